What follows belongs to an exercise in optimizing a design on an open flow for small area, a short achievable clock period and few clock cycles per item; a production flow would make more cautious choices.
At most, simulation tests tie the RTL to the original design; equivalence was not proved.
Order is by start time. A run may have started before the one above it ended, and the first run may already hold edits.
The series may have gaps, and a smaller design here may also do less where the tests do not look.
No functional check of the RTL was part of run 1.
Power figures rest on the tool's default switching activity, not on a simulated workload.

==> run.sh <==
#!/bin/bash
# synth_recipe.tcl (not shown) runs the flow's synth.tcl, then flattens the netlist and writes it again
# the make line also repeats each setting of config.mk as NAME=value (left out here)
make -C /OpenROAD-flow-scripts/flow DESIGN_CONFIG=/design/flow/config.mk WORK_HOME=/design/flow/orfs CLKGATE_MAP_FILE= SYNTH_SCRIPT=/design/flow/synth_recipe.tcl finish
==> constraint.sdc <==
create_clock -name core_clock -period 18.0 [get_ports {clk}]
set_input_delay 3.6000 -clock core_clock [delete_from_list [all_inputs] [get_ports {clk}]]
set_output_delay 3.6000 -clock core_clock [all_outputs]
set_load 0.01 [all_outputs]
==> design.v <==
module bcm_gamma (
    input  wire [7:0] v,
    output reg  [7:0] g
);
    always @(*) begin
        case (v)
            8'd0: g = 8'd0;
            8'd1: g = 8'd0;
            8'd2: g = 8'd0;
            8'd3: g = 8'd0;
            8'd4: g = 8'd0;
            8'd5: g = 8'd0;
            8'd6: g = 8'd0;
            8'd7: g = 8'd0;
            8'd8: g = 8'd0;
            8'd9: g = 8'd0;
            8'd10: g = 8'd0;
            8'd11: g = 8'd0;
            8'd12: g = 8'd0;
            8'd13: g = 8'd0;
            8'd14: g = 8'd0;
            8'd15: g = 8'd1;
            8'd16: g = 8'd1;
            8'd17: g = 8'd1;
            8'd18: g = 8'd1;
            8'd19: g = 8'd1;
            8'd20: g = 8'd1;
            8'd21: g = 8'd1;
            8'd22: g = 8'd1;
            8'd23: g = 8'd1;
            8'd24: g = 8'd1;
            8'd25: g = 8'd2;
            8'd26: g = 8'd2;
            8'd27: g = 8'd2;
            8'd28: g = 8'd2;
            8'd29: g = 8'd2;
            8'd30: g = 8'd2;
            8'd31: g = 8'd2;
            8'd32: g = 8'd3;
            8'd33: g = 8'd3;
            8'd34: g = 8'd3;
            8'd35: g = 8'd3;
            8'd36: g = 8'd3;
            8'd37: g = 8'd4;
            8'd38: g = 8'd4;
            8'd39: g = 8'd4;
            8'd40: g = 8'd4;
            8'd41: g = 8'd5;
            8'd42: g = 8'd5;
            8'd43: g = 8'd5;
            8'd44: g = 8'd5;
            8'd45: g = 8'd6;
            8'd46: g = 8'd6;
            8'd47: g = 8'd6;
            8'd48: g = 8'd6;
            8'd49: g = 8'd7;
            8'd50: g = 8'd7;
            8'd51: g = 8'd7;
            8'd52: g = 8'd8;
            8'd53: g = 8'd8;
            8'd54: g = 8'd8;
            8'd55: g = 8'd9;
            8'd56: g = 8'd9;
            8'd57: g = 8'd9;
            8'd58: g = 8'd10;
            8'd59: g = 8'd10;
            8'd60: g = 8'd11;
            8'd61: g = 8'd11;
            8'd62: g = 8'd11;
            8'd63: g = 8'd12;
            8'd64: g = 8'd12;
            8'd65: g = 8'd13;
            8'd66: g = 8'd13;
            8'd67: g = 8'd13;
            8'd68: g = 8'd14;
            8'd69: g = 8'd14;
            8'd70: g = 8'd15;
            8'd71: g = 8'd15;
            8'd72: g = 8'd16;
            8'd73: g = 8'd16;
            8'd74: g = 8'd17;
            8'd75: g = 8'd17;
            8'd76: g = 8'd18;
            8'd77: g = 8'd18;
            8'd78: g = 8'd19;
            8'd79: g = 8'd19;
            8'd80: g = 8'd20;
            8'd81: g = 8'd20;
            8'd82: g = 8'd21;
            8'd83: g = 8'd22;
            8'd84: g = 8'd22;
            8'd85: g = 8'd23;
            8'd86: g = 8'd23;
            8'd87: g = 8'd24;
            8'd88: g = 8'd25;
            8'd89: g = 8'd25;
            8'd90: g = 8'd26;
            8'd91: g = 8'd26;
            8'd92: g = 8'd27;
            8'd93: g = 8'd28;
            8'd94: g = 8'd28;
            8'd95: g = 8'd29;
            8'd96: g = 8'd30;
            8'd97: g = 8'd30;
            8'd98: g = 8'd31;
            8'd99: g = 8'd32;
            8'd100: g = 8'd33;
            8'd101: g = 8'd33;
            8'd102: g = 8'd34;
            8'd103: g = 8'd35;
            8'd104: g = 8'd35;
            8'd105: g = 8'd36;
            8'd106: g = 8'd37;
            8'd107: g = 8'd38;
            8'd108: g = 8'd39;
            8'd109: g = 8'd39;
            8'd110: g = 8'd40;
            8'd111: g = 8'd41;
            8'd112: g = 8'd42;
            8'd113: g = 8'd43;
            8'd114: g = 8'd43;
            8'd115: g = 8'd44;
            8'd116: g = 8'd45;
            8'd117: g = 8'd46;
            8'd118: g = 8'd47;
            8'd119: g = 8'd48;
            8'd120: g = 8'd49;
            8'd121: g = 8'd49;
            8'd122: g = 8'd50;
            8'd123: g = 8'd51;
            8'd124: g = 8'd52;
            8'd125: g = 8'd53;
            8'd126: g = 8'd54;
            8'd127: g = 8'd55;
            8'd128: g = 8'd56;
            8'd129: g = 8'd57;
            8'd130: g = 8'd58;
            8'd131: g = 8'd59;
            8'd132: g = 8'd60;
            8'd133: g = 8'd61;
            8'd134: g = 8'd62;
            8'd135: g = 8'd63;
            8'd136: g = 8'd64;
            8'd137: g = 8'd65;
            8'd138: g = 8'd66;
            8'd139: g = 8'd67;
            8'd140: g = 8'd68;
            8'd141: g = 8'd69;
            8'd142: g = 8'd70;
            8'd143: g = 8'd71;
            8'd144: g = 8'd73;
            8'd145: g = 8'd74;
            8'd146: g = 8'd75;
            8'd147: g = 8'd76;
            8'd148: g = 8'd77;
            8'd149: g = 8'd78;
            8'd150: g = 8'd79;
            8'd151: g = 8'd81;
            8'd152: g = 8'd82;
            8'd153: g = 8'd83;
            8'd154: g = 8'd84;
            8'd155: g = 8'd85;
            8'd156: g = 8'd87;
            8'd157: g = 8'd88;
            8'd158: g = 8'd89;
            8'd159: g = 8'd90;
            8'd160: g = 8'd91;
            8'd161: g = 8'd93;
            8'd162: g = 8'd94;
            8'd163: g = 8'd95;
            8'd164: g = 8'd97;
            8'd165: g = 8'd98;
            8'd166: g = 8'd99;
            8'd167: g = 8'd100;
            8'd168: g = 8'd102;
            8'd169: g = 8'd103;
            8'd170: g = 8'd105;
            8'd171: g = 8'd106;
            8'd172: g = 8'd107;
            8'd173: g = 8'd109;
            8'd174: g = 8'd110;
            8'd175: g = 8'd111;
            8'd176: g = 8'd113;
            8'd177: g = 8'd114;
            8'd178: g = 8'd116;
            8'd179: g = 8'd117;
            8'd180: g = 8'd119;
            8'd181: g = 8'd120;
            8'd182: g = 8'd121;
            8'd183: g = 8'd123;
            8'd184: g = 8'd124;
            8'd185: g = 8'd126;
            8'd186: g = 8'd127;
            8'd187: g = 8'd129;
            8'd188: g = 8'd130;
            8'd189: g = 8'd132;
            8'd190: g = 8'd133;
            8'd191: g = 8'd135;
            8'd192: g = 8'd137;
            8'd193: g = 8'd138;
            8'd194: g = 8'd140;
            8'd195: g = 8'd141;
            8'd196: g = 8'd143;
            8'd197: g = 8'd145;
            8'd198: g = 8'd146;
            8'd199: g = 8'd148;
            8'd200: g = 8'd149;
            8'd201: g = 8'd151;
            8'd202: g = 8'd153;
            8'd203: g = 8'd154;
            8'd204: g = 8'd156;
            8'd205: g = 8'd158;
            8'd206: g = 8'd159;
            8'd207: g = 8'd161;
            8'd208: g = 8'd163;
            8'd209: g = 8'd165;
            8'd210: g = 8'd166;
            8'd211: g = 8'd168;
            8'd212: g = 8'd170;
            8'd213: g = 8'd172;
            8'd214: g = 8'd173;
            8'd215: g = 8'd175;
            8'd216: g = 8'd177;
            8'd217: g = 8'd179;
            8'd218: g = 8'd181;
            8'd219: g = 8'd182;
            8'd220: g = 8'd184;
            8'd221: g = 8'd186;
            8'd222: g = 8'd188;
            8'd223: g = 8'd190;
            8'd224: g = 8'd192;
            8'd225: g = 8'd194;
            8'd226: g = 8'd196;
            8'd227: g = 8'd197;
            8'd228: g = 8'd199;
            8'd229: g = 8'd201;
            8'd230: g = 8'd203;
            8'd231: g = 8'd205;
            8'd232: g = 8'd207;
            8'd233: g = 8'd209;
            8'd234: g = 8'd211;
            8'd235: g = 8'd213;
            8'd236: g = 8'd215;
            8'd237: g = 8'd217;
            8'd238: g = 8'd219;
            8'd239: g = 8'd221;
            8'd240: g = 8'd223;
            8'd241: g = 8'd225;
            8'd242: g = 8'd227;
            8'd243: g = 8'd229;
            8'd244: g = 8'd231;
            8'd245: g = 8'd234;
            8'd246: g = 8'd236;
            8'd247: g = 8'd238;
            8'd248: g = 8'd240;
            8'd249: g = 8'd242;
            8'd250: g = 8'd244;
            8'd251: g = 8'd246;
            8'd252: g = 8'd248;
            8'd253: g = 8'd251;
            8'd254: g = 8'd253;
            8'd255: g = 8'd255;
            default: g = 8'd0;
        endcase
    end
endmodule
module bcm_encoder (
    input  wire        clk,
    input  wire        rst,
    input  wire        cmd_valid,
    output wire        cmd_ready,
    input  wire [1:0]  cmd_op,
    input  wire [2:0]  cmd_t,
    input  wire [1:0]  cmd_mode,
    input  wire [5:0]  cmd_x,
    input  wire [3:0]  cmd_row,
    input  wire [23:0] cmd_top,
    input  wire [23:0] cmd_bot,
    input  wire [31:0] cmd_val,
    output wire        wr_valid,
    input  wire        wr_ready,
    output wire [12:0] wr_addr,
    output wire [15:0] wr_data,
    output wire        rsp_valid,
    output wire [7:0]  rsp_data
);
    localparam [1:0] OP_ENCODE = 2'd0;
    localparam [1:0] OP_SETBRIGHT = 2'd1;
    localparam [1:0] OP_GETBRIGHT = 2'd2;
    localparam [1:0] MODE_NONE = 2'd0;
    localparam [1:0] MODE_MODIFIED = 2'd2;
    localparam [6:0] W = 7'd64;
    localparam [3:0] PREV_ROW0 = 4'd15;
    localparam [1:0] S_IDLE = 2'd0;
    localparam [1:0] S_ENC = 2'd1;
    localparam [1:0] S_RSP = 2'd2;
    reg [1:0] state;
    reg [6:0] percent;
    reg [6:0] duty;
    reg        set_q;         
    reg [1:0]  mode_q;
    reg [31:0] val_q;
    reg [2:0]  t_q;
    reg [5:0]  x_q;
    reg [3:0]  row_q;
    reg [7:0]  r1_q, g1_q, b1_q, r2_q, g2_q, b2_q;
    reg [2:0]  j;
    wire [7:0] top_r = cmd_top[23:16];
    wire [7:0] top_g = cmd_top[15:8];
    wire [7:0] top_b = cmd_top[7:0];
    wire [7:0] bot_r = cmd_bot[23:16];
    wire [7:0] bot_g = cmd_bot[15:8];
    wire [7:0] bot_b = cmd_bot[7:0];
    wire [7:0] gam_top_r, gam_top_g, gam_top_b;
    wire [7:0] gam_bot_r, gam_bot_g, gam_bot_b;
    bcm_gamma u_gam_tr (.v(top_r), .g(gam_top_r));
    bcm_gamma u_gam_tg (.v(top_g), .g(gam_top_g));
    bcm_gamma u_gam_tb (.v(top_b), .g(gam_top_b));
    bcm_gamma u_gam_br (.v(bot_r), .g(gam_bot_r));
    bcm_gamma u_gam_bg (.v(bot_g), .g(gam_bot_g));
    bcm_gamma u_gam_bb (.v(bot_b), .g(gam_bot_b));
    wire corr_en = (cmd_mode != MODE_NONE);
    wire signed [31:0] val_s = val_q;
    wire [6:0] pct_clamped = (val_s < 0)              ? 7'd0 :
                             (val_s > 32'sd100)       ? 7'd100 :
                                                        val_q[6:0];
    wire [12:0] lin_num = pct_clamped * W + 13'd50;
    wire [6:0]  lin     = lin_num / 13'd100;
    wire [13:0] idx_num = lin * 14'd255 + 14'd32;
    wire [7:0]  idx     = idx_num / 14'd64;
    wire [7:0]  gam_duty;
    bcm_gamma u_gam_duty (.v(idx), .g(gam_duty));
    wire [14:0] cb_num  = gam_duty * 15'd64 + 15'd127;
    wire [6:0]  corr_b  = cb_num / 15'd255;
    reg [6:0] duty_new;
    always @(*) begin
        if (mode_q == MODE_NONE)
            duty_new = lin;
        else if (mode_q == MODE_MODIFIED)
            duty_new = (lin == 7'd0) ? 7'd0 : ((corr_b == 7'd0) ? 7'd1 : corr_b);
        else
            duty_new = corr_b;
    end
    wire [3:0] row_addr = (j != 3'd0) ? row_q :
                          (row_q == 4'd0) ? PREV_ROW0 : (row_q - 4'd1);
    wire [6:0] x7 = {1'b0, x_q};
    wire       fine = (j != 3'd0) && (j <= t_q);
    wire [3:0] shamt = {1'b0, t_q} - {1'b0, j} + 4'd1;
    wire [6:0] fine_thr = duty >> shamt;
    wire       oe_coarse = !fine && (x7 >= duty);
    wire       oe_fine = fine && (x7 >= fine_thr);
    wire       last_col = (x_q == 6'd63);
    wire       oe = oe_coarse || oe_fine || (x_q == 6'd0) || last_col;
    wire       lat = last_col;
    assign wr_data = {3'b000, 1'b0, row_addr, oe, lat,
                      b2_q[j], g2_q[j], r2_q[j], b1_q[j], g1_q[j], r1_q[j]};
    assign wr_addr = {row_q, j, x_q[5:1], ~x_q[0]};
    assign wr_valid = (state == S_ENC);
    assign cmd_ready = (state == S_IDLE);
    assign rsp_valid = (state == S_RSP);
    assign rsp_data = {1'b0, percent};
    always @(posedge clk) begin
        if (rst) begin
            state <= S_IDLE;
            percent <= 7'd100;
            duty <= W;
            j <= 3'd0;
        end else begin
            case (state)
                S_IDLE: begin
                    if (cmd_valid) begin
                        mode_q <= cmd_mode;
                        val_q <= cmd_val;
                        t_q <= cmd_t;
                        x_q <= cmd_x;
                        row_q <= cmd_row;
                        r1_q <= corr_en ? gam_top_r : top_r;
                        g1_q <= corr_en ? gam_top_g : top_g;
                        b1_q <= corr_en ? gam_top_b : top_b;
                        r2_q <= corr_en ? gam_bot_r : bot_r;
                        g2_q <= corr_en ? gam_bot_g : bot_g;
                        b2_q <= corr_en ? gam_bot_b : bot_b;
                        j <= 3'd0;
                        set_q <= (cmd_op == OP_SETBRIGHT);
                        case (cmd_op)
                            OP_ENCODE: state <= S_ENC;
                            OP_SETBRIGHT, OP_GETBRIGHT: state <= S_RSP;
                            default: state <= S_IDLE;
                        endcase
                    end
                end
                S_ENC: begin
                    if (wr_ready) begin
                        j <= j + 3'd1;
                        if (j == 3'd7)
                            state <= S_IDLE;
                    end
                end
                S_RSP: begin
                    if (set_q) begin
                        percent <= pct_clamped;
                        duty <= duty_new;
                    end
                    state <= S_IDLE;
                end
                default: state <= S_IDLE;
            endcase
        end
    end
endmodule
==> config.mk <==
export PLATFORM = sky130hd
export DESIGN_NAME = bcm_encoder
export DESIGN_NICKNAME = bcm_encoder
export VERILOG_FILES = /design/flow/design.v
export SDC_FILE = /design/flow/constraint.sdc
export NUM_CORES = 4
export LEC_CHECK = 0
export CAP_MARGIN = 20
export CORE_MARGIN = 2
export CORE_UTILIZATION = 40
export SLEW_MARGIN = 20
==> results of run 1 <==
[critical path, delay by kind of cell, from the launching register on]
kind | cells | cell delay, ns
buffers and inverters | 9 | 1.49
flip-flops | 1 | 0.43
adder cells (fa/ha/maj) | 11 | 3.66
AO/OA/AOI/OAI | 26 | 6.77
multiplexers | 1 | 0.34
AND/OR/NAND/NOR | 19 | 3.80
XOR/XNOR | 2 | 0.52
[layer usage]
metal / track usage / wire (um) / up-vias
met5: 0 / 13 / -
met4: 0.0666 / 1470 / 2
met3: 0.0370 / 5710 / 120
met2: 0.395 / 32800 / 1181
met1: 0.358 / 31900 / 11000
li1: - / - / 11102
[where the power goes]
part           internal, uW  switching (uW)  total, uW
clock                   235             142        378
combinational           207             340        547
sequential              307            6.34        313
[worst max path at each step]
stage                   start      end  slack [ns]
finish               val_q[4]  duty[4]        0.89
global route        val_q[31]  duty[0]       -0.10
CTS                  val_q[3]  duty[0]        0.04
detailed placement   val_q[3]  duty[4]        0.07
global placement     val_q[3]  duty[4]        0.27
floorplan            val_q[3]  duty[0]        0.03
[through the flow]
stage,instances,setup TNS (ns)
5_1_grt,3636,-0.151
4_1_cts,3631,0
6_report,3636,0
2_1_floorplan,2934,0
3_5_place_dp,3599,0
3_3_place_gp,3599,0
[area by class of cell]
cell class / count / area, um2
clock buffer: 17 / 425
multi-input combinational: 2402 / 16500
tap: 688 / 861
fill: 5259 / 28600
timing repair buffer: 243 / 2170
clock inverter: 15 / 214
sequential: 115 / 3260
inverter: 156 / 586
[flip-flops by register name, summed over array words and instances (netlist names), 4 cells and up]
name / cells
val_q: 32
g1_q: 8
duty: 7
r1_q: 8
g2_q: 8
x_q: 6
b2_q: 8
r2_q: 8
percent: 7
b1_q: 8
row_q: 4
[layout by cell type (no fill, tap or decap), types with 13 or more instances in the layout]
| master | count |
|---|---|
| nor2_1 | 261 |
| buf_4 | 106 |
| a22oi_1 | 16 |
| clkdlybuf4s50_1 | 133 |
| a2111oi_0 | 13 |
| nor3_1 | 77 |
| or3_1 | 16 |
| a311oi_1 | 25 |
| mux2i_1 | 35 |
| o311ai_0 | 21 |
| nand4_1 | 13 |
| ha_1 | 144 |
| o2111ai_1 | 17 |
| clkbuf_16 | 17 |
| or2_2 | 13 |
| nor4_1 | 20 |
| inv_1 | 137 |
| edfxtp_1 | 96 |
| and3_1 | 19 |
| fa_1 | 23 |
| dfxtp_1 | 19 |
| a21o_1 | 21 |
| o221ai_1 | 31 |
| nand2b_1 | 19 |
| a21oi_1 | 257 |
| nand3_1 | 91 |
| o22ai_1 | 38 |
| mux4_2 | 26 |
| a211oi_1 | 91 |
| nand2_1 | 314 |
| o31ai_1 | 25 |
| and2_1 | 22 |
| o21ai_0 | 262 |
| a221oi_1 | 24 |
| xnor2_1 | 19 |
| a31oi_1 | 41 |
| nor2b_1 | 23 |
| o211ai_1 | 64 |
[kinds of logic (layout without fill, tap and decap cells)]
kind of cell    Yosys count  after routing  synth area share
buf+inv                 417            431            0.0832
other cells               1              5          0.000177
flops                   115            115             0.154
fa+ha+maj               173            173             0.110
xor+xnor                 36             36            0.0156
simple gates            974            974             0.218
compound gates         1138           1138             0.367
mux                      76             76            0.0522
[repair_timing]
action,4_1_cts,5_1_grt
setup buffers,0,5
pin swaps,0,9
resized for setup,1,41
setup endpoints to repair,1,6
==> results.json, run 1 <==
{
  "clk_latency_ns": 0.44,
  "grt_overflow": 0,
  "drv_cap": 0,
  "vias": 23405,
  "pwr_density_cell_mw_per_mm2": 51.6,
  "cts_hold_buffers": 0,
  "post-route-period-util": 0.950,
  "htree_levels": 4,
  "pre_cts_ws_ns": 0.0699,
  "p_leak_uw": 0.00883,
  "grt_pass1_vias": 21244,
  "path_clk_slew_ns": 0.07,
  "drt_iter0_markers": 2819,
  "hold_end": "percent[1]",
  "clockBufferDepth": 2,
  "die_area_mm2": 0.0549,
  "post-dp-hpwl_um": 51300,
  "slew_viol_final": 0,
  "rows": 84,
  "grt_pass1_wl_um": 114000,
  "ys_ff_latch": 115,
  "worstPathRequired_ns": 18.34,
  "avgSynthCellArea_um2": 7.24,
  "clock.fmax_mhz": 58.5,
  "regToRegSetupSlack_ns": 0.89,
  "hold_slack_ns": 0.461,
  "async_flop_share": 0,
  "peakVddDrop_uv": 62.8,
  "timing.slew.headroom": 0.271,
  "track_usage": 0.251,
  "core-area_mm2": 0.0526,
  "drcViolationCount": 0,
  "arrival_ns": 17.45,
  "netlist_top_cells_area": "edfxtp_1 (14%), ha_1 (8.8%), o21ai_0 (6.2%), a21oi_1 (6.1%), nand2_1 (5.6%)",
  "synth.cell_area_mm2": 0.0212,
  "design_area_mm2": 0.0240,
  "fin_skew_ns": 0.0134,
  "crit_fanout": 17,
  "synth-edff-count": 96,
  "clock_tree.root_cell": "clkbuf_16",
  "ys_seq_area_frac": 0.154,
  "hold_path.class": "reg -> reg",
  "setup_slack_ns": 0.895,
  "synth_warnings": 2,
  "worst_r2r_startpoint": "val_q[4]",
  "dr.pass1.iters": 6,
  "post-synth-top-count-cell": "nand2_1",
  "io_buffers": 135,
  "worst-setup-path-type": "reg -> reg",
  "ant_nets": 0,
  "hold_start": "percent[1]",
  "cts_tree": "done",
  "crit_path_start_kind": "register",
  "p_total_uw": 1240,
  "slowest_stage": "fa_1",
  "post-synth-top-area-cell": "edfxtp_1",
  "final_layout_size_suffix_gt1_frac": 0.108,
  "rr_endpoint": "duty[4]",
  "reg2regPathDepth": 68,
  "finalSetupViolations": 0,
  "netlist_instances": 2930,
  "grt_start_max_net_pins": 68,
  "hold_viol_final": 0,
  "status": "complete, no violations",
  "fp.dieH_um": 234,
  "nets": 3208,
  "critPathCaptureType": "register",
  "period_needed_ns": 17.11,
  "cpMostUsedCell": "ha_1",
  "antenna_found_initial": 1,
  "postRouteWirelength_um": 71900,
  "via_per_inst": 6.44,
  "die_w_um": 234,
  "syn_to_final_growth_pct": 13.0,
  "synthTopCellsByCount": "nand2_1 (314), nor2_1 (266), o21ai_0 (264)",
  "routedWlPerCell_um": 19.8,
  "start_util": 0.404,
  "yosysUniqueCellTypes": 142,
  "clock_sinks": 115,
  "antenna_cells": 0,
  "numCtsBuffers": 17,
  "gp_congestion": 0.993,
  "place_area_mm2": 0.0231,
  "critPathMaxStageDelay_ns": 0.49,
  "ioPinCount": 141,
  "hold_path_depth": 2,
  "tightest_slew_ns": 1.09,
  "final_core_util": 0.456,
  "synth_top_area_frac": 0.136,
  "ys.flop_type": "edfxtp_1"
}
==> run 2, diff against run 1 <==
--- a/design.v
+++ b/design.v
@@ -289,122 +289,427 @@
     localparam [1:0] OP_GETBRIGHT = 2'd2;
-    localparam [1:0] MODE_NONE = 2'd0;
-    localparam [1:0] MODE_MODIFIED = 2'd2;
-    localparam [6:0] W = 7'd64;
-    localparam [3:0] PREV_ROW0 = 4'd15;
-    localparam [1:0] S_IDLE = 2'd0;
-    localparam [1:0] S_ENC = 2'd1;
-    localparam [1:0] S_RSP = 2'd2;
-    reg [1:0] state;
+    function [6:0] duty_of;
+        input [1:0] m;
+        input [6:0] p;
+        begin
+            case ({m, p})
+            {2'd0, 7'd0}: duty_of = 7'd0;
+            {2'd0, 7'd1}: duty_of = 7'd1;
+            {2'd0, 7'd2}: duty_of = 7'd1;
+            {2'd0, 7'd3}: duty_of = 7'd2;
+            {2'd0, 7'd4}: duty_of = 7'd3;
+            {2'd0, 7'd5}: duty_of = 7'd3;
+            {2'd0, 7'd6}: duty_of = 7'd4;
+            {2'd0, 7'd7}: duty_of = 7'd4;
+            {2'd0, 7'd8}: duty_of = 7'd5;
+            {2'd0, 7'd9}: duty_of = 7'd6;
+            {2'd0, 7'd10}: duty_of = 7'd6;
+            {2'd0, 7'd11}: duty_of = 7'd7;
+            {2'd0, 7'd12}: duty_of = 7'd8;
+            {2'd0, 7'd13}: duty_of = 7'd8;
+            {2'd0, 7'd14}: duty_of = 7'd9;
+            {2'd0, 7'd15}: duty_of = 7'd10;
+            {2'd0, 7'd16}: duty_of = 7'd10;
+            {2'd0, 7'd17}: duty_of = 7'd11;
+            {2'd0, 7'd18}: duty_of = 7'd12;
+            {2'd0, 7'd19}: duty_of = 7'd12;
+            {2'd0, 7'd20}: duty_of = 7'd13;
+            {2'd0, 7'd21}: duty_of = 7'd13;
+            {2'd0, 7'd22}: duty_of = 7'd14;
+            {2'd0, 7'd23}: duty_of = 7'd15;
+            {2'd0, 7'd24}: duty_of = 7'd15;
+            {2'd0, 7'd25}: duty_of = 7'd16;
+            {2'd0, 7'd26}: duty_of = 7'd17;
+            {2'd0, 7'd27}: duty_of = 7'd17;
+            {2'd0, 7'd28}: duty_of = 7'd18;
+            {2'd0, 7'd29}: duty_of = 7'd19;
+            {2'd0, 7'd30}: duty_of = 7'd19;
+            {2'd0, 7'd31}: duty_of = 7'd20;
+            {2'd0, 7'd32}: duty_of = 7'd20;
+            {2'd0, 7'd33}: duty_of = 7'd21;
+            {2'd0, 7'd34}: duty_of = 7'd22;
+            {2'd0, 7'd35}: duty_of = 7'd22;
+            {2'd0, 7'd36}: duty_of = 7'd23;
+            {2'd0, 7'd37}: duty_of = 7'd24;
+            {2'd0, 7'd38}: duty_of = 7'd24;
+            {2'd0, 7'd39}: duty_of = 7'd25;
+            {2'd0, 7'd40}: duty_of = 7'd26;
+            {2'd0, 7'd41}: duty_of = 7'd26;
+            {2'd0, 7'd42}: duty_of = 7'd27;
+            {2'd0, 7'd43}: duty_of = 7'd28;
+            {2'd0, 7'd44}: duty_of = 7'd28;
+            {2'd0, 7'd45}: duty_of = 7'd29;
+            {2'd0, 7'd46}: duty_of = 7'd29;
+            {2'd0, 7'd47}: duty_of = 7'd30;
+            {2'd0, 7'd48}: duty_of = 7'd31;
+            {2'd0, 7'd49}: duty_of = 7'd31;
+            {2'd0, 7'd50}: duty_of = 7'd32;
+            {2'd0, 7'd51}: duty_of = 7'd33;
+            {2'd0, 7'd52}: duty_of = 7'd33;
+            {2'd0, 7'd53}: duty_of = 7'd34;
+            {2'd0, 7'd54}: duty_of = 7'd35;
+            {2'd0, 7'd55}: duty_of = 7'd35;
+            {2'd0, 7'd56}: duty_of = 7'd36;
+            {2'd0, 7'd57}: duty_of = 7'd36;
+            {2'd0, 7'd58}: duty_of = 7'd37;
+            {2'd0, 7'd59}: duty_of = 7'd38;
+            {2'd0, 7'd60}: duty_of = 7'd38;
+            {2'd0, 7'd61}: duty_of = 7'd39;
+            {2'd0, 7'd62}: duty_of = 7'd40;
+            {2'd0, 7'd63}: duty_of = 7'd40;
+            {2'd0, 7'd64}: duty_of = 7'd41;
+            {2'd0, 7'd65}: duty_of = 7'd42;
+            {2'd0, 7'd66}: duty_of = 7'd42;
+            {2'd0, 7'd67}: duty_of = 7'd43;
+            {2'd0, 7'd68}: duty_of = 7'd44;
+            {2'd0, 7'd69}: duty_of = 7'd44;
+            {2'd0, 7'd70}: duty_of = 7'd45;
+            {2'd0, 7'd71}: duty_of = 7'd45;
+            {2'd0, 7'd72}: duty_of = 7'd46;
+            {2'd0, 7'd73}: duty_of = 7'd47;
+            {2'd0, 7'd74}: duty_of = 7'd47;
+            {2'd0, 7'd75}: duty_of = 7'd48;
+            {2'd0, 7'd76}: duty_of = 7'd49;
+            {2'd0, 7'd77}: duty_of = 7'd49;
+            {2'd0, 7'd78}: duty_of = 7'd50;
+            {2'd0, 7'd79}: duty_of = 7'd51;
+            {2'd0, 7'd80}: duty_of = 7'd51;
+            {2'd0, 7'd81}: duty_of = 7'd52;
+            {2'd0, 7'd82}: duty_of = 7'd52;
+            {2'd0, 7'd83}: duty_of = 7'd53;
+            {2'd0, 7'd84}: duty_of = 7'd54;
+            {2'd0, 7'd85}: duty_of = 7'd54;
+            {2'd0, 7'd86}: duty_of = 7'd55;
+            {2'd0, 7'd87}: duty_of = 7'd56;
+            {2'd0, 7'd88}: duty_of = 7'd56;
+            {2'd0, 7'd89}: duty_of = 7'd57;
+            {2'd0, 7'd90}: duty_of = 7'd58;
+            {2'd0, 7'd91}: duty_of = 7'd58;
+            {2'd0, 7'd92}: duty_of = 7'd59;
+            {2'd0, 7'd93}: duty_of = 7'd60;
+            {2'd0, 7'd94}: duty_of = 7'd60;
+            {2'd0, 7'd95}: duty_of = 7'd61;
+            {2'd0, 7'd96}: duty_of = 7'd61;
+            {2'd0, 7'd97}: duty_of = 7'd62;
+            {2'd0, 7'd98}: duty_of = 7'd63;
+            {2'd0, 7'd99}: duty_of = 7'd63;
+            {2'd0, 7'd100}: duty_of = 7'd64;
+            {2'd1, 7'd0}: duty_of = 7'd0;
+            {2'd1, 7'd1}: duty_of = 7'd0;
+            {2'd1, 7'd2}: duty_of = 7'd0;
+            {2'd1, 7'd3}: duty_of = 7'd0;
+            {2'd1, 7'd4}: duty_of = 7'd0;
+            {2'd1, 7'd5}: duty_of = 7'd0;
+            {2'd1, 7'd6}: duty_of = 7'd0;
+            {2'd1, 7'd7}: duty_of = 7'd0;
+            {2'd1, 7'd8}: duty_of = 7'd0;
+            {2'd1, 7'd9}: duty_of = 7'd0;
+            {2'd1, 7'd10}: duty_of = 7'd0;
+            {2'd1, 7'd11}: duty_of = 7'd1;
+            {2'd1, 7'd12}: duty_of = 7'd1;
+            {2'd1, 7'd13}: duty_of = 7'd1;
+            {2'd1, 7'd14}: duty_of = 7'd1;
+            {2'd1, 7'd15}: duty_of = 7'd1;
+            {2'd1, 7'd16}: duty_of = 7'd1;
+            {2'd1, 7'd17}: duty_of = 7'd1;
+            {2'd1, 7'd18}: duty_of = 7'd2;
+            {2'd1, 7'd19}: duty_of = 7'd2;
+            {2'd1, 7'd20}: duty_of = 7'd2;
+            {2'd1, 7'd21}: duty_of = 7'd2;
+            {2'd1, 7'd22}: duty_of = 7'd2;
+            {2'd1, 7'd23}: duty_of = 7'd3;
+            {2'd1, 7'd24}: duty_of = 7'd3;
+            {2'd1, 7'd25}: duty_of = 7'd3;
+            {2'd1, 7'd26}: duty_of = 7'd4;
+            {2'd1, 7'd27}: duty_of = 7'd4;
+            {2'd1, 7'd28}: duty_of = 7'd4;
+            {2'd1, 7'd29}: duty_of = 7'd5;
+            {2'd1, 7'd30}: duty_of = 7'd5;
+            {2'd1, 7'd31}: duty_of = 7'd5;
+            {2'd1, 7'd32}: duty_of = 7'd5;
+            {2'd1, 7'd33}: duty_of = 7'd6;
+            {2'd1, 7'd34}: duty_of = 7'd6;
+            {2'd1, 7'd35}: duty_of = 7'd6;
+            {2'd1, 7'd36}: duty_of = 7'd7;
+            {2'd1, 7'd37}: duty_of = 7'd8;
+            {2'd1, 7'd38}: duty_of = 7'd8;
+            {2'd1, 7'd39}: duty_of = 7'd8;
+            {2'd1, 7'd40}: duty_of = 7'd9;
+            {2'd1, 7'd41}: duty_of = 7'd9;
+            {2'd1, 7'd42}: duty_of = 7'd10;
+            {2'd1, 7'd43}: duty_of = 7'd11;
+            {2'd1, 7'd44}: duty_of = 7'd11;
+            {2'd1, 7'd45}: duty_of = 7'd11;
+            {2'd1, 7'd46}: duty_of = 7'd11;
+            {2'd1, 7'd47}: duty_of = 7'd12;
+            {2'd1, 7'd48}: duty_of = 7'd13;
+            {2'd1, 7'd49}: duty_of = 7'd13;
+            {2'd1, 7'd50}: duty_of = 7'd14;
+            {2'd1, 7'd51}: duty_of = 7'd15;
+            {2'd1, 7'd52}: duty_of = 7'd15;
+            {2'd1, 7'd53}: duty_of = 7'd16;
+            {2'd1, 7'd54}: duty_of = 7'd17;
+            {2'd1, 7'd55}: duty_of = 7'd17;
+            {2'd1, 7'd56}: duty_of = 7'd18;
+            {2'd1, 7'd57}: duty_of = 7'd18;
+            {2'd1, 7'd58}: duty_of = 7'd19;
+            {2'd1, 7'd59}: duty_of = 7'd20;
+            {2'd1, 7'd60}: duty_of = 7'd20;
+            {2'd1, 7'd61}: duty_of = 7'd21;
+            {2'd1, 7'd62}: duty_of = 7'd23;
+            {2'd1, 7'd63}: duty_of = 7'd23;
+            {2'd1, 7'd64}: duty_of = 7'd24;
+            {2'd1, 7'd65}: duty_of = 7'd25;
+            {2'd1, 7'd66}: duty_of = 7'd25;
+            {2'd1, 7'd67}: duty_of = 7'd27;
+            {2'd1, 7'd68}: duty_of = 7'd28;
+            {2'd1, 7'd69}: duty_of = 7'd28;
+            {2'd1, 7'd70}: duty_of = 7'd29;
+            {2'd1, 7'd71}: duty_of = 7'd29;
+            {2'd1, 7'd72}: duty_of = 7'd31;
+            {2'd1, 7'd73}: duty_of = 7'd32;
+            {2'd1, 7'd74}: duty_of = 7'd32;
+            {2'd1, 7'd75}: duty_of = 7'd34;
+            {2'd1, 7'd76}: duty_of = 7'd35;
+            {2'd1, 7'd77}: duty_of = 7'd35;
+            {2'd1, 7'd78}: duty_of = 7'd37;
+            {2'd1, 7'd79}: duty_of = 7'd39;
+            {2'd1, 7'd80}: duty_of = 7'd39;
+            {2'd1, 7'd81}: duty_of = 7'd40;
+            {2'd1, 7'd82}: duty_of = 7'd40;
+            {2'd1, 7'd83}: duty_of = 7'd42;
+            {2'd1, 7'd84}: duty_of = 7'd44;
+            {2'd1, 7'd85}: duty_of = 7'd44;
+            {2'd1, 7'd86}: duty_of = 7'd46;
+            {2'd1, 7'd87}: duty_of = 7'd48;
+            {2'd1, 7'd88}: duty_of = 7'd48;
+            {2'd1, 7'd89}: duty_of = 7'd49;
+            {2'd1, 7'd90}: duty_of = 7'd51;
+            {2'd1, 7'd91}: duty_of = 7'd51;
+            {2'd1, 7'd92}: duty_of = 7'd53;
+            {2'd1, 7'd93}: duty_of = 7'd55;
+            {2'd1, 7'd94}: duty_of = 7'd55;
+            {2'd1, 7'd95}: duty_of = 7'd57;
+            {2'd1, 7'd96}: duty_of = 7'd57;
+            {2'd1, 7'd97}: duty_of = 7'd60;
+            {2'd1, 7'd98}: duty_of = 7'd62;
+            {2'd1, 7'd99}: duty_of = 7'd62;
+            {2'd1, 7'd100}: duty_of = 7'd64;
+            {2'd2, 7'd0}: duty_of = 7'd0;
+            {2'd2, 7'd1}: duty_of = 7'd1;
+            {2'd2, 7'd2}: duty_of = 7'd1;
+            {2'd2, 7'd3}: duty_of = 7'd1;
+            {2'd2, 7'd4}: duty_of = 7'd1;
+            {2'd2, 7'd5}: duty_of = 7'd1;
+            {2'd2, 7'd6}: duty_of = 7'd1;
+            {2'd2, 7'd7}: duty_of = 7'd1;
+            {2'd2, 7'd8}: duty_of = 7'd1;
+            {2'd2, 7'd9}: duty_of = 7'd1;
+            {2'd2, 7'd10}: duty_of = 7'd1;
+            {2'd2, 7'd11}: duty_of = 7'd1;
+            {2'd2, 7'd12}: duty_of = 7'd1;
+            {2'd2, 7'd13}: duty_of = 7'd1;
+            {2'd2, 7'd14}: duty_of = 7'd1;
+            {2'd2, 7'd15}: duty_of = 7'd1;
+            {2'd2, 7'd16}: duty_of = 7'd1;
+            {2'd2, 7'd17}: duty_of = 7'd1;
+            {2'd2, 7'd18}: duty_of = 7'd2;
+            {2'd2, 7'd19}: duty_of = 7'd2;
+            {2'd2, 7'd20}: duty_of = 7'd2;
+            {2'd2, 7'd21}: duty_of = 7'd2;
+            {2'd2, 7'd22}: duty_of = 7'd2;
+            {2'd2, 7'd23}: duty_of = 7'd3;
+            {2'd2, 7'd24}: duty_of = 7'd3;
+            {2'd2, 7'd25}: duty_of = 7'd3;
+            {2'd2, 7'd26}: duty_of = 7'd4;
+            {2'd2, 7'd27}: duty_of = 7'd4;
+            {2'd2, 7'd28}: duty_of = 7'd4;
+            {2'd2, 7'd29}: duty_of = 7'd5;
+            {2'd2, 7'd30}: duty_of = 7'd5;
+            {2'd2, 7'd31}: duty_of = 7'd5;
+            {2'd2, 7'd32}: duty_of = 7'd5;
+            {2'd2, 7'd33}: duty_of = 7'd6;
+            {2'd2, 7'd34}: duty_of = 7'd6;
+            {2'd2, 7'd35}: duty_of = 7'd6;
+            {2'd2, 7'd36}: duty_of = 7'd7;
+            {2'd2, 7'd37}: duty_of = 7'd8;
+            {2'd2, 7'd38}: duty_of = 7'd8;
+            {2'd2, 7'd39}: duty_of = 7'd8;
+            {2'd2, 7'd40}: duty_of = 7'd9;
+            {2'd2, 7'd41}: duty_of = 7'd9;
+            {2'd2, 7'd42}: duty_of = 7'd10;
+            {2'd2, 7'd43}: duty_of = 7'd11;
+            {2'd2, 7'd44}: duty_of = 7'd11;
+            {2'd2, 7'd45}: duty_of = 7'd11;
+            {2'd2, 7'd46}: duty_of = 7'd11;
+            {2'd2, 7'd47}: duty_of = 7'd12;
+            {2'd2, 7'd48}: duty_of = 7'd13;
+            {2'd2, 7'd49}: duty_of = 7'd13;
+            {2'd2, 7'd50}: duty_of = 7'd14;
+            {2'd2, 7'd51}: duty_of = 7'd15;
+            {2'd2, 7'd52}: duty_of = 7'd15;
+            {2'd2, 7'd53}: duty_of = 7'd16;
+            {2'd2, 7'd54}: duty_of = 7'd17;
+            {2'd2, 7'd55}: duty_of = 7'd17;
+            {2'd2, 7'd56}: duty_of = 7'd18;
+            {2'd2, 7'd57}: duty_of = 7'd18;
+            {2'd2, 7'd58}: duty_of = 7'd19;
+            {2'd2, 7'd59}: duty_of = 7'd20;
+            {2'd2, 7'd60}: duty_of = 7'd20;
+            {2'd2, 7'd61}: duty_of = 7'd21;
+            {2'd2, 7'd62}: duty_of = 7'd23;
+            {2'd2, 7'd63}: duty_of = 7'd23;
+            {2'd2, 7'd64}: duty_of = 7'd24;
+            {2'd2, 7'd65}: duty_of = 7'd25;
+            {2'd2, 7'd66}: duty_of = 7'd25;
+            {2'd2, 7'd67}: duty_of = 7'd27;
+            {2'd2, 7'd68}: duty_of = 7'd28;
+            {2'd2, 7'd69}: duty_of = 7'd28;
+            {2'd2, 7'd70}: duty_of = 7'd29;
+            {2'd2, 7'd71}: duty_of = 7'd29;
+            {2'd2, 7'd72}: duty_of = 7'd31;
+            {2'd2, 7'd73}: duty_of = 7'd32;
+            {2'd2, 7'd74}: duty_of = 7'd32;
+            {2'd2, 7'd75}: duty_of = 7'd34;
+            {2'd2, 7'd76}: duty_of = 7'd35;
+            {2'd2, 7'd77}: duty_of = 7'd35;
+            {2'd2, 7'd78}: duty_of = 7'd37;
+            {2'd2, 7'd79}: duty_of = 7'd39;
+            {2'd2, 7'd80}: duty_of = 7'd39;
+            {2'd2, 7'd81}: duty_of = 7'd40;
+            {2'd2, 7'd82}: duty_of = 7'd40;
+            {2'd2, 7'd83}: duty_of = 7'd42;
+            {2'd2, 7'd84}: duty_of = 7'd44;
+            {2'd2, 7'd85}: duty_of = 7'd44;
+            {2'd2, 7'd86}: duty_of = 7'd46;
+            {2'd2, 7'd87}: duty_of = 7'd48;
+            {2'd2, 7'd88}: duty_of = 7'd48;
+            {2'd2, 7'd89}: duty_of = 7'd49;
+            {2'd2, 7'd90}: duty_of = 7'd51;
+            {2'd2, 7'd91}: duty_of = 7'd51;
+            {2'd2, 7'd92}: duty_of = 7'd53;
+            {2'd2, 7'd93}: duty_of = 7'd55;
+            {2'd2, 7'd94}: duty_of = 7'd55;
+            {2'd2, 7'd95}: duty_of = 7'd57;
+            {2'd2, 7'd96}: duty_of = 7'd57;
+            {2'd2, 7'd97}: duty_of = 7'd60;
+            {2'd2, 7'd98}: duty_of = 7'd62;
+            {2'd2, 7'd99}: duty_of = 7'd62;
+            {2'd2, 7'd100}: duty_of = 7'd64;
+            default: duty_of = 7'd0;
+            endcase
+        end
+    endfunction
     reg [6:0] percent;
     reg [6:0] duty;
-    reg        set_q;         
-    reg [1:0]  mode_q;
-    reg [31:0] val_q;
-    reg [2:0]  t_q;
-    reg [5:0]  x_q;
-    reg [3:0]  row_q;
-    reg [7:0]  r1_q, g1_q, b1_q, r2_q, g2_q, b2_q;
-    reg [2:0]  j;
-    wire [7:0] top_r = cmd_top[23:16];
-    wire [7:0] top_g = cmd_top[15:8];
-    wire [7:0] top_b = cmd_top[7:0];
-    wire [7:0] bot_r = cmd_bot[23:16];
-    wire [7:0] bot_g = cmd_bot[15:8];
-    wire [7:0] bot_b = cmd_bot[7:0];
-    wire [7:0] gam_top_r, gam_top_g, gam_top_b;
-    wire [7:0] gam_bot_r, gam_bot_g, gam_bot_b;
-    bcm_gamma u_gam_tr (.v(top_r), .g(gam_top_r));
-    bcm_gamma u_gam_tg (.v(top_g), .g(gam_top_g));
-    bcm_gamma u_gam_tb (.v(top_b), .g(gam_top_b));
-    bcm_gamma u_gam_br (.v(bot_r), .g(gam_bot_r));
-    bcm_gamma u_gam_bg (.v(bot_g), .g(gam_bot_g));
-    bcm_gamma u_gam_bb (.v(bot_b), .g(gam_bot_b));
-    wire corr_en = (cmd_mode != MODE_NONE);
-    wire signed [31:0] val_s = val_q;
-    wire [6:0] pct_clamped = (val_s < 0)              ? 7'd0 :
-                             (val_s > 32'sd100)       ? 7'd100 :
-                                                        val_q[6:0];
-    wire [12:0] lin_num = pct_clamped * W + 13'd50;
-    wire [6:0]  lin     = lin_num / 13'd100;
-    wire [13:0] idx_num = lin * 14'd255 + 14'd32;
-    wire [7:0]  idx     = idx_num / 14'd64;
-    wire [7:0]  gam_duty;
-    bcm_gamma u_gam_duty (.v(idx), .g(gam_duty));
-    wire [14:0] cb_num  = gam_duty * 15'd64 + 15'd127;
-    wire [6:0]  corr_b  = cb_num / 15'd255;
-    reg [6:0] duty_new;
-    always @(*) begin
-        if (mode_q == MODE_NONE)
-            duty_new = lin;
-        else if (mode_q == MODE_MODIFIED)
-            duty_new = (lin == 7'd0) ? 7'd0 : ((corr_b == 7'd0) ? 7'd1 : corr_b);
-        else
-            duty_new = corr_b;
-    end
-    wire [3:0] row_addr = (j != 3'd0) ? row_q :
-                          (row_q == 4'd0) ? PREV_ROW0 : (row_q - 4'd1);
-    wire [6:0] x7 = {1'b0, x_q};
-    wire       fine = (j != 3'd0) && (j <= t_q);
-    wire [3:0] shamt = {1'b0, t_q} - {1'b0, j} + 4'd1;
-    wire [6:0] fine_thr = duty >> shamt;
-    wire       oe_coarse = !fine && (x7 >= duty);
-    wire       oe_fine = fine && (x7 >= fine_thr);
-    wire       last_col = (x_q == 6'd63);
-    wire       oe = oe_coarse || oe_fine || (x_q == 6'd0) || last_col;
-    wire       lat = last_col;
-    assign wr_data = {3'b000, 1'b0, row_addr, oe, lat,
-                      b2_q[j], g2_q[j], r2_q[j], b1_q[j], g1_q[j], r1_q[j]};
-    assign wr_addr = {row_q, j, x_q[5:1], ~x_q[0]};
-    assign wr_valid = (state == S_ENC);
-    assign cmd_ready = (state == S_IDLE);
-    assign rsp_valid = (state == S_RSP);
-    assign rsp_data = {1'b0, percent};
+    reg       rsp_q;
+    reg [47:0] c_ring;      
+    reg [2:0]  c_ph;        
+    reg        c_done;      
+    reg        c_busy;
+    reg        c_free;      
+    reg        c_set;       
+    reg [1:0]  c_mode;
+    reg [2:0]  c_t;
+    reg [5:0]  c_x;
+    reg [3:0]  c_row;
+    reg [47:0] o_ch;        
+    reg        o_valid;
+    reg [2:0]  o_j;
+    reg [3:0]  o_row;
+    reg [5:0]  o_x;
+    reg [2:0]  o_t;
+    reg [3:0]  o_a;         
+    reg        o_lat;
+    reg        o_oe;
+    wire take = cmd_valid && c_free;
+    wire xfer = o_valid && wr_ready;
+    wire o_last = o_valid && (o_j == 3'd7);
+    wire o_room = !o_valid || (o_last && wr_ready);
+    wire aligned = (c_ph == 3'd0);
+    wire c_gam = (c_mode != 2'd0) && !c_set;
+    wire move  = c_busy && !c_set && aligned && (c_done || !c_gam) && o_room;
+    wire apply = c_busy && c_set && aligned && o_room;
+    wire       val_big = (|cmd_val[30:7]) || (cmd_val[6:0] > 7'd100);
+    wire [6:0] val_clamp = cmd_val[31] ? 7'd0 : (val_big ? 7'd100 : cmd_val[6:0]);
+    wire [47:0] ring_in = {cmd_bot[7:0], cmd_bot[15:8], cmd_bot[23:16],
+                           cmd_top[7:0], cmd_top[15:8],
+                           (cmd_op == OP_SETBRIGHT) ? {1'b0, val_clamp} : cmd_top[23:16]};
+    wire [7:0] gam_out;
+    bcm_gamma u_gam (.v(c_ring[7:0]), .g(gam_out));
+    wire [7:0] rot_in = (c_gam && !c_done) ? gam_out : c_ring[7:0];
+    wire        oe_sel_c = move;
+    wire [5:0]  oe_x = oe_sel_c ? c_x : o_x;
+    wire        oe_fine = !oe_sel_c && (o_j < o_t);       
+    wire [2:0]  oe_sh = o_t - o_j;                       
+    wire [6:0]  oe_thr = oe_fine ? (duty >> oe_sh) : duty;
+    wire        oe_next = (oe_x == 6'd0) || (oe_x == 6'd63) || ({1'b0, oe_x} >= oe_thr);
     always @(posedge clk) begin
+        if (take) begin
+            c_ring <= ring_in;
+            c_ph <= 3'd0;
+            c_done <= 1'b0;
+        end else begin
+            c_ring <= {rot_in, c_ring[47:8]};
+            c_ph <= (c_ph >= 3'd5) ? 3'd0 : c_ph + 3'd1;
+            if (c_ph == 3'd5)
+                c_done <= 1'b1;
+        end
+        if (take) begin
+            c_set <= (cmd_op == OP_SETBRIGHT);
+            c_mode <= cmd_mode;
+            c_t <= cmd_t;
+            c_x <= cmd_x;
+            c_row <= cmd_row;
+        end
+        if (move) begin
+            o_ch <= c_ring;
+            o_row <= c_row;
+            o_x <= c_x;
+            o_t <= c_t;
+            o_a <= c_row - 4'd1;
+            o_lat <= (c_x == 6'd63);
+        end else if (xfer) begin
+            o_ch <= {1'b0, o_ch[47:41], 1'b0, o_ch[39:33], 1'b0, o_ch[31:25],
+                     1'b0, o_ch[23:17], 1'b0, o_ch[15:9], 1'b0, o_ch[7:1]};
+            o_a <= o_row;
+        end
+        if (move || xfer)
+            o_oe <= oe_next;
+        if (move)
+            o_j <= 3'd0;
+        else if (xfer)
+            o_j <= o_j + 3'd1;
+        if (apply) begin
+            percent <= c_ring[6:0];
+            duty <= duty_of((c_mode == 2'd3) ? 2'd1 : c_mode, c_ring[6:0]);
+        end
         if (rst) begin
-            state <= S_IDLE;
+            c_busy <= 1'b0;
+            c_free <= 1'b1;
+            o_valid <= 1'b0;
+            rsp_q <= 1'b0;
             percent <= 7'd100;
-            duty <= W;
-            j <= 3'd0;
+            duty <= 7'd64;
         end else begin
-            case (state)
-                S_IDLE: begin
-                    if (cmd_valid) begin
-                        mode_q <= cmd_mode;
-                        val_q <= cmd_val;
-                        t_q <= cmd_t;
-                        x_q <= cmd_x;
-                        row_q <= cmd_row;
-                        r1_q <= corr_en ? gam_top_r : top_r;
-                        g1_q <= corr_en ? gam_top_g : top_g;
-                        b1_q <= corr_en ? gam_top_b : top_b;
-                        r2_q <= corr_en ? gam_bot_r : bot_r;
-                        g2_q <= corr_en ? gam_bot_g : bot_g;
-                        b2_q <= corr_en ? gam_bot_b : bot_b;
-                        j <= 3'd0;
-                        set_q <= (cmd_op == OP_SETBRIGHT);
-                        case (cmd_op)
-                            OP_ENCODE: state <= S_ENC;
-                            OP_SETBRIGHT, OP_GETBRIGHT: state <= S_RSP;
-                            default: state <= S_IDLE;
-                        endcase
-                    end
-                end
-                S_ENC: begin
-                    if (wr_ready) begin
-                        j <= j + 3'd1;
-                        if (j == 3'd7)
-                            state <= S_IDLE;
-                    end
-                end
-                S_RSP: begin
-                    if (set_q) begin
-                        percent <= pct_clamped;
-                        duty <= duty_new;
-                    end
-                    state <= S_IDLE;
-                end
-                default: state <= S_IDLE;
-            endcase
+            if (take && (cmd_op == OP_ENCODE || cmd_op == OP_SETBRIGHT)) begin
+                c_busy <= 1'b1;
+                c_free <= 1'b0;
+            end else if (move || apply) begin
+                c_busy <= 1'b0;
+                c_free <= 1'b1;
+            end
+            if (move)
+                o_valid <= 1'b1;
+            else if (o_last && wr_ready)
+                o_valid <= 1'b0;
+            rsp_q <= take && (cmd_op == OP_SETBRIGHT || cmd_op == OP_GETBRIGHT);
         end
     end
+    assign cmd_ready = c_free;
+    assign wr_valid = o_valid;
+    assign wr_addr = {o_row, o_j, o_x[5:1], ~o_x[0]};
+    assign wr_data = {4'b0000, o_a, o_oe, o_lat,
+                      o_ch[40], o_ch[32], o_ch[24], o_ch[16], o_ch[8], o_ch[0]};
+    assign rsp_valid = rsp_q;
+    assign rsp_data = {1'b0, percent};
 endmodule
==> run 2 against run 1 <==
- largest power group is now sequential cells
- synthesized cell count fell by 60%
- register-to-register slack improved by 13 ns
- clock power fell by about 10%
- clock-buffer cell count grew 2
- still clean
- setup slack better by 10 ns
==> results.json, run 2 <==
{
  "peakVddDrop_uv": 70.2,
  "die_w_um": 160,
  "finalSetupViolations": 0,
  "antenna_cells": 0,
  "rsz0062_at_grt": "false",
  "dr.pass1.iters": 5,
  "ys_ff_latch": 164,
  "nets": 1381,
  "clock.fmax_mhz": 144,
  "grt_start_max_net_pins": 69,
  "netlist_instances": 1159,
  "gp_congestion": 0.899,
  "synth_xor_area_frac": 0.00905,
  "htree_levels": 4,
  "slowest_stage": "clkdlybuf4s50_1",
  "grt_overflow": 0,
  "synth.cell_area_mm2": 0.00968,
  "cts_resized": 0,
  "ant_nets": 0,
  "netlist_top_cells_area": "edfxtp_1 (24%), dfxtp_1 (18%), nand2_1 (12%), ha_1 (6.1%), o21ai_0 (4.0%)",
  "period_needed_ns": 6.94,
  "synth_compound_area_frac": 0.180,
  "fillers": 2282,
  "tns_ns": 0,
  "yosysUniqueCellTypes": 82,
  "synth_warnings": 2,
  "worstPathRequired_ns": 18.35,
  "critPathMaxStageDelay_ns": 0.50,
  "crit_path_cell_trace": "clkdlybuf4s50_1 > ha_1 > nor2b_1 > or3_1 > nor4_1 > or2_1 > buf_4 > inv_2 > nand2_1 > nand2_1 > a2111oi_0 > o21ai_0 > a32oi_1",
  "post-route-period-util": 0.385,
  "start_util": 0.410,
  "clock_sinks": 164,
  "hold_path.class": "reg -> reg",
  "synth-edff-count": 77,
  "synth_simple_gate_area_share": 0.216,
  "synth_comb_area_leader": "simple AND/OR/NAND/NOR gates",
  "drt_iter0_markers": 610,
  "fp.dieH_um": 160,
  "crit_fanout": 34,
  "arrival_ns": 7.28,
  "ys.flop_type": "dfxtp_1",
  "avgSynthCellArea_um2": 8.35,
  "timing.slew.headroom": 0.403,
  "post-cts-setup-buffers": 0,
  "slew_viol_final": 0,
  "ys_seq_area_frac": 0.419,
  "grt_pass1_wl_um": 43500,
  "numCtsBuffers": 17,
  "grt_pass1_vias": 8044,
  "postRouteWirelength_um": 27500,
  "post-synth-top-count-cell": "nand2_1",
  "drcViolationCount": 0,
  "core-area_mm2": 0.0236,
  "tightest_slew_ns": 0.895,
  "clock_tree.root_cell": "clkbuf_16",
  "critPathCaptureType": "register",
  "post-dp-hpwl_um": 18900,
  "io_buffers": 135,
  "via_per_inst": 5.50,
  "cpLargestDelayFamily": "buffers and inverters",
  "antenna_found_initial": 0,
  "rows": 56,
  "synthTopCellsByCount": "nand2_1 (320), dfxtp_1 (87), edfxtp_1 (77), o21ai_0 (77), a21oi_1 (71)",
  "p_leak_uw": 0.00462,
  "die_area_mm2": 0.0255,
  "async_flop_share": 0,
  "status": "complete, no violations",
  "path_clk_slew_ns": 0.07,
  "synth_top_area_frac": 0.239,
  "drv_cap": 0,
  "cts_hold_buffers": 0,
  "final_common_cell": "nand2_1",
  "ioPinCount": 141,
  "vias": 8603,
  "final_layout_size_suffix_gt1_frac": 0.0667,
  "syn_to_final_growth_pct": 20.3,
  "routedWlPerCell_um": 17.6,
  "cpMostUsedCell": "nand2_1",
  "worst-setup-path-type": "in -> reg",
  "cp.buffers_inverters": 3,
  "final_cell_mix": "nand2_1 (320), clkdlybuf4s50_1 (135), dfxtp_1 (87)",
  "clk_latency_ns": 0.43,
  "post-synth-top-area-cell": "edfxtp_1",
  "clockBufferDepth": 2,
  "hold_slack_ns": 0.426,
  "fin_skew_ns": 0.0123,
  "track_usage": 0.211,
  "synth_mux_area_frac": 0.0434,
  "crit_path_start_kind": "primary input",
  "pwr_density_cell_mw_per_mm2": 100,
  "hold_viol_final": 0,
  "synthAdderAreaFrac": 0.0640,
  "cts_tree": "done"
}
## run 2: stage by stage
stage	util	area, um2	power [uW]	setup WS (ns)	instances
floorplan	-	9700	721	11.66	1163
global placement	0.470	11100	834	10.65	1532
detailed placement	0.470	11100	834	10.71	1532
CTS	0.493	11700	1170	11.16	1564
global route	0.493	11700	1240	10.85	1564
finish	0.493	11700	1170	11.06	1564
## run 2: logic make-up (layout without fill, tap and decap cells)
logic type / after synthesis / count (layout)
XOR/XNOR: 10 / 10
flip-flops: 164 / 164
other: 1 / 5
AND/OR/NAND/NOR: 486 / 486
buffers and inverters: 143 / 225
adder cells (fa/ha/maj): 49 / 49
AO/OA/AOI/OAI: 273 / 273
multiplexers: 33 / 33
## run 2: where the power goes
part	internal, uW	switching (uW)
registers	430	28.0
logic	152	220
clock network	182	158
total	764	406
## run 2: cell type report
class                   instances  area [um2]  share of cell area
inverters                      42         170              0.0146
repair buffers                151        1470               0.126
flip-flops and latches        164        4050               0.348
clock inverters                13         121              0.0104
multi-input cells             856        5000               0.429
clock buffers                  19         433              0.0372
well taps                     319         399              0.0343
## run 2: path summary, 6_finish.rpt
kind	slack (ns)	depth (start not counted)	startpoint	end
hold reg to reg	0.43	0	c_t[1]	o_t[1]
hold / removal	0.43	0	c_t[1]	o_t[1]
setup reg to reg	14.21	17	c_ph[0]	o_oe
setup / recovery	11.06	13	cmd_op[0]	gam_out[0]
## run 2: layer usage
metal / GRT usage / share of wire
met5: 0 / 0
met4: 0.0574 / 0.017
met3: 0.0346 / 0.053
met2: 0.343 / 0.48
met1: 0.290 / 0.45
Testbench counts for the RTL of run 2, summed over its fixed seeds: cycles 131,208, items 16,384.
==> run 3, diff against run 2 <==
==> design.v (replaced) <==
module bcm_gamma(v, y);
  input [7:0] v;
  wire [7:0] v;
  output [7:0] y;
  wire [7:0] y;
  wire _0_;
  wire _100_;
  wire _101_;
  wire _102_;
  wire _103_;
  wire _104_;
  wire _105_;
  wire _106_;
  wire _107_;
  wire _108_;
  wire _109_;
  wire _10_;
  wire _110_;
  wire _111_;
  wire _112_;
  wire _113_;
  wire _114_;
  wire _115_;
  wire _116_;
  wire _117_;
  wire _118_;
  wire _119_;
  wire _11_;
  wire _120_;
  wire _121_;
  wire _122_;
  wire _123_;
  wire _124_;
  wire _125_;
  wire _126_;
  wire _127_;
  wire _128_;
  wire _129_;
  wire _12_;
  wire _130_;
  wire _131_;
  wire _132_;
  wire _133_;
  wire _134_;
  wire _135_;
  wire _136_;
  wire _137_;
  wire _138_;
  wire _139_;
  wire _13_;
  wire _140_;
  wire _141_;
  wire _142_;
  wire _143_;
  wire _144_;
  wire _145_;
  wire _146_;
  wire _147_;
  wire _148_;
  wire _149_;
  wire _14_;
  wire _150_;
  wire _151_;
  wire _152_;
  wire _153_;
  wire _154_;
  wire _155_;
  wire _156_;
  wire _157_;
  wire _158_;
  wire _159_;
  wire _15_;
  wire _160_;
  wire _161_;
  wire _162_;
  wire _163_;
  wire _164_;
  wire _165_;
  wire _166_;
  wire _167_;
  wire _168_;
  wire _169_;
  wire _16_;
  wire _170_;
  wire _171_;
  wire _172_;
  wire _173_;
  wire _174_;
  wire _175_;
  wire _176_;
  wire _177_;
  wire _178_;
  wire _179_;
  wire _17_;
  wire _180_;
  wire _181_;
  wire _182_;
  wire _183_;
  wire _184_;
  wire _185_;
  wire _186_;
  wire _187_;
  wire _188_;
  wire _189_;
  wire _18_;
  wire _190_;
  wire _191_;
  wire _192_;
  wire _193_;
  wire _194_;
  wire _195_;
  wire _196_;
  wire _197_;
  wire _198_;
  wire _199_;
  wire _19_;
  wire _1_;
  wire _200_;
  wire _201_;
  wire _202_;
  wire _203_;
  wire _204_;
  wire _205_;
  wire _206_;
  wire _207_;
  wire _208_;
  wire _209_;
  wire _20_;
  wire _210_;
  wire _211_;
  wire _212_;
  wire _213_;
  wire _214_;
  wire _215_;
  wire _216_;
  wire _217_;
  wire _218_;
  wire _219_;
  wire _21_;
  wire _220_;
  wire _221_;
  wire _222_;
  wire _223_;
  wire _224_;
  wire _225_;
  wire _226_;
  wire _227_;
  wire _228_;
  wire _229_;
  wire _22_;
  wire _230_;
  wire _231_;
  wire _232_;
  wire _233_;
  wire _234_;
  wire _235_;
  wire _236_;
  wire _237_;
  wire _238_;
  wire _239_;
  wire _23_;
  wire _240_;
  wire _241_;
  wire _242_;
  wire _243_;
  wire _244_;
  wire _245_;
  wire _246_;
  wire _247_;
  wire _248_;
  wire _249_;
  wire _24_;
  wire _250_;
  wire _251_;
  wire _252_;
  wire _253_;
  wire _254_;
  wire _255_;
  wire _256_;
  wire _257_;
  wire _258_;
  wire _259_;
  wire _25_;
  wire _260_;
  wire _261_;
  wire _262_;
  wire _263_;
  wire _264_;
  wire _265_;
  wire _266_;
  wire _267_;
  wire _268_;
  wire _269_;
  wire _26_;
  wire _270_;
  wire _271_;
  wire _272_;
  wire _273_;
  wire _274_;
  wire _275_;
  wire _276_;
  wire _277_;
  wire _278_;
  wire _279_;
  wire _27_;
  wire _28_;
  wire _29_;
  wire _2_;
  wire _30_;
  wire _31_;
  wire _32_;
  wire _33_;
  wire _34_;
  wire _35_;
  wire _36_;
  wire _37_;
  wire _38_;
  wire _39_;
  wire _3_;
  wire _40_;
  wire _41_;
  wire _42_;
  wire _43_;
  wire _44_;
  wire _45_;
  wire _46_;
  wire _47_;
  wire _48_;
  wire _49_;
  wire _4_;
  wire _50_;
  wire _51_;
  wire _52_;
  wire _53_;
  wire _54_;
  wire _55_;
  wire _56_;
  wire _57_;
  wire _58_;
  wire _59_;
  wire _5_;
  wire _60_;
  wire _61_;
  wire _62_;
  wire _63_;
  wire _64_;
  wire _65_;
  wire _66_;
  wire _67_;
  wire _68_;
  wire _69_;
  wire _6_;
  wire _70_;
  wire _71_;
  wire _72_;
  wire _73_;
  wire _74_;
  wire _75_;
  wire _76_;
  wire _77_;
  wire _78_;
  wire _79_;
  wire _7_;
  wire _80_;
  wire _81_;
  wire _82_;
  wire _83_;
  wire _84_;
  wire _85_;
  wire _86_;
  wire _87_;
  wire _88_;
  wire _89_;
  wire _8_;
  wire _90_;
  wire _91_;
  wire _92_;
  wire _93_;
  wire _94_;
  wire _95_;
  wire _96_;
  wire _97_;
  wire _98_;
  wire _99_;
  wire _9_;
  assign _263_ = 4'h8 >> v[1:0];
  assign _262_ = 4'h1 >> { _263_, v[2] };
  assign _261_ = 4'h2 >> { _262_, v[3] };
  assign _260_ = 4'h2 >> v[6:5];
  assign _259_ = 4'h1 >> v[3:2];
  assign _258_ = 4'h2 >> { _259_, v[4] };
  assign _257_ = 4'h8 >> { _258_, _260_ };
  assign _256_ = 4'h8 >> { _257_, _261_ };
  assign _255_ = 4'h1 >> { v[3], v[4] };
  assign _254_ = 4'h4 >> { _255_, v[5] };
  assign _253_ = 4'h1 >> { _254_, v[6] };
  assign _252_ = 4'h1 >> { _253_, v[5] };
  assign _251_ = 4'h2 >> { _252_, v[7] };
  assign y[6] = 4'h4 >> { _251_, _256_ };
  assign _250_ = 4'h8 >> { _255_, _262_ };
  assign _249_ = 4'h2 >> { _250_, v[5] };
  assign _248_ = 4'h2 >> v[7:6];
  assign _247_ = 4'h8 >> { _248_, _249_ };
  assign _246_ = 4'h1 >> { _259_, v[4] };
  assign _245_ = 4'h2 >> { _261_, v[4] };
  assign _244_ = 4'h1 >> { _245_, _246_ };
  assign _243_ = 4'h2 >> { _244_, v[5] };
  assign _242_ = 4'h2 >> { _243_, _253_ };
  assign _241_ = 4'h8 >> { _263_, v[2] };
  assign _240_ = 4'h8 >> { _241_, v[3] };
  assign _239_ = 4'h1 >> { _240_, v[4] };
  assign _238_ = 4'h1 >> { _239_, v[5] };
  assign _237_ = 4'h4 >> { v[3], v[0] };
  assign _236_ = 4'h2 >> { _237_, v[4] };
  assign _235_ = 4'h1 >> v[1:0];
  assign _234_ = 4'h4 >> { _235_, v[2] };
  assign _233_ = 4'h8 >> { _234_, v[4] };
  assign _232_ = 4'h1 >> { _233_, _236_ };
  assign _231_ = 4'h4 >> v[1:0];
  assign _230_ = 4'h2 >> v[1:0];
  assign _229_ = 4'h4 >> { _230_, v[2] };
  assign _228_ = 4'h2 >> { v[0], v[2] };
  assign _227_ = 4'h1 >> { _228_, v[3] };
  assign _226_ = 4'h4 >> { _227_, _229_ };
  assign _225_ = 4'h4 >> { _226_, _231_ };
  assign _224_ = 4'h1 >> { _225_, _232_ };
  assign _223_ = 4'h4 >> { _259_, v[0] };
  assign _222_ = 4'h2 >> { _223_, v[4] };
  assign _221_ = 4'h2 >> { _222_, v[6] };
  assign _220_ = 4'h4 >> { _221_, _224_ };
  assign _219_ = 4'h4 >> { _220_, _238_ };
  assign _218_ = 4'h2 >> { _219_, v[7] };
  assign _217_ = 4'h4 >> { _218_, _242_ };
  assign y[5] = 4'he >> { _217_, _247_ };
  assign _216_ = 4'h1 >> { _241_, v[3] };
  assign _215_ = 4'h2 >> { _216_, v[4] };
  assign _214_ = 4'h1 >> { _215_, _255_ };
  assign _213_ = 4'h1 >> { _214_, v[5] };
  assign _212_ = 4'h2 >> { _246_, v[5] };
  assign _211_ = 4'h4 >> { _212_, _261_ };
  assign _210_ = 4'h1 >> { _211_, _213_ };
  assign _209_ = 4'h1 >> { _210_, v[6] };
  assign _208_ = 4'h2 >> { _235_, v[2] };
  assign _207_ = 4'h1 >> { _208_, v[3] };
  assign _206_ = 4'h1 >> { _207_, _261_ };
  assign _205_ = 4'h1 >> { _208_, _234_ };
  assign _204_ = 4'h1 >> { v[1], v[2] };
  assign _203_ = 4'h2 >> { _204_, _205_ };
  assign _202_ = 4'h8 >> { _203_, v[3] };
  assign _201_ = 4'h1 >> { _202_, _206_ };
  assign _200_ = 4'h1 >> { _201_, v[4] };
  assign _199_ = 4'h1 >> { _235_, _263_ };
  assign _198_ = 4'h1 >> { _199_, v[4] };
  assign _197_ = 4'h2 >> { _198_, v[3] };
  assign _196_ = 4'h1 >> { _197_, v[5] };
  assign _195_ = 4'h4 >> { _196_, _200_ };
  assign _194_ = 4'h2 >> { _234_, v[3] };
  assign _193_ = 4'h2 >> { _233_, v[5] };
  assign _192_ = 4'h4 >> { _193_, _194_ };
  assign _191_ = 4'h2 >> { _192_, v[6] };
  assign _190_ = 4'h4 >> { _191_, _195_ };
  assign _189_ = 4'h1 >> { _190_, _209_ };
  assign _188_ = 4'h2 >> { _189_, v[7] };
  assign _187_ = 4'h2 >> { _215_, _249_ };
  assign _186_ = 4'h4 >> { _248_, _254_ };
  assign _185_ = 4'h4 >> { _186_, _187_ };
  assign y[4] = 4'he >> { _185_, _188_ };
  assign _184_ = 4'h8 >> { v[1], v[2] };
  assign _183_ = 4'h1 >> { _184_, _262_ };
  assign _182_ = 4'h1 >> { _235_, v[3] };
  assign _181_ = 4'h4 >> { _182_, _183_ };
  assign _180_ = 4'h8 >> { _183_, v[3] };
  assign _179_ = 4'h1 >> { _180_, v[4] };
  assign _178_ = 4'h4 >> { _179_, _181_ };
  assign _177_ = 4'h4 >> { _178_, _234_ };
  assign _176_ = 4'h1 >> { _207_, v[4] };
  assign _175_ = 4'h1 >> { _176_, _177_ };
  assign _174_ = 4'h8 >> { _184_, v[3] };
  assign _173_ = 4'h1 >> { _174_, _175_ };
  assign _172_ = 4'h2 >> { _215_, v[5] };
  assign _171_ = 4'h4 >> { _172_, _173_ };
  assign _170_ = 4'h1 >> { _171_, _213_ };
  assign _169_ = 4'h2 >> { _170_, v[6] };
  assign _168_ = 4'h1 >> { _169_, _257_ };
  assign _167_ = 4'h1 >> { _168_, v[7] };
  assign _166_ = 4'h1 >> { _175_, _205_ };
  assign _165_ = 4'h4 >> { _216_, _262_ };
  assign _164_ = 4'h2 >> { _165_, v[4] };
  assign _163_ = 4'h2 >> { _199_, v[2] };
  assign _162_ = 4'h1 >> { _163_, _229_ };
  assign _161_ = 4'h1 >> { _162_, v[3] };
  assign _160_ = 4'h2 >> { _161_, v[4] };
  assign _159_ = 4'h1 >> { _160_, _164_ };
  assign _158_ = 4'h4 >> { _235_, v[3] };
  assign _157_ = 4'h1 >> { _158_, v[2] };
  assign _156_ = 4'h1 >> { _157_, _159_ };
  assign _155_ = 4'h1 >> { _156_, _166_ };
  assign _154_ = 4'h2 >> { _155_, v[5] };
  assign _153_ = 4'h4 >> { _164_, v[2] };
  assign _152_ = 4'h2 >> { _204_, v[3] };
  assign _151_ = 4'h4 >> { _152_, _241_ };
  assign _150_ = 4'h2 >> { _151_, _176_ };
  assign _149_ = 4'h1 >> { _150_, v[5] };
  assign _148_ = 4'h4 >> { _149_, _153_ };
  assign _147_ = 4'h2 >> { _148_, v[6] };
  assign _146_ = 4'h4 >> { _147_, _154_ };
  assign _145_ = 4'h8 >> { _201_, v[4] };
  assign _144_ = 4'h1 >> { _216_, _255_ };
  assign _143_ = 4'h4 >> { _144_, _145_ };
  assign _142_ = 4'h1 >> { _143_, v[5] };
  assign _141_ = 4'h1 >> { _152_, _259_ };
  assign _140_ = 4'h1 >> { _141_, v[4] };
  assign _139_ = 4'h8 >> { _206_, v[4] };
  assign _138_ = 4'h1 >> { _139_, _140_ };
  assign _137_ = 4'h2 >> { _138_, v[5] };
  assign _136_ = 4'h1 >> { _137_, v[6] };
  assign _135_ = 4'h4 >> { _136_, _142_ };
  assign _134_ = 4'h2 >> { _135_, v[7] };
  assign _133_ = 4'h4 >> { _134_, _146_ };
  assign y[3] = 4'he >> { _133_, _167_ };
  assign _132_ = 4'h4 >> { _162_, _235_ };
  assign _131_ = 4'h2 >> { _132_, v[3] };
  assign _130_ = 4'h4 >> { _199_, v[3] };
  assign _129_ = 4'h2 >> { _130_, v[4] };
  assign _128_ = 4'h4 >> { _129_, _131_ };
  assign _127_ = 4'h4 >> { v[0], v[2] };
  assign _126_ = 4'h1 >> { _127_, _228_ };
  assign _125_ = 4'h8 >> { _126_, v[3] };
  assign _124_ = 4'h1 >> { _125_, _163_ };
  assign _123_ = 4'h4 >> { _124_, _203_ };
  assign _122_ = 4'h1 >> { _123_, v[3] };
  assign _121_ = 4'h4 >> { v[3], v[1] };
  assign _120_ = 4'h1 >> { _121_, _228_ };
  assign _119_ = 4'h4 >> { _120_, _122_ };
  assign _118_ = 4'h2 >> { _119_, v[3] };
  assign _117_ = 4'h8 >> { _199_, v[2] };
  assign _116_ = 4'h2 >> { _117_, _182_ };
  assign _115_ = 4'h2 >> { _116_, v[4] };
  assign _114_ = 4'h4 >> { _115_, _118_ };
  assign _113_ = 4'h1 >> { _114_, _128_ };
  assign _112_ = 4'h1 >> { _113_, _230_ };
  assign _111_ = 4'h8 >> { _125_, _199_ };
  assign _110_ = 4'h1 >> { _111_, v[4] };
  assign _109_ = 4'h4 >> { _110_, _123_ };
  assign _108_ = 4'h1 >> { _109_, _112_ };
  assign _107_ = 4'h2 >> { _108_, v[5] };
  assign _106_ = 4'h1 >> { _122_, v[4] };
  assign _105_ = 4'h4 >> { _106_, _118_ };
  assign _104_ = 4'h8 >> { v[3], v[1] };
  assign _103_ = 4'h2 >> { _104_, _129_ };
  assign _102_ = 4'h4 >> { _103_, _184_ };
  assign _101_ = 4'h1 >> { _102_, v[5] };
  assign _100_ = 4'h4 >> { _101_, _105_ };
  assign _99_ = 4'h2 >> { _100_, v[6] };
  assign _98_ = 4'h4 >> { _99_, _107_ };
  assign _97_ = 4'h4 >> { _203_, _261_ };
  assign _96_ = 4'h2 >> { _203_, v[3] };
  assign _95_ = 4'h2 >> { _96_, v[4] };
  assign _94_ = 4'h4 >> { _95_, _97_ };
  assign _93_ = 4'h1 >> { _116_, v[4] };
  assign _92_ = 4'h4 >> { _93_, _96_ };
  assign _91_ = 4'h2 >> { _92_, v[5] };
  assign _90_ = 4'h4 >> { _91_, _94_ };
  assign _89_ = 4'h4 >> { _164_, _202_ };
  assign _88_ = 4'h1 >> { v[2], v[4] };
  assign _87_ = 4'h1 >> { _88_, v[5] };
  assign _86_ = 4'h4 >> { _87_, _89_ };
  assign _85_ = 4'h1 >> { _86_, v[6] };
  assign _84_ = 4'h4 >> { _85_, _90_ };
  assign _83_ = 4'h1 >> { _84_, _98_ };
  assign _82_ = 4'h2 >> { _83_, v[7] };
  assign _81_ = 4'h2 >> { _184_, _194_ };
  assign _80_ = 4'h1 >> { _81_, _175_ };
  assign _264_ = 4'h8 >> v[3:2];
  assign _265_ = 4'h2 >> { _264_, _164_ };
  assign _266_ = 4'h2 >> { _265_, v[5] };
  assign _267_ = 4'h4 >> { _266_, _80_ };
  assign _268_ = 4'h1 >> { _267_, _142_ };
  assign _269_ = 4'h2 >> { _268_, v[6] };
  assign _270_ = 4'h2 >> { _240_, _258_ };
  assign _271_ = 4'h2 >> { _208_, _255_ };
  assign _272_ = 4'h2 >> { _271_, _260_ };
  assign _273_ = 4'h4 >> { _272_, _270_ };
  assign _274_ = 4'h1 >> { _273_, v[7] };
  assign _275_ = 4'h4 >> { _274_, _269_ };
  assign y[2] = 4'h1 >> { _275_, _82_ };
  assign _276_ = 4'h4 >> { _103_, _119_ };
  assign _277_ = 4'h2 >> { _177_, v[5] };
  assign _278_ = 4'h4 >> { _277_, _276_ };
  assign _279_ = 4'h2 >> { _86_, v[6] };
  assign _0_ = 4'h4 >> { _279_, _278_ };
  assign _1_ = 4'h2 >> { _151_, _258_ };
  assign _2_ = 4'h2 >> { _1_, v[5] };
  assign _3_ = 4'h4 >> { _2_, _200_ };
  assign _4_ = 4'h8 >> { _194_, v[4] };
  assign _5_ = 4'h4 >> { _4_, v[5] };
  assign _6_ = 4'h1 >> { _5_, v[6] };
  assign _7_ = 4'h4 >> { _6_, _3_ };
  assign _8_ = 4'h1 >> { _7_, v[7] };
  assign _9_ = 4'h4 >> { _8_, _0_ };
  assign _10_ = 4'h1 >> { v[1], v[4] };
  assign _11_ = 4'h1 >> { _10_, v[5] };
  assign _12_ = 4'h4 >> { _11_, _128_ };
  assign _13_ = 4'h4 >> { _231_, v[2] };
  assign _14_ = 4'h2 >> { _13_, _162_ };
  assign _15_ = 4'h2 >> { _14_, _222_ };
  assign _16_ = 4'h4 >> { _110_, _161_ };
  assign _17_ = 4'h1 >> { _16_, _15_ };
  assign _18_ = 4'h2 >> { _17_, v[5] };
  assign _19_ = 4'h1 >> { _18_, v[6] };
  assign _20_ = 4'h4 >> { _19_, _12_ };
  assign _21_ = 4'h1 >> { _184_, v[5] };
  assign _22_ = 4'h8 >> { _21_, v[0] };
  assign _23_ = 4'h1 >> { _21_, v[0] };
  assign _24_ = 4'h2 >> { _23_, v[3] };
  assign _25_ = 4'h4 >> { _24_, _22_ };
  assign _26_ = 4'h1 >> { _226_, v[4] };
  assign _27_ = 4'h4 >> { _26_, _25_ };
  assign _28_ = 4'h1 >> { v[1], v[5] };
  assign _29_ = 4'h2 >> { _28_, _126_ };
  assign _30_ = 4'h2 >> { _29_, _182_ };
  assign _31_ = 4'h2 >> { _30_, _236_ };
  assign _32_ = 4'h2 >> { _31_, v[6] };
  assign _33_ = 4'h4 >> { _32_, _27_ };
  assign _34_ = 4'h2 >> { _33_, v[7] };
  assign _35_ = 4'h4 >> { _34_, _20_ };
  assign y[1] = 4'he >> { _35_, _9_ };
  assign _36_ = 4'h2 >> { _128_, _160_ };
  assign _37_ = 4'h1 >> { _116_, v[1] };
  assign _38_ = 4'h1 >> { _37_, v[4] };
  assign _39_ = 4'h1 >> { _38_, v[5] };
  assign _40_ = 4'h4 >> { _39_, _36_ };
  assign _41_ = 4'h8 >> { _126_, _182_ };
  assign _42_ = 4'h2 >> { _41_, _124_ };
  assign _43_ = 4'h1 >> { _42_, v[4] };
  assign _44_ = 4'h2 >> { _224_, v[5] };
  assign _45_ = 4'h4 >> { _44_, _43_ };
  assign _46_ = 4'h1 >> { _45_, _40_ };
  assign _47_ = 4'h2 >> { _46_, v[6] };
  assign _48_ = 4'h2 >> { _166_, v[5] };
  assign _49_ = 4'h4 >> { _48_, _114_ };
  assign _50_ = 4'h2 >> { _4_, _238_ };
  assign _51_ = 4'h1 >> { _50_, v[6] };
  assign _52_ = 4'h4 >> { _51_, _49_ };
  assign _53_ = 4'h1 >> { _52_, _47_ };
  assign _54_ = 4'h1 >> { _53_, v[7] };
  assign _55_ = 4'h2 >> { _230_, v[3] };
  assign _56_ = 4'h8 >> { _55_, _14_ };
  assign _57_ = 4'h1 >> { _41_, v[4] };
  assign _58_ = 4'h4 >> { _57_, _56_ };
  assign _59_ = 4'h1 >> { _58_, v[6] };
  assign _60_ = 4'h4 >> { _59_, _112_ };
  assign _61_ = 4'h2 >> { _145_, v[6] };
  assign _62_ = 4'h8 >> { _61_, _175_ };
  assign _63_ = 4'h2 >> { _62_, v[5] };
  assign _64_ = 4'h4 >> { _63_, _60_ };
  assign _65_ = 4'h1 >> { _94_, _139_ };
  assign _66_ = 4'h1 >> { _65_, _183_ };
  assign _67_ = 4'h2 >> { _178_, v[6] };
  assign _68_ = 4'h4 >> { _67_, _66_ };
  assign _69_ = 4'h8 >> { _216_, v[0] };
  assign _70_ = 4'h2 >> { _125_, v[4] };
  assign _71_ = 4'h4 >> { _70_, _69_ };
  assign _72_ = 4'h4 >> { v[0], v[4] };
  assign _73_ = 4'h1 >> { _72_, v[6] };
  assign _74_ = 4'h4 >> { _73_, _71_ };
  assign _75_ = 4'h1 >> { _74_, v[5] };
  assign _76_ = 4'h4 >> { _75_, _68_ };
  assign _77_ = 4'h2 >> { _76_, v[7] };
  assign _78_ = 4'h4 >> { _77_, _64_ };
  assign y[0] = 4'h1 >> { _78_, _54_ };
  assign _79_ = 4'h1 >> { _256_, v[6] };
  assign y[7] = 4'h2 >> { _79_, v[7] };
endmodule
module bcm_lin(p, y);
  input [6:0] p;
  wire [6:0] p;
  output [6:0] y;
  wire [6:0] y;
  wire _0_;
  wire _10_;
  wire _11_;
  wire _12_;
  wire _13_;
  wire _14_;
  wire _15_;
  wire _16_;
  wire _17_;
  wire _18_;
  wire _19_;
  wire _1_;
  wire _20_;
  wire _21_;
  wire _22_;
  wire _23_;
  wire _24_;
  wire _25_;
  wire _26_;
  wire _27_;
  wire _28_;
  wire _29_;
  wire _2_;
  wire _30_;
  wire _31_;
  wire _32_;
  wire _33_;
  wire _34_;
  wire _35_;
  wire _36_;
  wire _37_;
  wire _38_;
  wire _39_;
  wire _3_;
  wire _40_;
  wire _41_;
  wire _42_;
  wire _43_;
  wire _44_;
  wire _45_;
  wire _46_;
  wire _47_;
  wire _48_;
  wire _49_;
  wire _4_;
  wire _50_;
  wire _51_;
  wire _52_;
  wire _53_;
  wire _54_;
  wire _55_;
  wire _56_;
  wire _57_;
  wire _58_;
  wire _59_;
  wire _5_;
  wire _60_;
  wire _61_;
  wire _62_;
  wire _63_;
  wire _64_;
  wire _65_;
  wire _66_;
  wire _67_;
  wire _68_;
  wire _69_;
  wire _6_;
  wire _70_;
  wire _71_;
  wire _72_;
  wire _73_;
  wire _74_;
  wire _75_;
  wire _76_;
  wire _77_;
  wire _78_;
  wire _79_;
  wire _7_;
  wire _80_;
  wire _81_;
  wire _82_;
  wire _83_;
  wire _84_;
  wire _85_;
  wire _86_;
  wire _87_;
  wire _88_;
  wire _89_;
  wire _8_;
  wire _90_;
  wire _91_;
  wire _92_;
  wire _93_;
  wire _9_;
  assign _73_ = 4'h2 >> { _74_, p[5] };
  assign _72_ = 4'h8 >> { _73_, p[6] };
  assign y[5] = 4'h1 >> { _72_, _75_ };
  assign _71_ = 4'h1 >> { p[4], p[6] };
  assign _70_ = 4'h1 >> { p[2], p[5] };
  assign _69_ = 4'h2 >> { p[1], p[3] };
  assign _68_ = 4'h4 >> { p[1], p[3] };
  assign _67_ = 4'h1 >> { _68_, _69_ };
  assign _66_ = 4'h2 >> { _67_, _70_ };
  assign _65_ = 4'h8 >> { p[1], p[3] };
  assign _64_ = 4'h4 >> { _65_, _70_ };
  assign _63_ = 4'h4 >> { _64_, _77_ };
  assign _62_ = 4'h4 >> { p[1], p[2] };
  assign _61_ = 4'h8 >> { _62_, p[4] };
  assign _60_ = 4'h1 >> { _61_, _63_ };
  assign _59_ = 4'h4 >> { _60_, _66_ };
  assign _58_ = 4'h1 >> { _59_, p[0] };
  assign _57_ = 4'h1 >> { p[4], p[5] };
  assign _56_ = 4'h2 >> { _57_, p[2] };
  assign _55_ = 4'h1 >> { _56_, _67_ };
  assign _54_ = 4'h2 >> { _64_, p[0] };
  assign _53_ = 4'h4 >> { _54_, _55_ };
  assign _52_ = 4'h2 >> { p[1], p[2] };
  assign _51_ = 4'h4 >> { _52_, p[3] };
  assign _50_ = 4'h4 >> { _77_, p[3] };
  assign _49_ = 4'h1 >> { _50_, _51_ };
  assign _48_ = 4'h4 >> { _49_, _53_ };
  assign _47_ = 4'h4 >> { _48_, _58_ };
  assign _46_ = 4'h8 >> { _51_, p[5] };
  assign _45_ = 4'h8 >> { _46_, p[0] };
  assign _44_ = 4'h1 >> { _45_, p[6] };
  assign _43_ = 4'h4 >> { _44_, _47_ };
  assign _42_ = 4'h1 >> { _51_, _62_ };
  assign _41_ = 4'h1 >> { _42_, p[4] };
  assign _40_ = 4'h8 >> { _42_, p[4] };
  assign _39_ = 4'h1 >> { _40_, _41_ };
  assign _38_ = 4'h2 >> { _39_, p[0] };
  assign _37_ = 4'h2 >> { _62_, p[4] };
  assign _36_ = 4'h2 >> { _52_, p[3] };
  assign _35_ = 4'h4 >> { _36_, _37_ };
  assign _34_ = 4'h2 >> { _36_, _37_ };
  assign _33_ = 4'h1 >> { _34_, _35_ };
  assign _32_ = 4'h1 >> { _33_, _72_ };
  assign _31_ = 4'h4 >> { _32_, _38_ };
  assign _30_ = 4'h1 >> { _31_, _43_ };
  assign _29_ = 4'h1 >> { _39_, _74_ };
  assign _28_ = 4'h8 >> { _29_, _30_ };
  assign _27_ = 4'h8 >> { _51_, p[4] };
  assign _26_ = 4'h2 >> { _69_, p[4] };
  assign _25_ = 4'h1 >> { _26_, p[2] };
  assign _24_ = 4'h1 >> { _25_, _68_ };
  assign _23_ = 4'h4 >> { _24_, _27_ };
  assign _22_ = 4'h8 >> { _23_, _28_ };
  assign _21_ = 4'h1 >> { _23_, _28_ };
  assign _20_ = 4'h1 >> { _21_, _22_ };
  assign _19_ = 4'h1 >> p[1:0];
  assign _18_ = 4'h4 >> { _19_, p[2] };
  assign _17_ = 4'h2 >> { p[6], p[3] };
  assign _16_ = 4'h4 >> { _17_, _18_ };
  assign _15_ = 4'h2 >> { _16_, p[4] };
  assign _14_ = 4'h2 >> { _15_, y[5] };
  assign _13_ = 4'h4 >> { _14_, _20_ };
  assign _12_ = 4'h8 >> { _15_, _75_ };
  assign _11_ = 4'h1 >> { _12_, _13_ };
  assign _10_ = 4'h4 >> { _11_, _71_ };
  assign _9_ = 4'h4 >> { _10_, p[5] };
  assign _8_ = 4'h2 >> { _76_, p[5] };
  assign _7_ = 4'h4 >> { _8_, _10_ };
  assign y[4] = 4'he >> { _7_, _9_ };
  assign _6_ = 4'h2 >> { _19_, _74_ };
  assign _5_ = 4'h2 >> { _6_, _30_ };
  assign _4_ = 4'h2 >> { _29_, _43_ };
  assign y[1] = 4'h1 >> { _4_, _5_ };
  assign _3_ = 4'h8 >> { _57_, _79_ };
  assign _2_ = 4'h1 >> { _3_, _73_ };
  assign _1_ = 4'h1 >> { _2_, p[6] };
  assign _0_ = 4'h2 >> { _1_, _20_ };
  assign _93_ = 4'h1 >> { _2_, _20_ };
  assign y[2] = 4'h1 >> { _93_, _0_ };
  assign _92_ = 4'h1 >> y[2:1];
  assign _91_ = 4'h1 >> { _92_, p[3] };
  assign _90_ = 4'h2 >> { _70_, _71_ };
  assign _89_ = 4'h4 >> p[6:5];
  assign _88_ = 4'h8 >> { _89_, p[4] };
  assign _87_ = 4'h1 >> { _88_, _90_ };
  assign _86_ = 4'h1 >> { _87_, _91_ };
  assign y[3] = 4'hd >> { _86_, _11_ };
  assign _85_ = 4'h1 >> { p[0], p[3] };
  assign _84_ = 4'h8 >> { _85_, _61_ };
  assign _83_ = 4'h2 >> { _84_, _43_ };
  assign _82_ = 4'h2 >> { _73_, p[6] };
  assign _81_ = 4'h8 >> { _82_, _47_ };
  assign y[0] = 4'he >> { _81_, _83_ };
  assign _80_ = 4'h4 >> { _46_, p[0] };
  assign y[6] = 4'h8 >> { _80_, _28_ };
  assign _79_ = 4'h1 >> { p[2], p[3] };
  assign _78_ = 4'h4 >> { _79_, p[1] };
  assign _77_ = 4'h8 >> { p[4], p[5] };
  assign _76_ = 4'h4 >> { _77_, _78_ };
  assign _75_ = 4'h1 >> { _76_, p[6] };
  assign _74_ = 4'h4 >> { _79_, p[4] };
endmodule
module bcm_cb(d, y);
  input [6:0] d;
  wire [6:0] d;
  output [6:0] y;
  wire [6:0] y;
  wire _0_;
  wire _10_;
  wire _11_;
  wire _12_;
  wire _13_;
  wire _14_;
  wire _15_;
  wire _16_;
  wire _17_;
  wire _18_;
  wire _19_;
  wire _1_;
  wire _20_;
  wire _21_;
  wire _22_;
  wire _23_;
  wire _24_;
  wire _25_;
  wire _26_;
  wire _27_;
  wire _28_;
  wire _29_;
  wire _2_;
  wire _30_;
  wire _31_;
  wire _32_;
  wire _33_;
  wire _34_;
  wire _35_;
  wire _36_;
  wire _37_;
  wire _38_;
  wire _39_;
  wire _3_;
  wire _40_;
  wire _41_;
  wire _42_;
  wire _43_;
  wire _44_;
  wire _45_;
  wire _46_;
  wire _47_;
  wire _48_;
  wire _49_;
  wire _4_;
  wire _50_;
  wire _51_;
  wire _52_;
  wire _53_;
  wire _54_;
  wire _55_;
  wire _56_;
  wire _57_;
  wire _58_;
  wire _59_;
  wire _5_;
  wire _60_;
  wire _61_;
  wire _62_;
  wire _63_;
  wire _64_;
  wire _65_;
  wire _66_;
  wire _67_;
  wire _68_;
  wire _69_;
  wire _6_;
  wire _70_;
  wire _71_;
  wire _72_;
  wire _73_;
  wire _74_;
  wire _75_;
  wire _76_;
  wire _77_;
  wire _78_;
  wire _79_;
  wire _7_;
  wire _80_;
  wire _81_;
  wire _8_;
  wire _9_;
  assign _51_ = 4'h4 >> { _54_, d[0] };
  assign _50_ = 4'h1 >> { _51_, _52_ };
  assign _49_ = 4'h1 >> { _50_, _53_ };
  assign _48_ = 4'h4 >> { d[3], d[1] };
  assign _47_ = 4'h8 >> { _48_, _49_ };
  assign _46_ = 4'h1 >> { d[1], d[2] };
  assign _45_ = 4'h1 >> { _46_, d[3] };
  assign _44_ = 4'h2 >> { _45_, _63_ };
  assign _43_ = 4'h1 >> { _44_, _56_ };
  assign _42_ = 4'h2 >> { _43_, _67_ };
  assign _41_ = 4'h4 >> { _42_, _47_ };
  assign _40_ = 4'h1 >> { d[5], d[6] };
  assign _39_ = 4'h8 >> { d[3], d[4] };
  assign _38_ = 4'h8 >> { _39_, _40_ };
  assign y[3] = 4'he >> { _38_, _41_ };
  assign _37_ = 4'h1 >> { _52_, d[3] };
  assign _36_ = 4'h2 >> { d[1], d[4] };
  assign _35_ = 4'h2 >> { _36_, d[2] };
  assign _34_ = 4'h1 >> { _35_, _37_ };
  assign _33_ = 4'h4 >> { _34_, _49_ };
  assign _32_ = 4'h1 >> { _33_, d[1] };
  assign _31_ = 4'h1 >> { _59_, d[2] };
  assign _30_ = 4'h2 >> { _31_, d[1] };
  assign _29_ = 4'h8 >> { _66_, d[4] };
  assign _28_ = 4'h1 >> { _29_, _30_ };
  assign _27_ = 4'h4 >> { _28_, _32_ };
  assign _26_ = 4'h1 >> { _62_, d[6] };
  assign _25_ = 4'h2 >> { _48_, _56_ };
  assign _24_ = 4'h1 >> { _59_, d[5] };
  assign _23_ = 4'h4 >> { _24_, _25_ };
  assign _22_ = 4'h8 >> { _61_, d[5] };
  assign _21_ = 4'h4 >> { _22_, _55_ };
  assign _20_ = 4'h1 >> { _21_, _23_ };
  assign _19_ = 4'h8 >> { _20_, _26_ };
  assign y[2] = 4'h4 >> { _19_, _27_ };
  assign _18_ = 4'h1 >> { d[3], d[0] };
  assign _17_ = 4'h1 >> { _49_, _59_ };
  assign _16_ = 4'h1 >> { _17_, _18_ };
  assign _15_ = 4'h2 >> { _43_, _66_ };
  assign _14_ = 4'h2 >> { _56_, _61_ };
  assign _13_ = 4'h2 >> { _14_, d[5] };
  assign _12_ = 4'h4 >> { _13_, _15_ };
  assign _11_ = 4'h4 >> { _12_, _16_ };
  assign _10_ = 4'h2 >> { _25_, _65_ };
  assign _9_ = 4'h1 >> { _29_, _59_ };
  assign _8_ = 4'h1 >> { _37_, d[2] };
  assign _68_ = 4'h4 >> { _8_, _9_ };
  assign _69_ = 4'h8 >> { _37_, _56_ };
  assign _70_ = 4'h1 >> { _69_, d[5] };
  assign _71_ = 4'h4 >> { _70_, _68_ };
  assign _72_ = 4'h4 >> { _71_, _10_ };
  assign _73_ = 4'h1 >> { _72_, d[6] };
  assign y[1] = 4'h4 >> { _73_, _11_ };
  assign _74_ = 4'h8 >> { _55_, d[3] };
  assign _75_ = 4'h2 >> { _74_, _31_ };
  assign _76_ = 4'h4 >> { _75_, _16_ };
  assign _77_ = 4'h1 >> { _34_, _66_ };
  assign _78_ = 4'h2 >> { _77_, _40_ };
  assign _79_ = 4'h4 >> { _78_, _76_ };
  assign _80_ = 4'h8 >> { _74_, d[0] };
  assign _81_ = 4'h1 >> { _80_, _51_ };
  assign _0_ = 4'h1 >> { _81_, d[1] };
  assign _1_ = 4'h2 >> { _64_, _67_ };
  assign _2_ = 4'h4 >> { _18_, d[4] };
  assign _3_ = 4'h1 >> { _2_, _25_ };
  assign _4_ = 4'h8 >> { _3_, _1_ };
  assign _5_ = 4'h4 >> { _4_, _0_ };
  assign y[0] = 4'he >> { _5_, _79_ };
  assign _6_ = 4'h8 >> { _46_, d[6] };
  assign _7_ = 4'h8 >> { _6_, _18_ };
  assign y[6] = 4'h8 >> { _7_, _71_ };
  assign _67_ = 4'h4 >> { d[5], d[6] };
  assign _66_ = 4'h8 >> d[1:0];
  assign _65_ = 4'h8 >> d[3:2];
  assign _64_ = 4'h8 >> { _65_, _66_ };
  assign _63_ = 4'h1 >> { _64_, d[4] };
  assign y[5] = 4'h2 >> { _63_, _67_ };
  assign _62_ = 4'h4 >> { _64_, d[4] };
  assign _61_ = 4'h1 >> { d[3], d[1] };
  assign _60_ = 4'h4 >> { _61_, d[2] };
  assign _59_ = 4'h2 >> { d[3], d[4] };
  assign _58_ = 4'h2 >> { _59_, _67_ };
  assign _57_ = 4'h4 >> { _58_, _60_ };
  assign y[4] = 4'h4 >> { _57_, _62_ };
  assign _56_ = 4'h8 >> { d[2], d[4] };
  assign _55_ = 4'h1 >> { d[2], d[4] };
  assign _54_ = 4'h1 >> { _55_, _56_ };
  assign _53_ = 4'h4 >> { _54_, d[1] };
  assign _52_ = 4'h1 >> d[1:0];
endmodule
module bcm_encoder (
    input  wire        clk,
    input  wire        rst,
    input  wire        cmd_valid,
    output wire        cmd_ready,
    input  wire [1:0]  cmd_op,
    input  wire [2:0]  cmd_t,
    input  wire [1:0]  cmd_mode,
    input  wire [5:0]  cmd_x,
    input  wire [3:0]  cmd_row,
    input  wire [23:0] cmd_top,
    input  wire [23:0] cmd_bot,
    input  wire [31:0] cmd_val,
    output wire        wr_valid,
    input  wire        wr_ready,
    output wire [12:0] wr_addr,
    output wire [15:0] wr_data,
    output wire        rsp_valid,
    output wire [7:0]  rsp_data
);
    localparam [1:0] OP_ENCODE = 2'd0;
    localparam [1:0] OP_SETBRIGHT = 2'd1;
    localparam [1:0] OP_GETBRIGHT = 2'd2;
    reg [6:0] percent;
    reg [6:0] duty;
    reg       rsp_q;
    reg [47:0] c_ring;      
    reg [2:0]  c_ph;        
    reg        c_done;      
    reg        c_busy;
    reg        c_free;      
    reg        c_set;       
    reg [1:0]  c_mode;
    reg [2:0]  c_t;
    reg [5:0]  c_x;
    reg [3:0]  c_row;
    reg [47:0] o_ch;        
    reg        o_valid;
    reg [2:0]  o_j;
    reg [3:0]  o_row;
    reg [5:0]  o_x;
    reg [2:0]  o_t;
    reg [3:0]  o_a;         
    reg        o_lat;
    reg        o_oe;
    wire take = cmd_valid && c_free;
    wire xfer = o_valid && wr_ready;
    wire o_last = o_valid && (o_j == 3'd7);
    wire o_room = !o_valid || (o_last && wr_ready);
    wire aligned = (c_ph == 3'd0);
    wire c_gam = (c_mode != 2'd0) && !c_set;
    wire move  = c_busy && !c_set && aligned && (c_done || !c_gam) && o_room;
    wire apply = c_busy && c_set && aligned && o_room;
    wire       val_big = (|cmd_val[30:7]) || (cmd_val[6:0] > 7'd100);
    wire [6:0] val_clamp = cmd_val[31] ? 7'd0 : (val_big ? 7'd100 : cmd_val[6:0]);
    wire [47:0] ring_in = {cmd_bot[7:0], cmd_bot[15:8], cmd_bot[23:16],
                           cmd_top[7:0], cmd_top[15:8],
                           (cmd_op == OP_SETBRIGHT) ? {1'b0, val_clamp} : cmd_top[23:16]};
    wire [7:0] gam_out;
    bcm_gamma u_gam (.v(c_ring[7:0]), .y(gam_out));
    wire [7:0] rot_in = (c_gam && !c_done) ? gam_out : c_ring[7:0];
    wire [6:0] d_lin, d_cb;
    bcm_lin u_lin (.p(c_ring[6:0]), .y(d_lin));
    bcm_cb  u_cb  (.d(d_lin), .y(d_cb));
    wire [6:0] duty_new = (c_mode == 2'd0) ? d_lin :
                          (c_mode == 2'd2 && d_lin != 7'd0 && d_cb == 7'd0) ? 7'd1 : d_cb;
    wire        oe_sel_c = move;
    wire [5:0]  oe_x = oe_sel_c ? c_x : o_x;
    wire        oe_fine = !oe_sel_c && (o_j < o_t);       
    wire [2:0]  oe_sh = o_t - o_j;                       
    wire [6:0]  oe_thr = oe_fine ? (duty >> oe_sh) : duty;
    wire        oe_next = (oe_x == 6'd0) || (oe_x == 6'd63) || ({1'b0, oe_x} >= oe_thr);
    always @(posedge clk) begin
        if (take) begin
            c_ring <= ring_in;
            c_ph <= 3'd0;
            c_done <= 1'b0;
        end else begin
            c_ring <= {rot_in, c_ring[47:8]};
            c_ph <= (c_ph >= 3'd5) ? 3'd0 : c_ph + 3'd1;
            if (c_ph == 3'd5)
                c_done <= 1'b1;
        end
        if (take) begin
            c_set <= (cmd_op == OP_SETBRIGHT);
            c_mode <= cmd_mode;
            c_t <= cmd_t;
            c_x <= cmd_x;
            c_row <= cmd_row;
        end
        if (move) begin
            o_ch <= c_ring;
            o_row <= c_row;
            o_x <= c_x;
            o_t <= c_t;
            o_a <= c_row - 4'd1;
            o_lat <= (c_x == 6'd63);
        end else if (xfer) begin
            o_ch <= {1'b0, o_ch[47:41], 1'b0, o_ch[39:33], 1'b0, o_ch[31:25],
                     1'b0, o_ch[23:17], 1'b0, o_ch[15:9], 1'b0, o_ch[7:1]};
            o_a <= o_row;
        end
        if (move || xfer)
            o_oe <= oe_next;
        if (move)
            o_j <= 3'd0;
        else if (xfer)
            o_j <= o_j + 3'd1;
        if (apply) begin
            percent <= c_ring[6:0];
            duty <= duty_new;
        end
        if (rst) begin
            c_busy <= 1'b0;
            c_free <= 1'b1;
            o_valid <= 1'b0;
            rsp_q <= 1'b0;
            percent <= 7'd100;
            duty <= 7'd64;
        end else begin
            if (take && (cmd_op == OP_ENCODE || cmd_op == OP_SETBRIGHT)) begin
                c_busy <= 1'b1;
                c_free <= 1'b0;
            end else if (move || apply) begin
                c_busy <= 1'b0;
                c_free <= 1'b1;
            end
            if (move)
                o_valid <= 1'b1;
            else if (o_last && wr_ready)
                o_valid <= 1'b0;
            rsp_q <= take && (cmd_op == OP_SETBRIGHT || cmd_op == OP_GETBRIGHT);
        end
    end
    assign cmd_ready = c_free;
    assign wr_valid = o_valid;
    assign wr_addr = {o_row, o_j, o_x[5:1], ~o_x[0]};
    assign wr_data = {4'b0000, o_a, o_oe, o_lat,
                      o_ch[40], o_ch[32], o_ch[24], o_ch[16], o_ch[8], o_ch[0]};
    assign rsp_valid = rsp_q;
    assign rsp_data = {1'b0, percent};
endmodule
--- a/config.mk
+++ b/config.mk
@@ -7,2 +7,3 @@
 export LEC_CHECK = 0
+export ABC_AREA = 1
 export CAP_MARGIN = 20
==> run 3 against run 2 <==
- still clean on timing, DRC and antenna
- synthesized cell count shrank 4.2%
- cell area decreased by 8.0%
- worst hold slack got worse by 0.0042 ns
- register-to-register slack lost 1.0 ns
- clock skew increased by 0.0024 ns
- routed wire length down 14%
- fmax shrank 2.6%
- first-iteration DRC count increased by 23%
- global-route usage down 0.052 points
- cell count fell by 4.0%
- critical endpoint is now o_oe
- largest cell class unchanged
==> results.json, run 3 <==
{
  "clock_tree.root_cell": "clkbuf_16",
  "cts_tree": "done",
  "p_leak_uw": 0.00464,
  "synth.cell_area_mm2": 0.00866,
  "peakVddDrop_uv": 69.7,
  "post-synth-top-count-cell": "nand2_1",
  "fp.dieH_um": 151,
  "critPathCaptureType": "register",
  "synth_xor_area_frac": 0.00506,
  "grt_overflow": 0,
  "grt_pass1_vias": 7301,
  "final_layout_size_suffix_gt1_frac": 0.0831,
  "netlist_top_cells_area": "edfxtp_1 (27%), dfxtp_1 (18%), nand2_1 (15%), o21ai_0 (5.3%), inv_1 (4.2%)",
  "timing.slew.headroom": 0.461,
  "avgSynthCellArea_um2": 7.80,
  "grt_pass1_wl_um": 37200,
  "finalSetupViolations": 0,
  "fin_skew_ns": 0.0147,
  "synth_compound_area_frac": 0.147,
  "via_per_inst": 5.19,
  "critPathMaxStageDelay_ns": 0.54,
  "synth-edff-count": 77,
  "period_needed_ns": 7.12,
  "fillers": 2074,
  "worstPathRequired_ns": 18.16,
  "arrival_ns": 7.27,
  "track_usage": 0.210,
  "antenna_found_initial": 0,
  "regToRegSetupSlack_ns": 13.19,
  "routedWlPerCell_um": 15.7,
  "ys.flop_type": "dfxtp_1",
  "tightest_slew_ns": 0.807,
  "crit_path_start_kind": "primary input",
  "nets": 1345,
  "io_buffers": 135,
  "synth_comb_area_leader": "simple AND/OR/NAND/NOR gates",
  "hold_path.class": "reg -> reg",
  "grt_start_max_net_pins": 59,
  "ioPinCount": 141,
  "worst-setup-path-type": "in -> reg",
  "ys_seq_area_frac": 0.450,
  "rows": 53,
  "yosysUniqueCellTypes": 56,
  "path_clk_slew_ns": 0.07,
  "synthTopCellsByCount": "nand2_1 (347), inv_1 (98), o21ai_0 (91)",
  "dr.pass1.iters": 5,
  "htree_levels": 4,
  "crit_fanout": 58,
  "post-dp-hpwl_um": 16800,
  "tns_ns": 0,
  "numCtsBuffers": 17,
  "drv_cap": 0,
  "cts_resized": 0,
  "netlist_instances": 1110,
  "final_common_cell": "nand2_1",
  "clk_latency_ns": 0.43,
  "clockBufferDepth": 2,
  "post-cts-setup-buffers": 0,
  "drcViolationCount": 0,
  "rsz0062_at_grt": "false",
  "syn_to_final_growth_pct": 23.8,
  "core-area_mm2": 0.0212,
  "ant_nets": 0,
  "clock.fmax_mhz": 140,
  "hold_path_depth": 0,
  "drt_iter0_markers": 748,
  "antenna_cells": 0,
  "pwr_density_cell_mw_per_mm2": 116,
  "synth_warnings": 1,
  "gp_congestion": 0.932,
  "vias": 7797,
  "postRouteWirelength_um": 23600,
  "synth_simple_gate_area_share": 0.266,
  "slowest_stage": "buf_4",
  "hold_viol_final": 0,
  "slew_viol_final": 0,
  "die_w_um": 151,
  "async_flop_share": 0,
  "die_area_mm2": 0.0228,
  "ys_ff_latch": 156,
  "final_cell_mix": "nand2_1 (347), clkdlybuf4s50_1 (135), inv_1 (98)",
  "cts_hold_buffers": 0,
  "synth_mux_area_frac": 0.00260,
  "synth_top_area_frac": 0.267,
  "crit_path_cell_trace": "clkdlybuf4s50_1 > nand2_1 > a21oi_4 > buf_4 > inv_2 > buf_4 > nand2_1 > inv_1 > nor2_1 > a31oi_1 > ha_1 > a21boi_0 > o21ai_0 > a21oi_1 > o311ai_0 > o311ai_1",
  "synthAdderAreaFrac": 0.0442,
  "start_util": 0.409,
  "post-synth-top-area-cell": "edfxtp_1",
  "reg2regPathDepth": 18,
  "status": "complete, no violations",
  "clock_sinks": 156,
  "p_total_uw": 1250,
  "post-route-period-util": 0.395
}
==> run 3: changes by cell type after synthesis, moves of 14 or more <==
cell | before | now
nand4_1 | 3 | 17
a21oi_1 | 71 | 56
inv_1 | 36 | 98
a211oi_1 | 19 | 2
nand2_1 | 320 | 347
o21ai_0 | 77 | 91
mux2i_1 | 24 | 0
ha_1 | 47 | 29
clkbuf_1 | 54 | 36
nand3_1 | 24 | 42
==> run 3: logic make-up (layout without fill, tap and decap cells) <==
kind of cell,after synthesis,in the layout
other,1,5
AOI/OAI and AO/OA,215,215
muxes,2,2
and+or+nand+nor,527,527
adders and majority gates,30,30
buffers and inverters,174,287
DFF,156,156
xor gates and xnor gates,5,5
==> run 3: path summary, 6_finish.rpt <==
path	startpoint	end
worst min-delay path	c_t[0]	o_t[0]
worst max-delay path	wr_ready	o_oe
worst max register to register	c_mode[1]	o_oe
worst min register to register	c_t[0]	o_t[0]
==> run 3: critical path: cells and delay by family <==
family / cells / cell delay, ns
fa+ha+maj: 1 / 0.24
buf+inv: 5 / 1.88
simple gates: 3 / 0.50
compound gates: 7 / 1.00
==> run 3: cell type report <==
type,instances,area [um2],area share
flip-flops and latches,156,3890,0.363
inverters,112,420,0.0392
clock inverters,13,133,0.0124
multi-input cells,784,4070,0.380
well taps,275,344,0.0321
repair buffers,143,1410,0.132
clock buffers,19,443,0.0413
==> run 3: per-layer routing <==
layer | wire, um | GRT usage
met5 | 0 | 0
met2 | 10700 | 0.335
met3 | 1630 | 0.0392
met1 | 10800 | 0.293
met4 | 495 | 0.0607
==> run 3: power breakdown <==
| group | internal [uW] | switching, uW |
|---|---|---|
| registers | 419 | 32.8 |
| clock network | 197 | 153 |
| logic | 168 | 277 |
| total | 784 | 463 |
==> run 3: per-stage QoR <==
stage	setup WS, ns	cells	hold slack, ns	utilization	cell area (um2)
after floorplan	11.75	1114	0.400	-	8670
after global placement	10.50	1470	0.401	0.479	10100
after detailed placement	10.46	1470	0.408	0.479	10100
after CTS	10.88	1502	0.424	0.506	10700
after global routing	10.36	1502	0.430	0.507	10700
final	10.88	1502	0.422	0.507	10700
Testbench counts for the RTL of run 3, summed over its fixed seeds: cycles 131,208, items 16,384.
==> run 4, diff against run 3 <==
==> flow/run.sh (new file) <==
#!/bin/bash
# Standard ORFS layout (standard.sh), with two changes to how it is made:
#  - port buffers are sky130_fd_sc_hd__buf_1 instead of the default delay buffer;
#  - CTS inserts no dummy loads.
# The full output of the layout goes to flow_standard.log in this folder.
set -euo pipefail
export BUFFER_PORTS_ARGS="-buffer_cell sky130_fd_sc_hd__buf_1"
export CTS_ARGS="-sink_clustering_enable -repair_clock_nets -dont_use_dummy_load"
bash standard.sh > flow_standard.log 2>&1
==> standard.sh (new file) <==
#!/bin/bash
# synth_recipe.tcl (not shown) runs the flow's synth.tcl, then flattens the netlist and writes it again
# the make line also repeats each setting of config.mk as NAME=value (left out here)
make -C /OpenROAD-flow-scripts/flow DESIGN_CONFIG=/design/flow/config.mk WORK_HOME=/design/flow/orfs CLKGATE_MAP_FILE= SYNTH_SCRIPT=/design/flow/synth_recipe.tcl "${@:-finish}"
removed: run.sh
==> run 4 against run 3 <==
- register-to-register slack gained 0.09 ns
- still clean
- total power shrank 7.3%
- sequential share of layout area increased by 3.7 points
- cell area decreased by 9.3%
- non-clock buffer count is the same
- setup slack improved by 0.41 ns
- combinational power shrank 7.0%
- sequential cell count did not move
- fmax increased by 6.1%
==> results.json, run 4 <==
{
  "avgSynthCellArea_um2": 7.80,
  "netlist_top_cells_area": "edfxtp_1 (27%), dfxtp_1 (18%), nand2_1 (15%), o21ai_0 (5.3%), inv_1 (4.2%)",
  "tightest_slew_ns": 0.790,
  "clock.fmax_mhz": 149,
  "clkPwrFrac": 0.252,
  "post-synth-top-area-cell": "edfxtp_1",
  "cts_resized": 0,
  "final_common_cell": "nand2_1",
  "final_layout_size_suffix_gt1_frac": 0.0726,
  "pwr_density_cell_mw_per_mm2": 119,
  "p_int_uw": 723,
  "path_clk_slew_ns": 0.06,
  "cp.buffers_inverters": 5,
  "ys_ff_latch": 156,
  "post-synth-top-count-cell": "nand2_1",
  "ys.flop_type": "dfxtp_1",
  "critPathMaxStageDelay_ns": 0.54,
  "design_area_mm2": 0.00972,
  "post-dp-hpwl_um": 16300,
  "fp.dieH_um": 151,
  "start_util": 0.409,
  "antenna_cells": 0,
  "ys_seq_area_frac": 0.450,
  "die_area_mm2": 0.0228,
  "vias": 7727,
  "crit_fanout": 61,
  "yosysUniqueCellTypes": 56,
  "p_leak_uw": 0.00420,
  "via_per_inst": 5.20,
  "synth_warnings": 1,
  "ant_nets": 0,
  "clock_tree.root_cell": "clkbuf_16",
  "arrival_ns": 6.85,
  "pre_cts_ws_ns": 10.86,
  "netlist_instances": 1110,
  "startpoint": "wr_ready",
  "nets": 1345,
  "gp_congestion": 0.944,
  "finalSetupViolations": 0,
  "slew_viol_final": 0,
  "ioPinCount": 141,
  "status": "complete, no violations",
  "grt_pass1_wl_um": 36300,
  "synth-edff-count": 77,
  "track_usage": 0.203,
  "fillers": 2121,
  "critPathCaptureType": "register",
  "final_cell_mix": "nand2_1 (347), buf_1 (135), inv_1 (98)",
  "cts_tree": "done",
  "crit_path_start_kind": "primary input",
  "fin_skew_ns": 0.0244,
  "hold_viol_final": 0,
  "drt_iter0_markers": 738,
  "routedWlPerCell_um": 15.3,
  "grt_start_max_net_pins": 62,
  "swShare": 0.375,
  "period_needed_ns": 6.71,
  "hold_slack_ns": 0.420,
  "instances_no_fill": 1487,
  "worst-setup-path-type": "in -> reg",
  "drcViolationCount": 0,
  "p_seq_frac": 0.390,
  "place_area_mm2": 0.00929,
  "combPwrFrac": 0.358,
  "rsz0062_at_grt": "false",
  "rows": 53,
  "synth_top_area_frac": 0.267,
  "cpLargestDelayFamily": "buffers and inverters",
  "async_flop_share": 0,
  "core-area_mm2": 0.0212,
  "crit_path_cell_trace": "buf_1 > nand2_1 > a21oi_4 > buf_4 > inv_2 > buf_4 > nand2_1 > inv_1 > nor2_1 > a31oi_1 > ha_1 > a21boi_0 > o21ai_0 > a21oi_1 > o311ai_0 > o311ai_1",
  "tns_ns": 0,
  "slowest_stage": "buf_4",
  "grt_overflow": 0,
  "hold_path.class": "reg -> reg",
  "post-cts-setup-buffers": 0,
  "htree_levels": 4,
  "post-route-period-util": 0.373,
  "worstPathRequired_ns": 18.15,
  "peakVddDrop_uv": 55.1,
  "postRouteWirelength_um": 22800,
  "syn_to_final_growth_pct": 12.3,
  "dr.pass1.iters": 6,
  "drv_cap": 0,
  "cts_hold_buffers": 0,
  "synthTopCellsByCount": "nand2_1 (347), inv_1 (98), o21ai_0 (91)",
  "hold_start": "c_t[0]",
  "clock_sinks": 156,
  "die_w_um": 151,
  "antenna_found_initial": 1,
  "clockBufferDepth": 2,
  "io_buffers": 135,
  "worst_r2r_startpoint": "c_mode[1]",
  "synth.cell_area_mm2": 0.00866,
  "timing.slew.headroom": 0.472,
  "p_sw_uw": 434,
  "placedCellCount": 1470,
  "clk_latency_ns": 0.43,
  "numCtsBuffers": 17,
  "grt_pass1_vias": 7231,
  "setup_slack_ns": 11.29
}
-- run 4: changes by cell type in the layout (fill, tap and decap cells not counted) --
cell             delta
clkbuf_1            -1
clkbuf_8            -1
clkinvlp_4          -1
clkinv_4            -5
inv_8               -1
clkinv_2            -1
inv_6               -4
clkdlybuf4s50_1   -135
bufinv_16           -1
buf_1             +135
-- run 4: cells by family after synthesis --
family                     share of synthesized area
buffers and inverters                         0.0851
xor gates and xnor gates                     0.00506
DFF                                            0.450
AOI/OAI and AO/OA                              0.147
other                                       0.000433
muxes                                        0.00260
and+or+nand+nor                                0.266
adders and majority gates                     0.0442
-- run 4: cell type report --
type | instances | area [um2] | share of cell area
clock buffers | 17 | 425 | 0.0438
inverters | 112 | 420 | 0.0432
multi-input cells | 784 | 4070 | 0.419
flip-flops and latches | 156 | 3890 | 0.401
well taps | 275 | 344 | 0.0354
repair buffers | 143 | 567 | 0.0583
-- run 4: path summary, 6_finish.rpt --
check | end | slack (ns) | depth (start not counted)
worst max-delay path | o_oe | 11.29 | 16
worst min-delay path | o_t[0] | 0.42 | 0
worst max register to register | o_oe | 13.28 | 18
worst min register to register | o_t[0] | 0.42 | 0
-- run 4: power groups by stage --
stage          logic (uW)  registers, uW  clock network (uW)
6_report              414            451                 291
5_1_grt               472            456                 309
4_1_cts               411            451                 297
3_5_place_dp          408            458                   0
3_3_place_gp          407            459                   0
2_1_floorplan         322            448                   0
-- run 4: layer usage --
layer,share of wire,track usage
met5,0.00044,0
met4,0.017,0.0636
met3,0.064,0.0377
met2,0.47,0.332
met1,0.45,0.273
-- run 4: worst reg2reg max path, cell delays in order, from the launching register on --
cell	delay, ns
edfxtp_1	0.34
nor2_1	0.15
nor3_2	0.56
inv_2	0.16
nand2_1	0.26
a21oi_4	0.04
buf_4	0.28
inv_2	0.34
buf_4	0.54
nand2_1	0.31
inv_1	0.24
nor2_1	0.06
a31oi_1	0.14
ha_1	0.24
a21boi_0	0.12
o21ai_0	0.16
a21oi_1	0.08
o311ai_0	0.30
o311ai_1	0.16
-- run 4: stage by stage --
stage	util	total power [uW]
finish	0.460	1160
global route	0.460	1240
CTS	0.459	1160
detailed placement	0.439	866
global placement	0.439	866
floorplan	-	769
==> run 5, diff against run 4 <==
--- a/design.v
+++ b/design.v
@@ -993,3 +993,3 @@
     reg [5:0]  o_x;
-    reg [2:0]  o_t;
+    reg [2:0]  o_s;         
     reg [3:0]  o_a;         
@@ -1018,10 +1018,7 @@
                           (c_mode == 2'd2 && d_lin != 7'd0 && d_cb == 7'd0) ? 7'd1 : d_cb;
-    wire        oe_sel_c = move;
-    wire [5:0]  oe_x = oe_sel_c ? c_x : o_x;
-    wire        oe_fine = !oe_sel_c && (o_j < o_t);       
-    wire [2:0]  oe_sh = o_t - o_j;                       
-    wire [6:0]  oe_thr = oe_fine ? (duty >> oe_sh) : duty;
-    wire        oe_next = (oe_x == 6'd0) || (oe_x == 6'd63) || ({1'b0, oe_x} >= oe_thr);
+    wire        oe_m = (c_x == 6'd0) || (c_x == 6'd63) || ({1'b0, c_x} >= duty);
+    wire [6:0]  oe_thr = (o_s != 3'd0) ? (duty >> o_s) : duty;  
+    wire        oe_n = (o_x == 6'd0) || o_lat || ({1'b0, o_x} >= oe_thr);
     always @(posedge clk) begin
-        if (take) begin
+        if (c_free) begin
             c_ring <= ring_in;
@@ -1035,3 +1032,3 @@
         end
-        if (take) begin
+        if (c_free) begin
             c_set <= (cmd_op == OP_SETBRIGHT);
@@ -1046,3 +1043,3 @@
             o_x <= c_x;
-            o_t <= c_t;
+            o_s <= c_t;
             o_a <= c_row - 4'd1;
@@ -1053,5 +1050,9 @@
             o_a <= o_row;
+            if (o_s != 3'd0)
+                o_s <= o_s - 3'd1;
         end
-        if (move || xfer)
-            o_oe <= oe_next;
+        if (move)
+            o_oe <= oe_m;
+        else if (xfer)
+            o_oe <= oe_n;
         if (move)
==> run 5 against run 4 <==
- via count fell by 2.7%
- combinational power fell by 32%
- fmax rose by 31%
- sequential power fell by 5.1%
- clock power fell by 2%
- cell area barely moved
- largest cell class is now sequential cells
- clock-buffer cell count did not move
- still clean
==> results.json, run 5 <==
{
  "nets": 1310,
  "critPathCaptureType": "register",
  "slew_viol_final": 0,
  "drv_cap": 0,
  "status": "complete, no violations",
  "ioPinCount": 141,
  "finalSetupViolations": 0,
  "clock_sinks": 156,
  "fin_skew_ns": 0.0182,
  "cp.buffers_inverters": 5,
  "htree_levels": 4,
  "final_common_cell": "nand2_1",
  "post-synth-top-area-cell": "edfxtp_1",
  "synth.cell_area_mm2": 0.00871,
  "ys.flop_type": "edfxtp_1",
  "arrival_ns": 5.24,
  "gp_congestion": 0.880,
  "fp.dieH_um": 152,
  "netlist_top_cells_area": "edfxtp_1 (29%), dfxtp_1 (17%), nand2_1 (9.7%), o21ai_0 (8.6%), inv_1 (5.6%)",
  "antenna_found_initial": 1,
  "timing.slew.headroom": 0.362,
  "postRouteWirelength_um": 23300,
  "routedWlPerCell_um": 16.1,
  "grt_start_max_net_pins": 96,
  "crit_path_start_kind": "primary input",
  "grt_pass1_wl_um": 36100,
  "yosysUniqueCellTypes": 53,
  "crit_path_cell_trace": "buf_1 > nand2_1 > nand2_1 > inv_1 > nor2_1 > buf_4 > inv_2 > buf_4 > o21ai_0",
  "p_leak_uw": 0.00414,
  "fillers": 2146,
  "cts_resized": 0,
  "peakVddDrop_uv": 58.1,
  "die_w_um": 152,
  "post-dp-hpwl_um": 16900,
  "grt_overflow": 0,
  "tightest_slew_ns": 0.955,
  "p_total_uw": 994,
  "synthTopCellsByCount": "nand2_1 (226), o21ai_0 (149), inv_1 (130)",
  "slowest_stage": "buf_4",
  "numCtsBuffers": 17,
  "drt_iter0_markers": 585,
  "synth_top_area_frac": 0.286,
  "path_clk_slew_ns": 0.07,
  "io_buffers": 135,
  "synth_warnings": 1,
  "vias": 7521,
  "placedCellCount": 1431,
  "clk_latency_ns": 0.41,
  "cts_hold_buffers": 0,
  "tns_ns": 0,
  "clock.fmax_mhz": 196,
  "netlist_instances": 1076,
  "ys_ff_latch": 156,
  "core-area_mm2": 0.0212,
  "hold_path.class": "reg -> reg",
  "clock_tree.root_cell": "clkbuf_16",
  "antenna_cells": 0,
  "post-cts-setup-buffers": 0,
  "clockBufferDepth": 2,
  "grt_pass1_vias": 7038,
  "rows": 53,
  "async_flop_share": 0,
  "place_area_mm2": 0.00930,
  "worst-setup-path-type": "in -> reg",
  "pwr_density_cell_mw_per_mm2": 102,
  "cts_tree": "done",
  "final_layout_size_suffix_gt1_frac": 0.0648,
  "final_cell_mix": "nand2_1 (226), o21ai_0 (148), buf_1 (135)",
  "hold_viol_final": 0,
  "track_usage": 0.202,
  "critPathMaxStageDelay_ns": 0.65,
  "start_util": 0.410,
  "syn_to_final_growth_pct": 11.7,
  "drcViolationCount": 0,
  "period_needed_ns": 5.11,
  "design_area_mm2": 0.00973,
  "crit_fanout": 91,
  "synth-edff-count": 83,
  "avgSynthCellArea_um2": 8.09,
  "ys_seq_area_frac": 0.454,
  "dr.pass1.iters": 5,
  "die_area_mm2": 0.0230,
  "ant_nets": 0,
  "cpLargestDelayFamily": "buffers and inverters",
  "rsz0062_at_grt": "false",
  "post-synth-top-count-cell": "nand2_1",
  "worstPathRequired_ns": 18.12,
  "post-route-period-util": 0.284,
  "instances_no_fill": 1448,
  "via_per_inst": 5.19
}
## run 5: cells by family (layout without fill, tap and decap cells)
kind of cell             count (synthesis)  in the layout  synth area share
AND/OR/NAND/NOR                        393            393             0.202
AO/OA/AOI/OAI                          280            280             0.185
buffers and inverters                  205            298             0.101
flip-flops                             156            156             0.454
adder cells (fa/ha/maj)                 34             34            0.0489
XOR/XNOR                                 5              5           0.00503
multiplexers                             2              2           0.00259
other                                    1              5          0.000431
## run 5: final cells by class
class                           instances  area, um2  area share
Sequential cell                       156       3960       0.407
Tap cell                              275        344      0.0354
Timing Repair Buffer                  141        552      0.0567
Multi-Input combinational cell        719       3910       0.402
Inverter                              140        539      0.0554
Clock buffer                           17        425      0.0437
## run 5: metrics by stage
stage / hold WS, ns / worst slack, ns / util
finish: 0.451 / 12.89 / 0.458
global route: 0.468 / 12.67 / 0.458
CTS: 0.455 / 12.88 / 0.458
detailed placement: 0.455 / 12.45 / 0.438
global placement: 0.450 / 12.52 / 0.438
floorplan: 0.431 / 11.48 / -
## run 5: per-layer routing
layer | global-route usage | wire length [um] | vias to the layer above | share of wire
li1 | - | - | 3815 | -
met1 | 0.269 | 10500 | 3440 | 0.45
met2 | 0.344 | 11100 | 249 | 0.48
met3 | 0.0380 | 1510 | 15 | 0.065
met4 | 0.0421 | 174 | 2 | 0.0075
met5 | 0 | 13 | - | 0.00056
## run 5: power by group
group	internal [uW]	total, uW	switching, uW
clock network	164	285	122
logic	92.6	280	187
registers	405	428	23.5
total	661	994	332
## run 5: worst min-delay path, stage by stage (launching register included)
cell and delay [ns]:
dfxtp_1 0.29, inv_1 0.05, o21ai_0 0.06
## run 5: final timing paths
check,depth (start not counted),to,slack (ns),startpoint
setup / recovery,9,o_ch[27],12.89,wr_ready
hold / removal,2,c_ring[28],0.45,c_ring[36]
hold reg to reg,2,c_ring[28],0.45,c_ring[36]
setup reg to reg,20,duty[0],13.59,c_ring[6]
Testbench counts for the RTL of run 5, summed over its fixed seeds: cycles 131,208, items 16,384.
==> run 6, diff against run 5 <==
==> flow/run.sh (replaced) <==
#!/bin/bash
# Standard ORFS layout (standard.sh), with changes to how it is made:
#  - port buffers are sky130_fd_sc_hd__buf_1 instead of the default delay buffer;
#  - CTS inserts no dummy loads;
#  - timing repair aims for a setup slack margin of 13 ns (the SDC is unchanged).
# The full output of the layout goes to flow_standard.log in this folder.
set -euo pipefail
export BUFFER_PORTS_ARGS="-buffer_cell sky130_fd_sc_hd__buf_1"
export CTS_ARGS="-sink_clustering_enable -repair_clock_nets -dont_use_dummy_load"
export SETUP_SLACK_MARGIN=13
bash standard.sh > flow_standard.log 2>&1
==> run 6 against run 5 <==
- sequential cell count unchanged
- total power increased by 0.25%
- clock skew increased by 0.016 ns
- via count increased by 1.1%
==> results.json, run 6 <==
{
  "hold_slack_ns": 0.450,
  "crit_fanout": 86,
  "timing.slew.headroom": 0.357,
  "worstPathRequired_ns": 18.14,
  "ys_ff_latch": 156,
  "drv_cap": 0,
  "ys_seq_area_frac": 0.454,
  "post-synth-top-area-cell": "edfxtp_1",
  "post-synth-top-count-cell": "nand2_1",
  "period_needed_ns": 4.75,
  "grt_pass1_vias": 7100,
  "async_flop_share": 0,
  "final_cell_mix": "nand2_1 (226), o21ai_0 (148), buf_1 (135)",
  "clk_latency_ns": 0.43,
  "arrival_ns": 4.88,
  "drcViolationCount": 0,
  "grt_overflow": 0,
  "cts_tree": "done",
  "gp_congestion": 0.937,
  "tns_ns": 0,
  "ant_nets": 0,
  "clockBufferDepth": 2,
  "synth-edff-count": 83,
  "yosysUniqueCellTypes": 53,
  "antenna_cells": 0,
  "path_clk_slew_ns": 0.06,
  "pwr_density_cell_mw_per_mm2": 102,
  "worst-setup-path-type": "in -> reg",
  "netlist_top_cells_area": "edfxtp_1 (29%), dfxtp_1 (17%), nand2_1 (9.7%), o21ai_0 (8.6%), inv_1 (5.6%)",
  "synth_warnings": 1,
  "fin_skew_ns": 0.0338,
  "synth_top_area_frac": 0.286,
  "vias": 7603,
  "die_w_um": 152,
  "synth.cell_area_mm2": 0.00871,
  "slew_viol_final": 0,
  "rows": 53,
  "hold_viol_final": 0,
  "dr.pass1.iters": 6,
  "p_int_uw": 662,
  "netlist_instances": 1076,
  "clkPwrFrac": 0.289,
  "antenna_found_initial": 0,
  "core-area_mm2": 0.0212,
  "synthTopCellsByCount": "nand2_1 (226), o21ai_0 (149), inv_1 (130)",
  "avgSynthCellArea_um2": 8.09,
  "placedCellCount": 1433,
  "grt_start_max_net_pins": 97,
  "rsz0062_at_grt": "false",
  "drt_iter0_markers": 625,
  "final_layout_size_suffix_gt1_frac": 0.0672,
  "grt_pass1_wl_um": 35900,
  "tightest_slew_ns": 0.964,
  "final_common_cell": "nand2_1",
  "clock.fmax_mhz": 211,
  "final_core_util": 0.459,
  "post-dp-hpwl_um": 16500,
  "hold_path.class": "reg -> reg",
  "clock_tree.root_cell": "clkbuf_16",
  "swShare": 0.336,
  "combPwrFrac": 0.286,
  "crit_path_start_kind": "primary input",
  "fp.dieH_um": 152,
  "p_seq_frac": 0.425,
  "instances_no_fill": 1450,
  "post-route-period-util": 0.264,
  "track_usage": 0.201,
  "seq_area_mm2": 0.00396,
  "via_per_inst": 5.24,
  "start_util": 0.410,
  "routedWlPerCell_um": 15.7,
  "finalSetupViolations": 0,
  "p_leak_uw": 0.00415,
  "syn_to_final_growth_pct": 12.0,
  "peakVddDrop_uv": 65.0,
  "ioPinCount": 141,
  "nets": 1312,
  "postRouteWirelength_um": 22700,
  "die_area_mm2": 0.0230,
  "clock_sinks": 156,
  "htree_levels": 4,
  "numCtsBuffers": 17,
  "fillers": 2140,
  "p_total_uw": 996,
  "critPathCaptureType": "register",
  "p_sw_uw": 334,
  "status": "complete, no violations",
  "multiInputGateArea_mm2": 0.00391,
  "io_buffers": 135,
  "ys.flop_type": "edfxtp_1"
}
-- run 6: repair_timing --
item                                    CTS  global route
hold buffers                              0             0
gates resized for setup                   0             2
endpoints found under the setup margin    0            48
setup buffers                             0             0
-- run 6: metal layers --
layer,track usage,vias to the layer above,wire length (um)
met3,0.0392,27,1630
met1,0.263,3472,9940
met5,0,-,0
met2,0.338,292,10800
li1,-,3812,-
met4,0.0579,0,357
-- run 6: worst paths after layout --
path | from | endpoint | slack, ns | cells after the start
worst max-delay path | wr_ready | o_ch[45] | 13.25 | 8
worst min-delay path | c_ring[43] | c_ring[35] | 0.45 | 2
worst max register to register | c_ring[6] | duty[0] | 13.69 | 20
worst min register to register | c_ring[43] | c_ring[35] | 0.45 | 2
-- run 6: critical path: stages --
cell	delay [ns]
buf_1	0.10
nand2_1	0.07
nand2_1	0.06
inv_1	0.10
nor2_1	0.07
inv_2	0.22
buf_6	0.46
o21ai_0	0.16
-- run 6: cell families (layout without fill, tap and decap cells) --
logic type,count (synthesis),count (layout),share of synthesized area
AO/OA/AOI/OAI,280,280,0.185
other,1,5,0.000431
multiplexers,2,2,0.00259
flip-flops,156,156,0.454
AND/OR/NAND/NOR,393,393,0.202
buffers and inverters,205,300,0.101
adder cells (fa/ha/maj),34,34,0.0489
XOR/XNOR,5,5,0.00503
-- run 6: power groups by stage --
stage | sequential [uW] | combinational (uW) | clock [uW]
after detailed placement | 430 | 282 | 0
after global placement | 431 | 281 | 0
final | 423 | 285 | 288
after CTS | 423 | 283 | 293
after global routing | 427 | 322 | 309
after floorplan | 426 | 212 | 0
-- run 6: layout make-up --
class / instances / area share
inverter: 140 / 0.0553
tap: 275 / 0.0353
clock buffer: 17 / 0.0436
multi-input combinational: 719 / 0.401
sequential: 156 / 0.406
timing repair buffer: 143 / 0.0585
-- run 6: per-stage QoR --
step | setup WS (ns) | cell area (um2)
after floorplan | 13.01 | 8730
after global placement | 12.72 | 9320
after detailed placement | 12.66 | 9320
after CTS | 13.06 | 9740
after global routing | 13.05 | 9750
final | 13.25 | 9750
==> run 7, diff against run 6 <==
==> flow/run.sh (replaced) <==
#!/bin/bash
# ORFS layout through standard.sh, with these changes to how it is made:
#  - synthesis: the standard script, but ABC maps the logic with an area
#    script (strash; dch -f; amap) and Yosys does not extract half/full adders.
#    Registers are mapped before ABC runs, so they are the standard ones;
#  - port buffers are sky130_fd_sc_hd__buf_1 instead of the default delay buffer;
#  - CTS inserts no dummy loads;
#  - timing repair aims for a setup slack margin of 13 ns (the SDC is unchanged).
# Each step's full output goes to a log file in this folder.
set -euo pipefail
W=$PWD
rm -rf "$W/scripts_area"
cp -r "$FLOW_HOME/scripts" "$W/scripts_area"
printf 'strash\ndch -f\namap\ntopo\n' > "$W/scripts_area/abc_area.script"
export BUFFER_PORTS_ARGS="-buffer_cell sky130_fd_sc_hd__buf_1"
export CTS_ARGS="-sink_clustering_enable -repair_clock_nets -dont_use_dummy_load"
export SETUP_SLACK_MARGIN=13
bash standard.sh SCRIPTS_DIR="$W/scripts_area" ADDER_MAP_FILE= synth > flow_synth.log 2>&1
bash standard.sh > flow_layout.log 2>&1
==> run 7 against run 6 <==
- cell area fell by 7.1%
- global-route usage rose by 1.5 points
- total power fell by 3.3%
- utilization rose by 2.7 points
- synthesized cell count fell by 26%
- still clean
- highest routed layer unchanged
- clock-buffer cell count did not move
- sequential power rose by 0.9%
- clock power fell by 1%
==> results.json, run 7 <==
{
  "status": "complete, no violations",
  "worst_r2r_startpoint": "c_ring[3]",
  "synth_top_area_frac": 0.329,
  "clock.fmax_mhz": 202,
  "hold_viol_final": 0,
  "grt_overflow": 0,
  "post-synth-top-count-cell": "nor2_1",
  "rows": 50,
  "p_leak_uw": 0.00304,
  "ys.flop_type": "edfxtp_1",
  "die_area_mm2": 0.0200,
  "rsz0062_at_grt": "false",
  "yosysUniqueCellTypes": 48,
  "cts_tree": "done",
  "crit_path_start_kind": "primary input",
  "post-route-period-util": 0.274,
  "numCtsBuffers": 17,
  "place_area_mm2": 0.00839,
  "fillers": 1741,
  "path_clk_slew_ns": 0.07,
  "grt_start_max_net_pins": 66,
  "cpLargestDelayFamily": "simple AND/OR/NAND/NOR gates",
  "tightest_slew_ns": 0.891,
  "design_area_mm2": 0.00906,
  "vias": 6944,
  "core-area_mm2": 0.0186,
  "critPathCaptureType": "register",
  "arrival_ns": 5.04,
  "worst-setup-path-type": "in -> reg",
  "hold_start": "c_ring[47]",
  "crit_fanout": 39,
  "clk_latency_ns": 0.42,
  "hold_path.class": "reg -> reg",
  "startpoint": "wr_ready",
  "setup_slack_ns": 13.06,
  "ant_nets": 0,
  "instances_no_fill": 1189,
  "final_layout_size_suffix_gt1_frac": 0.0775,
  "cp.buffers_inverters": 2,
  "slew_viol_final": 0,
  "synth-edff-count": 83,
  "crit_path_cell_trace": "buf_1 > and3_4 > nand2_4 > o21a_4 > nor2_4 > buf_12 > o31a_1",
  "via_per_inst": 5.84,
  "antenna_found_initial": 0,
  "placedCellCount": 1160,
  "worstPathRequired_ns": 18.10,
  "routedWlPerCell_um": 18.4,
  "pwr_density_cell_mw_per_mm2": 106,
  "grt_pass1_vias": 6391,
  "drv_cap": 0,
  "async_flop_share": 0,
  "pre_cts_ws_ns": 12.00,
  "ys_seq_area_frac": 0.523,
  "ioPinCount": 141,
  "io_buffers": 135,
  "drt_iter0_markers": 839,
  "post-dp-hpwl_um": 14700,
  "gp_congestion": 0.951,
  "final_common_cell": "nor2_1",
  "htree_levels": 4,
  "period_needed_ns": 4.94,
  "clockBufferDepth": 2,
  "synthTopCellsByCount": "nor2_1 (156), edfxtp_1 (83), dfxtp_1 (73)",
  "fin_skew_ns": 0.0249,
  "timing.slew.headroom": 0.403,
  "tns_ns": 0,
  "postRouteWirelength_um": 21800,
  "netlist_top_cells_area": "edfxtp_1 (33%), dfxtp_1 (19%), o22a_1 (8.1%), nor2_1 (7.7%), o21ai_0 (3.6%)",
  "final_cell_mix": "nor2_1 (150), buf_1 (135), edfxtp_1 (83)",
  "final_core_util": 0.486,
  "antenna_cells": 0,
  "die_w_um": 142,
  "post-synth-top-area-cell": "edfxtp_1",
  "peakVddDrop_uv": 39.7,
  "grt_pass1_wl_um": 34000,
  "drcViolationCount": 0,
  "finalSetupViolations": 0,
  "nets": 1058,
  "start_util": 0.406,
  "syn_to_final_growth_pct": 19.8,
  "netlist_instances": 797,
  "synth.cell_area_mm2": 0.00756,
  "clock_sinks": 156,
  "critPathMaxStageDelay_ns": 0.26,
  "dr.pass1.iters": 7,
  "fp.dieH_um": 142,
  "synth_warnings": 1,
  "slowest_stage": "buf_12",
  "track_usage": 0.216,
  "ys_ff_latch": 156,
  "avgSynthCellArea_um2": 9.49,
  "clock_tree.root_cell": "clkbuf_16"
}
## run 7: changes by cell type in the layout (fill, tap and decap cells not counted), moves of 39 or more
cell      previous run  this run
o22a_1               0        70
o21ai_0            148        44
clkinv_1             2        45
nand3_1             47         8
nor2_1              57       150
inv_1              129         0
nand2_1            226        42
## run 7: area by class of cell
| cell class | count | area [um2] | area share |
|---|---|---|---|
| repair buffers | 155 | 722 | 0.0797 |
| multi-input cells | 569 | 3390 | 0.374 |
| inverters | 58 | 268 | 0.0295 |
| flip-flops and latches | 156 | 3960 | 0.437 |
| well taps | 234 | 293 | 0.0323 |
| clock buffers | 17 | 425 | 0.0469 |
## run 7: worst reg2reg max path: cells and delay by family, from the launching register on
| family | cells | cell delay (ns) |
|---|---|---|
| buffers and inverters | 5 | 0.75 |
| and+or+nand+nor | 14 | 2.12 |
| AOI/OAI and AO/OA | 8 | 1.32 |
| DFF | 1 | 0.32 |
## run 7: logic make-up after synthesis
kind of cell / count (synthesis) / synth area share
buffers and inverters: 76 / 0.0466
flip-flops: 156 / 0.523
AO/OA/AOI/OAI: 285 / 0.270
other: 1 / 0.000496
AND/OR/NAND/NOR: 279 / 0.160
## run 7: through the flow
step                      power, uW  hold slack, ns
after floorplan                 587           0.424
after global placement          659           0.439
after detailed placement        655           0.445
after CTS                       944           0.432
after global routing           1010           0.455
final                           963           0.421
## run 7: timing repair
item | CTS | global route
pin swaps | 1 | 2
setup buffers | 3 | 8
cloned | 1 | 0
gates resized for setup | 20 | 31
hold buffers | 0 | 0
endpoints found under the setup margin | 83 | 4
## run 7: path summary, 6_finish.rpt
check	end	slack (ns)	cells after the start
min	c_ring[39]	0.42	2
min reg2reg	c_ring[39]	0.42	2
max	o_s[0]	13.06	7
max reg2reg	duty[0]	13.36	27
## run 7: per-layer routing
layer | GRT usage | part of all wire | vias up
met1 | 0.300 | 0.45 | 3275
li1 | - | - | 3344
met5 | 0 | 0 | -
met4 | 0.0616 | 0.015 | 0
met2 | 0.343 | 0.47 | 294
met3 | 0.0466 | 0.069 | 31
## run 7: where the power goes
group | leakage [uW] | total (uW) | internal [uW] | switching [uW]
combinational | 0.00145 | 252 | 92.6 | 159
sequential | 0.00138 | 427 | 405 | 22.6
clock | 0.000209 | 284 | 164 | 120
==> run 8, diff against run 7 <==
--- a/flow/run.sh
+++ b/flow/run.sh
@@ -15,3 +15,3 @@
 export BUFFER_PORTS_ARGS="-buffer_cell sky130_fd_sc_hd__buf_1"
-export CTS_ARGS="-sink_clustering_enable -repair_clock_nets -dont_use_dummy_load"
+export CTS_ARGS="-sink_clustering_enable -repair_clock_nets -dont_use_dummy_load -buf_list sky130_fd_sc_hd__clkbuf_8 -sink_clustering_size 30 -sink_clustering_max_diameter 80"
 export SETUP_SLACK_MARGIN=13
==> run 8 against run 7 <==
- still clean
- via count up 0.50%
- routed wire length about the same
- synthesized area unchanged
- clock skew grew 0.0081 ns
- sequential power about the same
- fmax decreased by 0.32%
- setup slack got worse by 0.016 ns
- utilization shrank 1.0 points
- clock-buffer cell count is the same
- cell area is 2.1% lower
- largest cell class unchanged
- largest power group unchanged
==> results.json, run 8 <==
{
  "crit_path_start_kind": "primary input",
  "antenna_found_initial": 0,
  "clk_latency_ns": 0.45,
  "post-route-period-util": 0.275,
  "via_per_inst": 5.86,
  "tightest_slew_ns": 0.894,
  "finalSetupViolations": 0,
  "cp.buffers_inverters": 2,
  "placedCellCount": 1160,
  "worstPathRequired_ns": 18.13,
  "critPathMaxStageDelay_ns": 0.30,
  "start_util": 0.406,
  "avgSynthCellArea_um2": 9.49,
  "clock_sinks": 156,
  "die_w_um": 142,
  "p_leak_uw": 0.00295,
  "netlist_instances": 797,
  "ys_ff_latch": 156,
  "drt_iter0_markers": 777,
  "rsz0062_at_grt": "true",
  "final_cell_mix": "nor2_1 (151), buf_1 (135), edfxtp_1 (83)",
  "crit_fanout": 39,
  "crit_path_cell_trace": "buf_1 > and3_4 > nand2_4 > o21a_4 > nor2_4 > clkbuf_16 > o31a_1",
  "final_layout_size_suffix_gt1_frac": 0.0773,
  "hold_start": "c_ring[47]",
  "cpLargestDelayFamily": "simple AND/OR/NAND/NOR gates",
  "critPathCaptureType": "register",
  "slew_viol_final": 0,
  "tns_ns": 0,
  "io_buffers": 135,
  "core-area_mm2": 0.0186,
  "slowest_stage": "clkbuf_16",
  "fillers": 1758,
  "pre_cts_ws_ns": 12.00,
  "setup_slack_ns": 13.04,
  "clock_tree.root_cell": "clkbuf_8",
  "grt_pass1_vias": 6344,
  "vias": 6979,
  "path_clk_slew_ns": 0.09,
  "peakVddDrop_uv": 39.7,
  "postRouteWirelength_um": 21800,
  "synthTopCellsByCount": "nor2_1 (156), edfxtp_1 (83), dfxtp_1 (73)",
  "grt_start_max_net_pins": 78,
  "post-synth-top-area-cell": "edfxtp_1",
  "fp.dieH_um": 142,
  "timing.slew.headroom": 0.401,
  "synth.cell_area_mm2": 0.00756,
  "synth_top_area_frac": 0.329,
  "grt_overflow": 0,
  "cts_tree": "done",
  "routedWlPerCell_um": 18.3,
  "post-synth-top-count-cell": "nor2_1",
  "startpoint": "wr_ready",
  "seq_area_mm2": 0.00396,
  "pwr_density_cell_mw_per_mm2": 98.0,
  "syn_to_final_growth_pct": 17.2,
  "gp_congestion": 0.951,
  "async_flop_share": 0,
  "post-dp-hpwl_um": 14700,
  "final_common_cell": "nor2_1",
  "nets": 1060,
  "synth_warnings": 1,
  "drcViolationCount": 0,
  "track_usage": 0.214,
  "ant_nets": 0,
  "fin_skew_ns": 0.0330,
  "hold_viol_final": 0,
  "worst-setup-path-type": "in -> reg",
  "worst_r2r_startpoint": "c_ring[5]",
  "htree_levels": 4,
  "ys.flop_type": "edfxtp_1",
  "synth-edff-count": 83,
  "clock.fmax_mhz": 202,
  "yosysUniqueCellTypes": 48,
  "final_core_util": 0.476,
  "clockBufferDepth": 2,
  "ys_seq_area_frac": 0.523,
  "drv_cap": 0,
  "ioPinCount": 141,
  "period_needed_ns": 4.96,
  "place_area_mm2": 0.00839,
  "rows": 50,
  "dr.pass1.iters": 6,
  "arrival_ns": 5.08,
  "netlist_top_cells_area": "edfxtp_1 (33%), dfxtp_1 (19%), o22a_1 (8.1%), nor2_1 (7.7%), o21ai_0 (3.6%)",
  "antenna_cells": 0,
  "design_area_mm2": 0.00887,
  "status": "complete, no violations",
  "grt_pass1_wl_um": 33600,
  "instances_no_fill": 1191,
  "hold_path.class": "reg -> reg",
  "numCtsBuffers": 17,
  "multiInputGateArea_mm2": 0.00339,
  "die_area_mm2": 0.0200
}
-- run 8: cell counts after synthesis --
No cell type changed its count.
-- run 8: final timing paths --
| check | cells after the start | slack [ns] | to |
|---|---|---|---|
| worst max-delay path | 7 | 13.04 | o_s[0] |
| worst min-delay path | 2 | 0.41 | c_ring[39] |
| worst max register to register | 24 | 13.29 | duty[0] |
| worst min register to register | 2 | 0.41 | c_ring[39] |
-- run 8: cell type report --
| class | count | share of cell area |
|---|---|---|
| tap | 234 | 0.0330 |
| timing repair buffer | 157 | 0.0813 |
| multi-input combinational | 569 | 0.382 |
| sequential | 156 | 0.447 |
| inverter | 58 | 0.0305 |
| clock buffer | 17 | 0.0264 |
-- run 8: power by group --
group          total [uW]  switching (uW)  internal [uW]
clock network         192             109           83.3
logic                 251             159           92.4
registers             426            22.6            404
total                 869             290            580
-- run 8: logic make-up (layout without fill, tap and decap cells) --
family	after synthesis	after routing	share of synthesized area
buf+inv	76	232	0.0466
compound gates	285	285	0.270
simple gates	279	279	0.160
other cells	1	5	0.000496
flops	156	156	0.523
-- run 8: worst min-delay path, delay by kind of cell (launching register included) --
kind / cells / cell delay, ns
compound gates: 1 / 0.05
buf+inv: 1 / 0.05
flops: 1 / 0.30
-- run 8: stage by stage --
step | hold slack, ns | power, uW
floorplan | 0.424 | 587
global placement | 0.439 | 659
detailed placement | 0.445 | 655
global route | 0.444 | 916
finish | 0.414 | 869
CTS | 0.422 | 850
-- run 8: timing repair --
item | CTS | global route
gates cloned | 0 | 1
setup endpoints to repair | 81 | 8
resized for setup | 21 | 29
pin swaps | 1 | 2
hold buffers | 0 | 0
setup buffers | 3 | 10
-- run 8: metal layers --
layer,track usage,part of all wire,wire length [um]
met5,0,0,0
met4,0.0579,0.011,248
met3,0.0503,0.067,1460
met2,0.336,0.47,10200
met1,0.298,0.45,9870
==> run 9, diff against run 8 <==
--- a/flow/run.sh
+++ b/flow/run.sh
@@ -15,3 +15,3 @@
 export BUFFER_PORTS_ARGS="-buffer_cell sky130_fd_sc_hd__buf_1"
-export CTS_ARGS="-sink_clustering_enable -repair_clock_nets -dont_use_dummy_load -buf_list sky130_fd_sc_hd__clkbuf_8 -sink_clustering_size 30 -sink_clustering_max_diameter 80"
+export CTS_ARGS="-sink_clustering_enable -repair_clock_nets -dont_use_dummy_load -buf_list {sky130_fd_sc_hd__clkbuf_4 sky130_fd_sc_hd__clkbuf_8} -sink_clustering_size 20 -sink_clustering_max_diameter 60"
 export SETUP_SLACK_MARGIN=13
==> run 9 against run 8 <==
- still clean on timing, DRC and antenna
- sequential cell count is the same
- fmax is the same
- sequential share of layout area is the same
- largest power group unchanged
- highest routed layer unchanged
==> results.json, run 9 <==
{
  "status": "complete, no violations",
  "antenna_found_initial": 0,
  "gp_congestion": 0.951,
  "tightest_slew_ns": 0.894,
  "hold_path.class": "reg -> reg",
  "io_buffers": 135,
  "final_common_cell": "nor2_1",
  "start_util": 0.406,
  "fp.dieH_um": 142,
  "clock_sinks": 156,
  "die_w_um": 142,
  "worst-setup-path-type": "in -> reg",
  "routedWlPerCell_um": 18.3,
  "netlist_instances": 797,
  "synth_top_area_frac": 0.329,
  "clkPwrFrac": 0.221,
  "clockBufferDepth": 2,
  "rsz0062_at_grt": "true",
  "period_needed_ns": 4.96,
  "grt_pass1_wl_um": 33600,
  "drcViolationCount": 0,
  "final_core_util": 0.476,
  "drt_iter0_markers": 777,
  "cts_tree": "done",
  "p_int_uw": 580,
  "postRouteWirelength_um": 21800,
  "crit_fanout": 39,
  "antenna_cells": 0,
  "avgSynthCellArea_um2": 9.49,
  "grt_overflow": 0,
  "dr.pass1.iters": 6,
  "peakVddDrop_uv": 39.7,
  "ys_seq_area_frac": 0.523,
  "drv_cap": 0,
  "p_leak_uw": 0.00295,
  "rows": 50,
  "die_area_mm2": 0.0200,
  "track_usage": 0.214,
  "async_flop_share": 0,
  "post-dp-hpwl_um": 14700,
  "seq_area_mm2": 0.00396,
  "worst_r2r_startpoint": "c_ring[5]",
  "final_layout_size_suffix_gt1_frac": 0.0773,
  "via_per_inst": 5.86,
  "critPathCaptureType": "register",
  "post-synth-top-count-cell": "nor2_1",
  "arrival_ns": 5.08,
  "pwr_density_cell_mw_per_mm2": 98.0,
  "post-synth-top-area-cell": "edfxtp_1",
  "worstPathRequired_ns": 18.13,
  "rr_endpoint": "duty[0]",
  "netlist_top_cells_area": "edfxtp_1 (33%), dfxtp_1 (19%), o22a_1 (8.1%), nor2_1 (7.7%), o21ai_0 (3.6%)",
  "finalSetupViolations": 0,
  "hold_path_depth": 2,
  "final_cell_mix": "nor2_1 (151), buf_1 (135), edfxtp_1 (83)",
  "core-area_mm2": 0.0186,
  "crit_path_start_kind": "primary input",
  "ioPinCount": 141,
  "ys_ff_latch": 156,
  "synth-edff-count": 83,
  "timing.slew.headroom": 0.401,
  "ys.flop_type": "edfxtp_1",
  "p_sw_uw": 290,
  "fin_skew_ns": 0.0330,
  "synth_warnings": 1,
  "hold_viol_final": 0,
  "synthTopCellsByCount": "nor2_1 (156), edfxtp_1 (83), dfxtp_1 (73)",
  "slew_viol_final": 0,
  "regToRegSetupSlack_ns": 13.29,
  "yosysUniqueCellTypes": 48,
  "numCtsBuffers": 17,
  "reg2regPathDepth": 24,
  "tns_ns": 0,
  "vias": 6979,
  "ant_nets": 0,
  "grt_start_max_net_pins": 78,
  "hold_start": "c_ring[47]",
  "multiInputGateArea_mm2": 0.00339,
  "swShare": 0.333,
  "clock.fmax_mhz": 202,
  "post-route-period-util": 0.275,
  "p_seq_frac": 0.491,
  "grt_pass1_vias": 6344,
  "nets": 1060,
  "combPwrFrac": 0.289,
  "clock_tree.root_cell": "clkbuf_8",
  "fillers": 1758,
  "clk_latency_ns": 0.45,
  "hold_end": "c_ring[39]",
  "htree_levels": 4,
  "syn_to_final_growth_pct": 17.2,
  "path_clk_slew_ns": 0.09,
  "synth.cell_area_mm2": 0.00756
}
[run 9: cell counts in the layout (fill, tap and decap cells not counted)]
Identical to the previous run, type by type.
[run 9: per-stage QoR]
step | cells | worst slack, ns | hold slack (ns) | power (uW) | cell area, um2
after floorplan | 801 | 12.00 | 0.424 | 587 | 7660
after global routing | 1191 | 12.86 | 0.444 | 916 | 8870
after CTS | 1180 | 12.89 | 0.422 | 850 | 8700
after detailed placement | 1160 | 12.00 | 0.445 | 655 | 8390
final | 1191 | 13.04 | 0.414 | 869 | 8870
after global placement | 1160 | 12.11 | 0.439 | 659 | 8390
[run 9: power groups by stage]
stage               clock, uW  sequential [uW]  combinational (uW)
floorplan                   0              433                 154
global placement            0              433                 226
detailed placement          0              433                 222
CTS                       196              426                 228
global route              210              430                 276
finish                    192              426                 251
[run 9: critical path, stage by stage]
cell and delay (ns):
buf_1 0.16, and3_4 0.24, nand2_4 0.06, o21a_4 0.24, nor2_4 0.24, clkbuf_16 0.30, o31a_1 0.22
[run 9: how the worst max path moves through the flow]
stage	start	endpoint	slack (ns)	depth (start not counted)
after global routing	c_ring[3]	duty[0]	12.86	28
after detailed placement	c_ring[3]	duty[0]	12.00	26
final	wr_ready	o_s[0]	13.04	7
after CTS	c_ring[1]	duty[0]	12.89	22
after floorplan	wr_ready	o_a[2]	12.00	6
after global placement	c_ring[3]	duty[0]	12.11	26
[run 9: cells by family after synthesis]
| group | count (synthesis) | share of synthesized area |
|---|---|---|
| simple gates | 279 | 0.160 |
| flops | 156 | 0.523 |
| other cells | 1 | 0.000496 |
| buf+inv | 76 | 0.0466 |
| compound gates | 285 | 0.270 |
[run 9: final cells by class]
type                    instances  share of cell area
flip-flops and latches        156               0.447
multi-input cells             569               0.382
repair buffers                157              0.0813
well taps                     234              0.0330
inverters                      58              0.0305
clock buffers                  17              0.0264
[run 9: what timing repair did]
item | CTS | global route
setup buffers | 3 | 10
cloned | 0 | 1
hold buffers | 0 | 0
endpoints found under the hold margin | 0 | 0
resized for setup | 21 | 29
pin swaps | 1 | 2
endpoints found under the setup margin | 81 | 8
[run 9: layer usage]
| metal | routed length (um) | vias to the layer above | global-route usage |
|---|---|---|---|
| li1 | - | 3355 | - |
| met1 | 9870 | 3308 | 0.298 |
| met2 | 10200 | 304 | 0.336 |
| met3 | 1460 | 12 | 0.0503 |
| met4 | 248 | 0 | 0.0579 |
| met5 | 0 | - | 0 |
==> run 10, diff against run 9 <==
--- a/design.v
+++ b/design.v
@@ -574,7 +574,7 @@
 endmodule
-module bcm_lin(p, y);
+module bcm_lidx(p, y);
   input [6:0] p;
   wire [6:0] p;
-  output [6:0] y;
-  wire [6:0] y;
+  output [7:0] y;
+  wire [7:0] y;
   wire _0_;
@@ -659,294 +659,94 @@
   wire _81_;
-  wire _82_;
-  wire _83_;
-  wire _84_;
-  wire _85_;
-  wire _86_;
-  wire _87_;
-  wire _88_;
-  wire _89_;
   wire _8_;
-  wire _90_;
-  wire _91_;
-  wire _92_;
-  wire _93_;
   wire _9_;
+  assign _49_ = 4'h4 >> { _50_, _59_ };
+  assign _48_ = 4'h2 >> { _49_, p[6] };
+  assign _47_ = 4'h8 >> { _48_, p[5] };
+  assign _46_ = 4'h4 >> { _66_, p[2] };
+  assign _45_ = 4'h2 >> { _46_, p[4] };
+  assign _44_ = 4'h8 >> { _45_, _49_ };
+  assign _43_ = 4'h2 >> { _45_, p[5] };
+  assign _42_ = 4'h1 >> { _43_, _48_ };
+  assign _41_ = 4'h4 >> { _42_, _44_ };
+  assign y[6] = 4'h1 >> { _41_, _47_ };
+  assign _40_ = 4'h8 >> { _45_, p[5] };
+  assign _39_ = 4'h1 >> { _40_, p[6] };
+  assign _38_ = 4'h8 >> { _39_, _49_ };
+  assign _37_ = 4'h1 >> { _39_, _49_ };
+  assign y[5] = 4'h1 >> { _37_, _38_ };
+  assign _36_ = 4'h4 >> { y[6], p[0] };
+  assign _35_ = 4'h1 >> { _52_, p[4] };
+  assign _34_ = 4'h4 >> { p[1], p[2] };
+  assign _33_ = 4'h4 >> { _34_, _35_ };
+  assign _32_ = 4'h4 >> { _33_, _36_ };
+  assign _31_ = 4'h2 >> { _64_, p[0] };
+  assign _30_ = 4'h2 >> { _31_, p[2] };
+  assign _29_ = 4'h4 >> { _30_, _66_ };
+  assign _28_ = 4'h4 >> { _64_, p[0] };
+  assign _27_ = 4'h4 >> { _28_, p[5] };
+  assign _26_ = 4'h1 >> { _27_, _46_ };
+  assign _25_ = 4'h4 >> { _26_, _29_ };
+  assign _24_ = 4'h1 >> { _25_, p[5] };
+  assign _23_ = 4'h4 >> { _56_, p[6] };
+  assign _22_ = 4'h1 >> { _23_, _35_ };
+  assign _21_ = 4'h4 >> { _22_, _24_ };
+  assign _20_ = 4'h1 >> { _21_, _32_ };
+  assign _19_ = 4'h4 >> { _20_, _55_ };
+  assign _18_ = 4'h1 >> { p[3], p[5] };
+  assign _17_ = 4'h1 >> { _18_, _52_ };
+  assign _16_ = 4'h8 >> { p[1], p[2] };
+  assign _15_ = 4'h1 >> { _16_, _17_ };
+  assign _14_ = 4'h1 >> { _15_, _54_ };
+  assign _13_ = 4'h8 >> { _14_, _19_ };
+  assign _12_ = 4'h8 >> p[6:5];
+  assign _11_ = 4'h1 >> { _12_, _14_ };
+  assign _10_ = 4'h4 >> { _11_, _19_ };
+  assign y[4] = 4'he >> { _10_, _13_ };
+  assign _9_ = 4'h8 >> { _55_, _66_ };
+  assign _8_ = 4'h1 >> { _25_, p[4] };
+  assign _7_ = 4'h1 >> { _8_, _9_ };
+  assign y[3] = 4'h8 >> { _7_, _20_ };
+  assign _6_ = 4'h8 >> { _30_, _65_ };
+  assign _5_ = 4'h2 >> { _32_, _61_ };
+  assign _4_ = 4'h1 >> { _65_, p[2] };
+  assign _3_ = 4'h1 >> { _4_, _31_ };
+  assign _2_ = 4'h4 >> { _3_, _28_ };
+  assign _1_ = 4'h8 >> { _2_, p[4] };
+  assign _0_ = 4'h4 >> { _31_, p[2] };
+  assign _81_ = 4'h1 >> { _0_, p[5] };
+  assign _80_ = 4'h4 >> { _81_, _1_ };
+  assign _79_ = 4'h4 >> { _80_, _5_ };
+  assign _78_ = 4'h2 >> { p[3], p[1] };
+  assign _77_ = 4'h2 >> { _78_, p[4] };
+  assign _76_ = 4'h1 >> { _77_, _2_ };
+  assign _75_ = 4'h1 >> { _76_, _1_ };
+  assign _74_ = 4'h8 >> { _46_, p[0] };
   assign _73_ = 4'h2 >> { _74_, p[5] };
-  assign _72_ = 4'h8 >> { _73_, p[6] };
-  assign y[5] = 4'h1 >> { _72_, _75_ };
-  assign _71_ = 4'h1 >> { p[4], p[6] };
-  assign _70_ = 4'h1 >> { p[2], p[5] };
-  assign _69_ = 4'h2 >> { p[1], p[3] };
-  assign _68_ = 4'h4 >> { p[1], p[3] };
-  assign _67_ = 4'h1 >> { _68_, _69_ };
-  assign _66_ = 4'h2 >> { _67_, _70_ };
-  assign _65_ = 4'h8 >> { p[1], p[3] };
-  assign _64_ = 4'h4 >> { _65_, _70_ };
-  assign _63_ = 4'h4 >> { _64_, _77_ };
-  assign _62_ = 4'h4 >> { p[1], p[2] };
-  assign _61_ = 4'h8 >> { _62_, p[4] };
-  assign _60_ = 4'h1 >> { _61_, _63_ };
-  assign _59_ = 4'h4 >> { _60_, _66_ };
-  assign _58_ = 4'h1 >> { _59_, p[0] };
-  assign _57_ = 4'h1 >> { p[4], p[5] };
-  assign _56_ = 4'h2 >> { _57_, p[2] };
-  assign _55_ = 4'h1 >> { _56_, _67_ };
-  assign _54_ = 4'h2 >> { _64_, p[0] };
-  assign _53_ = 4'h4 >> { _54_, _55_ };
-  assign _52_ = 4'h2 >> { p[1], p[2] };
-  assign _51_ = 4'h4 >> { _52_, p[3] };
-  assign _50_ = 4'h4 >> { _77_, p[3] };
-  assign _49_ = 4'h1 >> { _50_, _51_ };
-  assign _48_ = 4'h4 >> { _49_, _53_ };
-  assign _47_ = 4'h4 >> { _48_, _58_ };
-  assign _46_ = 4'h8 >> { _51_, p[5] };
-  assign _45_ = 4'h8 >> { _46_, p[0] };
-  assign _44_ = 4'h1 >> { _45_, p[6] };
-  assign _43_ = 4'h4 >> { _44_, _47_ };
-  assign _42_ = 4'h1 >> { _51_, _62_ };
-  assign _41_ = 4'h1 >> { _42_, p[4] };
-  assign _40_ = 4'h8 >> { _42_, p[4] };
-  assign _39_ = 4'h1 >> { _40_, _41_ };
-  assign _38_ = 4'h2 >> { _39_, p[0] };
-  assign _37_ = 4'h2 >> { _62_, p[4] };
-  assign _36_ = 4'h2 >> { _52_, p[3] };
-  assign _35_ = 4'h4 >> { _36_, _37_ };
-  assign _34_ = 4'h2 >> { _36_, _37_ };
-  assign _33_ = 4'h1 >> { _34_, _35_ };
-  assign _32_ = 4'h1 >> { _33_, _72_ };
-  assign _31_ = 4'h4 >> { _32_, _38_ };
-  assign _30_ = 4'h1 >> { _31_, _43_ };
-  assign _29_ = 4'h1 >> { _39_, _74_ };
-  assign _28_ = 4'h8 >> { _29_, _30_ };
-  assign _27_ = 4'h8 >> { _51_, p[4] };
-  assign _26_ = 4'h2 >> { _69_, p[4] };
-  assign _25_ = 4'h1 >> { _26_, p[2] };
-  assign _24_ = 4'h1 >> { _25_, _68_ };
-  assign _23_ = 4'h4 >> { _24_, _27_ };
-  assign _22_ = 4'h8 >> { _23_, _28_ };
-  assign _21_ = 4'h1 >> { _23_, _28_ };
-  assign _20_ = 4'h1 >> { _21_, _22_ };
-  assign _19_ = 4'h1 >> p[1:0];
-  assign _18_ = 4'h4 >> { _19_, p[2] };
-  assign _17_ = 4'h2 >> { p[6], p[3] };
-  assign _16_ = 4'h4 >> { _17_, _18_ };
-  assign _15_ = 4'h2 >> { _16_, p[4] };
-  assign _14_ = 4'h2 >> { _15_, y[5] };
-  assign _13_ = 4'h4 >> { _14_, _20_ };
-  assign _12_ = 4'h8 >> { _15_, _75_ };
-  assign _11_ = 4'h1 >> { _12_, _13_ };
-  assign _10_ = 4'h4 >> { _11_, _71_ };
-  assign _9_ = 4'h4 >> { _10_, p[5] };
-  assign _8_ = 4'h2 >> { _76_, p[5] };
-  assign _7_ = 4'h4 >> { _8_, _10_ };
-  assign y[4] = 4'he >> { _7_, _9_ };
-  assign _6_ = 4'h2 >> { _19_, _74_ };
-  assign _5_ = 4'h2 >> { _6_, _30_ };
-  assign _4_ = 4'h2 >> { _29_, _43_ };
-  assign y[1] = 4'h1 >> { _4_, _5_ };
-  assign _3_ = 4'h8 >> { _57_, _79_ };
-  assign _2_ = 4'h1 >> { _3_, _73_ };
-  assign _1_ = 4'h1 >> { _2_, p[6] };
-  assign _0_ = 4'h2 >> { _1_, _20_ };
-  assign _93_ = 4'h1 >> { _2_, _20_ };
-  assign y[2] = 4'h1 >> { _93_, _0_ };
-  assign _92_ = 4'h1 >> y[2:1];
-  assign _91_ = 4'h1 >> { _92_, p[3] };
-  assign _90_ = 4'h2 >> { _70_, _71_ };
-  assign _89_ = 4'h4 >> p[6:5];
-  assign _88_ = 4'h8 >> { _89_, p[4] };
-  assign _87_ = 4'h1 >> { _88_, _90_ };
-  assign _86_ = 4'h1 >> { _87_, _91_ };
-  assign y[3] = 4'hd >> { _86_, _11_ };
-  assign _85_ = 4'h1 >> { p[0], p[3] };
-  assign _84_ = 4'h8 >> { _85_, _61_ };
-  assign _83_ = 4'h2 >> { _84_, _43_ };
-  assign _82_ = 4'h2 >> { _73_, p[6] };
-  assign _81_ = 4'h8 >> { _82_, _47_ };
-  assign y[0] = 4'he >> { _81_, _83_ };
-  assign _80_ = 4'h4 >> { _46_, p[0] };
-  assign y[6] = 4'h8 >> { _80_, _28_ };
-  assign _79_ = 4'h1 >> { p[2], p[3] };
-  assign _78_ = 4'h4 >> { _79_, p[1] };
-  assign _77_ = 4'h8 >> { p[4], p[5] };
-  assign _76_ = 4'h4 >> { _77_, _78_ };
-  assign _75_ = 4'h1 >> { _76_, p[6] };
-  assign _74_ = 4'h4 >> { _79_, p[4] };
-endmodule
-module bcm_cb(d, y);
-  input [6:0] d;
-  wire [6:0] d;
-  output [6:0] y;
-  wire [6:0] y;
-  wire _0_;
-  wire _10_;
-  wire _11_;
-  wire _12_;
-  wire _13_;
-  wire _14_;
-  wire _15_;
-  wire _16_;
-  wire _17_;
-  wire _18_;
-  wire _19_;
-  wire _1_;
-  wire _20_;
-  wire _21_;
-  wire _22_;
-  wire _23_;
-  wire _24_;
-  wire _25_;
-  wire _26_;
-  wire _27_;
-  wire _28_;
-  wire _29_;
-  wire _2_;
-  wire _30_;
-  wire _31_;
-  wire _32_;
-  wire _33_;
-  wire _34_;
-  wire _35_;
-  wire _36_;
-  wire _37_;
-  wire _38_;
-  wire _39_;
-  wire _3_;
-  wire _40_;
-  wire _41_;
-  wire _42_;
-  wire _43_;
-  wire _44_;
-  wire _45_;
-  wire _46_;
-  wire _47_;
-  wire _48_;
-  wire _49_;
-  wire _4_;
-  wire _50_;
-  wire _51_;
-  wire _52_;
-  wire _53_;
-  wire _54_;
-  wire _55_;
-  wire _56_;
-  wire _57_;
-  wire _58_;
-  wire _59_;
-  wire _5_;
-  wire _60_;
-  wire _61_;
-  wire _62_;
-  wire _63_;
-  wire _64_;
-  wire _65_;
-  wire _66_;
-  wire _67_;
-  wire _68_;
-  wire _69_;
-  wire _6_;
-  wire _70_;
-  wire _71_;
-  wire _72_;
-  wire _73_;
-  wire _74_;
-  wire _75_;
-  wire _76_;
-  wire _77_;
-  wire _78_;
-  wire _79_;
-  wire _7_;
-  wire _80_;
-  wire _81_;
-  wire _8_;
-  wire _9_;
-  assign _51_ = 4'h4 >> { _54_, d[0] };
-  assign _50_ = 4'h1 >> { _51_, _52_ };
-  assign _49_ = 4'h1 >> { _50_, _53_ };
-  assign _48_ = 4'h4 >> { d[3], d[1] };
-  assign _47_ = 4'h8 >> { _48_, _49_ };
-  assign _46_ = 4'h1 >> { d[1], d[2] };
-  assign _45_ = 4'h1 >> { _46_, d[3] };
-  assign _44_ = 4'h2 >> { _45_, _63_ };
-  assign _43_ = 4'h1 >> { _44_, _56_ };
-  assign _42_ = 4'h2 >> { _43_, _67_ };
-  assign _41_ = 4'h4 >> { _42_, _47_ };
-  assign _40_ = 4'h1 >> { d[5], d[6] };
-  assign _39_ = 4'h8 >> { d[3], d[4] };
-  assign _38_ = 4'h8 >> { _39_, _40_ };
-  assign y[3] = 4'he >> { _38_, _41_ };
-  assign _37_ = 4'h1 >> { _52_, d[3] };
-  assign _36_ = 4'h2 >> { d[1], d[4] };
-  assign _35_ = 4'h2 >> { _36_, d[2] };
-  assign _34_ = 4'h1 >> { _35_, _37_ };
-  assign _33_ = 4'h4 >> { _34_, _49_ };
-  assign _32_ = 4'h1 >> { _33_, d[1] };
-  assign _31_ = 4'h1 >> { _59_, d[2] };
-  assign _30_ = 4'h2 >> { _31_, d[1] };
-  assign _29_ = 4'h8 >> { _66_, d[4] };
-  assign _28_ = 4'h1 >> { _29_, _30_ };
-  assign _27_ = 4'h4 >> { _28_, _32_ };
-  assign _26_ = 4'h1 >> { _62_, d[6] };
-  assign _25_ = 4'h2 >> { _48_, _56_ };
-  assign _24_ = 4'h1 >> { _59_, d[5] };
-  assign _23_ = 4'h4 >> { _24_, _25_ };
-  assign _22_ = 4'h8 >> { _61_, d[5] };
-  assign _21_ = 4'h4 >> { _22_, _55_ };
-  assign _20_ = 4'h1 >> { _21_, _23_ };
-  assign _19_ = 4'h8 >> { _20_, _26_ };
-  assign y[2] = 4'h4 >> { _19_, _27_ };
-  assign _18_ = 4'h1 >> { d[3], d[0] };
-  assign _17_ = 4'h1 >> { _49_, _59_ };
-  assign _16_ = 4'h1 >> { _17_, _18_ };
-  assign _15_ = 4'h2 >> { _43_, _66_ };
-  assign _14_ = 4'h2 >> { _56_, _61_ };
-  assign _13_ = 4'h2 >> { _14_, d[5] };
-  assign _12_ = 4'h4 >> { _13_, _15_ };
-  assign _11_ = 4'h4 >> { _12_, _16_ };
-  assign _10_ = 4'h2 >> { _25_, _65_ };
-  assign _9_ = 4'h1 >> { _29_, _59_ };
-  assign _8_ = 4'h1 >> { _37_, d[2] };
-  assign _68_ = 4'h4 >> { _8_, _9_ };
-  assign _69_ = 4'h8 >> { _37_, _56_ };
-  assign _70_ = 4'h1 >> { _69_, d[5] };
-  assign _71_ = 4'h4 >> { _70_, _68_ };
-  assign _72_ = 4'h4 >> { _71_, _10_ };
-  assign _73_ = 4'h1 >> { _72_, d[6] };
-  assign y[1] = 4'h4 >> { _73_, _11_ };
-  assign _74_ = 4'h8 >> { _55_, d[3] };
-  assign _75_ = 4'h2 >> { _74_, _31_ };
-  assign _76_ = 4'h4 >> { _75_, _16_ };
-  assign _77_ = 4'h1 >> { _34_, _66_ };
-  assign _78_ = 4'h2 >> { _77_, _40_ };
-  assign _79_ = 4'h4 >> { _78_, _76_ };
-  assign _80_ = 4'h8 >> { _74_, d[0] };
-  assign _81_ = 4'h1 >> { _80_, _51_ };
-  assign _0_ = 4'h1 >> { _81_, d[1] };
-  assign _1_ = 4'h2 >> { _64_, _67_ };
-  assign _2_ = 4'h4 >> { _18_, d[4] };
-  assign _3_ = 4'h1 >> { _2_, _25_ };
-  assign _4_ = 4'h8 >> { _3_, _1_ };
-  assign _5_ = 4'h4 >> { _4_, _0_ };
-  assign y[0] = 4'he >> { _5_, _79_ };
-  assign _6_ = 4'h8 >> { _46_, d[6] };
-  assign _7_ = 4'h8 >> { _6_, _18_ };
-  assign y[6] = 4'h8 >> { _7_, _71_ };
-  assign _67_ = 4'h4 >> { d[5], d[6] };
-  assign _66_ = 4'h8 >> d[1:0];
-  assign _65_ = 4'h8 >> d[3:2];
-  assign _64_ = 4'h8 >> { _65_, _66_ };
-  assign _63_ = 4'h1 >> { _64_, d[4] };
-  assign y[5] = 4'h2 >> { _63_, _67_ };
-  assign _62_ = 4'h4 >> { _64_, d[4] };
-  assign _61_ = 4'h1 >> { d[3], d[1] };
-  assign _60_ = 4'h4 >> { _61_, d[2] };
-  assign _59_ = 4'h2 >> { d[3], d[4] };
-  assign _58_ = 4'h2 >> { _59_, _67_ };
-  assign _57_ = 4'h4 >> { _58_, _60_ };
-  assign y[4] = 4'h4 >> { _57_, _62_ };
-  assign _56_ = 4'h8 >> { d[2], d[4] };
-  assign _55_ = 4'h1 >> { d[2], d[4] };
-  assign _54_ = 4'h1 >> { _55_, _56_ };
-  assign _53_ = 4'h4 >> { _54_, d[1] };
-  assign _52_ = 4'h1 >> d[1:0];
+  assign _72_ = 4'h4 >> { _73_, _75_ };
+  assign _71_ = 4'h1 >> { _72_, _79_ };
+  assign _70_ = 4'h1 >> { _71_, _6_ };
+  assign y[2] = 4'h1 >> { _70_, _47_ };
+  assign y[7] = 4'h1 >> { _39_, _47_ };
+  assign _69_ = 4'h1 >> { p[6], p[3] };
+  assign _68_ = 4'h8 >> { _69_, _67_ };
+  assign y[0] = 4'h2 >> { _68_, y[7] };
+  assign _67_ = 4'h1 >> { p[0], p[2] };
+  assign _66_ = 4'h1 >> { p[3], p[1] };
+  assign _65_ = 4'h8 >> { p[3], p[1] };
+  assign _64_ = 4'h1 >> { _65_, _66_ };
+  assign _63_ = 4'h2 >> { _64_, _67_ };
+  assign _62_ = 4'h1 >> { _66_, _67_ };
+  assign _61_ = 4'h1 >> { _62_, _63_ };
+  assign _60_ = 4'h2 >> { _61_, p[3] };
+  assign _59_ = 4'h2 >> { _60_, p[4] };
+  assign _58_ = 4'h2 >> { p[1], p[2] };
+  assign _57_ = 4'h4 >> { _58_, p[0] };
+  assign _56_ = 4'h2 >> { _57_, p[5] };
+  assign _55_ = 4'h8 >> { _56_, p[2] };
+  assign _54_ = 4'h8 >> p[3:2];
+  assign _53_ = 4'h4 >> { _54_, p[4] };
+  assign _52_ = 4'h8 >> { p[3], p[5] };
+  assign _51_ = 4'h1 >> { _52_, _53_ };
+  assign _50_ = 4'h4 >> { _51_, _55_ };
+  assign y[1] = y[0];
 endmodule
@@ -981,4 +781,4 @@
     reg        c_done;      
-    reg        c_busy;
     reg        c_free;      
+    wire       c_busy = !c_free;
     reg        c_set;       
@@ -992,3 +792,4 @@
     reg [3:0]  o_row;
-    reg [5:0]  o_x;
+    reg [5:1]  o_x;
+    reg        o_x0n;       
     reg [2:0]  o_s;         
@@ -1004,3 +805,3 @@
     wire move  = c_busy && !c_set && aligned && (c_done || !c_gam) && o_room;
-    wire apply = c_busy && c_set && aligned && o_room;
+    wire apply = c_busy && c_set && aligned && c_done && o_room;
     wire       val_big = (|cmd_val[30:7]) || (cmd_val[6:0] > 7'd100);
@@ -1010,13 +811,16 @@
                            (cmd_op == OP_SETBRIGHT) ? {1'b0, val_clamp} : cmd_top[23:16]};
+    wire [7:0] s_idx;
+    bcm_lidx u_lidx (.p(c_ring[6:0]), .y(s_idx));
+    wire       s_first = c_busy && c_set && (c_ph == 3'd0) && !c_done;
     wire [7:0] gam_out;
     bcm_gamma u_gam (.v(c_ring[7:0]), .y(gam_out));
-    wire [7:0] rot_in = (c_gam && !c_done) ? gam_out : c_ring[7:0];
-    wire [6:0] d_lin, d_cb;
-    bcm_lin u_lin (.p(c_ring[6:0]), .y(d_lin));
-    bcm_cb  u_cb  (.d(d_lin), .y(d_cb));
-    wire [6:0] duty_new = (c_mode == 2'd0) ? d_lin :
-                          (c_mode == 2'd2 && d_lin != 7'd0 && d_cb == 7'd0) ? 7'd1 : d_cb;
+    wire [7:0] rot_in = s_first ? s_idx : (c_gam && !c_done) ? gam_out : c_ring[7:0];
+    wire [6:0] s_lin = {1'b0, c_ring[7:2]} + {6'd0, (c_ring[1:0] != 2'd0)};
+    wire [6:0] s_cb  = {1'b0, gam_out[7:2]} + {6'd0, gam_out[1]};
+    wire [6:0] duty_new = (c_mode == 2'd0) ? s_lin :
+                          (c_mode == 2'd2 && percent != 7'd0 && s_cb == 7'd0) ? 7'd1 : s_cb;
     wire        oe_m = (c_x == 6'd0) || (c_x == 6'd63) || ({1'b0, c_x} >= duty);
     wire [6:0]  oe_thr = (o_s != 3'd0) ? (duty >> o_s) : duty;  
-    wire        oe_n = (o_x == 6'd0) || o_lat || ({1'b0, o_x} >= oe_thr);
+    wire [5:0]  o_xf = {o_x, ~o_x0n};
+    wire        oe_n = (o_xf == 6'd0) || o_lat || ({1'b0, o_xf} >= oe_thr);
     always @(posedge clk) begin
@@ -1042,3 +846,4 @@
             o_row <= c_row;
-            o_x <= c_x;
+            o_x <= c_x[5:1];
+            o_x0n <= ~c_x[0];
             o_s <= c_t;
@@ -1061,8 +866,7 @@
             o_j <= o_j + 3'd1;
-        if (apply) begin
+        if (s_first)
             percent <= c_ring[6:0];
+        if (apply)
             duty <= duty_new;
-        end
         if (rst) begin
-            c_busy <= 1'b0;
             c_free <= 1'b1;
@@ -1074,7 +878,5 @@
             if (take && (cmd_op == OP_ENCODE || cmd_op == OP_SETBRIGHT)) begin
-                c_busy <= 1'b1;
                 c_free <= 1'b0;
             end else if (move || apply) begin
-                c_busy <= 1'b0;
-                c_free <= 1'b1;
+                    c_free <= 1'b1;
             end
@@ -1089,3 +891,3 @@
     assign wr_valid = o_valid;
-    assign wr_addr = {o_row, o_j, o_x[5:1], ~o_x[0]};
+    assign wr_addr = {o_row, o_j, o_x, o_x0n};
     assign wr_data = {4'b0000, o_a, o_oe, o_lat,
==> flow/run.sh (replaced) <==
#!/bin/bash
# ORFS layout through standard.sh, with these changes to how it is made:
#  - synthesis: the standard script, but ABC maps the logic with an area
#    script (strash; dch -f; amap), Yosys does not extract half/full adders and
#    inserts no buffers between register outputs and output ports (the port
#    buffers below are still inserted). Registers are mapped before ABC runs,
#    so they are the standard ones;
#  - port buffers are sky130_fd_sc_hd__buf_1 instead of the default delay buffer;
#  - CTS uses sky130_fd_sc_hd__clkbuf_8 and inserts no dummy loads;
#  - timing repair aims for a setup slack margin of 13 ns (the SDC is unchanged).
# Each step's full output goes to a log file in this folder.
set -euo pipefail
W=$PWD
rm -rf "$W/scripts_area"
cp -r "$FLOW_HOME/scripts" "$W/scripts_area"
printf 'strash\ndch -f\namap\ntopo\n' > "$W/scripts_area/abc_area.script"
export BUFFER_PORTS_ARGS="-buffer_cell sky130_fd_sc_hd__buf_1"
export CTS_ARGS="-sink_clustering_enable -repair_clock_nets -dont_use_dummy_load -buf_list sky130_fd_sc_hd__clkbuf_8"
export SETUP_SLACK_MARGIN=13
bash standard.sh SCRIPTS_DIR="$W/scripts_area" ADDER_MAP_FILE= SYNTH_INSBUF=0 synth > flow_synth.log 2>&1
bash standard.sh > flow_layout.log 2>&1
==> run 10 against run 9 <==
- still clean
- sequential share of layout area rose by 1.1 points
- first-iteration DRC count fell by 34%
- fmax rose by 1.9%
- via count fell by 4.7%
- worst hold slack improved by 0.026 ns
- setup slack improved by 0.090 ns
- register-to-register slack improved by 0.16 ns
- cell area fell by 3.0%
- global-route usage rose by 0.42 points
- synthesized cell count fell by 6.1%
- critical endpoint is now duty[4]
==> results.json, run 10 <==
{
  "post-dp-hpwl_um": 14700,
  "ys_ff_latch": 155,
  "routedWlPerCell_um": 18.7,
  "regToRegSetupSlack_ns": 13.45,
  "numCtsBuffers": 17,
  "clock.fmax_mhz": 206,
  "grt_use_met2": 0.328,
  "timing.slew.headroom": 0.296,
  "fp.dieH_um": 139,
  "rows": 49,
  "p_leak_uw": 0.00280,
  "p_sw_uw": 240,
  "rsz0062_at_grt": "false",
  "synth_top_area_frac": 0.341,
  "period_needed_ns": 4.87,
  "nets": 1021,
  "hold_slack_ns": 0.441,
  "antenna_cells": 0,
  "cts_tree": "done",
  "grt_overflow": 0,
  "final_layout_size_suffix_gt1_frac": 0.0545,
  "worstPathRequired_ns": 18.37,
  "arrival_ns": 5.24,
  "cts_hold_buffers": 0,
  "tns_ns": 0,
  "antenna_found_initial": 0,
  "dr.pass1.iters": 5,
  "hold_start": "c_ring[39]",
  "ioPinCount": 141,
  "start_util": 0.406,
  "synth.cell_area_mm2": 0.00730,
  "clockBufferDepth": 2,
  "worst_r2r_startpoint": "c_ring[1]",
  "drt_iter0_markers": 515,
  "instances_no_fill": 1147,
  "combPwrFrac": 0.225,
  "hold_path.class": "reg -> reg",
  "grt_pass1_wl_um": 33500,
  "die_w_um": 139,
  "ant_nets": 0,
  "core-area_mm2": 0.0180,
  "avgSynthCellArea_um2": 9.76,
  "worst-setup-path-type": "in -> reg",
  "grt_start_max_net_pins": 62,
  "path_clk_slew_ns": 0.07,
  "track_usage": 0.218,
  "postRouteWirelength_um": 21400,
  "post-route-period-util": 0.270,
  "critPathCaptureType": "register",
  "clock_sinks": 155,
  "yosysUniqueCellTypes": 48,
  "tightest_slew_ns": 1.05,
  "crit_fanout": 10,
  "via_per_inst": 5.80,
  "pwr_density_cell_mw_per_mm2": 91.7,
  "crit_path_start_kind": "primary input",
  "netlist_instances": 748,
  "syn_to_final_growth_pct": 17.9,
  "post-synth-top-count-cell": "nor2_1",
  "finalSetupViolations": 0,
  "hold_viol_final": 0,
  "placedCellCount": 1125,
  "clock_tree.root_cell": "clkbuf_8",
  "hold_end": "c_ring[31]",
  "grt.met3_usage": 0.0397,
  "fin_skew_ns": 0.0283,
  "synth_warnings": 1,
  "final_common_cell": "nor2_1",
  "status": "complete, no violations",
  "gp_congestion": 0.904,
  "ys.flop_type": "edfxtp_1",
  "p_int_uw": 549,
  "hold_path_depth": 2,
  "die_area_mm2": 0.0193,
  "htree_levels": 4,
  "top_usage_layer": "met2",
  "clkPwrFrac": 0.240,
  "drv_cap": 0,
  "grtUsageMet1": 0.320,
  "netlist_top_cells_area": "edfxtp_1 (34%), dfxtp_1 (20%), o22a_1 (8.4%), nor2_1 (7.5%), a21oi_1 (3.6%)",
  "ys_seq_area_frac": 0.539,
  "peakVddDrop_uv": 52.3,
  "grt_pass1_vias": 6136,
  "drcViolationCount": 0,
  "rr_endpoint": "duty[0]",
  "reg2regPathDepth": 23,
  "slew_viol_final": 0,
  "final_cell_mix": "nor2_1 (143), buf_1 (135), edfxtp_1 (83)",
  "io_buffers": 135,
  "swShare": 0.304,
  "synthTopCellsByCount": "nor2_1 (146), edfxtp_1 (83), dfxtp_1 (72)",
  "clk_latency_ns": 0.44,
  "post-synth-top-area-cell": "edfxtp_1",
  "vias": 6651,
  "async_flop_share": 0,
  "synth-edff-count": 83,
  "p_seq_frac": 0.536
}
[run 10: how the worst max path moves through the flow]
| stage | from | to | slack (ns) |
|---|---|---|---|
| floorplan | wr_ready | o_s[0] | 11.83 |
| global placement | wr_ready | o_s[0] | 11.76 |
| detailed placement | wr_ready | o_s[1] | 11.70 |
| CTS | wr_ready | o_s[1] | 13.05 |
| global route | wr_ready | duty[4] | 13.03 |
| finish | wr_ready | duty[4] | 13.13 |
[run 10: repair_timing]
item | CTS | global route
setup buffers | 0 | 3
pin swaps | 0 | 0
resized for setup | 7 | 12
cloned | 1 | 1
endpoints found under the setup margin | 59 | 7
[run 10: stage by stage]
step / utilization / worst slack [ns] / cell area, um2 / power [uW]
floorplan: - / 11.83 / 7350 / 539
global placement: 0.458 / 11.76 / 8220 / 599
detailed placement: 0.458 / 11.70 / 8220 / 599
CTS: 0.474 / 13.05 / 8520 / 790
global route: 0.479 / 13.03 / 8610 / 829
finish: 0.479 / 13.13 / 8610 / 789
[run 10: layout make-up]
type	count	area (um2)
clock buffer	17	234
sequential	155	3940
multi-input combinational	539	3220
tap	229	287
fill	1779	9360
inverter	58	256
timing repair buffer	149	667
[run 10: kinds of logic (layout without fill, tap and decap cells)]
logic type	after synthesis	in the layout	share of synthesized area
compound gates	276	276	0.274
buf+inv	58	224	0.0298
flops	155	155	0.539
other cells	1	5	0.000514
simple gates	258	258	0.156
[run 10: power by group through the flow]
| stage | clock [uW] | combinational (uW) | sequential [uW] |
|---|---|---|---|
| after CTS | 196 | 171 | 422 |
| final | 189 | 177 | 423 |
| after floorplan | 0 | 111 | 428 |
| after detailed placement | 0 | 169 | 430 |
| after global routing | 209 | 194 | 426 |
| after global placement | 0 | 169 | 430 |
[run 10: worst max-delay path, cell delays in order]
cell	delay, ns
buf_1	0.11
and3_4	0.21
nand2_2	0.06
o21a_1	0.22
nor3b_1	0.26
buf_4	0.21
clkinv_1	0.17
a211oi_2	0.24
a21oi_1	0.06
nor2_1	0.08
[run 10: per-layer routing]
layer,vias to the layer above,wire (um),share of wire
met1,3141,9990,0.47
met2,262,9600,0.45
li1,3217,-,-
met3,31,1390,0.065
met4,0,440,0.021
met5,-,0,0
Testbench counts for the RTL of run 10, summed over its fixed seeds: cycles 131,262, items 16,384.
==> run 11, diff against run 10 <==
--- a/flow/run.sh
+++ b/flow/run.sh
@@ -17,3 +17,3 @@
 export BUFFER_PORTS_ARGS="-buffer_cell sky130_fd_sc_hd__buf_1"
-export CTS_ARGS="-sink_clustering_enable -repair_clock_nets -dont_use_dummy_load -buf_list sky130_fd_sc_hd__clkbuf_8"
+export CTS_ARGS="-sink_clustering_enable -repair_clock_nets -dont_use_dummy_load -root_buf sky130_fd_sc_hd__clkbuf_8 -buf_list sky130_fd_sc_hd__clkbuf_4"
 export SETUP_SLACK_MARGIN=13
==> run 11 against run 10 <==
- still clean on timing, DRC and antenna
- cell area is 1.2% lower
- sequential power hardly changed
- utilization is 0.56 points lower
- cell count stayed put
- critical endpoint is now o_s[1]
- largest power group unchanged
- highest routed layer unchanged
==> results.json, run 11 <==
{
  "status": "complete, no violations",
  "netlist_top_cells_area": "edfxtp_1 (34%), dfxtp_1 (20%), o22a_1 (8.4%), nor2_1 (7.5%), a21oi_1 (3.6%)",
  "drv_cap": 0,
  "crit_path_cell_trace": "buf_1 > and3_4 > nand2_2 > o21a_1 > nor2_4 > buf_12 > clkinv_16 > a21boi_4",
  "synth_comb_area_leader": "compound AO/OA/AOI/OAI gates",
  "ys_seq_area_frac": 0.539,
  "cpLargestDelayFamily": "simple AND/OR/NAND/NOR gates",
  "clock_sinks": 155,
  "slowest_stage": "o21a_1",
  "endpoint": "o_s[1]",
  "crit_fanout": 47,
  "clock.fmax_mhz": 204,
  "p_sw_uw": 234,
  "grt_overflow": 0,
  "die_area_mm2": 0.0193,
  "antenna_found_initial": 0,
  "crit_path_start_kind": "primary input",
  "rsz0062_at_grt": "true",
  "worst_r2r_startpoint": "c_ring[1]",
  "tightest_slew_ns": 1.06,
  "start_util": 0.406,
  "cts_hold_buffers": 0,
  "postRouteWirelength_um": 21400,
  "fin_skew_ns": 0.0449,
  "drt_iter0_markers": 529,
  "routedWlPerCell_um": 18.7,
  "clock_tree.root_cell": "clkbuf_8",
  "hold_viol_final": 0,
  "post-route-period-util": 0.272,
  "p_int_uw": 512,
  "avgSynthCellArea_um2": 9.76,
  "async_flop_share": 0,
  "cp.buffers_inverters": 3,
  "period_needed_ns": 4.89,
  "finalSetupViolations": 0,
  "netlist_instances": 748,
  "syn_to_final_growth_pct": 16.5,
  "core-area_mm2": 0.0180,
  "synth_compound_area_frac": 0.274,
  "synth_top_area_frac": 0.341,
  "post-dp-hpwl_um": 14700,
  "cts_tree": "done",
  "tns_ns": 0,
  "clk_latency_ns": 0.43,
  "yosysUniqueCellTypes": 48,
  "p_leak_uw": 0.00276,
  "ys_ff_latch": 155,
  "synthAdderAreaFrac": 0,
  "ys.flop_type": "edfxtp_1",
  "slew_viol_final": 0,
  "startpoint": "wr_ready",
  "post-synth-top-area-cell": "edfxtp_1",
  "clkPwrFrac": 0.196,
  "ioPinCount": 141,
  "final_common_cell": "nor2_1",
  "worst-setup-path-type": "in -> reg",
  "rr_endpoint": "duty[0]",
  "pwr_density_cell_mw_per_mm2": 87.7,
  "final_cell_mix": "nor2_1 (143), buf_1 (135), edfxtp_1 (83)",
  "drcViolationCount": 0,
  "synth_simple_gate_area_share": 0.156,
  "regToRegSetupSlack_ns": 13.46,
  "numCtsBuffers": 17,
  "fp.dieH_um": 139,
  "synth_xor_area_frac": 0,
  "vias": 6665,
  "post-synth-top-count-cell": "nor2_1",
  "reg2regPathDepth": 23,
  "arrival_ns": 5.01,
  "synth.cell_area_mm2": 0.00730,
  "rows": 49,
  "track_usage": 0.217,
  "synthTopCellsByCount": "nor2_1 (146), edfxtp_1 (83), dfxtp_1 (72)",
  "critPathCaptureType": "register",
  "seq_area_mm2": 0.00394,
  "cp_num_cells": 8,
  "worstPathRequired_ns": 18.12,
  "final_layout_size_suffix_gt1_frac": 0.0545,
  "path_clk_slew_ns": 0.09,
  "grt_pass1_vias": 6144,
  "synth_warnings": 1,
  "swShare": 0.314,
  "multiInputGateArea_mm2": 0.00322,
  "nets": 1021,
  "hold_path.class": "reg -> reg",
  "io_buffers": 135,
  "p_seq_frac": 0.566,
  "fillers": 1805,
  "timing.slew.headroom": 0.290,
  "peakVddDrop_uv": 44.5,
  "ant_nets": 0,
  "dr.pass1.iters": 6,
  "combPwrFrac": 0.238,
  "via_per_inst": 5.81,
  "grt_start_max_net_pins": 62,
  "synth_mux_area_frac": 0,
  "grt_pass1_wl_um": 33300,
  "clockBufferDepth": 2,
  "antenna_cells": 0,
  "die_w_um": 139,
  "htree_levels": 4,
  "hold_start": "c_ring[39]",
  "final_core_util": 0.473,
  "gp_congestion": 0.904,
  "critPathMaxStageDelay_ns": 0.22,
  "synth-edff-count": 83
}
## run 11: layout make-up
type	instances	area share
clock buffers	17	0.0157
well taps	229	0.0337
flip-flops and latches	155	0.463
inverters	58	0.0302
multi-input cells	539	0.379
repair buffers	149	0.0784
## run 11: per-stage QoR
step	power, uW	instances	setup WS (ns)	instance area, um2	hold slack, ns
after detailed placement	599	1125	11.70	8220	0.434
after global routing	786	1147	13.02	8510	0.456
after floorplan	539	752	11.83	7350	0.417
after CTS	746	1143	13.03	8420	0.442
final	746	1147	13.11	8510	0.444
after global placement	599	1125	11.76	8220	0.431
## run 11: repair_timing
action,CTS,global route
resized for setup,7,12
setup buffers,0,3
setup endpoints to repair,60,6
pin swaps,0,0
cloned,1,1
## run 11: worst min-delay path by stage
stage               depth (start not counted)          to  slack [ns]
finish                                      2  c_ring[31]        0.44
global route                                2  c_ring[31]        0.46
CTS                                         2  c_ring[31]        0.44
detailed placement                          2  c_ring[31]        0.43
global placement                            1     c_ph[0]        0.43
floorplan                                   1     c_ph[0]        0.42
## run 11: power groups by stage
stage	Clock, uW	Combinational [uW]	Sequential (uW)
after CTS	153	171	422
final	147	177	422
after global placement	0	169	430
after floorplan	0	111	428
after detailed placement	0	169	430
after global routing	166	195	426
## run 11: cell families after synthesis
group,after synthesis
AO/OA/AOI/OAI,276
buffers and inverters,58
flip-flops,155
other,1
AND/OR/NAND/NOR,258
## run 11: tightest hold or removal path: cells and delay by family, from the launching register on
| family | cells | cell delay, ns |
|---|---|---|
| DFF | 1 | 0.31 |
| buffers and inverters | 1 | 0.05 |
| AOI/OAI and AO/OA | 1 | 0.05 |
## run 11: per-layer routing
metal  wire (um)  track usage
met2        9550        0.326
met1        9910        0.319
met4         454       0.0702
met3        1520       0.0397
met5           0            0
==> run 12, diff against run 11 <==
--- a/design.v
+++ b/design.v
@@ -799,9 +799,11 @@
     wire take = cmd_valid && c_free;
-    wire xfer = o_valid && wr_ready;
     wire o_last = o_valid && (o_j == 3'd7);
-    wire o_room = !o_valid || (o_last && wr_ready);
+    wire o_adv  = !o_valid || wr_ready;
+    wire o_load = !o_valid || (o_j == 3'd7);
+    wire o_free = !o_valid || (o_j == 3'd7);
     wire aligned = (c_ph == 3'd0);
     wire c_gam = (c_mode != 2'd0) && !c_set;
-    wire move  = c_busy && !c_set && aligned && (c_done || !c_gam) && o_room;
-    wire apply = c_busy && c_set && aligned && c_done && o_room;
+    wire mv_rdy = c_busy && !c_set && aligned && (c_done || !c_gam);
+    wire move  = mv_rdy && o_adv && o_load;
+    wire apply = c_busy && c_set && aligned && c_done && o_free;
     wire       val_big = (|cmd_val[30:7]) || (cmd_val[6:0] > 7'd100);
@@ -843,25 +845,23 @@
         end
-        if (move) begin
-            o_ch <= c_ring;
-            o_row <= c_row;
-            o_x <= c_x[5:1];
-            o_x0n <= ~c_x[0];
-            o_s <= c_t;
-            o_a <= c_row - 4'd1;
-            o_lat <= (c_x == 6'd63);
-        end else if (xfer) begin
-            o_ch <= {1'b0, o_ch[47:41], 1'b0, o_ch[39:33], 1'b0, o_ch[31:25],
-                     1'b0, o_ch[23:17], 1'b0, o_ch[15:9], 1'b0, o_ch[7:1]};
-            o_a <= o_row;
-            if (o_s != 3'd0)
-                o_s <= o_s - 3'd1;
+        if (o_adv) begin
+            if (o_load) begin
+                o_ch <= c_ring;
+                o_row <= c_row;
+                o_x <= c_x[5:1];
+                o_x0n <= ~c_x[0];
+                o_s <= c_t;
+                o_a <= c_row - 4'd1;
+                o_lat <= (c_x == 6'd63);
+                o_oe <= oe_m;
+                o_j <= 3'd0;
+            end else begin
+                o_ch <= {1'b0, o_ch[47:41], 1'b0, o_ch[39:33], 1'b0, o_ch[31:25],
+                         1'b0, o_ch[23:17], 1'b0, o_ch[15:9], 1'b0, o_ch[7:1]};
+                o_a <= o_row;
+                if (o_s != 3'd0)
+                    o_s <= o_s - 3'd1;
+                o_oe <= oe_n;
+                o_j <= o_j + 3'd1;
+            end
         end
-        if (move)
-            o_oe <= oe_m;
-        else if (xfer)
-            o_oe <= oe_n;
-        if (move)
-            o_j <= 3'd0;
-        else if (xfer)
-            o_j <= o_j + 3'd1;
         if (s_first)
@@ -882,6 +882,4 @@
             end
-            if (move)
-                o_valid <= 1'b1;
-            else if (o_last && wr_ready)
-                o_valid <= 1'b0;
+            if (o_adv && o_load)
+                o_valid <= mv_rdy;
             rsp_q <= take && (cmd_op == OP_SETBRIGHT || cmd_op == OP_GETBRIGHT);
--- a/flow/run.sh
+++ b/flow/run.sh
@@ -17,3 +17,3 @@
 export BUFFER_PORTS_ARGS="-buffer_cell sky130_fd_sc_hd__buf_1"
-export CTS_ARGS="-sink_clustering_enable -repair_clock_nets -dont_use_dummy_load -root_buf sky130_fd_sc_hd__clkbuf_8 -buf_list sky130_fd_sc_hd__clkbuf_4"
+export CTS_ARGS="-sink_clustering_enable -repair_clock_nets -dont_use_dummy_load -buf_list sky130_fd_sc_hd__clkbuf_8"
 export SETUP_SLACK_MARGIN=13
==> run 12 against run 11 <==
- still clean on timing, DRC and antenna
- clock power rose by 33%
- first-iteration DRC count rose by 64%
- synthesized area barely moved
- register-to-register slack got worse by 0.04 ns
- worst hold slack improved by 0.0093 ns
- synthesized cell count fell by 0.53%
- non-clock buffer count did not move
- utilization rose by 0.056 points
- highest routed layer unchanged
==> results.json, run 12 <==
{
  "slew_viol_final": 0,
  "ys_ff_latch": 155,
  "drt_iter0_markers": 868,
  "rr_endpoint": "duty[0]",
  "netlist_top_cells_area": "edfxtp_1 (35%), dfxtp_1 (19%), o22a_1 (8.6%), nor2_1 (7.4%), o21ai_0 (3.6%)",
  "via_per_inst": 5.84,
  "die_area_mm2": 0.0194,
  "avgSynthCellArea_um2": 9.82,
  "ys_seq_area_frac": 0.543,
  "arrival_ns": 1.30,
  "post-synth-top-area-cell": "edfxtp_1",
  "synth_top_area_frac": 0.353,
  "drcViolationCount": 0,
  "numCtsBuffers": 17,
  "design_area_mm2": 0.00852,
  "grt_pass1_vias": 6140,
  "rsz0062_at_grt": "true",
  "worst-setup-path-type": "reg -> out",
  "final_core_util": 0.474,
  "ioPinCount": 141,
  "postRouteWirelength_um": 21500,
  "synth_warnings": 1,
  "antenna_cells": 0,
  "clock_sinks": 155,
  "pwr_density_cell_mw_per_mm2": 101,
  "gp_congestion": 0.998,
  "synthTopCellsByCount": "nor2_1 (144), edfxtp_1 (86), o22a_1 (72)",
  "worstPathRequired_ns": 14.40,
  "final_layout_size_suffix_gt1_frac": 0.0448,
  "fin_skew_ns": 0.0232,
  "grt_start_max_net_pins": 73,
  "reg2regPathDepth": 20,
  "die_w_um": 139,
  "endpoint": "cmd_ready",
  "post-route-period-util": 0.272,
  "startpoint": "c_free",
  "path_clk_slew_ns": 0.06,
  "pre_cts_ws_ns": 12.64,
  "fp.dieH_um": 139,
  "post-synth-top-count-cell": "nor2_1",
  "rows": 49,
  "ys.flop_type": "edfxtp_1",
  "place_area_mm2": 0.00821,
  "ant_nets": 0,
  "nets": 1018,
  "final_common_cell": "nor2_1",
  "track_usage": 0.219,
  "grt_pass1_wl_um": 33400,
  "clock_tree.root_cell": "clkbuf_8",
  "dr.pass1.iters": 5,
  "yosysUniqueCellTypes": 43,
  "status": "complete, no violations",
  "timing.slew.headroom": 0.462,
  "hold_viol_final": 0,
  "netlist_instances": 744,
  "crit_fanout": 72,
  "drv_cap": 0,
  "crit_path_start_kind": "register",
  "grt_overflow": 0,
  "synth.cell_area_mm2": 0.00731,
  "htree_levels": 4,
  "clock.fmax_mhz": 204,
  "vias": 6686,
  "worst_r2r_startpoint": "c_ring[0]",
  "core-area_mm2": 0.0180,
  "routedWlPerCell_um": 18.8,
  "tns_ns": 0,
  "period_needed_ns": 4.90,
  "clk_latency_ns": 0.46,
  "cts_tree": "done",
  "tightest_slew_ns": 0.805,
  "final_cell_mix": "nor2_1 (142), buf_1 (135), edfxtp_1 (86)",
  "finalSetupViolations": 0,
  "io_buffers": 135,
  "antenna_found_initial": 0,
  "setup_slack_ns": 13.10,
  "hold_start": "c_ph[0]",
  "async_flop_share": 0,
  "peakVddDrop_uv": 54.4,
  "start_util": 0.407,
  "placedCellCount": 1122,
  "synth-edff-count": 86,
  "p_leak_uw": 0.00289,
  "post-dp-hpwl_um": 14700,
  "hold_path.class": "reg -> reg",
  "clockBufferDepth": 2,
  "syn_to_final_growth_pct": 16.6,
  "regToRegSetupSlack_ns": 13.42,
  "critPathCaptureType": "output port",
  "instances_no_fill": 1144
}
==> run 12: worst max-delay path: stages, from the launching register on <==
cell and delay (ns):
dfxtp_2 0.34, buf_12 0.31, buf_1 0.19
==> run 12: worst min-delay path by stage <==
stage | end | slack, ns | depth (start not counted)
final | c_ph[0] | 0.45 | 1
after global placement | c_ph[0] | 0.43 | 1
after detailed placement | c_ph[0] | 0.44 | 1
after floorplan | c_ph[0] | 0.42 | 1
after global routing | c_ph[0] | 0.48 | 1
after CTS | c_ph[0] | 0.45 | 1
==> run 12: cell families (layout without fill, tap and decap cells) <==
kind of cell	Yosys count	after routing	synth area share
AOI/OAI and AO/OA	273	273	0.272
other	1	5	0.000513
buffers and inverters	54	221	0.0277
DFF	155	155	0.543
and+or+nand+nor	261	261	0.158
==> run 12: where the power goes <==
group	total, uW	switching [uW]	internal, uW	leakage [uW]
Clock	195	112	83.2	0.000122
Combinational	211	132	79.0	0.00129
Sequential	454	29.0	425	0.00148
==> run 12: routing by layer <==
layer | wire, um | track usage | up-vias
met5 | 0 | 0 | -
met4 | 536 | 0.0744 | 0
met3 | 1740 | 0.0449 | 57
met2 | 9690 | 0.336 | 316
met1 | 9570 | 0.310 | 3105
li1 | - | - | 3208
==> run 12: final cells by class <==
class	instances	area [um2]
repair inverters	1	5.00
fillers	1744	9450
multi-input cells	539	3180
well taps	229	287
clock buffers	17	234
flip-flops and latches	155	3970
inverters	54	211
repair buffers	149	637
==> run 12: through the flow <==
stage / hold slack, ns / total power (uW)
4_1_cts: 0.454 / 859
3_5_place_dp: 0.441 / 665
2_1_floorplan: 0.417 / 592
3_3_place_gp: 0.431 / 667
5_1_grt: 0.478 / 904
6_report: 0.453 / 860
==> run 12: what timing repair did <==
item / 4_1_cts / 5_1_grt
hold buffers: 0 / 0
gates resized for setup: 3 / 5
endpoints found under the setup margin: 1 / 7
pin swaps: 0 / 0
cloned: 0 / 1
setup buffers: 0 / 3
Testbench counts for the RTL of run 12, summed over its fixed seeds: cycles 131,262, items 16,384.
==> run 13, diff against run 12 <==
--- a/flow/run.sh
+++ b/flow/run.sh
@@ -18,3 +18,3 @@
 export CTS_ARGS="-sink_clustering_enable -repair_clock_nets -dont_use_dummy_load -buf_list sky130_fd_sc_hd__clkbuf_8"
-export SETUP_SLACK_MARGIN=13
+export SETUP_SLACK_MARGIN=13.5
 bash standard.sh SCRIPTS_DIR="$W/scripts_area" ADDER_MAP_FILE= SYNTH_INSBUF=0 synth > flow_synth.log 2>&1
==> run 13 against run 12 <==
- routed wire length is 3.4% higher
- largest power group unchanged
- still clean on timing, DRC and antenna
- setup slack better by 0.18 ns
- via count is 2.7% higher
- utilization is 2.5 points higher
- non-clock buffer count is 27 higher
- register-to-register slack better by 0.18 ns
- clock power hardly changed
- sequential cell count stayed put
- cell count is 2.4% higher
- critical endpoint is now c_ring[1]
- die area stayed put
- clock-buffer cell count stayed put
==> results.json, run 13 <==
{
  "track_usage": 0.225,
  "final_common_cell": "nor2_1",
  "finalSetupViolations": 0,
  "netlist_instances": 744,
  "timing.slew.headroom": 0.392,
  "gp_congestion": 0.934,
  "tightest_slew_ns": 0.911,
  "rows": 49,
  "clock_sinks": 155,
  "avgSynthCellArea_um2": 9.82,
  "worst-setup-path-type": "in -> reg",
  "fin_skew_ns": 0.0279,
  "drcViolationCount": 0,
  "critPathCaptureType": "register",
  "dr.pass1.iters": 6,
  "rsz0062_at_grt": "true",
  "hold_slack_ns": 0.452,
  "nets": 1044,
  "p_seq_frac": 0.521,
  "cpLargestDelayFamily": "compound AO/OA/AOI/OAI gates",
  "peakVddDrop_uv": 58.8,
  "clock.fmax_mhz": 212,
  "ant_nets": 0,
  "p_int_uw": 598,
  "synth-edff-count": 86,
  "grt_overflow": 0,
  "post-synth-top-area-cell": "edfxtp_1",
  "clockBufferDepth": 2,
  "clk_latency_ns": 0.46,
  "slowest_stage": "or3_4",
  "critPathMaxStageDelay_ns": 0.41,
  "cts_tree": "done",
  "synthTopCellsByCount": "nor2_1 (144), edfxtp_1 (86), o22a_1 (72)",
  "placedCellCount": 1120,
  "ys_ff_latch": 155,
  "core-area_mm2": 0.0180,
  "final_cell_mix": "nor2_1 (139), buf_1 (104), edfxtp_1 (86)",
  "netlist_top_cells_area": "edfxtp_1 (35%), dfxtp_1 (19%), o22a_1 (8.6%), nor2_1 (7.4%), o21ai_0 (3.6%)",
  "combPwrFrac": 0.255,
  "crit_path_start_kind": "primary input",
  "status": "complete, no violations",
  "antenna_found_initial": 0,
  "cp.buffers_inverters": 2,
  "path_clk_slew_ns": 0.07,
  "htree_levels": 4,
  "postRouteWirelength_um": 22300,
  "tns_ns": 0,
  "slew_viol_final": 0,
  "io_buffers": 135,
  "grt_pass1_vias": 6414,
  "final_core_util": 0.499,
  "synth_warnings": 1,
  "drv_cap": 0,
  "via_per_inst": 5.87,
  "grt_pass1_wl_um": 34500,
  "async_flop_share": 0,
  "die_w_um": 139,
  "crit_fanout": 7,
  "final_layout_size_suffix_gt1_frac": 0.130,
  "syn_to_final_growth_pct": 22.6,
  "clkPwrFrac": 0.224,
  "hold_viol_final": 0,
  "ys_seq_area_frac": 0.543,
  "arrival_ns": 5.09,
  "p_total_uw": 874,
  "swShare": 0.316,
  "numCtsBuffers": 17,
  "synth_top_area_frac": 0.353,
  "drt_iter0_markers": 569,
  "pwr_density_cell_mw_per_mm2": 97.5,
  "p_leak_uw": 0.00320,
  "hold_path.class": "reg -> reg",
  "synth.cell_area_mm2": 0.00731,
  "p_sw_uw": 276,
  "period_needed_ns": 4.72,
  "ys.flop_type": "edfxtp_1",
  "routedWlPerCell_um": 19.0,
  "clock_tree.root_cell": "clkbuf_8",
  "fp.dieH_um": 139,
  "post-synth-top-count-cell": "nor2_1",
  "worstPathRequired_ns": 18.37,
  "post-route-period-util": 0.262,
  "grt_start_max_net_pins": 57,
  "crit_path_cell_trace": "buf_1 > o21a_1 > o311a_1 > or3_4 > buf_4 > nor3b_2 > o32a_1",
  "instances_no_fill": 1171,
  "vias": 6869,
  "start_util": 0.407,
  "ioPinCount": 141,
  "post-dp-hpwl_um": 14400,
  "yosysUniqueCellTypes": 43,
  "die_area_mm2": 0.0194
}
## run 13: logic make-up (layout without fill, tap and decap cells)
| kind of cell | Yosys count | count (layout) | synth area share |
|---|---|---|---|
| AND/OR/NAND/NOR | 261 | 261 | 0.158 |
| buffers and inverters | 54 | 247 | 0.0277 |
| flip-flops | 155 | 155 | 0.543 |
| other | 1 | 6 | 0.000513 |
| AO/OA/AOI/OAI | 273 | 273 | 0.272 |
## run 13: worst paths after layout
path	from	end	slack, ns	depth (start not counted)
hold reg to reg	c_ph[0]	c_ph[0]	0.45	1
hold / removal	c_ph[0]	c_ph[0]	0.45	1
setup reg to reg	c_ring[3]	duty[0]	13.60	24
setup / recovery	cmd_val[0]	c_ring[1]	13.28	7
## run 13: power by group through the flow
stage               logic [uW]  registers, uW  clock network [uW]
global placement           201            463                   0
CTS                        214            455                 201
floorplan                  132            460                   0
global route               244            460                 214
detailed placement         200            463                   0
finish                     223            456                 195
## run 13: final cells by class
type | instances | area (um2)
Timing Repair Buffer | 176 | 980
Sequential cell | 155 | 3990
Antenna cell | 1 | 2.50
Inverter | 54 | 218
Clock buffer | 17 | 234
Fill cell | 1721 | 9000
Multi-Input combinational cell | 539 | 3250
Tap cell | 229 | 287
## run 13: routing by layer
metal,global-route usage,up-vias,wire length (um),share of wire
met5,0,-,0,0
met4,0.0675,0,425,0.019
met3,0.0584,33,1660,0.074
met2,0.361,337,10400,0.47
met1,0.301,3231,9770,0.44
li1,-,3268,-,-
## run 13: what timing repair did
| action | in CTS | in global routing |
|---|---|---|
| pin swaps | 2 | 5 |
| endpoints found under the hold margin | 0 | 0 |
| hold buffers | 0 | 0 |
| gates resized for setup | 43 | 35 |
| setup buffers | 19 | 12 |
| setup endpoints to repair | 58 | 45 |
| gates cloned | 2 | 0 |
## run 13: through the flow
stage / instance area [um2] / worst slack (ns)
3_3_place_gp: 8210 / 12.64
3_5_place_dp: 8210 / 12.63
5_1_grt: 8960 / 13.24
2_1_floorplan: 7350 / 13.04
4_1_cts: 8780 / 13.32
6_report: 8960 / 13.28
==> run 14, diff against run 13 <==
--- a/design.v
+++ b/design.v
@@ -782,3 +782,3 @@
     reg        c_free;      
-    wire       c_busy = !c_free;
+    reg        c_busy;      
     reg        c_set;       
@@ -808,9 +808,9 @@
     wire apply = c_busy && c_set && aligned && c_done && o_free;
-    wire       val_big = (|cmd_val[30:7]) || (cmd_val[6:0] > 7'd100);
-    wire [6:0] val_clamp = cmd_val[31] ? 7'd0 : (val_big ? 7'd100 : cmd_val[6:0]);
+    wire [7:0] val_in = cmd_val[31] ? 8'd0 : {(|cmd_val[30:7]), cmd_val[6:0]};
     wire [47:0] ring_in = {cmd_bot[7:0], cmd_bot[15:8], cmd_bot[23:16],
                            cmd_top[7:0], cmd_top[15:8],
-                           (cmd_op == OP_SETBRIGHT) ? {1'b0, val_clamp} : cmd_top[23:16]};
+                           (cmd_op == OP_SETBRIGHT) ? val_in : cmd_top[23:16]};
+    wire [6:0] s_pct = (c_ring[7] || c_ring[6:0] > 7'd100) ? 7'd100 : c_ring[6:0];
     wire [7:0] s_idx;
-    bcm_lidx u_lidx (.p(c_ring[6:0]), .y(s_idx));
+    bcm_lidx u_lidx (.p(s_pct), .y(s_idx));
     wire       s_first = c_busy && c_set && (c_ph == 3'd0) && !c_done;
@@ -828,3 +828,3 @@
     always @(posedge clk) begin
-        if (c_free) begin
+        if (!c_busy) begin
             c_ring <= ring_in;
@@ -838,3 +838,3 @@
         end
-        if (c_free) begin
+        if (!c_busy) begin
             c_set <= (cmd_op == OP_SETBRIGHT);
@@ -867,3 +867,3 @@
         if (s_first)
-            percent <= c_ring[6:0];
+            percent <= s_pct;
         if (apply)
@@ -872,2 +872,3 @@
             c_free <= 1'b1;
+            c_busy <= 1'b0;
             o_valid <= 1'b0;
@@ -879,4 +880,6 @@
                 c_free <= 1'b0;
+                c_busy <= 1'b1;
             end else if (move || apply) begin
-                    c_free <= 1'b1;
+                c_free <= 1'b1;
+                c_busy <= 1'b0;
             end
--- a/flow/run.sh
+++ b/flow/run.sh
@@ -18,3 +18,3 @@
 export CTS_ARGS="-sink_clustering_enable -repair_clock_nets -dont_use_dummy_load -buf_list sky130_fd_sc_hd__clkbuf_8"
-export SETUP_SLACK_MARGIN=13.5
+export SETUP_SLACK_MARGIN=13
 bash standard.sh SCRIPTS_DIR="$W/scripts_area" ADDER_MAP_FILE= SYNTH_INSBUF=0 synth > flow_synth.log 2>&1
==> run 14 against run 13 <==
- still clean
- via count is 0.10% lower
- total power decreased by 0.38%
- sequential power is essentially flat
- critical path type unchanged
- critical endpoint is now c_ring[2]
- largest cell class unchanged
- largest power group unchanged
==> results.json, run 14 <==
{
  "status": "complete, no violations",
  "post-synth-top-count-cell": "nor2_1",
  "worst-setup-path-type": "in -> reg",
  "hold_end": "c_ring[15]",
  "avgSynthCellArea_um2": 9.55,
  "p_int_uw": 592,
  "yosysUniqueCellTypes": 46,
  "grt_pass1_vias": 6296,
  "synth_warnings": 1,
  "path_clk_slew_ns": 0.07,
  "die_area_mm2": 0.0194,
  "hold_path_depth": 2,
  "htree_levels": 4,
  "post-route-period-util": 0.266,
  "slew_viol_final": 0,
  "maxUsedRoutingLayer": "met4",
  "clockBufferDepth": 2,
  "ys_ff_latch": 156,
  "swShare": 0.320,
  "nets": 1045,
  "gp_congestion": 0.991,
  "crit_path_start_kind": "primary input",
  "critPathCaptureType": "register",
  "core-area_mm2": 0.0180,
  "clock_sinks": 156,
  "arrival_ns": 5.12,
  "rsz0062_at_grt": "true",
  "async_flop_share": 0,
  "antenna_found_initial": 0,
  "fillers": 1771,
  "synthTopCellsByCount": "nor2_1 (146), edfxtp_1 (86), dfxtp_1 (70)",
  "slowest_stage": "nor2_1",
  "ys_seq_area_frac": 0.545,
  "peakVddDrop_uv": 67.0,
  "hold_slack_ns": 0.444,
  "grt_overflow": 0,
  "grt_start_max_net_pins": 67,
  "start_util": 0.407,
  "drcViolationCount": 0,
  "grt_pass1_wl_um": 32900,
  "hold_viol_final": 0,
  "ys.flop_type": "edfxtp_1",
  "post-synth-top-area-cell": "edfxtp_1",
  "crit_path_cell_trace": "buf_1 > clkinv_1 > nand2_1 > nor2_1 > a22oi_1 > o22ai_1",
  "multiInputGateArea_mm2": 0.00312,
  "numCtsBuffers": 17,
  "clock.fmax_mhz": 209,
  "crit_fanout": 9,
  "drt_iter0_markers": 788,
  "tightest_slew_ns": 0.758,
  "drv_cap": 0,
  "synth_top_area_frac": 0.354,
  "period_needed_ns": 4.78,
  "antenna_cells": 0,
  "final_layout_size_suffix_gt1_frac": 0.0563,
  "ant_nets": 0,
  "io_buffers": 135,
  "met3_length_um": 1860,
  "fp.dieH_um": 139,
  "netlist_instances": 765,
  "p_leak_uw": 0.00294,
  "ioPinCount": 141,
  "tns_ns": 0,
  "regToRegSetupSlack_ns": 13.29,
  "clk_latency_ns": 0.46,
  "critPathMaxStageDelay_ns": 0.62,
  "pwr_density_cell_mw_per_mm2": 101,
  "worstPathRequired_ns": 18.34,
  "postRouteWirelength_um": 21300,
  "synth-edff-count": 86,
  "m1WireLength_um": 9510,
  "fin_skew_ns": 0.0252,
  "hold_start": "c_ring[23]",
  "post-dp-hpwl_um": 14700,
  "synth.cell_area_mm2": 0.00730,
  "p_sw_uw": 279,
  "hold_path.class": "reg -> reg",
  "via_per_inst": 5.86,
  "wl_met2_um": 9590,
  "timing.slew.headroom": 0.492,
  "final_common_cell": "nor2_1",
  "worst_r2r_startpoint": "c_ring[4]",
  "cts_tree": "done",
  "dr.pass1.iters": 7,
  "cts_hold_buffers": 0,
  "placedCellCount": 1142,
  "clock_tree.root_cell": "clkbuf_8",
  "combPwrFrac": 0.250,
  "die_w_um": 139,
  "finalSetupViolations": 0,
  "clkPwrFrac": 0.224,
  "reg2regPathDepth": 18,
  "rr_endpoint": "duty[0]",
  "place_area_mm2": 0.00821,
  "seq_area_mm2": 0.00399,
  "routedWlPerCell_um": 18.2,
  "vias": 6862,
  "track_usage": 0.212,
  "final_cell_mix": "nor2_1 (144), buf_1 (135), edfxtp_1 (86)",
  "p_seq_frac": 0.526,
  "design_area_mm2": 0.00858,
  "rows": 49,
  "syn_to_final_growth_pct": 17.5,
  "instances_no_fill": 1171,
  "netlist_top_cells_area": "edfxtp_1 (35%), dfxtp_1 (19%), nor2_1 (7.5%), o22a_1 (7.4%), a21oi_1 (4.4%)"
}
## run 14: cell count changes in the layout (fill, tap and decap cells not counted), moves of 10 or more
| cell | delta |
|---|---|
| buf_4 | -20 |
| a21oi_1 | +23 |
| dfxtp_1 | +11 |
| clkbuf_2 | -19 |
| nor2b_1 | -12 |
| o22a_1 | -10 |
| buf_1 | +31 |
## run 14: final cells by class
class | count | area share
repair inverters | 1 | 0.000583
multi-input cells | 547 | 0.364
flip-flops and latches | 156 | 0.465
inverters | 66 | 0.0309
clock buffers | 17 | 0.0273
repair buffers | 155 | 0.0795
well taps | 229 | 0.0334
## run 14: power by group through the flow
stage	combinational [uW]	sequential (uW)	clock (uW)
3_5_place_dp	205	465	0
5_1_grt	238	462	211
2_1_floorplan	135	463	0
3_3_place_gp	208	464	0
6_report	218	458	195
4_1_cts	207	457	201
## run 14: worst max path at each step
| stage | start | endpoint | cells after the start |
|---|---|---|---|
| final | cmd_op[1] | c_ring[2] | 6 |
| after detailed placement | wr_ready | c_busy | 8 |
| after CTS | c_ring[3] | c_ring[42] | 19 |
| after global placement | wr_ready | c_busy | 8 |
| after global routing | c_ring[0] | c_ring[44] | 19 |
| after floorplan | wr_ready | c_busy | 7 |
## run 14: logic make-up (layout without fill, tap and decap cells)
logic type | after synthesis | in the layout | synth area share
AO/OA/AOI/OAI | 290 | 290 | 0.274
buffers and inverters | 66 | 239 | 0.0339
flip-flops | 156 | 156 | 0.545
other | 1 | 5 | 0.000513
AND/OR/NAND/NOR | 252 | 252 | 0.146
## run 14: stage by stage
step | utilization | total power, uW | worst slack (ns)
floorplan | - | 598 | 13.03
global placement | 0.457 | 672 | 12.56
detailed placement | 0.457 | 670 | 12.58
CTS | 0.470 | 864 | 13.02
global route | 0.478 | 911 | 12.97
finish | 0.478 | 870 | 13.22
## run 14: worst max-delay path: cells and delay by family
kind,cells,cell delay (ns)
AND/OR/NAND/NOR,2,0.89
AO/OA/AOI/OAI,2,0.47
buffers and inverters,2,0.16
## run 14: what timing repair did
item,in CTS,in global routing
endpoints found under the setup margin,0,9
setup buffers,0,10
hold endpoints to repair,0,0
resized for setup,0,9
## run 14: metal layers
layer | track usage | vias up
li1 | - | 3270
met1 | 0.291 | 3171
met2 | 0.332 | 377
met3 | 0.0542 | 44
met4 | 0.0665 | 0
met5 | 0 | -
Testbench counts for the RTL of run 14, summed over its fixed seeds: cycles 131,262, items 16,384.
==> run 15, diff against run 14 <==
--- a/config.mk
+++ b/config.mk
@@ -10,3 +10,4 @@
 export CORE_MARGIN = 2
-export CORE_UTILIZATION = 40
+export CORE_UTILIZATION = 65
+export PLACE_DENSITY = 0.75
 export SLEW_MARGIN = 20
==> run 15 against run 14 <==
- critical path type unchanged
- worst hold slack gained 0.0084 ns
- clock power shrank 2%
- synthesized area is the same
- still clean
- clock-buffer cell count is the same
- non-clock buffer count shrank 9
- utilization grew 29 points
- critical endpoint is now c_busy
- total power shrank 0.27%
- via count grew 6.2%
- largest cell class unchanged
- die area shrank 37%
- clock skew shrank 0.011 ns
- highest routed layer unchanged
==> results.json, run 15 <==
{
  "synth-edff-count": 86,
  "syn_to_final_growth_pct": 14.6,
  "async_flop_share": 0,
  "routedWlPerCell_um": 21.0,
  "synth.cell_area_mm2": 0.00730,
  "avgSynthCellArea_um2": 9.55,
  "post-route-period-util": 0.271,
  "clock_tree.root_cell": "clkbuf_8",
  "vias": 7290,
  "finalSetupViolations": 0,
  "cts_tree": "done",
  "hold_path_depth": 2,
  "path_clk_slew_ns": 0.08,
  "ys.flop_type": "edfxtp_1",
  "htree_levels": 4,
  "clk_latency_ns": 0.44,
  "post-dp-hpwl_um": 15400,
  "multiInputGateArea_mm2": 0.00313,
  "numCtsBuffers": 17,
  "seq_area_mm2": 0.00399,
  "status": "complete, no violations",
  "via_per_inst": 6.80,
  "critPathCaptureType": "register",
  "track_usage": 0.370,
  "arrival_ns": 5.17,
  "fp.dieH_um": 110,
  "reg2regPathDepth": 24,
  "clock.fmax_mhz": 205,
  "die_area_mm2": 0.0121,
  "setup_slack_ns": 13.12,
  "hold_slack_ns": 0.452,
  "start_util": 0.671,
  "rows": 38,
  "crit_fanout": 12,
  "netlist_top_cells_area": "edfxtp_1 (35%), dfxtp_1 (19%), nor2_1 (7.5%), o22a_1 (7.4%), a21oi_1 (4.4%)",
  "core-area_mm2": 0.0109,
  "regToRegSetupSlack_ns": 13.38,
  "tightest_slew_ns": 0.851,
  "worstPathRequired_ns": 18.29,
  "postRouteWirelength_um": 22500,
  "p_leak_uw": 0.00289,
  "hold_start": "c_ring[13]",
  "synth_warnings": 1,
  "grt_start_max_net_pins": 67,
  "rsz0062_at_grt": "true",
  "drv_cap": 0,
  "die_w_um": 110,
  "hold_viol_final": 0,
  "final_cell_mix": "nor2_1 (144), buf_1 (135), edfxtp_1 (86)",
  "post-synth-top-count-cell": "nor2_1",
  "pwr_density_cell_mw_per_mm2": 104,
  "period_needed_ns": 4.88,
  "hold_end": "c_ring[5]",
  "clock_sinks": 156,
  "peakVddDrop_uv": 74.6,
  "final_common_cell": "nor2_1",
  "io_buffers": 135,
  "worst-setup-path-type": "in -> reg",
  "netlist_instances": 765,
  "ys_seq_area_frac": 0.545,
  "clockBufferDepth": 2,
  "dr.pass1.iters": 6,
  "final_layout_size_suffix_gt1_frac": 0.0451,
  "worst_r2r_startpoint": "c_ring[0]",
  "slew_viol_final": 0,
  "yosysUniqueCellTypes": 46,
  "gp_congestion": 0.912,
  "antenna_cells": 0,
  "grt_pass1_wl_um": 33400,
  "rr_endpoint": "duty[0]",
  "fillers": 715,
  "synthTopCellsByCount": "nor2_1 (146), edfxtp_1 (86), dfxtp_1 (70)",
  "ant_nets": 0,
  "synth_top_area_frac": 0.354,
  "ioPinCount": 141,
  "grt_overflow": 0,
  "nets": 1035,
  "pre_cts_ws_ns": 12.44,
  "ys_ff_latch": 156,
  "antenna_found_initial": 0,
  "post-synth-top-area-cell": "edfxtp_1",
  "grt_pass1_vias": 6697,
  "drcViolationCount": 0,
  "timing.slew.headroom": 0.432,
  "hold_path.class": "reg -> reg",
  "drt_iter0_markers": 1413,
  "cts_hold_buffers": 0,
  "fin_skew_ns": 0.0139,
  "tns_ns": 0,
  "crit_path_start_kind": "primary input"
}
[run 15: kinds of logic after synthesis]
logic type / after synthesis / share of synthesized area
buf+inv: 66 / 0.0339
flops: 156 / 0.545
other cells: 1 / 0.000513
compound gates: 290 / 0.274
simple gates: 252 / 0.146
[run 15: cell type report]
cell class / instances / share of cell area
repair buffers: 146 / 0.0704
multi-input cells: 547 / 0.373
clock buffers: 17 / 0.0280
inverters: 66 / 0.0311
well taps: 140 / 0.0209
flip-flops and latches: 156 / 0.476
[run 15: per-stage QoR]
stage | area (um2) | utilization | cells | total power [uW]
after floorplan | 7340 | - | 769 | 598
after global placement | 8100 | 0.744 | 1053 | 662
after detailed placement | 8100 | 0.744 | 1053 | 671
after CTS | 8340 | 0.766 | 1070 | 855
after global routing | 8370 | 0.769 | 1072 | 903
final | 8370 | 0.769 | 1072 | 868
[run 15: worst max-delay path, stage by stage]
cell      delay (ns)
buf_1           0.08
nor2_1          0.10
nor2_2          0.52
clkinv_2        0.19
nor4_4          0.23
nor2_1          0.11
a21oi_1         0.25
nor2_1          0.10
[run 15: worst max-delay path by stage]
| stage | start | to | slack, ns | cells after the start |
|---|---|---|---|---|
| after floorplan | wr_ready | c_busy | 13.03 | 7 |
| after global placement | wr_ready | c_busy | 12.68 | 8 |
| after detailed placement | wr_ready | c_busy | 12.44 | 8 |
| after CTS | wr_ready | o_ch[22] | 13.11 | 3 |
| after global routing | c_ring[0] | duty[0] | 12.97 | 22 |
| final | wr_ready | c_busy | 13.12 | 8 |
[run 15: repair_timing]
action / 4_1_cts / 5_1_grt
setup buffers: 0 / 2
gates resized for setup: 2 / 7
setup endpoints to repair: 3 / 45
[run 15: layer usage]
metal	track usage	routed length, um	vias up
met5	0	0	-
met3	0.0835	2310	96
met1	0.463	8380	3394
met2	0.607	10800	556
li1	-	-	3244
met4	0.179	939	0
[run 15: where the power goes]
part           internal [uW]  switching (uW)
clock network           83.2             107
registers                428            31.1
logic                   77.3             141
total                    589             280
==> run 16, diff against run 15 <==
--- a/flow/run.sh
+++ b/flow/run.sh
@@ -18,3 +18,3 @@
 export CTS_ARGS="-sink_clustering_enable -repair_clock_nets -dont_use_dummy_load -buf_list sky130_fd_sc_hd__clkbuf_8"
-export SETUP_SLACK_MARGIN=13
+export SETUP_SLACK_MARGIN=12.5
 bash standard.sh SCRIPTS_DIR="$W/scripts_area" ADDER_MAP_FILE= SYNTH_INSBUF=0 synth > flow_synth.log 2>&1
==> run 16 against run 15 <==
- sequential share of layout area grew 0.19 points
- cell area is 0.39% lower
- critical endpoint unchanged
- critical path depth did not move
- highest routed layer unchanged
- non-clock buffer count shrank 1
==> results.json, run 16 <==
{
  "drv_cap": 0,
  "worst-setup-path-type": "in -> reg",
  "nets": 1035,
  "reg2regPathDepth": 19,
  "final_common_cell": "nor2_1",
  "dr.pass1.iters": 10,
  "synth.cell_area_mm2": 0.00730,
  "grt_pass1_wl_um": 34200,
  "period_needed_ns": 5.23,
  "vias": 7289,
  "peakVddDrop_uv": 80.7,
  "yosysUniqueCellTypes": 46,
  "clock_sinks": 156,
  "final_layout_size_suffix_gt1_frac": 0.0386,
  "core-area_mm2": 0.0109,
  "rsz0062_at_grt": "false",
  "hold_viol_final": 0,
  "numCtsBuffers": 17,
  "antenna_cells": 0,
  "die_w_um": 110,
  "pre_cts_ws_ns": 12.36,
  "gp_congestion": 1.05,
  "netlist_instances": 765,
  "startpoint": "wr_ready",
  "fillers": 725,
  "ys.flop_type": "edfxtp_1",
  "post-dp-hpwl_um": 14900,
  "synthTopCellsByCount": "nor2_1 (146), edfxtp_1 (86), dfxtp_1 (70)",
  "worst_r2r_startpoint": "c_ring[2]",
  "final_cell_mix": "nor2_1 (146), buf_1 (135), edfxtp_1 (86)",
  "clock.fmax_mhz": 191,
  "regToRegSetupSlack_ns": 12.88,
  "slew_viol_final": 0,
  "syn_to_final_growth_pct": 14.1,
  "tightest_slew_ns": 1.05,
  "post-synth-top-area-cell": "edfxtp_1",
  "avgSynthCellArea_um2": 9.55,
  "post-synth-top-count-cell": "nor2_1",
  "crit_path_cell_trace": "buf_1 > nor2_1 > nor2_1 > clkinv_1 > nor4_1 > nor2_1 > a21oi_1 > nor2_1",
  "finalSetupViolations": 0,
  "cpMostUsedCell": "nor2_1",
  "clockBufferDepth": 2,
  "path_clk_slew_ns": 0.08,
  "rr_endpoint": "c_ring[42]",
  "endpoint": "c_busy",
  "hold_path.class": "reg -> reg",
  "grt_start_max_net_pins": 67,
  "synth_warnings": 1,
  "crit_path_start_kind": "primary input",
  "timing.slew.headroom": 0.302,
  "drcViolationCount": 0,
  "die_area_mm2": 0.0121,
  "cts_hold_buffers": 0,
  "rows": 38,
  "htree_levels": 4,
  "postRouteWirelength_um": 22400,
  "ys_ff_latch": 156,
  "fp.dieH_um": 110,
  "fin_skew_ns": 0.0187,
  "antenna_found_initial": 0,
  "grt_overflow": 0,
  "worstPathRequired_ns": 18.31,
  "drt_iter0_markers": 1272,
  "cts_tree": "done",
  "synth-edff-count": 86,
  "start_util": 0.671,
  "clock_tree.root_cell": "clkbuf_8",
  "ant_nets": 0,
  "slowest_stage": "nor2_1",
  "async_flop_share": 0,
  "ioPinCount": 141,
  "synth_top_area_frac": 0.354,
  "netlist_top_cells_area": "edfxtp_1 (35%), dfxtp_1 (19%), nor2_1 (7.5%), o22a_1 (7.4%), a21oi_1 (4.4%)",
  "via_per_inst": 6.80,
  "ys_seq_area_frac": 0.545,
  "io_buffers": 135,
  "tns_ns": 0,
  "clk_latency_ns": 0.45,
  "routedWlPerCell_um": 20.9,
  "track_usage": 0.374,
  "final_core_util": 0.766,
  "post-route-period-util": 0.290,
  "arrival_ns": 5.54,
  "grt_pass1_vias": 6961,
  "status": "complete, no violations",
  "setup_slack_ns": 12.77,
  "critPathMaxStageDelay_ns": 0.78,
  "critPathCaptureType": "register",
  "p_leak_uw": 0.00288,
  "crit_fanout": 12,
  "pwr_density_cell_mw_per_mm2": 104
}
[run 16: cell families after synthesis]
logic type	Yosys count	synth area share
flops	156	0.545
simple gates	252	0.146
compound gates	290	0.274
buf+inv	66	0.0339
other cells	1	0.000513
[run 16: how the worst min path moves through the flow]
stage,from,end,cells past startpoint
6_report,c_ring[39],c_ring[31],2
5_1_grt,c_ring[39],c_ring[31],2
4_1_cts,c_ring[39],c_ring[31],2
3_5_place_dp,c_ring[23],c_ring[15],2
3_3_place_gp,c_ring[23],c_ring[15],2
2_1_floorplan,c_ring[23],c_ring[15],2
[run 16: through the flow]
step / power [uW] / instances / hold slack (ns) / instance area [um2]
finish: 871 / 1072 / 0.440 / 8340
global route: 904 / 1072 / 0.469 / 8340
CTS: 858 / 1067 / 0.436 / 8290
detailed placement: 669 / 1050 / 0.443 / 8060
global placement: 659 / 1050 / 0.434 / 8060
floorplan: 598 / 769 / 0.424 / 7320
[run 16: worst max-delay path, delay by kind of cell]
kind / cells / cell delay, ns
AOI/OAI and AO/OA: 1 / 0.17
buffers and inverters: 2 / 0.30
and+or+nand+nor: 5 / 1.46
[run 16: what timing repair did]
action	CTS	global route
setup buffers	0	4
endpoints found under the setup margin	0	4
gates resized for setup	0	3
[run 16: power by group]
| part | leakage, uW | switching (uW) | internal [uW] |
|---|---|---|---|
| logic | 0.00127 | 137 | 76.4 |
| registers | 0.00149 | 35.1 | 428 |
| clock network | 0.000122 | 110 | 83.3 |
| total | 0.00288 | 283 | 588 |
[run 16: cell type report]
type / instances / area, um2 / share of cell area
clock buffer: 17 / 234 / 0.0281
inverter: 66 / 256 / 0.0308
multi-input combinational: 547 / 3100 / 0.372
sequential: 156 / 3990 / 0.478
timing repair inverter: 1 / 5.00 / 0.000600
tap: 140 / 175 / 0.0210
timing repair buffer: 145 / 582 / 0.0698
[run 16: per-layer routing]
layer | wire length, um | track usage
met1 | 8250 | 0.465
met2 | 10800 | 0.614
met3 | 2570 | 0.0870
met4 | 753 | 0.184
met5 | 0 | 0
==> run 17, diff against run 16 <==
--- a/flow/run.sh
+++ b/flow/run.sh
@@ -18,3 +18,3 @@
 export CTS_ARGS="-sink_clustering_enable -repair_clock_nets -dont_use_dummy_load -buf_list sky130_fd_sc_hd__clkbuf_8"
-export SETUP_SLACK_MARGIN=12.5
+export SETUP_SLACK_MARGIN=13.3
 bash standard.sh SCRIPTS_DIR="$W/scripts_area" ADDER_MAP_FILE= SYNTH_INSBUF=0 synth > flow_synth.log 2>&1
==> run 17 against run 16 <==
- die area is the same
- sequential power about the same
- setup slack improved by 0.56 ns
- still clean
- register-to-register slack improved by 0.74 ns
- synthesized cell count is the same
- worst hold slack better by 0.0019 ns
==> results.json, run 17 <==
{
  "status": "complete, no violations",
  "hold_slack_ns": 0.442,
  "hold_viol_final": 0,
  "timing.slew.headroom": 0.268,
  "synth_top_area_frac": 0.354,
  "grt_pass1_vias": 6497,
  "grt_start_max_net_pins": 67,
  "ioPinCount": 141,
  "critPathCaptureType": "output port",
  "clock.fmax_mhz": 214,
  "netlist_top_cells_area": "edfxtp_1 (35%), dfxtp_1 (19%), nor2_1 (7.5%), o22a_1 (7.4%), a21oi_1 (4.4%)",
  "final_core_util": 0.779,
  "yosysUniqueCellTypes": 46,
  "design_area_mm2": 0.00848,
  "synthTopCellsByCount": "nor2_1 (146), edfxtp_1 (86), dfxtp_1 (70)",
  "rows": 38,
  "grt_pass1_wl_um": 31600,
  "core-area_mm2": 0.0109,
  "avgSynthCellArea_um2": 9.55,
  "antenna_cells": 0,
  "syn_to_final_growth_pct": 16.1,
  "crit_path_start_kind": "register",
  "post-route-period-util": 0.259,
  "pwr_density_cell_mw_per_mm2": 103,
  "pre_cts_ws_ns": 12.65,
  "start_util": 0.671,
  "die_area_mm2": 0.0121,
  "io_buffers": 135,
  "tns_ns": 0,
  "post-synth-top-area-cell": "edfxtp_1",
  "tightest_slew_ns": 1.10,
  "cts_hold_buffers": 0,
  "cpLargestDelayFamily": "flip-flops",
  "final_layout_size_suffix_gt1_frac": 0.0637,
  "drv_cap": 0,
  "period_needed_ns": 4.66,
  "hold_path_depth": 2,
  "cp.buffers_inverters": 1,
  "cp_num_cells": 1,
  "antenna_found_initial": 0,
  "clockBufferDepth": 2,
  "reg2regPathDepth": 18,
  "numCtsBuffers": 17,
  "postRouteWirelength_um": 21500,
  "critPathMaxStageDelay_ns": 0.38,
  "drt_iter0_markers": 1199,
  "final_cell_mix": "nor2_1 (142), buf_1 (135), edfxtp_1 (86)",
  "via_per_inst": 6.65,
  "finalSetupViolations": 0,
  "slowest_stage": "dfxtp_1",
  "post-synth-top-count-cell": "nor2_1",
  "peakVddDrop_uv": 76.4,
  "fin_skew_ns": 0.0235,
  "fp.dieH_um": 110,
  "slew_viol_final": 0,
  "die_w_um": 110,
  "setup_slack_ns": 13.34,
  "ys_ff_latch": 156,
  "clock_tree.root_cell": "clkbuf_8",
  "clk_latency_ns": 0.45,
  "ys.flop_type": "edfxtp_1",
  "place_area_mm2": 0.00809,
  "grt_overflow": 0,
  "track_usage": 0.344,
  "gp_congestion": 0.945,
  "arrival_ns": 1.06,
  "hold_path.class": "reg -> reg",
  "worstPathRequired_ns": 14.40,
  "vias": 7197,
  "final_common_cell": "nor2_1",
  "htree_levels": 4,
  "nets": 1045,
  "rsz0062_at_grt": "false",
  "drcViolationCount": 0,
  "path_clk_slew_ns": 0.08,
  "netlist_instances": 765,
  "synth.cell_area_mm2": 0.00730,
  "cts_tree": "done",
  "dr.pass1.iters": 8,
  "crit_fanout": 3,
  "post-dp-hpwl_um": 14700,
  "synth-edff-count": 86,
  "clock_sinks": 156,
  "synth_warnings": 1,
  "crit_path_cell_trace": "buf_1",
  "regToRegSetupSlack_ns": 13.62,
  "worst-setup-path-type": "reg -> out",
  "ys_seq_area_frac": 0.545,
  "ant_nets": 0,
  "p_leak_uw": 0.00293,
  "async_flop_share": 0,
  "routedWlPerCell_um": 19.8
}
==> run 17: path summary, 6_finish.rpt <==
kind | to | from
max reg2reg | duty[0] | c_ring[4]
max | rsp_data[2] | percent[2]
min | c_ring[15] | c_ring[23]
min reg2reg | c_ring[15] | c_ring[23]
==> run 17: area by class of cell <==
cell class,instances,area (um2)
repair buffers,154,649
clock buffers,17,234
inverters,66,270
multi-input cells,547,3150
fillers,698,2410
well taps,140,175
repair inverters,2,10.0
flip-flops and latches,156,3990
==> run 17: logic make-up after synthesis <==
group,Yosys count,share of synthesized area
AO/OA/AOI/OAI,290,0.274
AND/OR/NAND/NOR,252,0.146
other,1,0.000513
buffers and inverters,66,0.0339
flip-flops,156,0.545
==> run 17: per-stage QoR <==
step           power [uW]  instances
2_1_floorplan         598        769
3_3_place_gp          661       1051
3_5_place_dp          669       1051
4_1_cts               855       1068
5_1_grt               908       1082
6_report              873       1082
==> run 17: what timing repair did <==
| item | 4_1_cts | 5_1_grt |
|---|---|---|
| gates cloned | 0 | 2 |
| setup endpoints to repair | 62 | 10 |
| setup buffers | 0 | 12 |
| gates resized for setup | 4 | 15 |
| hold endpoints to repair | 0 | 0 |
==> run 17: metal layers <==
layer / global-route usage / vias to the layer above / wire length, um
met1: 0.446 / 3296 / 8210
met2: 0.564 / 564 / 10200
li1: - / 3273 / -
met4: 0.139 / 0 / 557
met3: 0.0735 / 64 / 2460
met5: 0 / - / 0
==> run 17: power breakdown <==
| group | switching, uW | total (uW) | leakage (uW) | internal, uW |
|---|---|---|---|---|
| clock | 109 | 192 | 0.000122 | 83.2 |
| sequential | 33.4 | 461 | 0.00149 | 428 |
| combinational | 138 | 219 | 0.00132 | 80.9 |
==> run 18, diff against run 17 <==
--- a/flow/run.sh
+++ b/flow/run.sh
@@ -9,3 +9,3 @@
 #  - CTS uses sky130_fd_sc_hd__clkbuf_8 and inserts no dummy loads;
-#  - timing repair aims for a setup slack margin of 13 ns (the SDC is unchanged).
+#  - timing repair aims for a setup slack margin of 13.3 ns (the SDC is unchanged).
 # Each step's full output goes to a log file in this folder.
==> run 18 against run 17 <==
- clock skew stayed put
- worst hold slack stayed put
- cell area stayed put
- synthesized cell count stayed put
- clock power hardly changed
- clock-buffer cell count stayed put
- fmax stayed put
- total power stayed put
- cell count stayed put
- critical endpoint unchanged
==> results.json, run 18 <==
{
  "post-dp-hpwl_um": 14700,
  "fp.dieH_um": 110,
  "finalSetupViolations": 0,
  "synth-edff-count": 86,
  "start_util": 0.671,
  "slowest_stage": "dfxtp_1",
  "fin_skew_ns": 0.0235,
  "critPathMaxStageDelay_ns": 0.38,
  "dr.pass1.iters": 8,
  "ys_ff_latch": 156,
  "clock_sinks": 156,
  "synth.cell_area_mm2": 0.00730,
  "ys_seq_area_frac": 0.545,
  "rsz0062_at_grt": "false",
  "clock.fmax_mhz": 214,
  "pwr_density_cell_mw_per_mm2": 103,
  "numCtsBuffers": 17,
  "tightest_slew_ns": 1.10,
  "tns_ns": 0,
  "clock_tree.root_cell": "clkbuf_8",
  "timing.slew.headroom": 0.268,
  "io_buffers": 135,
  "track_usage": 0.344,
  "grt_overflow": 0,
  "syn_to_final_growth_pct": 16.1,
  "yosysUniqueCellTypes": 46,
  "ioPinCount": 141,
  "avgSynthCellArea_um2": 9.55,
  "postRouteWirelength_um": 21500,
  "netlist_top_cells_area": "edfxtp_1 (35%), dfxtp_1 (19%), nor2_1 (7.5%), o22a_1 (7.4%), a21oi_1 (4.4%)",
  "ys.flop_type": "edfxtp_1",
  "ant_nets": 0,
  "vias": 7197,
  "slew_viol_final": 0,
  "fillers": 698,
  "synth_warnings": 1,
  "final_cell_mix": "nor2_1 (142), buf_1 (135), edfxtp_1 (86)",
  "peakVddDrop_uv": 76.4,
  "p_leak_uw": 0.00293,
  "routedWlPerCell_um": 19.8,
  "grtUsageMet1": 0.446,
  "drt_iter0_markers": 1199,
  "cts_tree": "done",
  "gp_congestion": 0.945,
  "netlist_instances": 765,
  "crit_fanout": 3,
  "via_per_inst": 6.65,
  "synth_top_area_frac": 0.354,
  "final_layout_size_suffix_gt1_frac": 0.0637,
  "rows": 38,
  "clockBufferDepth": 2,
  "hold_viol_final": 0,
  "reg2regPathDepth": 18,
  "grt_use_met2": 0.564,
  "crit_path_cell_trace": "buf_1",
  "worst_r2r_startpoint": "c_ring[4]",
  "grt_pass1_wl_um": 31600,
  "arrival_ns": 1.06,
  "synthTopCellsByCount": "nor2_1 (146), edfxtp_1 (86), dfxtp_1 (70)",
  "htree_levels": 4,
  "antenna_cells": 0,
  "status": "complete, no violations",
  "drv_cap": 0,
  "startpoint": "percent[2]",
  "grt_start_max_net_pins": 67,
  "cpLargestDelayFamily": "flip-flops",
  "die_w_um": 110,
  "path_clk_slew_ns": 0.08,
  "worst-setup-path-type": "reg -> out",
  "antenna_found_initial": 0,
  "hold_path_depth": 2,
  "cp.buffers_inverters": 1,
  "worstPathRequired_ns": 14.40,
  "grt_pass1_vias": 6497,
  "crit_path_start_kind": "register",
  "clk_latency_ns": 0.45,
  "cp_num_cells": 1,
  "nets": 1045,
  "top_usage_layer": "met2",
  "hold_start": "c_ring[23]",
  "cts_hold_buffers": 0,
  "drcViolationCount": 0,
  "hold_path.class": "reg -> reg",
  "post-synth-top-count-cell": "nor2_1",
  "core-area_mm2": 0.0109,
  "period_needed_ns": 4.66,
  "setup_slack_ns": 13.34,
  "critPathCaptureType": "output port",
  "post-route-period-util": 0.259,
  "post-synth-top-area-cell": "edfxtp_1",
  "async_flop_share": 0,
  "die_area_mm2": 0.0121,
  "grt.met3_usage": 0.0735,
  "final_common_cell": "nor2_1",
  "pre_cts_ws_ns": 12.65
}
-- run 18: cell counts after synthesis --
No cell type changed its count.
-- run 18: path summary, 6_finish.rpt --
path                       to  slack (ns)
hold / removal     c_ring[15]        0.44
setup reg to reg      duty[0]       13.62
hold reg to reg    c_ring[15]        0.44
setup / recovery  rsp_data[2]       13.34
-- run 18: through the flow --
step | area [um2] | std cells | utilization | power [uW] | hold slack [ns]
4_1_cts | 8330 | 1068 | 0.765 | 855 | 0.444
3_5_place_dp | 8090 | 1051 | 0.743 | 669 | 0.433
5_1_grt | 8480 | 1082 | 0.779 | 908 | 0.460
3_3_place_gp | 8090 | 1051 | 0.743 | 661 | 0.432
6_report | 8480 | 1082 | 0.779 | 873 | 0.442
2_1_floorplan | 7340 | 769 | - | 598 | 0.424
-- run 18: cell families (layout without fill, tap and decap cells) --
logic type | Yosys count | count (layout) | synth area share
compound gates | 290 | 290 | 0.274
simple gates | 252 | 252 | 0.146
flops | 156 | 156 | 0.545
buf+inv | 66 | 239 | 0.0339
other cells | 1 | 5 | 0.000513
-- run 18: routing by layer --
layer | part of all wire | vias to the layer above | wire length, um
li1 | - | 3273 | -
met1 | 0.38 | 3296 | 8210
met2 | 0.48 | 564 | 10200
met3 | 0.11 | 64 | 2460
met4 | 0.026 | 0 | 557
met5 | 0 | - | 0
-- run 18: area by class of cell --
| class | count | area, um2 | share of cell area |
|---|---|---|---|
| clock buffer | 17 | 234 | 0.0276 |
| sequential | 156 | 3990 | 0.471 |
| timing repair buffer | 154 | 649 | 0.0766 |
| multi-input combinational | 547 | 3150 | 0.372 |
| tap | 140 | 175 | 0.0207 |
| timing repair inverter | 2 | 10.0 | 0.00118 |
| inverter | 66 | 270 | 0.0319 |
-- run 18: timing repair --
action	4_1_cts	5_1_grt
pin swaps	0	0
gates resized for setup	4	15
cloned	0	2
setup endpoints to repair	62	10
setup buffers	0	12
-- run 18: power breakdown --
part	switching, uW	leakage (uW)	internal [uW]	total (uW)
logic	138	0.00132	80.9	219
registers	33.4	0.00149	428	461
clock network	109	0.000122	83.2	192
total	281	0.00293	592	873
-- run 18: worst register-to-register path, cell delays in order, from the launching register on --
cell and delay (ns):
dfxtp_1 0.95, clkinvlp_4 0.57, nor3_1 0.43, o21ai_0 0.21, clkinv_1 0.07, o21ai_0 0.08
a31oi_1 0.26, o21ai_1 0.16, nor2_1 0.20, nand2_1 0.11, nor2_1 0.17, nand2_1 0.12
nor3_1 0.34, nor2_1 0.10, nor4_1 0.16, o21ai_0 0.10, a21oi_1 0.13, a21oi_1 0.06
nor2_1 0.10
==> run 19, diff against run 18 <==
--- a/config.mk
+++ b/config.mk
@@ -10,4 +10,4 @@
 export CORE_MARGIN = 2
-export CORE_UTILIZATION = 65
-export PLACE_DENSITY = 0.75
+export CORE_UTILIZATION = 80
+export PLACE_DENSITY = 0.88
 export SLEW_MARGIN = 20
==> run 19 against run 18 <==
- the run now fails in global placement (3_3_place_gp)
- synthesized area stayed put
- synthesized cell count did not move
==> results.json, run 19 <==
{
  "stop_stage": "global placement (3_3_place_gp)",
  "start_util": 0.829,
  "fp.dieH_um": 99.6,
  "avgSynthCellArea_um2": 9.55,
  "ioPinCount": 141,
  "die_w_um": 99.6,
  "ys_seq_area_frac": 0.545,
  "netlist_top_cells_area": "edfxtp_1 (35%), dfxtp_1 (19%), nor2_1 (7.5%), o22a_1 (7.4%), a21oi_1 (4.4%)",
  "post-synth-top-count-cell": "nor2_1",
  "yosysUniqueCellTypes": 46,
  "status": "did not finish",
  "ys_ff_latch": 156,
  "io_buffers": 135,
  "async_flop_share": 0,
  "ys.flop_type": "edfxtp_1",
  "post-synth-top-area-cell": "edfxtp_1",
  "synth-edff-count": 86,
  "synth_top_area_frac": 0.354,
  "rows": 34,
  "synthTopCellsByCount": "nor2_1 (146), edfxtp_1 (86), dfxtp_1 (70)",
  "synth_warnings": 1,
  "error": "[ERROR GPL-0301] Utilization 101.064 % exceeds 100%.",
  "netlist_instances": 765,
  "synth.cell_area_mm2": 0.00730
}
run 19: cell counts after synthesis:
Identical to the previous run, type by type.
run 19: logic make-up after synthesis:
family | synth area share
other | 0.000513
AOI/OAI and AO/OA | 0.274
and+or+nand+nor | 0.146
DFF | 0.545
buffers and inverters | 0.0339
==> run 20, diff against run 19 <==
--- a/design.v
+++ b/design.v
@@ -857,4 +857,4 @@
             end else begin
-                o_ch <= {1'b0, o_ch[47:41], 1'b0, o_ch[39:33], 1'b0, o_ch[31:25],
-                         1'b0, o_ch[23:17], 1'b0, o_ch[15:9], 1'b0, o_ch[7:1]};
+                o_ch <= {c_ring[47], o_ch[47:41], c_ring[39], o_ch[39:33], c_ring[31], o_ch[31:25],
+                         c_ring[23], o_ch[23:17], c_ring[15], o_ch[15:9], c_ring[7], o_ch[7:1]};
                 o_a <= o_row;
--- a/config.mk
+++ b/config.mk
@@ -10,4 +10,4 @@
 export CORE_MARGIN = 2
-export CORE_UTILIZATION = 80
-export PLACE_DENSITY = 0.88
+export CORE_UTILIZATION = 65
+export PLACE_DENSITY = 0.75
 export SLEW_MARGIN = 20
==> run 20 against run 19 <==
- the run now finishes clean
- synthesized area shrank 0.29%
- synthesized cell count shrank 1.7%
==> results.json, run 20 <==
{
  "rsz0062_at_grt": "true",
  "slowest_stage": "dfxtp_1",
  "clock.fmax_mhz": 214,
  "p_int_uw": 589,
  "die_area_mm2": 0.0121,
  "swShare": 0.322,
  "ys_ff_latch": 156,
  "critPathCaptureType": "register",
  "period_needed_ns": 4.67,
  "post-synth-top-area-cell": "edfxtp_1",
  "antenna_cells": 0,
  "core-area_mm2": 0.0109,
  "fp.dieH_um": 110,
  "routedWlPerCell_um": 21.1,
  "synth.cell_area_mm2": 0.00728,
  "antenna_found_initial": 0,
  "status": "complete, no violations",
  "pwr_density_cell_mw_per_mm2": 104,
  "cts_hold_buffers": 0,
  "numCtsBuffers": 17,
  "p_total_uw": 869,
  "arrival_ns": 5.04,
  "syn_to_final_growth_pct": 15.2,
  "cts_tree": "done",
  "via_per_inst": 6.83,
  "grt_pass1_wl_um": 33400,
  "peakVddDrop_uv": 84.1,
  "p_leak_uw": 0.00289,
  "ant_nets": 0,
  "synth_mux_area_frac": 0,
  "post-dp-hpwl_um": 15000,
  "post-route-period-util": 0.260,
  "crit_path_start_kind": "register",
  "combPwrFrac": 0.248,
  "netlist_top_cells_area": "edfxtp_1 (35%), dfxtp_1 (19%), o22a_1 (7.7%), nor2_1 (7.3%), a21oi_1 (4.3%)",
  "seq_area_mm2": 0.00399,
  "worst_r2r_startpoint": "c_ring[1]",
  "rows": 38,
  "ys_seq_area_frac": 0.547,
  "tns_ns": 0,
  "fin_skew_ns": 0.0287,
  "postRouteWirelength_um": 22300,
  "ioPinCount": 141,
  "yosysUniqueCellTypes": 45,
  "final_common_cell": "nor2_1",
  "drv_cap": 0,
  "tightest_slew_ns": 1.04,
  "async_flop_share": 0,
  "start_util": 0.669,
  "regToRegSetupSlack_ns": 13.33,
  "clkPwrFrac": 0.219,
  "reg2regPathDepth": 23,
  "hold_end": "o_ch[31]",
  "finalSetupViolations": 0,
  "crit_path_cell_trace": "inv_4 > nor2_1 > nor2_1 > clkinv_1 > o21ai_0 > clkinv_1 > a21oi_1 > nor2_1 > o21ai_0 > clkinv_1 > o21ai_0 > a31oi_1 > o21ai_1 > nor2_1 > o21ai_0 > nand3_1 > nor3_1 > nand2_1 > nor4_1 > o21ai_0 > a21oi_1 > a21oi_1 > nor2_1",
  "multiInputGateArea_mm2": 0.00313,
  "hold_path_depth": 0,
  "final_cell_mix": "nor2_1 (136), buf_1 (135), edfxtp_1 (86)",
  "avgSynthCellArea_um2": 9.69,
  "design_area_mm2": 0.00839,
  "synth_simple_gate_area_share": 0.143,
  "synthAdderAreaFrac": 0,
  "dr.pass1.iters": 8,
  "ys.flop_type": "edfxtp_1",
  "hold_start": "c_ring[31]",
  "fillers": 693,
  "worst-setup-path-type": "reg -> reg",
  "cpLargestDelayFamily": "compound AO/OA/AOI/OAI gates",
  "synth_compound_area_frac": 0.277,
  "final_layout_size_suffix_gt1_frac": 0.0522,
  "slew_viol_final": 0,
  "hold_path.class": "reg -> reg",
  "crit_fanout": 13,
  "io_buffers": 135,
  "drt_iter0_markers": 1212,
  "critPathMaxStageDelay_ns": 0.44,
  "clk_latency_ns": 0.45,
  "final_core_util": 0.771,
  "post-synth-top-count-cell": "nor2_1",
  "p_sw_uw": 280,
  "vias": 7235,
  "clockBufferDepth": 2,
  "cp.buffers_inverters": 4,
  "clock_sinks": 156,
  "hold_viol_final": 0,
  "drcViolationCount": 0,
  "nets": 1022,
  "place_area_mm2": 0.00805,
  "synth_comb_area_leader": "compound AO/OA/AOI/OAI gates",
  "synthTopCellsByCount": "nor2_1 (141), edfxtp_1 (86), dfxtp_1 (70)",
  "p_seq_frac": 0.533,
  "synth_xor_area_frac": 0,
  "setup_slack_ns": 13.33,
  "worstPathRequired_ns": 18.37,
  "grt_start_max_net_pins": 67,
  "gp_congestion": 0.930,
  "synth-edff-count": 86,
  "rr_endpoint": "duty[0]",
  "track_usage": 0.365,
  "synth_top_area_frac": 0.355,
  "die_w_um": 110,
  "grt_pass1_vias": 6788,
  "timing.slew.headroom": 0.310,
  "grt_overflow": 0,
  "netlist_instances": 752,
  "path_clk_slew_ns": 0.08,
  "synth_warnings": 1,
  "pre_cts_ws_ns": 12.30,
  "clock_tree.root_cell": "clkbuf_8",
  "htree_levels": 4
}
## run 20: changes by cell type after synthesis, sizes merged, moves of 3 or more
cell | before | now
nand2 | 43 | 37
nor2 | 146 | 141
o21ai | 58 | 54
o221ai | 9 | 5
or2 | 6 | 10
a221oi | 6 | 9
## run 20: per-stage QoR
stage	cells	hold WS (ns)
floorplan	756	0.409
global placement	1036	0.416
detailed placement	1036	0.415
CTS	1054	0.435
global route	1059	0.444
finish	1059	0.435
## run 20: how the worst max path moves through the flow
| stage | end | slack [ns] | start | cells after the start |
|---|---|---|---|---|
| after floorplan | c_busy | 12.96 | wr_ready | 8 |
| after global placement | c_busy | 12.54 | wr_ready | 9 |
| after detailed placement | c_busy | 12.30 | wr_ready | 9 |
| after CTS | c_ring[3] | 13.30 | cmd_op[1] | 6 |
| after global routing | duty[0] | 13.10 | c_ring[0] | 22 |
| final | duty[0] | 13.33 | c_ring[1] | 23 |
## run 20: kinds of logic after synthesis
kind of cell / after synthesis
other cells: 1
simple gates: 243
flops: 156
compound gates: 288
buf+inv: 64
## run 20: final cells by class
class	instances	share of cell area
Multi-Input combinational cell	536	0.373
Clock buffer	17	0.0279
Timing Repair Buffer	146	0.0717
Tap cell	140	0.0209
Sequential cell	156	0.475
Inverter	64	0.0312
## run 20: routing by layer
metal | routed length [um] | vias up | global-route usage | share of wire
met3 | 2530 | 102 | 0.0747 | 0.11
met2 | 10500 | 589 | 0.602 | 0.47
met4 | 826 | 0 | 0.175 | 0.037
li1 | - | 3220 | - | -
met5 | 0 | - | 0 | 0
met1 | 8460 | 3324 | 0.460 | 0.38
## run 20: power by group through the flow
stage          combinational, uW  clock [uW]  sequential [uW]
5_1_grt                      233         203              467
3_3_place_gp                 196           0              464
3_5_place_dp                 200           0              468
4_1_cts                      204         189              461
6_report                     216         190              463
2_1_floorplan                134           0              462
## run 20: repair_timing
action | CTS | global route
setup endpoints to repair | 12 | 16
gates resized for setup | 11 | 9
pin swaps | 1 | 0
setup buffers | 1 | 4
hold endpoints to repair | 0 | 0
Testbench counts for the RTL of run 20, summed over its fixed seeds: cycles 131,262, items 16,384.
==> run 21, diff against run 20 <==
--- a/config.mk
+++ b/config.mk
@@ -10,4 +10,4 @@
 export CORE_MARGIN = 2
-export CORE_UTILIZATION = 65
-export PLACE_DENSITY = 0.75
+export CORE_UTILIZATION = 72
+export PLACE_DENSITY = 0.82
 export SLEW_MARGIN = 20
==> run 21 against run 20 <==
- largest cell class unchanged
- cell count shrank 0.76%
- critical path type is now reg -> out
- register-to-register slack gained 0.06 ns
- combinational power is essentially flat
- first-iteration DRC count shrank 16%
- synthesized area is the same
- clock power grew 4%
- setup slack lost 0.013 ns
- global-route usage grew 4.2 points
- critical path depth shrank 22
- still clean on timing, DRC and antenna
- clock-buffer cell count is the same
- sequential share of layout area grew 0.079 points
==> results.json, run 21 <==
{
  "status": "complete, no violations",
  "clock.fmax_mhz": 213,
  "synth_top_area_frac": 0.355,
  "arrival_ns": 1.09,
  "netlist_top_cells_area": "edfxtp_1 (35%), dfxtp_1 (19%), o22a_1 (7.7%), nor2_1 (7.3%), a21oi_1 (4.3%)",
  "avgSynthCellArea_um2": 9.69,
  "dr.pass1.iters": 7,
  "critPathCaptureType": "output port",
  "synthTopCellsByCount": "nor2_1 (141), edfxtp_1 (86), dfxtp_1 (70)",
  "io_buffers": 135,
  "gp_congestion": 1.03,
  "post-synth-top-area-cell": "edfxtp_1",
  "ant_nets": 0,
  "rsz0062_at_grt": "true",
  "hold_slack_ns": 0.445,
  "final_layout_size_suffix_gt1_frac": 0.0545,
  "start_util": 0.745,
  "track_usage": 0.407,
  "crit_path_cell_trace": "buf_1",
  "ys_ff_latch": 156,
  "final_common_cell": "nor2_1",
  "path_clk_slew_ns": 0.11,
  "p_leak_uw": 0.00289,
  "p_total_uw": 882,
  "grt_pass1_wl_um": 34900,
  "syn_to_final_growth_pct": 15.1,
  "die_w_um": 105,
  "synth-edff-count": 86,
  "critPathMaxStageDelay_ns": 0.47,
  "synth_warnings": 1,
  "post-synth-top-count-cell": "nor2_1",
  "clock_sinks": 156,
  "routedWlPerCell_um": 21.9,
  "tns_ns": 0,
  "slowest_stage": "edfxtp_1",
  "antenna_cells": 0,
  "netlist_instances": 752,
  "fp.dieH_um": 105,
  "crit_fanout": 3,
  "grt_pass1_vias": 6988,
  "die_area_mm2": 0.0109,
  "peakVddDrop_uv": 85.2,
  "tightest_slew_ns": 1.06,
  "synth.cell_area_mm2": 0.00728,
  "antenna_found_initial": 0,
  "grt_overflow": 0,
  "fin_skew_ns": 0.0479,
  "clock_tree.root_cell": "clkbuf_8",
  "numCtsBuffers": 17,
  "pwr_density_cell_mw_per_mm2": 105,
  "htree_levels": 4,
  "cts_tree": "done",
  "via_per_inst": 7.16,
  "hold_path.class": "reg -> reg",
  "hold_viol_final": 0,
  "yosysUniqueCellTypes": 45,
  "slew_viol_final": 0,
  "finalSetupViolations": 0,
  "cpLargestDelayFamily": "flip-flops",
  "cp.buffers_inverters": 1,
  "period_needed_ns": 4.69,
  "clk_latency_ns": 0.48,
  "post-route-period-util": 0.260,
  "nets": 1021,
  "drt_iter0_markers": 1018,
  "grt_start_max_net_pins": 67,
  "worst-setup-path-type": "reg -> out",
  "vias": 7521,
  "rows": 36,
  "ioPinCount": 141,
  "postRouteWirelength_um": 23000,
  "post-dp-hpwl_um": 15100,
  "ys_seq_area_frac": 0.547,
  "drv_cap": 0,
  "crit_path_start_kind": "register",
  "async_flop_share": 0,
  "core-area_mm2": 0.00977,
  "timing.slew.headroom": 0.290,
  "worstPathRequired_ns": 14.40,
  "ys.flop_type": "edfxtp_1",
  "final_cell_mix": "nor2_1 (136), buf_1 (135), edfxtp_1 (86)",
  "drcViolationCount": 0,
  "clockBufferDepth": 2,
  "cts_hold_buffers": 0
}
-- run 21: cell families after synthesis --
| group | synth area share |
|---|---|
| flip-flops | 0.547 |
| AO/OA/AOI/OAI | 0.277 |
| other | 0.000515 |
| buffers and inverters | 0.0330 |
| AND/OR/NAND/NOR | 0.143 |
-- run 21: where the power goes --
group	total [uW]	internal [uW]	leakage, uW	switching [uW]
sequential	468	427	0.00149	40.2
clock	197	83.2	0.000122	114
combinational	217	79.0	0.00128	138
total	882	589	0.00289	292
-- run 21: worst paths after layout --
check / start / to / slack, ns / depth (start not counted)
max reg2reg: c_ring[0] / c_ring[42] / 13.39 / 18
max: o_j[2] / wr_addr[8] / 13.31 / 1
min: c_ring[12] / c_ring[4] / 0.45 / 2
min reg2reg: c_ring[12] / c_ring[4] / 0.45 / 2
-- run 21: per-stage QoR --
step           utilization  setup slack (ns)  std cells  cell area [um2]
2_1_floorplan            -             12.96        756             7310
3_3_place_gp         0.821             12.55       1027             8020
3_5_place_dp         0.821             12.37       1027             8020
4_1_cts              0.847             13.26       1044             8280
5_1_grt              0.857             13.21       1051             8380
6_report             0.857             13.31       1051             8380
-- run 21: layer usage --
metal | wire [um] | share of wire | GRT usage
met4 | 1310 | 0.057 | 0.202
met2 | 11000 | 0.48 | 0.683
met5 | 0 | 0 | 0
met3 | 2780 | 0.12 | 0.0954
met1 | 7920 | 0.34 | 0.495
-- run 21: cell type report --
type                    instances  area [um2]
inverters                      64         260
well taps                     133         166
clock buffers                  17         234
repair buffers                144         587
multi-input cells             536        3140
repair inverters                1        5.00
flip-flops and latches        156        3990
fillers                       517        1390
-- run 21: what timing repair did --
item,4_1_cts,5_1_grt
endpoints found under the hold margin,0,0
resized for setup,11,12
pin swaps,0,1
endpoints found under the setup margin,59,13
gates cloned,0,1
setup buffers,0,5
==> run 22, diff against run 21 <==
--- a/flow/run.sh
+++ b/flow/run.sh
@@ -9,3 +9,3 @@
 #  - CTS uses sky130_fd_sc_hd__clkbuf_8 and inserts no dummy loads;
-#  - timing repair aims for a setup slack margin of 13.3 ns (the SDC is unchanged).
+#  - timing repair aims for a setup slack margin of 13.45 ns (the SDC is unchanged).
 # Each step's full output goes to a log file in this folder.
@@ -18,3 +18,3 @@
 export CTS_ARGS="-sink_clustering_enable -repair_clock_nets -dont_use_dummy_load -buf_list sky130_fd_sc_hd__clkbuf_8"
-export SETUP_SLACK_MARGIN=13.3
+export SETUP_SLACK_MARGIN=13.45
 bash standard.sh SCRIPTS_DIR="$W/scripts_area" ADDER_MAP_FILE= SYNTH_INSBUF=0 synth > flow_synth.log 2>&1
--- a/config.mk
+++ b/config.mk
@@ -10,4 +10,4 @@
 export CORE_MARGIN = 2
-export CORE_UTILIZATION = 72
-export PLACE_DENSITY = 0.82
+export CORE_UTILIZATION = 65
+export PLACE_DENSITY = 0.75
 export SLEW_MARGIN = 20
==> run 22 against run 21 <==
- still clean on timing, DRC and antenna
- sequential power barely moved
- sequential cell count did not move
- global-route usage fell by 0.46 points
- synthesized cell count did not move
- setup slack got worse by 0.0044 ns
- critical path type unchanged
- critical endpoint is now wr_data[7]
- largest cell class unchanged
- largest power group unchanged
==> results.json, run 22 <==
{
  "status": "complete, no violations",
  "hold_viol_final": 0,
  "cts_tree": "done",
  "numCtsBuffers": 17,
  "place_area_mm2": 0.00805,
  "grt_pass1_vias": 7072,
  "drt_iter0_markers": 1378,
  "slowest_stage": "edfxtp_1",
  "crit_path_start_kind": "register",
  "path_clk_slew_ns": 0.10,
  "tightest_slew_ns": 1.03,
  "grt_overflow": 0,
  "drv_cap": 0,
  "routedWlPerCell_um": 24.2,
  "avgSynthCellArea_um2": 9.69,
  "arrival_ns": 1.09,
  "swShare": 0.342,
  "antenna_cells": 0,
  "clockBufferDepth": 2,
  "post-synth-top-area-cell": "edfxtp_1",
  "clock.fmax_mhz": 213,
  "synthTopCellsByCount": "nor2_1 (141), edfxtp_1 (86), dfxtp_1 (70)",
  "fp.dieH_um": 110,
  "fillers": 627,
  "p_leak_uw": 0.00313,
  "grt_start_max_net_pins": 67,
  "nets": 1045,
  "ioPinCount": 141,
  "post-route-period-util": 0.261,
  "start_util": 0.669,
  "clkPwrFrac": 0.225,
  "cp.buffers_inverters": 1,
  "worst-setup-path-type": "reg -> out",
  "cpLargestDelayFamily": "flip-flops",
  "track_usage": 0.402,
  "p_seq_frac": 0.513,
  "post-synth-top-count-cell": "nor2_1",
  "p_int_uw": 598,
  "synth_top_area_frac": 0.355,
  "crit_fanout": 1,
  "clock_tree.root_cell": "clkbuf_8",
  "netlist_instances": 752,
  "fin_skew_ns": 0.0333,
  "async_flop_share": 0,
  "netlist_top_cells_area": "edfxtp_1 (35%), dfxtp_1 (19%), o22a_1 (7.7%), nor2_1 (7.3%), a21oi_1 (4.3%)",
  "rows": 38,
  "core-area_mm2": 0.0109,
  "period_needed_ns": 4.69,
  "final_layout_size_suffix_gt1_frac": 0.122,
  "htree_levels": 4,
  "finalSetupViolations": 0,
  "via_per_inst": 7.24,
  "vias": 7833,
  "instances_no_fill": 1082,
  "combPwrFrac": 0.262,
  "synth-edff-count": 86,
  "peakVddDrop_uv": 91.1,
  "drcViolationCount": 0,
  "synth_warnings": 1,
  "p_sw_uw": 311,
  "die_area_mm2": 0.0121,
  "gp_congestion": 0.988,
  "clock_sinks": 156,
  "worstPathRequired_ns": 14.40,
  "postRouteWirelength_um": 26200,
  "design_area_mm2": 0.00865,
  "cts_hold_buffers": 0,
  "tns_ns": 0,
  "p_total_uw": 909,
  "pwr_density_cell_mw_per_mm2": 105,
  "grt_pass1_wl_um": 36300,
  "final_common_cell": "nor2_1",
  "crit_path_cell_trace": "clkbuf_2",
  "ys_ff_latch": 156,
  "yosysUniqueCellTypes": 45,
  "rsz0062_at_grt": "true",
  "ys.flop_type": "edfxtp_1",
  "critPathMaxStageDelay_ns": 0.45,
  "critPathCaptureType": "output port",
  "io_buffers": 135,
  "antenna_found_initial": 0,
  "ant_nets": 0,
  "synth.cell_area_mm2": 0.00728,
  "die_w_um": 110,
  "ys_seq_area_frac": 0.547,
  "hold_path.class": "reg -> reg",
  "final_cell_mix": "nor2_1 (136), buf_1 (101), edfxtp_1 (86)",
  "dr.pass1.iters": 9,
  "timing.slew.headroom": 0.316,
  "slew_viol_final": 0,
  "post-dp-hpwl_um": 15400,
  "placedCellCount": 1036,
  "clk_latency_ns": 0.48,
  "syn_to_final_growth_pct": 18.7
}
==> run 22: layout make-up <==
type	count	area, um2	share of cell area
clock buffers	17	234	0.0271
inverters	64	258	0.0298
multi-input cells	536	3130	0.362
flip-flops and latches	156	4000	0.463
well taps	140	175	0.0203
repair buffers	169	848	0.0981
==> run 22: repair_timing <==
action                     in CTS  in global routing
gates resized for setup        35                 40
setup endpoints to repair     107                 50
setup buffers                  18                 11
pin swaps                       1                  1
==> run 22: metal layers <==
metal / global-route usage / up-vias / part of all wire
met1: 0.480 / 3545 / 0.33
met5: 0.0223 / - / 0
met3: 0.124 / 212 / 0.13
li1: - / 3265 / -
met4: 0.228 / 0 / 0.077
met2: 0.642 / 811 / 0.46
==> run 22: logic make-up after synthesis <==
| logic type | count (synthesis) | share of synthesized area |
|---|---|---|
| other | 1 | 0.000515 |
| AOI/OAI and AO/OA | 288 | 0.277 |
| DFF | 156 | 0.547 |
| and+or+nand+nor | 243 | 0.143 |
| buffers and inverters | 64 | 0.0330 |
==> run 22: path summary, 6_finish.rpt <==
path                                 start         end  slack (ns)  cells after the start
worst max-delay path                  o_oe  wr_data[7]       13.31                      1
worst min-delay path            c_ring[23]    o_ch[23]        0.44                      0
worst max register to register   c_ring[0]     duty[0]       13.44                     22
worst min register to register  c_ring[23]    o_ch[23]        0.44                      0
==> run 22: power groups by stage <==
stage | Clock (uW) | Combinational (uW) | Sequential, uW
2_1_floorplan | 0 | 134 | 462
3_3_place_gp | 0 | 198 | 464
3_5_place_dp | 0 | 201 | 468
4_1_cts | 195 | 212 | 460
5_1_grt | 213 | 255 | 469
6_report | 205 | 238 | 466
==> run 22: per-stage QoR <==
step / hold WS [ns] / utilization / setup WS, ns
floorplan: 0.409 / - / 12.96
global placement: 0.415 / 0.739 / 12.51
detailed placement: 0.429 / 0.739 / 12.41
CTS: 0.446 / 0.780 / 13.37
global route: 0.456 / 0.794 / 13.29
finish: 0.443 / 0.794 / 13.31
==> run 23, diff against run 22 <==
--- a/design.v
+++ b/design.v
@@ -857,4 +857,4 @@
             end else begin
-                o_ch <= {c_ring[47], o_ch[47:41], c_ring[39], o_ch[39:33], c_ring[31], o_ch[31:25],
-                         c_ring[23], o_ch[23:17], c_ring[15], o_ch[15:9], c_ring[7], o_ch[7:1]};
+                o_ch <= {1'b0, o_ch[47:41], 1'b0, o_ch[39:33], 1'b0, o_ch[31:25],
+                         1'b0, o_ch[23:17], 1'b0, o_ch[15:9], 1'b0, o_ch[7:1]};
                 o_a <= o_row;
--- a/flow/run.sh
+++ b/flow/run.sh
@@ -9,3 +9,3 @@
 #  - CTS uses sky130_fd_sc_hd__clkbuf_8 and inserts no dummy loads;
-#  - timing repair aims for a setup slack margin of 13.45 ns (the SDC is unchanged).
+#  - timing repair aims for a setup slack margin of 13.3 ns (the SDC is unchanged).
 # Each step's full output goes to a log file in this folder.
==> run 23 against run 22 <==
- sequential share of layout area up 0.18 points
- combinational power is essentially flat
- register-to-register slack improved by 0.17 ns
- via count down 3.7%
- setup slack better by 0.063 ns
- first-iteration DRC count is 2.4% lower
- clock power decreased by 3%
- worst hold slack better by 0.0064 ns
- largest cell class unchanged
==> results.json, run 23 <==
{
  "status": "complete, no violations",
  "vias": 7547,
  "final_common_cell": "nor2_1",
  "avgSynthCellArea_um2": 9.55,
  "drv_cap": 0,
  "netlist_instances": 765,
  "peakVddDrop_uv": 91.7,
  "routedWlPerCell_um": 22.8,
  "crit_path_start_kind": "register",
  "yosysUniqueCellTypes": 46,
  "nets": 1051,
  "post-route-period-util": 0.257,
  "critPathMaxStageDelay_ns": 0.42,
  "synth.cell_area_mm2": 0.00730,
  "die_w_um": 110,
  "setup_slack_ns": 13.37,
  "post-synth-top-area-cell": "edfxtp_1",
  "clock_tree.root_cell": "clkbuf_8",
  "ys_ff_latch": 156,
  "arrival_ns": 1.03,
  "final_layout_size_suffix_gt1_frac": 0.117,
  "finalSetupViolations": 0,
  "synth-edff-count": 86,
  "p_seq_frac": 0.514,
  "rows": 38,
  "core-area_mm2": 0.0109,
  "post-dp-hpwl_um": 15200,
  "pwr_density_cell_mw_per_mm2": 104,
  "fin_skew_ns": 0.0364,
  "slew_viol_final": 0,
  "worst-setup-path-type": "reg -> out",
  "die_area_mm2": 0.0121,
  "critPathCaptureType": "output port",
  "crit_fanout": 2,
  "ioPinCount": 141,
  "postRouteWirelength_um": 24800,
  "path_clk_slew_ns": 0.08,
  "regToRegSetupSlack_ns": 13.61,
  "worstPathRequired_ns": 14.40,
  "p_total_uw": 896,
  "drcViolationCount": 0,
  "post-synth-top-count-cell": "nor2_1",
  "cts_tree": "done",
  "clk_latency_ns": 0.46,
  "antenna_cells": 0,
  "start_util": 0.671,
  "via_per_inst": 6.94,
  "combPwrFrac": 0.264,
  "hold_end": "c_ring[15]",
  "synth_top_area_frac": 0.354,
  "p_sw_uw": 298,
  "swShare": 0.333,
  "grt_start_max_net_pins": 67,
  "tns_ns": 0,
  "hold_viol_final": 0,
  "timing.slew.headroom": 0.247,
  "hold_start": "c_ring[23]",
  "synthTopCellsByCount": "nor2_1 (146), edfxtp_1 (86), dfxtp_1 (70)",
  "ys_seq_area_frac": 0.545,
  "synth_warnings": 1,
  "clock.fmax_mhz": 216,
  "cp_num_cells": 1,
  "antenna_found_initial": 0,
  "dr.pass1.iters": 7,
  "clkPwrFrac": 0.222,
  "grt_overflow": 0,
  "reg2regPathDepth": 23,
  "htree_levels": 4,
  "pre_cts_ws_ns": 12.74,
  "final_cell_mix": "nor2_1 (141), buf_1 (105), edfxtp_1 (86)",
  "io_buffers": 135,
  "hold_path_depth": 2,
  "netlist_top_cells_area": "edfxtp_1 (35%), dfxtp_1 (19%), nor2_1 (7.5%), o22a_1 (7.4%), a21oi_1 (4.4%)",
  "cpLargestDelayFamily": "flip-flops",
  "clock_sinks": 156,
  "hold_path.class": "reg -> reg",
  "final_core_util": 0.793,
  "fp.dieH_um": 110,
  "p_int_uw": 597,
  "track_usage": 0.378,
  "grt_pass1_vias": 6734,
  "instances_no_fill": 1088,
  "period_needed_ns": 4.63,
  "rsz0062_at_grt": "true",
  "grt_pass1_wl_um": 34300,
  "gp_congestion": 1.01,
  "crit_path_cell_trace": "clkbuf_2",
  "async_flop_share": 0,
  "numCtsBuffers": 17,
  "tightest_slew_ns": 1.13,
  "placedCellCount": 1052,
  "ant_nets": 0,
  "p_leak_uw": 0.00309,
  "syn_to_final_growth_pct": 18.2,
  "worst_r2r_startpoint": "c_ring[1]",
  "ys.flop_type": "edfxtp_1",
  "clockBufferDepth": 2,
  "slowest_stage": "edfxtp_1",
  "rr_endpoint": "duty[0]",
  "cp.buffers_inverters": 1,
  "drt_iter0_markers": 1345
}
==> run 23: changes by cell type after synthesis, moves of 2 or more <==
cell	delta
nor3_1	+2
o221ai_1	+4
o32a_1	-2
a21oi_1	+2
o21ai_0	+4
clkinv_1	+2
a221o_1	-2
a221oi_1	-3
or2_0	-4
nor2_1	+5
nand2_1	+6
o22a_1	-2
==> run 23: worst reg2reg max path: cells and delay by family, from the launching register on <==
kind                   cells  cell delay (ns)
AOI/OAI and AO/OA          8             1.24
buffers and inverters      2             0.34
DFF                        1             0.48
and+or+nand+nor           13             2.18
==> run 23: area by class of cell <==
class	instances	area [um2]
Clock buffer	17	234
Sequential cell	156	4010
Timing Repair Buffer	162	774
Multi-Input combinational cell	547	3170
Tap cell	140	175
Fill cell	646	2260
Inverter	66	265
==> run 23: power groups by stage <==
stage          Sequential [uW]  Clock (uW)  Combinational [uW]
2_1_floorplan              463           0                 136
3_5_place_dp               465           0                 207
3_3_place_gp               461           0                 202
5_1_grt                    463         210                 253
6_report                   460         199                 236
4_1_cts                    456         190                 216
==> run 23: kinds of logic (layout without fill, tap and decap cells) <==
group,Yosys count,in the layout,synth area share
AO/OA/AOI/OAI,290,290,0.274
flip-flops,156,156,0.545
other,1,5,0.000513
AND/OR/NAND/NOR,252,252,0.146
buffers and inverters,66,245,0.0339
==> run 23: metrics by stage <==
stage               hold WS, ns  cell area [um2]
global route              0.477             8630
CTS                       0.449             8490
detailed placement        0.434             8110
finish                    0.449             8630
global placement          0.432             8110
floorplan                 0.424             7350
==> run 23: timing repair <==
| item | 4_1_cts | 5_1_grt |
|---|---|---|
| pin swaps | 0 | 2 |
| hold buffers | 0 | 0 |
| gates cloned | 0 | 0 |
| endpoints found under the setup margin | 46 | 43 |
| resized for setup | 33 | 40 |
| setup buffers | 11 | 8 |
==> run 23: per-layer routing <==
layer / vias up / global-route usage / routed length, um
li1: 3281 / - / -
met1: 3445 / 0.480 / 9030
met2: 692 / 0.614 / 11700
met3: 129 / 0.0929 / 2980
met4: 0 / 0.169 / 1180
met5: - / 0 / 0
==> run 23: how the worst max path moves through the flow <==
stage,start,end,slack [ns]
2_1_floorplan,wr_ready,c_busy,13.46
3_3_place_gp,cmd_op[1],c_ring[2],12.79
3_5_place_dp,cmd_op[1],c_ring[2],12.74
4_1_cts,o_x[3],wr_addr[3],13.39
5_1_grt,c_ring[1],duty[0],13.28
6_report,o_j[2],wr_addr[8],13.37
Testbench counts for the RTL of run 23, summed over its fixed seeds: cycles 131,262, items 16,384.

==> static timing again, ports no longer ideal <==
No port has a modelled driver above. Below, the same layouts with a new extraction and two added sets of constraints.
Step 1, drivers: a clkbuf_16 drives clk and a buf_2 each remaining input, both assumed.
Step 2 adds t to the input delays and takes it off the output delays; t is the mean of the earliest and latest rising clock arrival at the registers after step 1. Input paths then give back, and output paths get back, about the clock's delay inside the block.
a / b / c = ideal / step 1 / step 2; a / b = the first two.
| run | shift t [ns] | setup WS [ns] | worst slew at a driven data input, ns |
|---|---|---|---|
| run 1 | 0.480 | 0.895 / 0.895 / 0.895 | 0.06 |
| run 2 | 0.463 | 11.064 / 11.084 / 10.621 | 0.06 |
| run 3 | 0.470 | 10.882 / 10.902 / 10.432 | 0.07 |
| run 4 | 0.460 | 11.292 / 11.317 / 10.857 | 0.04 |
| run 5 | 0.454 | 12.886 / 12.897 / 12.443 | 0.07 |
| run 6 | 0.464 | 13.250 / 13.278 / 12.814 | 0.05 |
| run 7 | 0.458 | 13.060 / 13.086 / 12.628 | 0.07 |
| run 8 | 0.477 | 13.045 / 13.061 / 12.585 | 0.07 |
| run 9 | 0.477 | 13.045 / 13.061 / 12.585 | 0.07 |
| run 10 | 0.469 | 13.135 / 13.151 / 12.682 | 0.07 |
| run 11 | 0.439 | 13.108 / 13.121 / 12.682 | 0.06 |
| run 12 | 0.488 | 13.097 / 13.058 / 12.705 | 0.05 |
| run 13 | 0.485 | 13.279 / 13.300 / 12.815 | 0.06 |
| run 14 | 0.485 | 13.218 / 13.239 / 12.755 | 0.06 |
| run 15 | 0.478 | 13.117 / 13.134 / 12.656 | 0.05 |
| run 16 | 0.481 | 12.775 / 12.793 / 12.312 | 0.05 |
| run 17 | 0.474 | 13.338 / 13.300 / 12.905 | 0.06 |
| run 18 | 0.474 | 13.338 / 13.300 / 12.905 | 0.06 |
| run 20 | 0.470 | 13.327 / 13.322 / 12.938 | 0.05 |
| run 21 | 0.494 | 13.314 / 13.281 / 12.978 | 0.06 |
| run 22 | 0.500 | 13.310 / 13.270 / 12.892 | 0.05 |
| run 23 | 0.477 | 13.373 / 13.334 / 12.992 | 0.06 |
After both steps every run listed still meets setup and hold. The setup slack of run 13, which loses most, moves by +0.021 ns with the drivers and by -0.464 ns with both steps.
